From an optimization exercise on the open Yosys and OpenROAD flow, aimed at small area and few clock cycles; shortcuts taken in it are not production practice. At most, simulation tests tie the RTL to the original design; equivalence was not proved. Order is by start time. A run may have started before the one above it ended, and the first run may already hold edits. Some runs may be left out. An edit can pass the tests and still lose a function that they never use. No functional check of the RTL was part of runs 1, 6, 10, 12 and 13. Power is estimated from default activity; no workload was simulated.

===== constraint.sdc =====
create_clock -name core_clock -period 10.0 [get_ports {clk}]
set_input_delay 2.0000 -clock core_clock [delete_from_list [all_inputs] [get_ports {clk}]]
set_output_delay 2.0000 -clock core_clock [all_outputs]
set_load 0.01 [all_outputs]

===== config.mk =====
export PLATFORM = sky130hd
export DESIGN_NAME = mulaw_dec
export DESIGN_NICKNAME = mulaw_dec
export VERILOG_FILES = /design/flow/design.v
export SDC_FILE = /design/flow/constraint.sdc
export NUM_CORES = 4
export LEC_CHECK = 0
export CAP_MARGIN = 20
export CORE_MARGIN = 2
export CORE_UTILIZATION = 40
export SLEW_MARGIN = 20

===== run.sh =====
#!/bin/bash
# synth_recipe.tcl (not shown) runs the flow's synth.tcl, then flattens the netlist and writes it again
# the make line also repeats each setting of config.mk as NAME=value (left out here)
make -C /OpenROAD-flow-scripts/flow DESIGN_CONFIG=/design/flow/config.mk WORK_HOME=/design/flow/orfs CLKGATE_MAP_FILE= SYNTH_SCRIPT=/design/flow/synth_recipe.tcl finish

===== design.v =====
module mulaw_dec (
    input  wire        clk,
    input  wire        rst,
    input  wire        bus_req,
    input  wire        bus_we,
    input  wire [7:0]  bus_addr,
    input  wire [1:0]  bus_size,
    input  wire [31:0] bus_wdata,
    output wire        bus_ack,
    output reg  [31:0] bus_rdata,
    output wire        bus_err,
    output wire        src_req_valid,
    input  wire        src_req_ready,
    output wire [32:0] src_req_pos,
    output wire [10:0] src_req_len,
    input  wire        src_ans_valid,
    input  wire [1:0]  src_ans_kind,
    input  wire [7:0]  src_ans_data,
    output wire        src_ans_ready,
    output wire        pcm_en,
    output wire        pcm_we,
    output wire [11:0] pcm_addr,
    output wire [15:0] pcm_wdata,
    input  wire [15:0] pcm_rdata
);
    localparam [31:0] PCM_CAP = 32'd4096;
    localparam [1:0] ST_IDLE = 2'd0, ST_BUSY = 2'd1, ST_DONE = 2'd2, ST_ERROR = 2'd3;
    localparam [1:0] PH_ISSUE = 2'd0, PH_WAIT = 2'd1;
    localparam [3:0] DE_NONE = 4'd0, DE_TRUNCATED = 4'd1, DE_CAPACITY = 4'd2, DE_SOURCE_FAULT = 4'd3;
    localparam [3:0] CE_OK = 4'd0, CE_BAD_OPCODE = 4'd1, CE_RESERVED_BITS = 4'd2,
                     CE_BAD_STATE = 4'd3, CE_INDEX_RANGE = 4'd4;
    localparam [1:0] ANS_DATA = 2'd0, ANS_LAST = 2'd1, ANS_EMPTY = 2'd2, ANS_FAULT = 2'd3;
    function [15:0] mulaw_expand(input [7:0] code);
        reg [7:0]  u;
        reg [2:0]  exponent;
        reg [3:0]  mantissa;
        reg [15:0] s;
        begin
            u        = ~code;
            exponent = u[6:4];
            mantissa = u[3:0];
            s        = (({8'd0, mantissa, 3'd0} + 16'h0084) << exponent) - 16'h0084;
            mulaw_expand = u[7] ? -s : s;
        end
    endfunction
    reg [1:0]  state;
    reg [1:0]  phase;
    reg [3:0]  dec_err;
    reg [3:0]  cmd_err;
    reg [31:0] data_offset;
    reg [31:0] data_size;
    reg [31:0] result;
    reg [31:0] produced;
    reg [31:0] length;
    reg [32:0] pos;
    reg        rd_pend;      
    wire admitted  = (bus_size == 2'd2) && (bus_addr[1:0] == 2'b00);
    wire reg_wr    = bus_req && admitted && bus_we;
    wire cmd_wr    = reg_wr && (bus_addr == 8'h00);
    wire [7:0]  opc       = bus_wdata[31:24];
    wire        op_lookup = (opc == 8'h01);
    wire        op_decode = (opc == 8'h02);
    wire        op_pcmrd  = (opc == 8'h03);
    wire [31:0] index     = {8'd0, bus_wdata[23:0]};
    wire pcmrd_ok   = cmd_wr && op_pcmrd && (state == ST_DONE) && (index < length);
    wire pcmrd_wait = pcmrd_ok && !rd_pend;
    assign bus_ack = bus_req && !pcmrd_wait;
    assign bus_err = bus_req && !admitted;
    always @(*) begin
        bus_rdata = 32'd0;
        if (bus_req && admitted && !bus_we) begin
            case (bus_addr)
                8'h04: bus_rdata = {20'd0, cmd_err, dec_err,
                                    (state == ST_BUSY) ? phase : 2'd0, state};
                8'h08: bus_rdata = data_offset;
                8'h0C: bus_rdata = data_size;
                8'h10: bus_rdata = result;
                8'h14: bus_rdata = produced;
                8'h18: bus_rdata = length;
                8'h1C: bus_rdata = PCM_CAP;
                default: bus_rdata = 32'd0;
            endcase
        end
    end
    wire [15:0] lookup_val = mulaw_expand(bus_wdata[7:0]);
    wire [31:0] remaining = length - produced;
    wire [10:0] req_len   = (remaining > 32'd1024) ? 11'd1024 : remaining[10:0];
    wire        eng_issue = (state == ST_BUSY) && (phase == PH_ISSUE);
    wire        eng_wait  = (state == ST_BUSY) && (phase == PH_WAIT);
    assign src_req_valid = eng_issue && (produced != length);
    assign src_req_pos   = pos;
    assign src_req_len   = req_len;
    assign src_ans_ready = eng_wait;
    wire ans_take = eng_wait && src_ans_valid;
    wire ans_byte = ans_take && (src_ans_kind == ANS_DATA || src_ans_kind == ANS_LAST);
    wire [15:0] sample = mulaw_expand(src_ans_data);
    assign pcm_en    = ans_byte || pcmrd_wait;
    assign pcm_we    = ans_byte;
    assign pcm_addr  = ans_byte ? produced[11:0] : index[11:0];
    assign pcm_wdata = sample;
    always @(posedge clk) begin
        if (rst) begin
            state       <= ST_IDLE;
            phase       <= PH_ISSUE;
            dec_err     <= DE_NONE;
            cmd_err     <= CE_OK;
            data_offset <= 32'd0;
            data_size   <= 32'd0;
            result      <= 32'd0;
            produced    <= 32'd0;
            length      <= 32'd0;
            pos         <= 33'd0;
            rd_pend     <= 1'b0;
        end else begin
            if (reg_wr && bus_ack) begin
                case (bus_addr)
                    8'h08: data_offset <= bus_wdata;
                    8'h0C: data_size   <= bus_wdata;
                    8'h00: begin
                        if (op_lookup) begin
                            if (bus_wdata[23:8] != 16'd0)
                                cmd_err <= CE_RESERVED_BITS;
                            else begin
                                result  <= {{16{lookup_val[15]}}, lookup_val};
                                cmd_err <= CE_OK;
                            end
                        end else if (op_decode) begin
                            if (bus_wdata[23:0] != 24'd0)
                                cmd_err <= CE_RESERVED_BITS;
                            else if (state == ST_BUSY || state == ST_ERROR)
                                cmd_err <= CE_BAD_STATE;
                            else begin
                                cmd_err  <= CE_OK;
                                produced <= 32'd0;
                                if (data_size > PCM_CAP) begin
                                    length  <= 32'd0;
                                    dec_err <= DE_CAPACITY;
                                    state   <= ST_ERROR;
                                end else begin
                                    length  <= data_size;
                                    dec_err <= DE_NONE;
                                    pos     <= {1'b0, data_offset};
                                    phase   <= PH_ISSUE;
                                    state   <= ST_BUSY;
                                end
                            end
                        end else if (op_pcmrd) begin
                            if (state != ST_DONE)
                                cmd_err <= CE_BAD_STATE;
                            else if (index >= length)
                                cmd_err <= CE_INDEX_RANGE;
                            else begin
                                result  <= {{16{pcm_rdata[15]}}, pcm_rdata};
                                cmd_err <= CE_OK;
                            end
                        end else begin
                            cmd_err <= CE_BAD_OPCODE;
                        end
                    end
                    default: ;
                endcase
            end
            if (pcmrd_wait)
                rd_pend <= 1'b1;
            else if (bus_ack)
                rd_pend <= 1'b0;
            if (eng_issue) begin
                if (produced == length)
                    state <= ST_DONE;
                else if (src_req_ready)
                    phase <= PH_WAIT;
            end
            if (ans_take) begin
                case (src_ans_kind)
                    ANS_FAULT: begin
                        dec_err <= DE_SOURCE_FAULT;
                        state   <= ST_ERROR;
                        phase   <= PH_ISSUE;
                    end
                    ANS_EMPTY: begin
                        dec_err <= DE_TRUNCATED;
                        state   <= ST_ERROR;
                        phase   <= PH_ISSUE;
                    end
                    default: begin
                        produced <= produced + 32'd1;
                        pos      <= pos + 33'd1;
                        if (src_ans_kind == ANS_LAST)
                            phase <= PH_ISSUE;
                    end
                endcase
            end
        end
    end
endmodule

==> impl_metrics.env, run 1 <==
export IMPL_first_pass_iters=6
export IMPL_wirelength_mm=48.5
export IMPL_gp_congestion=0.902
export IMPL_max_slew_margin_pct=31.4
export IMPL_cts_hold_buf=0
export IMPL_die_x_um=191
export IMPL_cts_inserted_buffers=17
export IMPL_final_fill_count=3448
export IMPL_synth_top_area_share_pct=27.1
export IMPL_min_from="dec_err[0]$_SDFF_PP0_"
export IMPL_core_mm2=0.0345
export IMPL_synth_seq_cells=189
export IMPL_status="finished clean"
export IMPL_worstReg2RegStart="length[1]$_SDFFE_PP0P_"
export IMPL_vias=14200
export IMPL_netlist_top_cells_area="dfxtp_1, a21oi_1, mux2i_1, nand2_1, ha_1"
export IMPL_period_needed_ns=8.27
export IMPL_grt_pass1_wl_mm=75.6
export IMPL_dominantRegCellSynth="dfxtp_1"
export IMPL_ant_nets=0
export IMPL_fin_worst_skew_ns=0.0193
export IMPL_yosysWarnings=1
export IMPL_synth_edf_count=0
export IMPL_synth_area_per_cell_um2=7.38
export IMPL_tritoncts="built"
export IMPL_endpoint_kind="output port"
export IMPL_critPathRequiredTime_ns=8.00
export IMPL_ctsResizeCount=0
export IMPL_io_buffers=181
export IMPL_grt_pass1_vias=13300
export IMPL_grt_max_degree=78
export IMPL_core_rowCount=68
export IMPL_syn_area_mm2=0.0139
export IMPL_cp_startpoint="src_ans_data[5]"
export IMPL_leakage_nw=5.95
export IMPL_cts_setup_buffers=0
export IMPL_cp_start_kind="input port"
export IMPL_min_path_type="reg -> reg"
export IMPL_postSynth_asyncResetShare_pct=0
export IMPL_syn_to_final_growth_pct=18.6
export IMPL_cap_violations=0
export IMPL_place_area_mm2=0.0159
export IMPL_crit_arrival_ns=6.27
export IMPL_hold_end="dec_err[0]$_SDFF_PP0_"
export IMPL_cts_sinks=189
export IMPL_report_final_slew_viol_count=0
export IMPL_final_layout_size_suffix_gt1_share_pct=5.33
export IMPL_dr_first_iter_drc_count=1146
export IMPL_io_pins=184
export IMPL_hpwlAfterDp_mm=36.9
export IMPL_cp_max_fo=20
export IMPL_antenna_cells=0
export IMPL_clkLatencyLatePin_ns=0.46
export IMPL_rr_endpoint="result[12]$_SDFFE_PP0P_"
export IMPL_clk_path_buf_depth=2
export IMPL_finalCritPeriodShare_pct=82.7
export IMPL_reg2reg_slack_ns=6.74
export IMPL_cts_root_buf="clkbuf_16"
export IMPL_cts_clk_slew_worst_paths_ns=0.07
export IMPL_synth_seq_area_share_pct=27.1
export IMPL_die_height_um=191
export IMPL_finalSetupViolCount=0
export IMPL_wl_per_cell_um=19.9
export IMPL_fin_area_mm2=0.0165
export IMPL_r2r_cells=12
export IMPL_viasPerCell=5.81
export IMPL_detail_route_drc_violations=0
export IMPL_synth_distinct_cells=95
export IMPL_criticalPathCategory="in -> out"
export IMPL_antenna_found_initial=1
export IMPL_rsz0062_at_grt="false"
export IMPL_final_net_count=2117
export IMPL_most_common_layout_cells="nand2_1, nor2_1, dfxtp_1"
export IMPL_start_util_pct=40.5
export IMPL_ir_worst_vdd_uv=129
export IMPL_grt_overflow=0
export IMPL_final_setup_tns_ns=0
export IMPL_netlist_instances=1890
export IMPL_p_per_area_mw_per_mm2=101
export IMPL_finalPower_w=0.00167
export IMPL_dieArea_mm2=0.0364
export IMPL_synth_top_area_cell="dfxtp_1"
export IMPL_worst_pin_slew_ns=1.03
export IMPL_min_path_cells=2
export IMPL_finalHoldViolCount=0
export IMPL_layout_commonest_cell="nand2_1"
export IMPL_fmax_mhz=121
export IMPL_cts_htree_levels=4
export IMPL_grt_usage_pct=26.3
## per-layer routing
layer | part of all wire [%] | vias up | routed length (um) | global-route usage (%)
met5 | 0 | - | 0 | 0
met1 | 47 | 6718 | 22700 | 36.9
met4 | 2.8 | 0 | 1360 | 8.17
met2 | 45 | 474 | 22000 | 42.3
met3 | 5.1 | 80 | 2460 | 2.82
li1 | - | 6942 | - | -
## worst max-delay path, cell delays in order
cell	delay (ns)
clkdlybuf4s50_1	0.86
a21boi_0	0.48
nand2_1	0.23
ha_1	0.27
nand2b_1	0.15
a31oi_1	0.29
a311oi_1	0.16
nor3_1	0.25
xnor2_1	0.19
nand4_1	0.17
nor4_1	0.39
a21oi_1	0.13
xor2_1	0.15
clkdlybuf4s50_1	0.54
## cell usage after synthesis, types with 20 or more instances
| master | number |
|---|---|
| nand2_1 | 235 |
| a21o_1 | 20 |
| nand4_1 | 29 |
| nand2b_1 | 20 |
| xor2_1 | 29 |
| inv_1 | 80 |
| nor2_1 | 199 |
| o21ai_0 | 97 |
| ha_1 | 65 |
| dfxtp_1 | 189 |
| nand3_1 | 65 |
| a31oi_1 | 35 |
| nor3_1 | 32 |
| a21oi_1 | 188 |
| xnor2_1 | 38 |
| mux2i_1 | 92 |
| clkbuf_1 | 96 |
| and3_1 | 30 |
| nor4_1 | 25 |
## sequential cells by signal, indices dropped and copies added, names as in the netlist
| register | flops |
|---|---|
| cmd_err | 3 |
| data_offset | 32 |
| data_size | 32 |
| dec_err | 4 |
| length | 32 |
| phase | 2 |
| pos | 33 |
| produced | 32 |
| rd_pend | 1 |
| result | 16 |
| state | 2 |
## logic make-up after synthesis
logic type	synth area share (%)
multiplexers	7.81
AO/OA/AOI/OAI	23.2
flip-flops	27.1
buffers and inverters	6.14
adder cells (fa/ha/maj)	5.97
XOR/XNOR	4.21
other	0.0269
AND/OR/NAND/NOR	25.5
## final cells by class
class | count | area, um2 | area share, %
well taps | 455 | 569 | 3.44
flip-flops and latches | 189 | 3780 | 22.9
clock inverters | 15 | 174 | 1.05
inverters | 81 | 304 | 1.84
repair buffers | 199 | 1940 | 11.7
multi-input cells | 1489 | 9340 | 56.5
clock buffers | 17 | 425 | 2.57
## power by group
group / internal [W] / leakage [nW] / switching, W
logic: 0.0000994 / 4.15 / 0.000125
clock network: 0.000337 / 0.283 / 0.000358
registers: 0.000752 / 1.52 / 0.0000000153
## worst max-delay path by stage
stage | depth (start not counted) | slack [ns] | end
3_5_place_dp | 14 | 1.79 | pcm_wdata[14]
6_report | 14 | 1.73 | pcm_wdata[14]
3_3_place_gp | 14 | 1.90 | pcm_wdata[14]
4_1_cts | 14 | 1.78 | pcm_wdata[14]
5_1_grt | 14 | 1.35 | pcm_wdata[14]
2_1_floorplan | 14 | 3.19 | pcm_wdata[14]
## per-stage QoR
stage	hold slack [ns]	utilization, %	instances	setup WS (ns)
finish	0.461	48.0	2445	1.73
global route	0.479	48.0	2445	1.35
CTS	0.462	48.0	2445	1.78
detailed placement	0.450	46.2	2413	1.79
global placement	0.446	46.2	2412	1.90
floorplan	0.434	-	1891	3.19
==> run 2: changes to the inputs <==
==> design.v (replaced) <==
module mulaw_dec (
    input  wire        clk,
    input  wire        rst,
    input  wire        bus_req,
    input  wire        bus_we,
    input  wire [7:0]  bus_addr,
    input  wire [1:0]  bus_size,
    input  wire [31:0] bus_wdata,
    output wire        bus_ack,
    output reg  [31:0] bus_rdata,
    output wire        bus_err,
    output wire        src_req_valid,
    input  wire        src_req_ready,
    output wire [32:0] src_req_pos,
    output wire [10:0] src_req_len,
    input  wire        src_ans_valid,
    input  wire [1:0]  src_ans_kind,
    input  wire [7:0]  src_ans_data,
    output wire        src_ans_ready,
    output wire        pcm_en,
    output wire        pcm_we,
    output wire [11:0] pcm_addr,
    output wire [15:0] pcm_wdata,
    input  wire [15:0] pcm_rdata
);
    localparam [1:0] ST_IDLE = 2'd0, ST_BUSY = 2'd1, ST_DONE = 2'd2, ST_ERROR = 2'd3;
    localparam [2:0] CE_OK = 3'd0, CE_BAD_OPCODE = 3'd1, CE_RESERVED_BITS = 3'd2,
                     CE_BAD_STATE = 3'd3, CE_INDEX_RANGE = 3'd4;
    localparam [1:0] DE_NONE = 2'd0, DE_CAPACITY = 2'd2;
    localparam [2:0] PH_RB0  = 3'd0,    
                     PH_RB1  = 3'd1,    
                     PH_REQ  = 3'd2,    
                     PH_RST  = 3'd4,    
                     PH_RST1 = 3'd5,    
                     PH_WAIT = 3'd6;    
    function [15:0] mulaw_expand(input [7:0] code);
        reg [7:0]  u;
        reg [15:0] x;
        begin
            u = ~code;
            x = {8'd0, 1'b1, u[3:0], 3'b100} << u[6:4];
            mulaw_expand = (x - 16'd132 - {15'd0, u[7]}) ^ {16{u[7]}};
        end
    endfunction
    reg [1:0]  state;
    reg [1:0]  dec_err;
    reg [2:0]  cmd_err;
    reg [7:0]  res_code;     
    reg        res_mem;      
    reg        res_hi;       
    reg [12:0] produced;
    reg [12:0] length;
    reg        off_sel;      
    reg        base_sel;     
    reg [2:0]  phase;
    reg [15:0] temp;         
    reg [1:0]  hc;           
    reg        ini;          
    reg [1:0]  ic;
    wire busy = (state == ST_BUSY);
    wire admitted = (bus_size == 2'd2) && (bus_addr[1:0] == 2'b00);
    wire hreq     = bus_req && admitted;
    wire a_cmd    = (bus_addr[7:2] == 6'd0);
    wire a_reg    = (bus_addr[7:3] == 5'd1);           
    wire [7:0] opc       = bus_wdata[31:24];
    wire       op_lookup = (opc == 8'h01);
    wire       op_decode = (opc == 8'h02);
    wire       op_pcmrd  = (opc == 8'h03);
    wire       lo_zero   = (bus_wdata[7:0] == 8'd0);
    wire       mid_zero  = (bus_wdata[23:8] == 16'd0);
    wire       in_range  = (bus_wdata[23:13] == 11'd0) && (bus_wdata[12:0] < length);
    wire dec_go  = bus_we && a_cmd && op_decode && mid_zero && lo_zero && !state[0];
    wire mop     = hreq && (a_reg || dec_go);           
    wire m_wr    = bus_we && !dec_go;                   
    wire m_last  = m_wr ? (hc == 2'd1) : (hc == 2'd2);
    wire [12:0] remaining = length - produced;
    wire        rem_zero  = (remaining == 13'd0);
    wire eng_port = busy && ((phase == PH_RB0 && !rem_zero) || phase == PH_RB1 || phase == PH_RST);
    wire hmid     = mop && (hc != 2'd0);                
    wire go       = mop && !ini && (hmid || !eng_port);
    wire ack_m    = go && m_last;
    assign bus_ack = !mop || ack_m;
    assign bus_err = !admitted;
    wire cmd_do   = hreq && bus_we && a_cmd && (!dec_go || ack_m);
    wire pcmrd_ok = hreq && bus_we && a_cmd && op_pcmrd && (state == ST_DONE) && in_range;
    wire [7:0]  res_in  = res_mem ? (res_hi ? pcm_rdata[15:8] : pcm_rdata[7:0]) : res_code;
    wire [15:0] res_val = mulaw_expand(res_in);
    always @(*) begin
        bus_rdata = 32'd0;
        if (bus_addr[7:5] == 3'd0) begin
            case (bus_addr[4:2])
                3'd1: bus_rdata = {20'd0, 1'b0, cmd_err, 2'b00, dec_err, 2'b00, state};
                3'd2, 3'd3: bus_rdata = {pcm_rdata, temp};
                3'd4: bus_rdata = {{16{res_val[15]}}, res_val};
                3'd5: bus_rdata = {19'd0, produced};
                3'd6: bus_rdata = {19'd0, length};
                3'd7: bus_rdata = 32'h0000_1000;
                default: bus_rdata = 32'd0;
            endcase
        end
    end
    wire waitph = busy && (phase == PH_WAIT);
    wire eng_rd = eng_port && !hmid;
    assign src_req_valid = busy && (phase == PH_REQ);
    assign src_req_pos   = {1'b0, pcm_rdata, temp} + {20'd0, produced};
    assign src_req_len   = (remaining > 13'd1024) ? 11'd1024 : remaining[10:0];
    assign src_ans_ready = waitph && !go;
    wire ans_take = waitph && !go && src_ans_valid;
    wire ans_byte = ans_take && !src_ans_kind[1];
    wire       reg_word = ini || go || (eng_rd && !phase[2]);
    wire       r_off    = !(dec_go || bus_addr[2]);
    wire [2:0] r_slot   = ini ? {1'b0, ic} :
                          go  ? {r_off && (bus_we ? !base_sel : off_sel), !r_off, hc[0]} :
                                {base_sel, 1'b0, phase[0]};
    wire [10:0] c_slot  = busy ? produced[11:1] : bus_wdata[11:1];
    assign pcm_en    = ini || go || eng_rd || ans_byte || pcmrd_ok;
    assign pcm_we    = ini || (go ? m_wr : waitph);
    assign pcm_addr  = reg_word ? {1'b1, 8'd0, r_slot} : {1'b0, c_slot};
    assign pcm_wdata = ini ? 16'd0 :
                       go  ? (hc[0] ? bus_wdata[31:16] : bus_wdata[15:0]) :
                             {src_ans_data, produced[0] ? temp[7:0] : src_ans_data};
    wire [31:0] mword = {pcm_rdata, temp};
    wire        cap   = (mword[31:13] != 19'd0) || (mword[12] && mword[11:0] != 12'd0);
    reg [2:0] ph_n;
    always @(*) begin
        ph_n = phase;
        case (phase)
            PH_RB0:  if (!rem_zero && !hmid) ph_n = PH_RB1;
            PH_RB1:  ph_n = PH_REQ;
            PH_REQ:  if (src_req_ready) ph_n = produced[0] ? PH_RST : PH_WAIT;
            PH_RST:  if (!hmid) ph_n = PH_RST1;
            PH_RST1: ph_n = PH_WAIT;
            default: if (ans_take && src_ans_kind != 2'd0) ph_n = PH_RB0;
        endcase
    end
    always @(posedge clk) begin
        if (go) begin
            if (!m_last) hc <= hc + 2'd1;
            else         hc <= 2'd0;
            if (hc == 2'd1 && !m_wr) temp <= pcm_rdata;
            if (ack_m && m_wr && r_off) off_sel <= !base_sel;
        end
        if (res_mem) begin
            res_code <= res_hi ? pcm_rdata[15:8] : pcm_rdata[7:0];
            res_mem  <= 1'b0;
        end
        if (cmd_do) begin
            if (op_lookup) begin
                if (!mid_zero)
                    cmd_err <= CE_RESERVED_BITS;
                else begin
                    res_code <= bus_wdata[7:0];
                    res_mem  <= 1'b0;
                    cmd_err  <= CE_OK;
                end
            end else if (op_decode) begin
                if (!(mid_zero && lo_zero))
                    cmd_err <= CE_RESERVED_BITS;
                else if (state[0])
                    cmd_err <= CE_BAD_STATE;
                else begin
                    cmd_err  <= CE_OK;
                    produced <= 13'd0;
                    base_sel <= off_sel;
                    phase    <= PH_RB0;
                    if (cap) begin
                        length  <= 13'd0;
                        dec_err <= DE_CAPACITY;
                        state   <= ST_ERROR;
                    end else begin
                        length  <= mword[12:0];
                        dec_err <= DE_NONE;
                        state   <= ST_BUSY;
                    end
                end
            end else if (op_pcmrd) begin
                if (state != ST_DONE)
                    cmd_err <= CE_BAD_STATE;
                else if (!in_range)
                    cmd_err <= CE_INDEX_RANGE;
                else begin
                    res_mem <= 1'b1;
                    res_hi  <= bus_wdata[0];
                    cmd_err <= CE_OK;
                end
            end else begin
                cmd_err <= CE_BAD_OPCODE;
            end
        end
        if (busy) begin
            phase <= (go && !m_wr) ? {ph_n[2], 2'b00} : ph_n;
            if (phase == PH_RB0 && rem_zero)
                state <= ST_DONE;
            if (phase == PH_RB1)
                temp <= pcm_rdata;
            if (phase == PH_RST1)
                temp[7:0] <= pcm_rdata[7:0];
            if (ans_take) begin
                if (src_ans_kind[1]) begin
                    dec_err <= {src_ans_kind[0], 1'b1};
                    state   <= ST_ERROR;
                end else begin
                    produced  <= produced + 13'd1;
                    temp[7:0] <= src_ans_data;
                end
            end
        end
        if (ini) begin
            ic <= ic + 2'd1;
            if (ic == 2'd3) ini <= 1'b0;
        end
        if (rst) begin
            state    <= ST_IDLE;
            dec_err  <= DE_NONE;
            cmd_err  <= CE_OK;
            res_code <= 8'hFF;
            res_mem  <= 1'b0;
            produced <= 13'd0;
            length   <= 13'd0;
            off_sel  <= 1'b0;
            base_sel <= 1'b0;
            phase    <= PH_RB0;
            hc       <= 2'd0;
            ini      <= 1'b1;
            ic       <= 2'd0;
        end
    end
endmodule
==> run 2 against run 1 <==
Still clean on timing, DRC and antenna. Final area shrank 42%. Fmax grew 1.4%. Final cell count shrank 43%. Flip-flop and latch count shrank 120. Sequential share of layout area shrank 8.3 points. Area after synthesis shrank 48%. Power shrank 54%. Core utilization grew 5.5 points. Synthesized cell count shrank 46%. Worst hold slack is essentially flat. Via count shrank 41%. Non-clock buffer count shrank 4. Critical path type unchanged.
==> impl_metrics.env, run 2 <==
export IMPL_status="finished clean"
export IMPL_finalHoldViolCount=0
export IMPL_worstPathCellList="clkdlybuf4s50_1 -> mux2i_1 -> a21o_1 -> mux2_4 -> and2_4 -> o31ai_4 -> nand3_2 -> a21o_1 -> or3_4 -> mux2i_4 -> a21o_1 -> clkdlybuf4s50_1"
export IMPL_worst_pin_slew_ns=1.12
export IMPL_syn_area_mm2=0.00725
export IMPL_tritoncts="built"
export IMPL_cts_htree_levels=3
export IMPL_cts_hold_buf=0
export IMPL_min_path_type="reg -> reg"
export IMPL_place_area_mm2=0.00926
export IMPL_synth_top_area_share_pct=18.8
export IMPL_antenna_cells=0
export IMPL_synth_area_per_cell_um2=7.16
export IMPL_netlist_instances=1012
export IMPL_dominantRegCellSynth="dfxtp_1"
export IMPL_critPathRequiredTime_ns=8.00
export IMPL_p_int_w=0.000550
export IMPL_cts_root_buf="clkbuf_16"
export IMPL_netlist_top_cells_area="dfxtp_1, ha_1, nand2_1, mux2i_1, a21oi_1"
export IMPL_yosysMostFrequentCell="nand2_1"
export IMPL_antenna_found_initial=0
export IMPL_gp_congestion=0.982
export IMPL_final_setup_tns_ns=0
export IMPL_vias=8401
export IMPL_clkLatencyLatePin_ns=0.36
export IMPL_criticalPathCategory="in -> out"
export IMPL_synth_edf_count=1
export IMPL_ant_nets=0
export IMPL_start_util_pct=40.5
export IMPL_synth_top_area_cell="dfxtp_1"
export IMPL_fmax_mhz=123
export IMPL_rr_endpoint="temp[4]$_DFF_P_"
export IMPL_detail_route_drc_violations=0
export IMPL_cts_sinks=69
export IMPL_wirelength_mm=30.3
export IMPL_largest_reg_flops=16
export IMPL_io_pins=184
export IMPL_reg2reg_slack_ns=5.12
export IMPL_r2r_cells=12
export IMPL_report_final_slew_viol_count=0
export IMPL_stdcell_count=1401
export IMPL_period_needed_ns=8.15
export IMPL_clk_path_buf_depth=2
export IMPL_grt_max_degree=34
export IMPL_io_buffers=183
export IMPL_dp_cells=1385
export IMPL_worst_path_buf_inv=2
export IMPL_cp_startpoint="pcm_rdata[13]"
export IMPL_grt_pass1_wl_mm=45.3
export IMPL_layout_commonest_cell="clkdlybuf4s50_1"
export IMPL_min_from="dec_err[0]$_SDFF_PP0_"
export IMPL_cp_max_fo=17
export IMPL_fin_area_mm2=0.00957
export IMPL_final_net_count=1288
export IMPL_synth_distinct_cells=76
export IMPL_hold_end="dec_err[0]$_SDFF_PP0_"
export IMPL_core_rowCount=49
export IMPL_yosysWarnings=1
export IMPL_cts_inserted_buffers=9
export IMPL_grt_usage_pct=30.4
export IMPL_hpwlAfterDp_mm=23.4
export IMPL_fin_worst_skew_ns=0.0105
export IMPL_synth_common_cells="nand2_1, nor2_1, a21oi_1, dfxtp_1, o21ai_0"
export IMPL_min_path_cells=2
export IMPL_syn_to_final_growth_pct=32.0
export IMPL_p_per_area_mw_per_mm2=80.4
export IMPL_top_regs="temp x16, length x13, produced x13"
export IMPL_die_x_um=139
export IMPL_first_pass_iters=5
export IMPL_rsz0062_at_grt="false"
export IMPL_core_mm2=0.0179
export IMPL_die_height_um=139
export IMPL_clkPwrFrac_pct=44.2
export IMPL_dr_first_iter_drc_count=836
export IMPL_leakage_nw=3.70
export IMPL_max_slew_margin_pct=24.7
export IMPL_pwr_share_comb_pct=18.7
export IMPL_dieArea_mm2=0.0192
export IMPL_grt_overflow=0
export IMPL_p_sw_w=0.000220
export IMPL_worst_path_max_delay_cell="clkdlybuf4s50_1"
export IMPL_cpLargestDelayFamily="multiplexers"
export IMPL_switching_share_pct=28.5
export IMPL_cap_violations=0
export IMPL_cts_setup_buffers=0
export IMPL_most_common_layout_cells="clkdlybuf4s50_1, nand2_1, nor2_1"
export IMPL_seq_power_share_pct=37.2
export IMPL_postSynth_asyncResetShare_pct=0
export IMPL_viasPerCell=6.00
export IMPL_ir_worst_vdd_uv=79.8
export IMPL_finalCritPeriodShare_pct=81.5
export IMPL_crit_arrival_ns=6.15
export IMPL_cpMostUsedCell="a21o_1"
export IMPL_cp_start_kind="input port"
export IMPL_final_layout_size_suffix_gt1_share_pct=5.20
export IMPL_wl_per_cell_um=21.6
export IMPL_grt_pass1_vias=7604
export IMPL_max_stage_delay_ns=0.55
export IMPL_endpoint_kind="output port"
export IMPL_top_register="temp"
export IMPL_synth_seq_cells=69
export IMPL_synth_seq_area_share_pct=19.2
export IMPL_finalSetupViolCount=0
export IMPL_cts_clk_slew_worst_paths_ns=0.06
export IMPL_worstReg2RegStart="produced[0]$_SDFF_PP0_"
export IMPL_ctsResizeCount=0
-- run 2: layout make-up --
cell class / instances / area, um2
inverter: 55 / 206
clock inverter: 6 / 66.3
clock buffer: 10 / 239
sequential: 69 / 1390
timing repair buffer: 195 / 1920
fill: 1831 / 8330
multi-input combinational: 837 / 5460
tap: 229 / 287
-- run 2: worst register-to-register path, delay by kind of cell, from the launching register on --
family	cells	cell delay, ns
AOI/OAI and AO/OA	7	2.91
buffers and inverters	1	0.22
adders and majority gates	2	0.68
DFF	1	0.30
and+or+nand+nor	2	0.60
-- run 2: layer usage --
layer	up-vias	global-route usage [%]	routed length, um
li1	3976	-	-
met1	3897	43.1	13400
met2	472	46.1	13000
met3	56	6.66	3100
met4	0	9.78	855
met5	-	0	0
-- run 2: kinds of logic (layout without fill, tap and decap cells) --
group / after synthesis / after routing / share of synthesized area, %
simple gates: 388 / 388 / 25.3
compound gates: 285 / 285 / 25.6
buf+inv: 106 / 266 / 5.90
flops: 69 / 69 / 19.2
mux: 62 / 62 / 9.08
xor+xnor: 55 / 55 / 6.64
fa+ha+maj: 47 / 47 / 8.32
-- run 2: how the worst max path moves through the flow --
stage / end / slack (ns) / depth (start not counted)
after floorplan: bus_rdata[21] / 3.60 / 12
after global placement: bus_rdata[24] / 1.90 / 12
after global routing: pcm_addr[0] / 1.59 / 10
after CTS: bus_rdata[24] / 1.88 / 12
final: bus_rdata[24] / 1.85 / 12
after detailed placement: bus_rdata[24] / 1.88 / 12
-- run 2: power by group through the flow --
stage / registers (W) / logic (W) / clock network [W]
CTS: 0.000286 / 0.000142 / 0.000342
global route: 0.000286 / 0.000153 / 0.000354
detailed placement: 0.000292 / 0.000141 / 0
global placement: 0.000292 / 0.000142 / 0
floorplan: 0.000288 / 0.0000548 / 0
finish: 0.000286 / 0.000144 / 0.000340
-- run 2: stage by stage --
| step | hold WS (ns) | power (W) | utilization, % | setup WS [ns] |
|---|---|---|---|---|
| floorplan | 0.429 | 0.000342 | - | 3.60 |
| global placement | 0.444 | 0.000434 | 51.7 | 1.90 |
| detailed placement | 0.452 | 0.000433 | 51.7 | 1.88 |
| CTS | 0.459 | 0.000770 | 53.4 | 1.88 |
| global route | 0.486 | 0.000792 | 53.5 | 1.59 |
| finish | 0.462 | 0.000770 | 53.5 | 1.85 |
Testbench counts for the RTL of run 2, summed over its fixed seeds: cycles 198,978.
==> run 3: changes to the inputs <==
==> flow/run.sh (new file) <==
#!/bin/bash
# The standard layout, with each port buffered by the smallest buffer cell.
set -euo pipefail
bash standard.sh "BUFFER_PORTS_ARGS=-buffer_cell sky130_fd_sc_hd__buf_1" finish > standard_flow.log 2>&1
==> standard.sh (new file) <==
#!/bin/bash
# synth_recipe.tcl (not shown) runs the flow's synth.tcl, then flattens the netlist and writes it again
# the make line also repeats each setting of config.mk as NAME=value (left out here)
make -C /OpenROAD-flow-scripts/flow DESIGN_CONFIG=/design/flow/config.mk WORK_HOME=/design/flow/orfs CLKGATE_MAP_FILE= SYNTH_SCRIPT=/design/flow/synth_recipe.tcl "${@:-finish}"
--- a/config.mk
+++ b/config.mk
@@ -7,5 +7,6 @@
 export LEC_CHECK = 0
 export CAP_MARGIN = 20
 export CORE_MARGIN = 2
-export CORE_UTILIZATION = 40
+export CORE_UTILIZATION = 55
+export CTS_BUF_LIST = sky130_fd_sc_hd__clkbuf_8
 export SLEW_MARGIN = 20
removed: run.sh
==> run 3 against run 2 <==
Power is 18% lower. Non-clock buffer count is 2 lower. Global-route usage is 5.7 points higher.
==> impl_metrics.env, run 3 <==
export IMPL_rsz0062_at_grt="false"
export IMPL_syn_area_mm2=0.00725
export IMPL_tritoncts="built"
export IMPL_final_fill_count=1264
export IMPL_dominantRegCellSynth="dfxtp_1"
export IMPL_cts_inserted_buffers=9
export IMPL_ir_worst_vdd_uv=64.9
export IMPL_leakage_nw=3.16
export IMPL_stdcell_count=1342
export IMPL_grt_max_degree=34
export IMPL_synth_distinct_cells=76
export IMPL_synth_seq_cells=69
export IMPL_worstPathCellList="buf_1 -> mux2i_1 -> a21oi_1 -> and3_1 -> a21oi_1 -> o21ai_0 -> inv_1 -> ha_1 -> a21o_1 -> or3_4 -> mux2i_4 -> a21o_1 -> buf_1"
export IMPL_report_final_slew_viol_count=0
export IMPL_cts_htree_levels=3
export IMPL_core_mm2=0.0127
export IMPL_layout_commonest_cell="buf_1"
export IMPL_synth_seq_area_share_pct=19.2
export IMPL_dr_first_iter_drc_count=1081
export IMPL_final_net_count=1286
export IMPL_crit_arrival_ns=5.32
export IMPL_worst_path_buf_inv=3
export IMPL_synth_top_area_share_pct=18.8
export IMPL_min_path_type="reg -> reg"
export IMPL_cts_root_buf="clkbuf_8"
export IMPL_netlist_instances=1012
export IMPL_ant_nets=0
export IMPL_synth_common_cells="nand2_1, nor2_1, a21oi_1, dfxtp_1, o21ai_0"
export IMPL_period_needed_ns=7.32
export IMPL_endpoint_kind="output port"
export IMPL_multi_input_area_mm2=0.00544
export IMPL_clkLatencyLatePin_ns=0.37
export IMPL_max_slew_margin_pct=33.6
export IMPL_finalHoldViolCount=0
export IMPL_cp_start_kind="input port"
export IMPL_cpLargestDelayFamily="compound AO/OA/AOI/OAI gates"
export IMPL_vias=8235
export IMPL_seqCellArea_mm2=0.00139
export IMPL_most_common_layout_cells="buf_1, nand2_1, nor2_1"
export IMPL_cts_clk_slew_worst_paths_ns=0.09
export IMPL_start_util_pct=57.0
export IMPL_yosysWarnings=1
export IMPL_synth_area_per_cell_um2=7.16
export IMPL_finalPower_w=0.000634
export IMPL_largest_reg_flops=16
export IMPL_dp_cells=1326
export IMPL_worst_path_max_delay_cell="a21oi_1"
export IMPL_wl_per_cell_um=19.4
export IMPL_grt_usage_pct=36.1
export IMPL_status="finished clean"
export IMPL_final_layout_size_suffix_gt1_share_pct=4.96
export IMPL_first_pass_iters=6
export IMPL_cts_setup_buffers=0
export IMPL_viasPerCell=6.14
export IMPL_fin_area_mm2=0.00822
export IMPL_cts_sinks=69
export IMPL_clk_path_buf_depth=2
export IMPL_dieArea_mm2=0.0141
export IMPL_detail_route_drc_violations=0
export IMPL_hpwlAfterDp_mm=20.4
export IMPL_top_regs="temp x16, length x13, produced x13"
export IMPL_fin_worst_skew_ns=0.00808
export IMPL_top_register="temp"
export IMPL_ctsResizeCount=0
export IMPL_cp_max_fo=17
export IMPL_cts_hold_buf=0
export IMPL_syn_to_final_growth_pct=13.4
export IMPL_final_core_util_pct=64.6
export IMPL_max_stage_delay_ns=0.53
export IMPL_wirelength_mm=26.1
export IMPL_antenna_found_initial=0
export IMPL_grt_pass1_vias=7224
export IMPL_io_buffers=183
export IMPL_io_pins=184
export IMPL_final_setup_tns_ns=0
export IMPL_grt_pass1_wl_mm=40.1
export IMPL_synth_edf_count=1
export IMPL_die_height_um=119
export IMPL_synth_top_area_cell="dfxtp_1"
export IMPL_p_per_area_mw_per_mm2=77.1
export IMPL_postSynth_asyncResetShare_pct=0
export IMPL_criticalPathCategory="in -> out"
export IMPL_finalCritPeriodShare_pct=73.2
export IMPL_grt_overflow=0
export IMPL_gp_congestion=0.984
export IMPL_place_area_mm2=0.00802
export IMPL_antenna_cells=0
export IMPL_worst_pin_slew_ns=0.996
export IMPL_fmax_mhz=137
export IMPL_netlist_top_cells_area="dfxtp_1, ha_1, nand2_1, mux2i_1, a21oi_1"
export IMPL_critPathRequiredTime_ns=8.00
export IMPL_cap_violations=0
export IMPL_die_x_um=119
export IMPL_finalSetupViolCount=0
export IMPL_core_rowCount=41
export IMPL_yosysMostFrequentCell="nand2_1"
==> run 3: layout make-up <==
cell class | count | share of cell area [%]
Clock buffer | 9 | 1.51
Clock inverter | 7 | 1.00
Inverter | 55 | 2.51
Multi-Input combinational cell | 837 | 66.2
Sequential cell | 69 | 16.9
Tap cell | 172 | 2.62
Timing Repair Buffer | 193 | 9.27
==> run 3: worst reg2reg max path: cells and delay by family (launching register included) <==
kind | cells | cell delay, ns
buf+inv | 1 | 0.25
compound gates | 6 | 2.43
mux | 1 | 0.40
fa+ha+maj | 1 | 0.27
simple gates | 3 | 0.87
flops | 1 | 0.58
==> run 3: stage by stage <==
stage          setup WS (ns)  hold slack [ns]
2_1_floorplan           3.60            0.429
3_3_place_gp            2.84            0.453
3_5_place_dp            2.77            0.462
4_1_cts                 2.75            0.476
5_1_grt                 2.49            0.491
6_report                2.68            0.477
==> run 3: per-layer routing <==
layer,global-route usage [%],routed length (um),vias up
met5,0,0,-
met4,10.6,805,0
met3,5.27,2530,59
met2,54.8,11300,473
met1,52.7,11400,3741
li1,-,-,3962
==> run 3: cell families after synthesis <==
family | count (synthesis) | share of synthesized area (%)
muxes | 62 | 9.08
AOI/OAI and AO/OA | 285 | 25.6
xor gates and xnor gates | 55 | 6.64
and+or+nand+nor | 388 | 25.3
buffers and inverters | 106 | 5.90
adders and majority gates | 47 | 8.32
DFF | 69 | 19.2
==> run 3: worst paths after layout <==
kind | from | end | slack [ns] | cells after the start
max | pcm_rdata[12] | bus_rdata[27] | 2.68 | 13
min reg2reg | dec_err[0]$_SDFF_PP0_ | dec_err[0]$_SDFF_PP0_ | 0.48 | 2
min | dec_err[0]$_SDFF_PP0_ | dec_err[0]$_SDFF_PP0_ | 0.48 | 2
max reg2reg | produced[1]$_SDFF_PP0_ | temp[15]$_DFF_P_ | 5.10 | 12
==> run 3: where the power goes <==
part | total, W | internal (W) | leakage (nW) | switching (W)
clock | 0.000247 | 0.000119 | 0.0984 | 0.000128
sequential | 0.000285 | 0.000279 | 0.561 | 0.00000631
combinational | 0.000102 | 0.0000339 | 2.50 | 0.0000680
==> run 4: changes to the inputs <==
==> flow/run.sh (replaced) <==
#!/bin/bash
# The standard layout, with each port buffered by the smallest buffer cell and
# a clock tree of fewer, larger sink clusters without dummy loads.
set -euo pipefail
bash standard.sh \
  "BUFFER_PORTS_ARGS=-buffer_cell sky130_fd_sc_hd__buf_1" \
  "CTS_ARGS=-sink_clustering_enable -repair_clock_nets -sink_clustering_size 30 -sink_clustering_max_diameter 100 -buf_list sky130_fd_sc_hd__clkbuf_8 -dont_use_dummy_load" \
  finish > standard_flow.log 2>&1
--- a/config.mk
+++ b/config.mk
@@ -7,6 +7,5 @@
 export LEC_CHECK = 0
 export CAP_MARGIN = 20
 export CORE_MARGIN = 2
-export CORE_UTILIZATION = 55
-export CTS_BUF_LIST = sky130_fd_sc_hd__clkbuf_8
+export CORE_UTILIZATION = 65
 export SLEW_MARGIN = 20
==> run 4 against run 3 <==
Core utilization rose by 10 points. Worst setup slack better by 0.011 ns. Die area shrank 15%. Via count grew 4.2%.
==> impl_metrics.env, run 4 <==
export IMPL_status="finished clean"
export IMPL_cp_endpoint="bus_rdata[16]"
export IMPL_max_slew_margin_pct=29.4
export IMPL_worstReg2RegStart="length[0]$_SDFFE_PP0P_"
export IMPL_report_final_slew_viol_count=0
export IMPL_yosysMostFrequentCell="nand2_1"
export IMPL_synth_top_area_cell="dfxtp_1"
export IMPL_core_mm2=0.0108
export IMPL_io_buffers=183
export IMPL_most_common_layout_cells="buf_1, nand2_1, nor2_1"
export IMPL_grtUsageMet3_pct=9.54
export IMPL_fmax_mhz=137
export IMPL_synth_top_area_share_pct=18.8
export IMPL_period_needed_ns=7.31
export IMPL_cts_setup_buffers=0
export IMPL_layout_commonest_cell="buf_1"
export IMPL_ir_worst_vdd_uv=67.8
export IMPL_hold_slack_ns=0.467
export IMPL_dieArea_mm2=0.0120
export IMPL_cts_inserted_buffers=9
export IMPL_finalHoldViolCount=0
export IMPL_dp_cells=1293
export IMPL_synth_seq_area_share_pct=19.2
export IMPL_ant_nets=0
export IMPL_final_core_util_pct=74.7
export IMPL_r2r_cells=12
export IMPL_netlist_instances=1012
export IMPL_top_usage_layer="met2"
export IMPL_ctsResizeCount=0
export IMPL_worst_pin_slew_ns=1.06
export IMPL_cts_root_buf="clkbuf_8"
export IMPL_endpoint_kind="output port"
export IMPL_clk_path_buf_depth=2
export IMPL_rsz0062_at_grt="false"
export IMPL_synth_edf_count=1
export IMPL_clkLatencyLatePin_ns=0.35
export IMPL_finalSetupViolCount=0
export IMPL_p_per_area_mw_per_mm2=69.7
export IMPL_cts_htree_levels=3
export IMPL_die_height_um=110
export IMPL_rr_endpoint="temp[3]$_DFF_P_"
export IMPL_top_regs="temp x16, length x13, produced x13"
export IMPL_wirelength_mm=25.6
export IMPL_largest_reg_flops=16
export IMPL_leakage_nw=3.12
export IMPL_dominantRegCellSynth="dfxtp_1"
export IMPL_final_net_count=1285
export IMPL_die_x_um=110
export IMPL_syn_to_final_growth_pct=11.6
export IMPL_antenna_cells=0
export IMPL_cp_start_kind="input port"
export IMPL_grt_usage_pct=42.1
export IMPL_detail_route_drc_violations=0
export IMPL_grt_overflow=0
export IMPL_tritoncts="built"
export IMPL_crit_arrival_ns=5.31
export IMPL_yosysWarnings=1
export IMPL_start_util_pct=66.9
export IMPL_cts_hold_buf=0
export IMPL_synth_seq_cells=69
export IMPL_finalCritPeriodShare_pct=73.1
export IMPL_cp_max_fo=17
export IMPL_syn_area_mm2=0.00725
export IMPL_cap_violations=0
export IMPL_first_pass_iters=9
export IMPL_synth_distinct_cells=76
export IMPL_grt_util_met1_pct=55.8
export IMPL_netlist_top_cells_area="dfxtp_1, ha_1, nand2_1, mux2i_1, a21oi_1"
export IMPL_io_pins=184
export IMPL_cp_startpoint="pcm_rdata[12]"
export IMPL_viasPerCell=6.59
export IMPL_hpwlAfterDp_mm=19.7
export IMPL_grt_pass1_vias=7401
export IMPL_grt_max_degree=34
export IMPL_gr_usage_met2_pct=64.4
export IMPL_reg2reg_slack_ns=5.10
export IMPL_synth_area_per_cell_um2=7.16
export IMPL_core_rowCount=38
export IMPL_synth_common_cells="nand2_1, nor2_1, a21oi_1, dfxtp_1, o21ai_0"
export IMPL_cts_clk_slew_worst_paths_ns=0.07
export IMPL_critPathRequiredTime_ns=8.00
export IMPL_vias=8577
export IMPL_criticalPathCategory="in -> out"
export IMPL_dr_first_iter_drc_count=1077
export IMPL_postSynth_asyncResetShare_pct=0
export IMPL_cts_sinks=69
export IMPL_final_layout_size_suffix_gt1_share_pct=4.30
export IMPL_final_setup_tns_ns=0
export IMPL_wl_per_cell_um=19.6
export IMPL_antenna_found_initial=0
export IMPL_top_register="temp"
export IMPL_grt_pass1_wl_mm=38.6
export IMPL_stdcell_count=1302
export IMPL_gp_congestion=1.03
export IMPL_min_path_type="reg -> reg"
export IMPL_fin_worst_skew_ns=0.0172
[run 4: changes by cell type in the layout (fill, tap and decap cells not counted)]
cell,change
buf_4,-1
clkinvlp_4,-2
inv_8,-1
inv_6,-2
bufinv_16,-1
clkinv_4,-1
[run 4: per-stage QoR]
stage | instance area [um2] | total power [W] | setup WS, ns
6_report | 8090 | 0.000565 | 2.69
4_1_cts | 8090 | 0.000562 | 2.78
3_5_place_dp | 7970 | 0.000390 | 2.80
3_3_place_gp | 7970 | 0.000389 | 2.89
5_1_grt | 8090 | 0.000582 | 2.38
2_1_floorplan | 7250 | 0.000342 | 3.60
[run 4: layer usage]
metal,routed length [um],part of all wire [%]
met1,9940,39
met2,11000,43
met3,3390,13
met4,1250,4.9
met5,0,0
[run 4: cell type report]
type | count | area [um2]
Fill cell | 942 | 2750
Sequential cell | 69 | 1390
Multi-Input combinational cell | 837 | 5440
Timing Repair Buffer | 192 | 754
Tap cell | 140 | 175
Inverter | 55 | 206
Clock buffer | 9 | 124
[run 4: report_power, final]
part           internal, W  total, W  switching [W]
Combinational    0.0000340  0.000103      0.0000686
Clock            0.0000803  0.000177      0.0000964
Sequential        0.000279  0.000285     0.00000646
Total             0.000393  0.000565       0.000171
[run 4: worst min-delay path by stage]
stage | start | endpoint | slack (ns) | depth (start not counted)
2_1_floorplan | dec_err[0]$_SDFF_PP0_ | dec_err[0]$_SDFF_PP0_ | 0.43 | 2
3_3_place_gp | dec_err[0]$_SDFF_PP0_ | dec_err[0]$_SDFF_PP0_ | 0.45 | 2
3_5_place_dp | dec_err[0]$_SDFF_PP0_ | dec_err[0]$_SDFF_PP0_ | 0.46 | 2
4_1_cts | dec_err[0]$_SDFF_PP0_ | dec_err[0]$_SDFF_PP0_ | 0.47 | 2
5_1_grt | dec_err[0]$_SDFF_PP0_ | dec_err[0]$_SDFF_PP0_ | 0.50 | 2
6_report | dec_err[0]$_SDFF_PP0_ | dec_err[0]$_SDFF_PP0_ | 0.47 | 2
[run 4: critical path, stage by stage]
cell	delay, ns
buf_1	0.26
mux2i_1	0.18
a21oi_1	0.54
and3_1	0.25
a21oi_1	0.05
o21ai_0	0.35
inv_1	0.09
ha_1	0.20
a21o_1	0.18
or3_4	0.43
mux2i_4	0.46
a21o_1	0.15
buf_1	0.15
[run 4: cell families after synthesis]
logic type	synth area share, %
multiplexers	9.08
adder cells (fa/ha/maj)	8.32
XOR/XNOR	6.64
flip-flops	19.2
AND/OR/NAND/NOR	25.3
AO/OA/AOI/OAI	25.6
buffers and inverters	5.90
==> run 5: changes to the inputs <==
--- a/config.mk
+++ b/config.mk
@@ -5,7 +5,8 @@
 export SDC_FILE = /design/flow/constraint.sdc
 export NUM_CORES = 4
 export LEC_CHECK = 0
-export CAP_MARGIN = 20
+export CAP_MARGIN = 0
 export CORE_MARGIN = 2
-export CORE_UTILIZATION = 65
-export SLEW_MARGIN = 20
+export CORE_UTILIZATION = 55
+export GPL_TIMING_DRIVEN = 0
+export SLEW_MARGIN = 0
==> run 5 against run 4 <==
Critical endpoint is now bus_rdata[24]. Sequential power barely moved. Power up 0.91%. Critical path type unchanged. Non-clock buffer count is 39 higher. Still clean on timing, DRC and antenna. Die area grew 17%.
==> impl_metrics.env, run 5 <==
export IMPL_finalSetupViolCount=0
export IMPL_max_slew_margin_pct=28.7
export IMPL_detail_route_drc_violations=0
export IMPL_synth_compound_area_share_pct=25.6
export IMPL_synth_top_area_share_pct=18.8
export IMPL_synth_common_cells="nand2_1, nor2_1, a21oi_1, dfxtp_1, o21ai_0"
export IMPL_ctsResizeCount=0
export IMPL_yosysMostFrequentCell="nand2_1"
export IMPL_grt_max_degree=13
export IMPL_core_rowCount=41
export IMPL_cp_start_kind="input port"
export IMPL_ir_worst_vdd_uv=62.0
export IMPL_synth_distinct_cells=76
export IMPL_viasPerCell=6.16
export IMPL_leakage_nw=3.17
export IMPL_synth_top_area_cell="dfxtp_1"
export IMPL_crit_arrival_ns=5.34
export IMPL_postSynth_asyncResetShare_pct=0
export IMPL_cts_sinks=69
export IMPL_yosysWarnings=1
export IMPL_io_buffers=180
export IMPL_grt_pass1_wl_mm=40.9
export IMPL_antenna_found_initial=0
export IMPL_fin_worst_skew_ns=0.0179
export IMPL_cp_endpoint="bus_rdata[24]"
export IMPL_report_final_slew_viol_count=0
export IMPL_critPathRequiredTime_ns=8.00
export IMPL_fmax_mhz=136
export IMPL_r2r_cells=13
export IMPL_start_util_pct=57.0
export IMPL_cts_inserted_buffers=9
export IMPL_cp_startpoint="pcm_rdata[12]"
export IMPL_rsz0062_at_grt="false"
export IMPL_netlist_top_cells_area="dfxtp_1, ha_1, nand2_1, mux2i_1, a21oi_1"
export IMPL_syn_to_final_growth_pct=14.0
export IMPL_multi_input_area_mm2=0.00543
export IMPL_finalCritPeriodShare_pct=73.4
export IMPL_worstReg2RegStart="length[0]$_SDFFE_PP0P_"
export IMPL_gp_congestion=1.01
export IMPL_synth_seq_area_share_pct=19.2
export IMPL_dieArea_mm2=0.0141
export IMPL_die_height_um=119
export IMPL_first_pass_iters=6
export IMPL_io_pins=184
export IMPL_syn_area_mm2=0.00725
export IMPL_synth_mux_area_share_pct=9.08
export IMPL_yosys_area_share_simple_pct=25.3
export IMPL_synth_fa_ha_area_share_pct=8.32
export IMPL_p_per_area_mw_per_mm2=68.9
export IMPL_most_common_layout_cells="buf_1, nand2_1, nor2_1"
export IMPL_hpwlAfterDp_mm=21.1
export IMPL_dominantRegCellSynth="dfxtp_1"
export IMPL_criticalPathCategory="in -> out"
export IMPL_worst_pin_slew_ns=1.06
export IMPL_cap_violations=0
export IMPL_period_needed_ns=7.34
export IMPL_grt_pass1_vias=7472
export IMPL_status="finished clean"
export IMPL_antenna_cells=0
export IMPL_min_path_cells=2
export IMPL_cts_setup_buffers=0
export IMPL_min_path_type="reg -> reg"
export IMPL_grt_usage_pct=36.8
export IMPL_ant_nets=0
export IMPL_synth_edf_count=1
export IMPL_final_fill_count=1253
export IMPL_tritoncts="built"
export IMPL_netlist_instances=1012
export IMPL_rr_endpoint="temp[0]$_DFF_P_"
export IMPL_top_regs="temp x16, length x13, produced x13"
export IMPL_final_net_count=1324
export IMPL_largest_reg_flops=16
export IMPL_synth_area_per_cell_um2=7.16
export IMPL_synth_comb_area_leader="compound AO/OA/AOI/OAI gates"
export IMPL_layout_commonest_cell="buf_1"
export IMPL_wirelength_mm=26.5
export IMPL_endpoint_kind="output port"
export IMPL_die_x_um=119
export IMPL_finalHoldViolCount=0
export IMPL_cts_hold_buf=0
export IMPL_synth_seq_cells=69
export IMPL_wl_per_cell_um=19.3
export IMPL_finalPower_w=0.000570
export IMPL_clkLatencyLatePin_ns=0.36
export IMPL_core_mm2=0.0127
export IMPL_final_layout_size_suffix_gt1_share_pct=4.25
export IMPL_grt_overflow=0
export IMPL_reg2reg_slack_ns=5.42
export IMPL_vias=8457
export IMPL_clk_path_buf_depth=2
export IMPL_dr_first_iter_drc_count=1035
export IMPL_final_core_util_pct=65.0
export IMPL_final_setup_tns_ns=0
export IMPL_cts_root_buf="clkbuf_8"
export IMPL_cp_max_fo=10
export IMPL_seqCellArea_mm2=0.00139
export IMPL_cts_clk_slew_worst_paths_ns=0.07
export IMPL_synthXorXnorAreaFrac_pct=6.64
export IMPL_cts_htree_levels=3
export IMPL_top_register="temp"
[run 5: cell type report]
cell class / count / share of cell area, %
buffer: 51 / 2.68
clock buffer: 9 / 1.50
inverter: 55 / 2.50
multi-input combinational: 837 / 65.7
sequential: 69 / 16.8
tap: 172 / 2.60
timing repair buffer: 180 / 8.17
[run 5: cells by family (layout without fill, tap and decap cells)]
kind of cell	Yosys count	after routing
AND/OR/NAND/NOR	388	388
flip-flops	69	69
XOR/XNOR	55	55
multiplexers	62	62
buffers and inverters	106	295
adder cells (fa/ha/maj)	47	47
AO/OA/AOI/OAI	285	285
[run 5: worst max-delay path, cell delays in order]
cell     delay [ns]
buf_1          0.28
mux2i_1        0.20
a21oi_1        0.55
and3_1         0.25
a21oi_1        0.06
o21ai_0        0.34
inv_1          0.09
ha_1           0.20
a21o_1         0.19
or3_4          0.43
mux2i_4        0.31
buf_6          0.19
a21o_1         0.09
buf_1          0.16
[run 5: worst min-delay path by stage]
stage                             end  slack, ns              startpoint
6_report        dec_err[0]$_SDFF_PP0_       0.47   dec_err[0]$_SDFF_PP0_
3_3_place_gp    dec_err[0]$_SDFF_PP0_       0.45   dec_err[0]$_SDFF_PP0_
5_1_grt        length[0]$_SDFFE_PP0P_       0.50  length[0]$_SDFFE_PP0P_
4_1_cts         dec_err[0]$_SDFF_PP0_       0.47   dec_err[0]$_SDFF_PP0_
3_5_place_dp    dec_err[0]$_SDFF_PP0_       0.46   dec_err[0]$_SDFF_PP0_
2_1_floorplan   dec_err[0]$_SDFF_PP0_       0.43   dec_err[0]$_SDFF_PP0_
[run 5: per-stage QoR]
step / std cells / instance area (um2) / hold WS (ns) / worst slack (ns)
final: 1373 / 8270 / 0.472 / 2.66
after global routing: 1373 / 8270 / 0.501 / 2.44
after CTS: 1373 / 8270 / 0.472 / 2.72
after detailed placement: 1364 / 8140 / 0.461 / 2.71
after global placement: 1364 / 8140 / 0.448 / 2.75
after floorplan: 1012 / 7250 / 0.429 / 3.60
[run 5: power breakdown]
| part | internal (W) | switching [W] |
|---|---|---|
| clock network | 0.0000803 | 0.0000997 |
| registers | 0.000279 | 0.00000562 |
| logic | 0.0000351 | 0.0000702 |
| total | 0.000394 | 0.000175 |
[run 5: per-layer routing]
layer	part of all wire, %	track usage, %	wire (um)
met1	42	51.4	11200
met2	44	56.1	11600
met3	11	7.14	3000
met4	2.8	13.2	750
met5	0	0	0
==> run 6: changes to the inputs <==
--- a/design.v
+++ b/design.v
@@ -75,7 +75,9 @@
     wire m_last  = m_wr ? (hc == 2'd1) : (hc == 2'd2);
     wire [12:0] remaining = length - produced;
     wire        rem_zero  = (remaining == 13'd0);
-    wire eng_port = busy && ((phase == PH_RB0 && !rem_zero) || phase == PH_RB1 || phase == PH_RST);
+    wire flush    = busy && phase == PH_RB0 && rem_zero && produced[0];    
+    wire eng_port = busy && ((phase == PH_RB0 && (!rem_zero || produced[0])) ||
+                             phase == PH_RB1 || phase == PH_RST);
     wire hmid     = mop && (hc != 2'd0);                
     wire go       = mop && !ini && (hmid || !eng_port);
     wire ack_m    = go && m_last;
@@ -102,23 +104,24 @@
     wire waitph = busy && (phase == PH_WAIT);
     wire eng_rd = eng_port && !hmid;
     assign src_req_valid = busy && (phase == PH_REQ);
-    assign src_req_pos   = {1'b0, pcm_rdata, temp} + {20'd0, produced};
+    wire [32:0] sum      = {1'b0, pcm_rdata, waitph ? 16'd1 : temp} + {20'd0, produced};
+    assign src_req_pos   = sum;
     assign src_req_len   = (remaining > 13'd1024) ? 11'd1024 : remaining[10:0];
     assign src_ans_ready = waitph && !go;
     wire ans_take = waitph && !go && src_ans_valid;
     wire ans_byte = ans_take && !src_ans_kind[1];
-    wire       reg_word = ini || go || (eng_rd && !phase[2]);
+    wire       reg_word = ini || go || (eng_rd && !phase[2] && !flush);
     wire       r_off    = !(dec_go || bus_addr[2]);
     wire [2:0] r_slot   = ini ? {1'b0, ic} :
                           go  ? {r_off && (bus_we ? !base_sel : off_sel), !r_off, hc[0]} :
                                 {base_sel, 1'b0, phase[0]};
     wire [10:0] c_slot  = busy ? produced[11:1] : bus_wdata[11:1];
     assign pcm_en    = ini || go || eng_rd || ans_byte || pcmrd_ok;
-    assign pcm_we    = ini || (go ? m_wr : waitph);
+    assign pcm_we    = ini || (go ? m_wr : (waitph || flush));
     assign pcm_addr  = reg_word ? {1'b1, 8'd0, r_slot} : {1'b0, c_slot};
     assign pcm_wdata = ini ? 16'd0 :
                        go  ? (hc[0] ? bus_wdata[31:16] : bus_wdata[15:0]) :
-                             {src_ans_data, produced[0] ? temp[7:0] : src_ans_data};
+                             {src_ans_data, temp[7:0]};
     wire [31:0] mword = {pcm_rdata, temp};
     wire        cap   = (mword[31:13] != 19'd0) || (mword[12] && mword[11:0] != 12'd0);
     reg [2:0] ph_n;
@@ -189,18 +192,18 @@
         end
         if (busy) begin
             phase <= (go && !m_wr) ? {ph_n[2], 2'b00} : ph_n;
-            if (phase == PH_RB0 && rem_zero)
+            if (phase == PH_RB0 && rem_zero && !hmid)
                 state <= ST_DONE;
             if (phase == PH_RB1)
                 temp <= pcm_rdata;
             if (phase == PH_RST1)
-                temp[7:0] <= pcm_rdata[7:0];
+                temp[7:0] <= pcm_rdata[15:8];
             if (ans_take) begin
                 if (src_ans_kind[1]) begin
                     dec_err <= {src_ans_kind[0], 1'b1};
                     state   <= ST_ERROR;
                 end else begin
-                    produced  <= produced + 13'd1;
+                    produced  <= sum[12:0];
                     temp[7:0] <= src_ans_data;
                 end
             end
--- a/config.mk
+++ b/config.mk
@@ -5,8 +5,7 @@
 export SDC_FILE = /design/flow/constraint.sdc
 export NUM_CORES = 4
 export LEC_CHECK = 0
-export CAP_MARGIN = 0
+export CAP_MARGIN = 20
 export CORE_MARGIN = 2
 export CORE_UTILIZATION = 55
-export GPL_TIMING_DRIVEN = 0
-export SLEW_MARGIN = 0
+export SLEW_MARGIN = 20
==> run 6 against run 5 <==
Still clean. Global-route usage grew 0.38 points. Clock skew grew 0.0082 ns. Count of clock-buffer cells in the layout is the same. Combinational power grew 11%. Power grew 4.4%. Fmax shrank 6.9%. Critical path type unchanged. Critical endpoint is now pcm_addr[0].
==> impl_metrics.env, run 6 <==
export IMPL_max_slew_margin_pct=22.7
export IMPL_criticalPathCategory="in -> out"
export IMPL_hold_slack_ns=0.470
export IMPL_final_layout_size_suffix_gt1_share_pct=4.46
export IMPL_fin_worst_skew_ns=0.0261
export IMPL_cts_inserted_buffers=9
export IMPL_cts_setup_buffers=0
export IMPL_endpoint_kind="output port"
export IMPL_tritoncts="built"
export IMPL_critPathRequiredTime_ns=8.00
export IMPL_period_needed_ns=7.89
export IMPL_syn_to_final_growth_pct=11.2
export IMPL_core_rowCount=42
export IMPL_final_net_count=1310
export IMPL_layout_commonest_cell="buf_1"
export IMPL_finalHoldViolCount=0
export IMPL_detail_route_drc_violations=0
export IMPL_synth_top_area_cell="dfxtp_1"
export IMPL_cts_sinks=69
export IMPL_vias=8565
export IMPL_worstPathCellList="buf_1 -> clkinv_1 -> and3_1 -> and3_1 -> a21oi_1 -> o21ai_0 -> nor2_1 -> o31ai_1 -> o211ai_1 -> o221ai_1 -> a31oi_1 -> buf_1"
export IMPL_first_pass_iters=7
export IMPL_synth_top_area_share_pct=18.2
export IMPL_clkLatencyLatePin_ns=0.37
export IMPL_status="finished clean"
export IMPL_synth_area_per_cell_um2=7.11
export IMPL_die_height_um=121
export IMPL_max_stage_delay_ns=0.54
export IMPL_grt_overflow=0
export IMPL_yosysMostFrequentCell="nor2_1"
export IMPL_dominantRegCellSynth="dfxtp_1"
export IMPL_final_setup_tns_ns=0
export IMPL_gp_congestion=0.944
export IMPL_hpwlAfterDp_mm=20.5
export IMPL_top_regs="temp x16, length x13, produced x13"
export IMPL_cts_clk_slew_worst_paths_ns=0.07
export IMPL_min_from="dec_err[0]$_SDFF_PP0_"
export IMPL_io_buffers=183
export IMPL_start_util_pct=56.4
export IMPL_antenna_found_initial=0
export IMPL_cts_root_buf="clkbuf_8"
export IMPL_syn_area_mm2=0.00750
export IMPL_stdcell_count=1364
export IMPL_dp_cells=1355
export IMPL_r2r_cells=12
export IMPL_core_mm2=0.0133
export IMPL_report_final_slew_viol_count=0
export IMPL_wl_per_cell_um=20.3
export IMPL_io_pins=184
export IMPL_worst_pin_slew_ns=1.15
export IMPL_synth_seq_cells=69
export IMPL_synth_seq_area_share_pct=18.6
export IMPL_ir_worst_vdd_uv=45.2
export IMPL_synth_distinct_cells=77
export IMPL_finalSetupViolCount=0
export IMPL_grt_pass1_wl_mm=41.7
export IMPL_dieArea_mm2=0.0146
export IMPL_grt_max_degree=54
export IMPL_crit_arrival_ns=5.89
export IMPL_ctsResizeCount=0
export IMPL_worstReg2RegStart="produced[0]$_SDFF_PP0_"
export IMPL_clk_path_buf_depth=2
export IMPL_finalPower_w=0.000595
export IMPL_largest_reg_flops=16
export IMPL_rsz0062_at_grt="false"
export IMPL_cts_htree_levels=3
export IMPL_cp_startpoint="bus_addr[4]"
export IMPL_min_path_cells=2
export IMPL_die_x_um=121
export IMPL_finalCritPeriodShare_pct=78.9
export IMPL_cp_max_fo=20
export IMPL_fmax_mhz=127
export IMPL_top_register="temp"
export IMPL_viasPerCell=6.28
export IMPL_cp_start_kind="input port"
export IMPL_min_path_type="reg -> reg"
export IMPL_dr_first_iter_drc_count=1035
export IMPL_yosysWarnings=1
export IMPL_grt_usage_pct=37.1
export IMPL_cts_hold_buf=0
export IMPL_cap_violations=0
export IMPL_ant_nets=0
export IMPL_worst_path_max_delay_cell="and3_1"
export IMPL_netlist_top_cells_area="dfxtp_1, ha_1, mux2i_1, xnor2_1, nor2_1"
export IMPL_wirelength_mm=27.7
export IMPL_leakage_nw=3.15
export IMPL_most_common_layout_cells="buf_1, nor2_1, nand2_1"
export IMPL_p_per_area_mw_per_mm2=71.4
export IMPL_final_fill_count=1327
export IMPL_synth_common_cells="nor2_1, nand2_1, a21oi_1, dfxtp_1, inv_1"
export IMPL_postSynth_asyncResetShare_pct=0
export IMPL_netlist_instances=1054
export IMPL_antenna_cells=0
export IMPL_synth_edf_count=1
export IMPL_grt_pass1_vias=7342
==> run 6: cell types whose count changed after synthesis, sizes merged, moves of 14 or more <==
cell	delta
o21ai	-15
clkbuf	+19
nor2	+34
nand2	-19
a31oi	+14
==> run 6: final cells by class <==
cell class	count	area (um2)	share of cell area, %
inverter	60	225	2.70
sequential	69	1390	16.7
timing repair buffer	193	763	9.16
multi-input combinational	857	5610	67.3
tap	176	220	2.64
clock buffer	9	124	1.49
==> run 6: metal layers <==
metal	wire, um	global-route usage (%)	share of wire [%]	vias up
li1	-	-	-	4063
met1	11900	51.5	43	3950
met2	12100	57.6	44	484
met3	2760	6.46	10	68
met4	897	13.9	3.2	0
met5	0	0	0	-
==> run 6: where the power goes <==
group | total, W | switching, W | internal (W)
Combinational | 0.000117 | 0.0000786 | 0.0000389
Sequential | 0.000287 | 0.00000800 | 0.000279
Clock | 0.000190 | 0.000110 | 0.0000805
Total | 0.000595 | 0.000196 | 0.000399
==> run 6: worst paths after layout <==
check	endpoint	slack (ns)
max	pcm_addr[0]	2.11
min	dec_err[0]$_SDFF_PP0_	0.47
max reg2reg	temp[14]$_DFF_P_	5.12
min reg2reg	dec_err[0]$_SDFF_PP0_	0.47
==> run 6: logic make-up (layout without fill, tap and decap cells) <==
logic type	Yosys count	in the layout	share of synthesized area [%]
xor+xnor	58	58	6.78
fa+ha+maj	46	46	7.88
compound gates	284	284	25.2
flops	69	69	18.6
buf+inv	128	262	6.76
simple gates	407	407	25.9
mux	62	62	8.90
==> run 6: through the flow <==
stage                     util, %  instance area, um2  setup slack [ns]
after global routing         62.7                8330              1.81
after global placement       61.7                8200              2.33
final                        62.7                8330              2.11
after floorplan                 -                7500              3.35
after CTS                    62.6                8330              2.27
after detailed placement     61.7                8200              2.29
==> run 6: worst max-delay path, delay by kind of cell <==
kind                   cells  cell delay, ns
AOI/OAI and AO/OA          6            1.71
buffers and inverters      3            1.17
and+or+nand+nor            3            0.99
==> run 7: changes to the inputs <==
==> design.v: back to that of run 2 <==
==> run 7 against run 6 <==
Critical path depth rose by 1. Final cell count fell by 2.1%. Clock skew fell by 0.0020 ns. Flip-flop and latch count stayed put. First-iteration DRC count down 4.0%. Clock power decreased by 6%. Synthesized cell count down 4.0%. Worst setup slack better by 0.59 ns. Count of clock-buffer cells in the layout unchanged. Global-route usage shrank 1.0 points. Fmax rose by 8.1%.
==> impl_metrics.env, run 7 <==
export IMPL_gp_congestion=0.984
export IMPL_tritoncts="built"
export IMPL_yosysWarnings=1
export IMPL_synth_comb_area_leader="compound AO/OA/AOI/OAI gates"
export IMPL_hpwlAfterDp_mm=20.4
export IMPL_grt_util_met1_pct=52.4
export IMPL_synth_top_area_share_pct=18.8
export IMPL_ant_nets=0
export IMPL_min_path_cells=2
export IMPL_min_from="dec_err[0]$_SDFF_PP0_"
export IMPL_criticalPathCategory="in -> out"
export IMPL_rr_endpoint="temp[15]$_DFF_P_"
export IMPL_cts_hold_buf=0
export IMPL_cts_inserted_buffers=9
export IMPL_clk_path_buf_depth=2
export IMPL_seq_power_share_pct=50.3
export IMPL_grt_pass1_wl_mm=40.0
export IMPL_p_int_w=0.000393
export IMPL_die_x_um=119
export IMPL_reg2reg_slack_ns=5.13
export IMPL_cts_setup_buffers=0
export IMPL_finalCritPeriodShare_pct=73.0
export IMPL_largest_reg_flops=16
export IMPL_vias=8203
export IMPL_cts_root_buf="clkbuf_8"
export IMPL_die_height_um=119
export IMPL_final_net_count=1286
export IMPL_final_setup_tns_ns=0
export IMPL_dominantRegCellSynth="dfxtp_1"
export IMPL_synth_edf_count=1
export IMPL_leakage_nw=3.12
export IMPL_stdcell_count=1335
export IMPL_first_pass_iters=8
export IMPL_top_register="temp"
export IMPL_dp_cells=1326
export IMPL_ir_worst_vdd_uv=57.0
export IMPL_wirelength_mm=26.0
export IMPL_grtUsageMet3_pct=5.41
export IMPL_cts_clk_slew_worst_paths_ns=0.08
export IMPL_dr_first_iter_drc_count=994
export IMPL_period_needed_ns=7.30
export IMPL_detail_route_drc_violations=0
export IMPL_wl_per_cell_um=19.5
export IMPL_top_usage_layer="met2"
export IMPL_cts_htree_levels=3
export IMPL_syn_to_final_growth_pct=12.3
export IMPL_postSynth_asyncResetShare_pct=0
export IMPL_status="finished clean"
export IMPL_fin_area_mm2=0.00814
export IMPL_layout_commonest_cell="buf_1"
export IMPL_core_mm2=0.0127
export IMPL_grt_usage_pct=36.1
export IMPL_p_sw_w=0.000174
export IMPL_p_per_area_mw_per_mm2=69.6
export IMPL_antenna_found_initial=0
export IMPL_synth_distinct_cells=76
export IMPL_hold_end="dec_err[0]$_SDFF_PP0_"
export IMPL_cp_max_fo=17
export IMPL_grt_pass1_vias=7198
export IMPL_pwr_share_comb_pct=18.0
export IMPL_synth_seq_area_share_pct=19.2
export IMPL_synth_top_area_cell="dfxtp_1"
export IMPL_setup_slack_ns=2.70
export IMPL_cts_sinks=69
export IMPL_dieArea_mm2=0.0141
export IMPL_place_area_mm2=0.00802
export IMPL_final_layout_size_suffix_gt1_share_pct=4.39
export IMPL_r2r_cells=12
export IMPL_endpoint_kind="output port"
export IMPL_worstReg2RegStart="produced[1]$_SDFF_PP0_"
export IMPL_max_slew_margin_pct=31.0
export IMPL_clkLatencyLatePin_ns=0.37
export IMPL_critPathRequiredTime_ns=8.00
export IMPL_crit_arrival_ns=5.30
export IMPL_dp_slack_ns=2.77
export IMPL_gr_usage_met2_pct=55.1
export IMPL_netlist_top_cells_area="dfxtp_1, ha_1, nand2_1, mux2i_1, a21oi_1"
export IMPL_min_path_type="reg -> reg"
export IMPL_most_common_layout_cells="buf_1, nand2_1, nor2_1"
export IMPL_rsz0062_at_grt="false"
export IMPL_fin_worst_skew_ns=0.0241
export IMPL_antenna_cells=0
export IMPL_yosys_area_share_simple_pct=25.3
export IMPL_clkPwrFrac_pct=31.7
export IMPL_ctsResizeCount=0
export IMPL_synth_fa_ha_area_share_pct=8.32
export IMPL_core_rowCount=41
export IMPL_synth_compound_area_share_pct=25.6
export IMPL_io_pins=184
export IMPL_finalPower_w=0.000567
export IMPL_synth_mux_area_share_pct=9.08
export IMPL_finalSetupViolCount=0
export IMPL_report_final_slew_viol_count=0
export IMPL_syn_area_mm2=0.00725
export IMPL_worst_pin_slew_ns=1.04
export IMPL_start_util_pct=57.0
export IMPL_yosysMostFrequentCell="nand2_1"
export IMPL_top_regs="temp x16, length x13, produced x13"
export IMPL_finalHoldViolCount=0
export IMPL_grt_overflow=0
export IMPL_switching_share_pct=30.7
export IMPL_synth_common_cells="nand2_1, nor2_1, a21oi_1, dfxtp_1, o21ai_0"
export IMPL_cap_violations=0
export IMPL_grt_max_degree=34
export IMPL_final_fill_count=1278
export IMPL_cp_start_kind="input port"
export IMPL_synth_area_per_cell_um2=7.16
export IMPL_io_buffers=183
export IMPL_fmax_mhz=137
export IMPL_viasPerCell=6.14
export IMPL_synthXorXnorAreaFrac_pct=6.64
export IMPL_netlist_instances=1012
export IMPL_synth_seq_cells=69
[run 7: cell types whose count changed after synthesis, moves of 9 or more]
cell	before	now
a31oi_1	15	2
nor2_1	118	86
o22ai_1	4	14
clkbuf_1	55	37
a211oi_1	24	15
o221ai_1	9	0
nand2_1	117	136
xnor2_1	52	42
[run 7: worst max path at each step]
stage                        from             to  depth (start not counted)
floorplan            pcm_rdata[0]  bus_rdata[21]                         12
global placement    pcm_rdata[12]  bus_rdata[22]                         13
detailed placement  pcm_rdata[12]  bus_rdata[27]                         13
CTS                 pcm_rdata[12]  bus_rdata[27]                         13
global route        pcm_rdata[12]  bus_rdata[17]                         13
finish              pcm_rdata[12]  bus_rdata[25]                         13
[run 7: per-stage QoR]
step / hold slack, ns / utilization (%)
floorplan: 0.429 / -
detailed placement: 0.462 / 63.0
CTS: 0.473 / 64.0
finish: 0.471 / 64.0
global route: 0.488 / 64.0
global placement: 0.453 / 63.0
[run 7: cells by family (layout without fill, tap and decap cells)]
family	after synthesis	in the layout
mux	62	62
fa+ha+maj	47	47
simple gates	388	388
xor+xnor	55	55
compound gates	285	285
buf+inv	106	257
flops	69	69
[run 7: area by class of cell]
cell class | instances | area, um2 | share of cell area (%)
well taps | 172 | 215 | 2.64
repair buffers | 193 | 762 | 9.36
flip-flops and latches | 69 | 1390 | 17.1
inverters | 55 | 206 | 2.54
multi-input cells | 837 | 5440 | 66.9
clock buffers | 9 | 124 | 1.52
[run 7: power by group through the flow]
stage          clock network, W  registers [W]   logic, W
2_1_floorplan                 0       0.000288  0.0000548
3_3_place_gp                  0       0.000291  0.0000992
3_5_place_dp                  0       0.000291  0.0000993
4_1_cts                0.000180       0.000285  0.0000998
5_1_grt                0.000191       0.000285   0.000111
6_report               0.000179       0.000285   0.000102
[run 7: per-layer routing]
| metal | routed length [um] | vias to the layer above |
|---|---|---|
| li1 | - | 3966 |
| met1 | 11200 | 3721 |
| met2 | 11500 | 461 |
| met3 | 2620 | 55 |
| met4 | 726 | 0 |
| met5 | 0 | - |
[run 7: critical path, cell delays in order]
cell and delay, ns:
buf_1 0.25, mux2i_1 0.16, a21oi_1 0.53, and3_1 0.25
a21oi_1 0.06, o21ai_0 0.38, inv_1 0.09, ha_1 0.20
a21o_1 0.19, or3_4 0.43, mux2i_4 0.45, a21o_1 0.14
buf_1 0.15
Testbench counts for the RTL of run 7, summed over its fixed seeds: cycles 198,978.
==> run 8: changes to the inputs <==
==> flow/run.sh (replaced) <==
#!/bin/bash
# The standard layout, with each port buffered by the smallest buffer cell and
# a clock tree of fewer, larger sink clusters without dummy loads.
set -euo pipefail
bash standard.sh \
  "BUFFER_PORTS_ARGS=-buffer_cell sky130_fd_sc_hd__buf_1" \
  "CTS_ARGS=-sink_clustering_enable -repair_clock_nets -sink_clustering_size 30 -sink_clustering_max_diameter 100 -buf_list sky130_fd_sc_hd__clkbuf_4 -root_buf sky130_fd_sc_hd__clkbuf_8 -dont_use_dummy_load" \
  finish > standard_flow.log 2>&1
--- a/config.mk
+++ b/config.mk
@@ -5,7 +5,7 @@
 export SDC_FILE = /design/flow/constraint.sdc
 export NUM_CORES = 4
 export LEC_CHECK = 0
-export CAP_MARGIN = 20
+export CAP_MARGIN = 0
 export CORE_MARGIN = 2
 export CORE_UTILIZATION = 55
-export SLEW_MARGIN = 20
+export SLEW_MARGIN = 0
==> run 8 against run 7 <==
Sequential power barely moved. Worst hold slack did not move. Wire length did not move. Register-to-register slack barely moved. Critical path type unchanged. Largest power group unchanged. Fmax did not move. Flip-flop and latch count did not move.
==> impl_metrics.env, run 8 <==
export IMPL_clkPwrFrac_pct=31.7
export IMPL_ctsResizeCount=0
export IMPL_cp_max_fo=17
export IMPL_dominantRegCellSynth="dfxtp_1"
export IMPL_place_area_mm2=0.00802
export IMPL_synth_seq_cells=69
export IMPL_wl_per_cell_um=19.5
export IMPL_finalSetupViolCount=0
export IMPL_fin_worst_skew_ns=0.0241
export IMPL_viasPerCell=6.14
export IMPL_criticalPathCategory="in -> out"
export IMPL_die_x_um=119
export IMPL_cp_start_kind="input port"
export IMPL_dr_first_iter_drc_count=994
export IMPL_layout_commonest_cell="buf_1"
export IMPL_pwr_share_comb_pct=18.0
export IMPL_max_slew_margin_pct=31.0
export IMPL_ir_worst_vdd_uv=57.0
export IMPL_synth_seq_area_share_pct=19.2
export IMPL_rsz0062_at_grt="false"
export IMPL_cts_inserted_buffers=9
export IMPL_hpwlAfterDp_mm=20.4
export IMPL_first_pass_iters=8
export IMPL_grt_overflow=0
export IMPL_start_util_pct=57.0
export IMPL_cts_root_buf="clkbuf_8"
export IMPL_final_net_count=1286
export IMPL_critPathRequiredTime_ns=8.00
export IMPL_die_height_um=119
export IMPL_netlist_instances=1012
export IMPL_wirelength_mm=26.0
export IMPL_io_buffers=183
export IMPL_yosysWarnings=1
export IMPL_synth_distinct_cells=76
export IMPL_endpoint_kind="output port"
export IMPL_top_register="temp"
export IMPL_core_mm2=0.0127
export IMPL_seqCellArea_mm2=0.00139
export IMPL_synth_area_per_cell_um2=7.16
export IMPL_p_sw_w=0.000174
export IMPL_cts_setup_buffers=0
export IMPL_final_layout_size_suffix_gt1_share_pct=4.39
export IMPL_cts_htree_levels=3
export IMPL_largest_reg_flops=16
export IMPL_finalCritPeriodShare_pct=73.0
export IMPL_grt_max_degree=34
export IMPL_final_setup_tns_ns=0
export IMPL_final_core_util_pct=64.0
export IMPL_antenna_cells=0
export IMPL_detail_route_drc_violations=0
export IMPL_min_path_type="reg -> reg"
export IMPL_postSynth_asyncResetShare_pct=0
export IMPL_yosysMostFrequentCell="nand2_1"
export IMPL_fin_area_mm2=0.00814
export IMPL_most_common_layout_cells="buf_1, nand2_1, nor2_1"
export IMPL_grt_pass1_wl_mm=40.0
export IMPL_period_needed_ns=7.30
export IMPL_core_rowCount=41
export IMPL_synth_common_cells="nand2_1, nor2_1, a21oi_1, dfxtp_1, o21ai_0"
export IMPL_finalHoldViolCount=0
export IMPL_vias=8203
export IMPL_seq_power_share_pct=50.3
export IMPL_cap_violations=0
export IMPL_io_pins=184
export IMPL_cts_sinks=69
export IMPL_antenna_found_initial=0
export IMPL_cts_clk_slew_worst_paths_ns=0.08
export IMPL_synth_edf_count=1
export IMPL_worst_pin_slew_ns=1.04
export IMPL_p_per_area_mw_per_mm2=69.6
export IMPL_crit_arrival_ns=5.30
export IMPL_report_final_slew_viol_count=0
export IMPL_p_int_w=0.000393
export IMPL_final_fill_count=1278
export IMPL_grt_usage_pct=36.1
export IMPL_cts_hold_buf=0
export IMPL_syn_to_final_growth_pct=12.3
export IMPL_leakage_nw=3.12
export IMPL_clkLatencyLatePin_ns=0.37
export IMPL_fmax_mhz=137
export IMPL_syn_area_mm2=0.00725
export IMPL_dieArea_mm2=0.0141
export IMPL_netlist_top_cells_area="dfxtp_1, ha_1, nand2_1, mux2i_1, a21oi_1"
export IMPL_grt_pass1_vias=7198
export IMPL_gp_congestion=0.984
export IMPL_multi_input_area_mm2=0.00544
export IMPL_status="finished clean"
export IMPL_tritoncts="built"
export IMPL_synth_top_area_cell="dfxtp_1"
export IMPL_top_regs="temp x16, length x13, produced x13"
export IMPL_ant_nets=0
export IMPL_clk_path_buf_depth=2
export IMPL_synth_top_area_share_pct=18.8
export IMPL_switching_share_pct=30.7
run 8: cell type report:
class,count,area share [%]
multi-input combinational,837,66.9
sequential,69,17.1
timing repair buffer,193,9.36
tap,172,2.64
inverter,55,2.54
clock buffer,9,1.52
run 8: critical path, cell delays in order:
cell and delay [ns]:
buf_1 0.25, mux2i_1 0.16, a21oi_1 0.53, and3_1 0.25, a21oi_1 0.06, o21ai_0 0.38, inv_1 0.09, ha_1 0.20
a21o_1 0.19, or3_4 0.43, mux2i_4 0.45, a21o_1 0.14, buf_1 0.15
run 8: routing by layer:
layer | global-route usage, % | share of wire [%] | vias to the layer above | routed length, um
li1 | - | - | 3966 | -
met1 | 52.4 | 43 | 3721 | 11200
met2 | 55.1 | 44 | 461 | 11500
met3 | 5.41 | 10 | 55 | 2620
met4 | 10.8 | 2.8 | 0 | 726
met5 | 0 | 0 | - | 0
run 8: through the flow:
step	total power (W)	hold slack, ns	setup slack (ns)	std cells
6_report	0.000567	0.471	2.70	1335
4_1_cts	0.000564	0.473	2.75	1335
3_3_place_gp	0.000390	0.453	2.84	1326
2_1_floorplan	0.000342	0.429	3.60	1012
3_5_place_dp	0.000390	0.462	2.77	1326
5_1_grt	0.000587	0.488	2.49	1335
run 8: kinds of logic after synthesis:
group	count (synthesis)	share of synthesized area, %
muxes	62	9.08
adders and majority gates	47	8.32
and+or+nand+nor	388	25.3
buffers and inverters	106	5.90
AOI/OAI and AO/OA	285	25.6
xor gates and xnor gates	55	6.64
DFF	69	19.2
run 8: final timing paths:
path                                               to                   start  cells past startpoint  slack [ns]
worst min-delay path            dec_err[0]$_SDFF_PP0_   dec_err[0]$_SDFF_PP0_                      2        0.47
worst min register to register  dec_err[0]$_SDFF_PP0_   dec_err[0]$_SDFF_PP0_                      2        0.47
worst max register to register       temp[15]$_DFF_P_  produced[1]$_SDFF_PP0_                     12        5.13
worst max-delay path                    bus_rdata[25]           pcm_rdata[12]                     13        2.70
run 8: power by group through the flow:
stage | Clock (W) | Sequential (W) | Combinational (W)
floorplan | 0 | 0.000288 | 0.0000548
global placement | 0 | 0.000291 | 0.0000992
detailed placement | 0 | 0.000291 | 0.0000993
CTS | 0.000180 | 0.000285 | 0.0000998
global route | 0.000191 | 0.000285 | 0.000111
finish | 0.000179 | 0.000285 | 0.000102
==> run 9: changes to the inputs <==
==> flow/run.sh (replaced) <==
#!/bin/bash
# The standard layout, with each port buffered by the smallest buffer cell and
# a clock tree of a few large sink clusters without dummy loads.
set -euo pipefail
bash standard.sh \
  "BUFFER_PORTS_ARGS=-buffer_cell sky130_fd_sc_hd__buf_1" \
  "CTS_ARGS=-sink_clustering_enable -repair_clock_nets -sink_clustering_size 40 -sink_clustering_max_diameter 300 -buf_list sky130_fd_sc_hd__clkbuf_16 -dont_use_dummy_load" \
  finish > standard_flow.log 2>&1
--- a/config.mk
+++ b/config.mk
@@ -5,7 +5,7 @@
 export SDC_FILE = /design/flow/constraint.sdc
 export NUM_CORES = 4
 export LEC_CHECK = 0
-export CAP_MARGIN = 0
+export CAP_MARGIN = 20
 export CORE_MARGIN = 2
 export CORE_UTILIZATION = 55
-export SLEW_MARGIN = 0
+export SLEW_MARGIN = 20
==> run 9 against run 8 <==
Sequential power is essentially flat. Sequential share of layout area shrank 0.21 points. Global-route usage grew 0.051 points. Area after synthesis is the same. Synthesized cell count is the same. Combinational power is essentially flat. Die area is the same. Final area grew 1.2%. Final cell count is the same. Wire length grew 0.33%.
==> impl_metrics.env, run 9 <==
export IMPL_stdcell_count=1335
export IMPL_dp_cells=1326
export IMPL_status="finished clean"
export IMPL_report_final_slew_viol_count=0
export IMPL_period_needed_ns=7.31
export IMPL_core_mm2=0.0127
export IMPL_final_setup_tns_ns=0
export IMPL_worst_path_max_delay_cell="a21oi_1"
export IMPL_place_area_mm2=0.00802
export IMPL_top_register="temp"
export IMPL_antenna_found_initial=0
export IMPL_critPathRequiredTime_ns=8.00
export IMPL_die_height_um=119
export IMPL_synth_seq_cells=69
export IMPL_io_buffers=183
export IMPL_postSynth_asyncResetShare_pct=0
export IMPL_largest_reg_flops=16
export IMPL_core_rowCount=41
export IMPL_most_common_layout_cells="buf_1, nand2_1, nor2_1"
export IMPL_io_pins=184
export IMPL_cts_hold_buf=0
export IMPL_grt_pass1_vias=7218
export IMPL_viasPerCell=6.20
export IMPL_grt_util_met1_pct=51.7
export IMPL_synth_top_area_share_pct=18.8
export IMPL_worstPathCellList="buf_1 -> mux2i_1 -> a21oi_1 -> and3_1 -> a21oi_1 -> o21ai_0 -> inv_1 -> ha_1 -> a21o_1 -> or3_4 -> mux2i_4 -> a21o_1 -> buf_1"
export IMPL_top_usage_layer="met2"
export IMPL_final_layout_size_suffix_gt1_share_pct=4.39
export IMPL_min_path_type="reg -> reg"
export IMPL_cpLargestDelayFamily="compound AO/OA/AOI/OAI gates"
export IMPL_dr_first_iter_drc_count=1027
export IMPL_tritoncts="built"
export IMPL_netlist_top_cells_area="dfxtp_1, ha_1, nand2_1, mux2i_1, a21oi_1"
export IMPL_cp_max_fo=17
export IMPL_crit_arrival_ns=5.31
export IMPL_yosysMostFrequentCell="nand2_1"
export IMPL_cts_htree_levels=3
export IMPL_layout_commonest_cell="buf_1"
export IMPL_synth_top_area_cell="dfxtp_1"
export IMPL_syn_to_final_growth_pct=13.7
export IMPL_finalSetupViolCount=0
export IMPL_cap_violations=0
export IMPL_yosysWarnings=1
export IMPL_hold_slack_ns=0.471
export IMPL_max_slew_margin_pct=32.1
export IMPL_grt_usage_pct=36.2
export IMPL_netlist_instances=1012
export IMPL_worst_path_buf_inv=3
export IMPL_synth_seq_area_share_pct=19.2
export IMPL_multi_input_area_mm2=0.00544
export IMPL_cts_sinks=69
export IMPL_die_x_um=119
export IMPL_cts_clk_slew_worst_paths_ns=0.05
export IMPL_ir_worst_vdd_uv=59.8
export IMPL_seqCellArea_mm2=0.00139
export IMPL_finalHoldViolCount=0
export IMPL_cp_start_kind="input port"
export IMPL_leakage_nw=3.17
export IMPL_criticalPathCategory="in -> out"
export IMPL_max_stage_delay_ns=0.53
export IMPL_clkLatencyLatePin_ns=0.34
export IMPL_gp_congestion=0.984
export IMPL_antenna_cells=0
export IMPL_grt_max_degree=34
export IMPL_grt_overflow=0
export IMPL_detail_route_drc_violations=0
export IMPL_cts_root_buf="clkbuf_16"
export IMPL_clk_path_buf_depth=2
export IMPL_synth_edf_count=1
export IMPL_cts_setup_buffers=0
export IMPL_p_per_area_mw_per_mm2=79.3
export IMPL_rsz0062_at_grt="false"
export IMPL_cts_inserted_buffers=9
export IMPL_synth_common_cells="nand2_1, nor2_1, a21oi_1, dfxtp_1, o21ai_0"
export IMPL_first_pass_iters=7
export IMPL_worst_pin_slew_ns=1.02
export IMPL_grtUsageMet3_pct=6.37
export IMPL_synth_area_per_cell_um2=7.16
export IMPL_ant_nets=0
export IMPL_top_regs="temp x16, length x13, produced x13"
export IMPL_dominantRegCellSynth="dfxtp_1"
export IMPL_dieArea_mm2=0.0141
export IMPL_final_fill_count=1269
export IMPL_grt_pass1_wl_mm=40.0
export IMPL_syn_area_mm2=0.00725
export IMPL_hpwlAfterDp_mm=20.4
export IMPL_final_core_util_pct=64.8
export IMPL_ctsResizeCount=0
export IMPL_fmax_mhz=137
export IMPL_finalCritPeriodShare_pct=73.1
export IMPL_final_net_count=1286
export IMPL_fin_area_mm2=0.00824
export IMPL_vias=8277
export IMPL_synth_distinct_cells=76
export IMPL_fin_worst_skew_ns=0.0165
export IMPL_start_util_pct=57.0
export IMPL_wl_per_cell_um=19.6
export IMPL_gr_usage_met2_pct=55.0
export IMPL_endpoint_kind="output port"
export IMPL_wirelength_mm=26.1
## run 9: worst register-to-register path, delay by kind of cell (launching register included)
family / cells / cell delay, ns
multiplexers: 1 / 0.40
adder cells (fa/ha/maj): 1 / 0.27
flip-flops: 1 / 0.57
AO/OA/AOI/OAI: 6 / 2.39
AND/OR/NAND/NOR: 3 / 0.85
buffers and inverters: 1 / 0.26
## run 9: area by class of cell
class	instances	area share (%)
Timing Repair Buffer	193	9.24
Tap cell	172	2.61
Clock buffer	9	2.73
Multi-Input combinational cell	837	66.0
Inverter	55	2.50
Sequential cell	69	16.9
## run 9: routing by layer
layer / part of all wire, % / routed length [um]
met1: 42 / 11000
met2: 44 / 11500
met3: 11 / 2870
met4: 2.9 / 767
met5: 0 / 0
## run 9: per-stage QoR
step	setup WS [ns]	power (W)
2_1_floorplan	3.60	0.000342
3_3_place_gp	2.84	0.000390
3_5_place_dp	2.77	0.000390
4_1_cts	2.75	0.000652
5_1_grt	2.49	0.000676
6_report	2.69	0.000653
## run 9: cell families (layout without fill, tap and decap cells)
family | Yosys count | after routing | share of synthesized area (%)
fa+ha+maj | 47 | 47 | 8.32
compound gates | 285 | 285 | 25.6
buf+inv | 106 | 257 | 5.90
simple gates | 388 | 388 | 25.3
mux | 62 | 62 | 9.08
xor+xnor | 55 | 55 | 6.64
flops | 69 | 69 | 19.2
## run 9: final timing paths
check | to | depth (start not counted) | start | slack (ns)
min | dec_err[0]$_SDFF_PP0_ | 2 | dec_err[0]$_SDFF_PP0_ | 0.47
max reg2reg | temp[15]$_DFF_P_ | 12 | produced[1]$_SDFF_PP0_ | 5.16
max | bus_rdata[27] | 13 | pcm_rdata[12] | 2.69
min reg2reg | dec_err[0]$_SDFF_PP0_ | 2 | dec_err[0]$_SDFF_PP0_ | 0.47
## run 9: where the power goes
| group | internal, W | leakage (nW) | switching (W) |
|---|---|---|---|
| registers | 0.000279 | 0.561 | 0.00000640 |
| clock network | 0.000157 | 0.111 | 0.000108 |
| logic | 0.0000340 | 2.50 | 0.0000683 |
| total | 0.000471 | 3.17 | 0.000183 |
==> run 10: changes to the inputs <==
--- a/design.v
+++ b/design.v
@@ -68,12 +68,13 @@
     wire       op_pcmrd  = (opc == 8'h03);
     wire       lo_zero   = (bus_wdata[7:0] == 8'd0);
     wire       mid_zero  = (bus_wdata[23:8] == 16'd0);
-    wire       in_range  = (bus_wdata[23:13] == 11'd0) && (bus_wdata[12:0] < length);
+    wire [13:0] ldiff    = {1'b0, length} - {1'b0, busy ? produced : bus_wdata[12:0]};
+    wire       in_range  = (bus_wdata[23:13] == 11'd0) && !ldiff[13] && (ldiff[12:0] != 13'd0);
     wire dec_go  = bus_we && a_cmd && op_decode && mid_zero && lo_zero && !state[0];
     wire mop     = hreq && (a_reg || dec_go);           
     wire m_wr    = bus_we && !dec_go;                   
     wire m_last  = m_wr ? (hc == 2'd1) : (hc == 2'd2);
-    wire [12:0] remaining = length - produced;
+    wire [12:0] remaining = ldiff[12:0];
     wire        rem_zero  = (remaining == 13'd0);
     wire eng_port = busy && ((phase == PH_RB0 && !rem_zero) || phase == PH_RB1 || phase == PH_RST);
     wire hmid     = mop && (hc != 2'd0);                
==> flow/run.sh (replaced) <==
#!/bin/bash
# The standard layout, with each port buffered by the smallest buffer cell and
# a clock tree of fewer, larger sink clusters without dummy loads.
set -euo pipefail
bash standard.sh \
  "BUFFER_PORTS_ARGS=-buffer_cell sky130_fd_sc_hd__buf_1" \
  "CTS_ARGS=-sink_clustering_enable -repair_clock_nets -sink_clustering_size 30 -sink_clustering_max_diameter 100 -buf_list sky130_fd_sc_hd__clkbuf_8 -dont_use_dummy_load" \
  finish > standard_flow.log 2>&1
==> run 10 against run 9 <==
Sequential power about the same. Critical path type unchanged. Final cell count grew 2.3%. Still clean on timing, DRC and antenna. Clock skew shrank 0.0026 ns. Wire length up 5.1%.
==> impl_metrics.env, run 10 <==
export IMPL_top_register="temp"
export IMPL_yosysMostFrequentCell="nand2_1"
export IMPL_clkLatencyLatePin_ns=0.37
export IMPL_grt_usage_pct=37.3
export IMPL_io_buffers=183
export IMPL_endpoint_kind="output port"
export IMPL_vias=8577
export IMPL_finalCritPeriodShare_pct=89.0
export IMPL_min_path_type="reg -> reg"
export IMPL_criticalPathCategory="in -> out"
export IMPL_viasPerCell=6.28
export IMPL_top_regs="temp x16, length x13, produced x13"
export IMPL_max_stage_delay_ns=0.60
export IMPL_dp_slack_ns=1.18
export IMPL_wl_per_cell_um=20.1
export IMPL_p_per_area_mw_per_mm2=73.5
export IMPL_syn_to_final_growth_pct=10.8
export IMPL_cts_sinks=69
export IMPL_worstReg2RegStart="state[1]$_SDFF_PP0_"
export IMPL_dominantRegCellSynth="dfxtp_1"
export IMPL_netlist_top_cells_area="dfxtp_1, nand2_1, mux2i_1, nor2_1, a21oi_1"
export IMPL_grt_overflow=0
export IMPL_cts_clk_slew_worst_paths_ns=0.06
export IMPL_hpwlAfterDp_mm=21.2
export IMPL_dieArea_mm2=0.0146
export IMPL_ir_worst_vdd_uv=61.1
export IMPL_grt_pass1_vias=7528
export IMPL_max_slew_margin_pct=28.9
export IMPL_synth_top_area_share_pct=18.1
export IMPL_synth_area_per_cell_um2=7.13
export IMPL_postSynth_asyncResetShare_pct=0
export IMPL_syn_area_mm2=0.00753
export IMPL_worstPathCellList="buf_1 -> a21oi_1 -> inv_1 -> fa_1 -> or4b_1 -> o311ai_0 -> a22oi_1 -> a31oi_1 -> a311oi_1 -> xnor2_1 -> or3_1 -> o31ai_4 -> buf_4 -> nand3_1 -> o21ai_0 -> buf_1"
export IMPL_core_mm2=0.0133
export IMPL_worst_path_buf_inv=4
export IMPL_most_common_layout_cells="buf_1, nand2_1, nor2_1"
export IMPL_period_needed_ns=8.90
export IMPL_die_x_um=121
export IMPL_rsz0062_at_grt="false"
export IMPL_crit_arrival_ns=6.90
export IMPL_final_layout_size_suffix_gt1_share_pct=5.30
export IMPL_worst_pin_slew_ns=1.07
export IMPL_netlist_instances=1057
export IMPL_finalSetupViolCount=0
export IMPL_core_rowCount=42
export IMPL_detail_route_drc_violations=0
export IMPL_critPathRequiredTime_ns=8.00
export IMPL_tritoncts="built"
export IMPL_leakage_nw=3.29
export IMPL_first_pass_iters=6
export IMPL_worst_path_max_delay_cell="nand3_1"
export IMPL_cts_hold_buf=0
export IMPL_yosysWarnings=1
export IMPL_layout_commonest_cell="buf_1"
export IMPL_synth_seq_cells=69
export IMPL_fmax_mhz=112
export IMPL_synth_top_area_cell="dfxtp_1"
export IMPL_synth_common_cells="nand2_1, nor2_1, a21oi_1, dfxtp_1, o21ai_0"
export IMPL_start_util_pct=56.7
export IMPL_ctsResizeCount=0
export IMPL_cp_startpoint="bus_wdata[1]"
export IMPL_cts_root_buf="clkbuf_8"
export IMPL_gp_congestion=0.956
export IMPL_cts_htree_levels=3
export IMPL_cp_start_kind="input port"
export IMPL_setup_slack_ns=1.10
export IMPL_status="finished clean"
export IMPL_ant_nets=0
export IMPL_cpMostUsedCell="buf_1"
export IMPL_min_from="hc[1]$_SDFFE_PP0N_"
export IMPL_dr_first_iter_drc_count=827
export IMPL_grt_max_degree=46
export IMPL_clk_path_buf_depth=2
export IMPL_synth_distinct_cells=76
export IMPL_report_final_slew_viol_count=0
export IMPL_final_setup_tns_ns=0
export IMPL_die_height_um=121
export IMPL_cp_max_fo=23
export IMPL_cts_inserted_buffers=9
export IMPL_antenna_found_initial=2
export IMPL_cap_violations=0
export IMPL_fin_worst_skew_ns=0.0138
export IMPL_final_fill_count=1332
export IMPL_finalHoldViolCount=0
export IMPL_final_net_count=1297
export IMPL_wirelength_mm=27.5
export IMPL_grt_pass1_wl_mm=42.1
export IMPL_synth_edf_count=1
export IMPL_cts_setup_buffers=0
export IMPL_largest_reg_flops=16
export IMPL_io_pins=184
export IMPL_synth_seq_area_share_pct=18.5
export IMPL_cpLargestDelayFamily="compound AO/OA/AOI/OAI gates"
## run 10: cell count changes after synthesis, moves of 9 or more
cell | before | now
o22ai_1 | 14 | 0
nand2b_1 | 14 | 4
ha_1 | 45 | 31
a21o_1 | 29 | 20
nand3_1 | 40 | 52
nor2_1 | 86 | 114
nand2_1 | 136 | 119
clkbuf_1 | 37 | 54
## run 10: layer usage
layer	vias to the layer above	GRT usage, %	wire [um]
met5	-	0	0
met4	0	13.4	892
met3	72	9.68	3040
met2	466	56.8	12000
met1	3943	50.6	11500
li1	4096	-	-
## run 10: worst reg2reg max path, cell delays in order (launching register included)
cell and delay (ns):
dfxtp_1 0.57, nand2b_4 0.43, nor2_1 0.12, a21oi_1 0.31, inv_1 0.11, fa_1 0.53
or4b_1 0.55, o311ai_0 0.14, a22oi_1 0.15, a31oi_1 0.43, a311oi_1 0.20, xnor2_1 0.17
or3_1 0.49, o31ai_4 0.25, buf_4 0.23, and4_1 0.59, o2bb2ai_4 0.30, mux2_4 0.35
## run 10: metrics by stage
stage | utilization [%] | std cells | instance area (um2) | power (W) | hold slack, ns
after floorplan | - | 1057 | 7530 | 0.000374 | 0.445
after global placement | 61.8 | 1355 | 8220 | 0.000433 | 0.461
after detailed placement | 61.8 | 1355 | 8220 | 0.000434 | 0.471
after CTS | 62.8 | 1364 | 8340 | 0.000610 | 0.480
after global routing | 62.8 | 1364 | 8340 | 0.000639 | 0.502
final | 62.8 | 1366 | 8350 | 0.000613 | 0.477
## run 10: cells by family (layout without fill, tap and decap cells)
kind of cell | after synthesis | count (layout) | share of synthesized area [%]
adder cells (fa/ha/maj) | 34 | 34 | 5.83
other | 0 | 2 | 0
flip-flops | 69 | 69 | 18.5
multiplexers | 67 | 67 | 9.75
AO/OA/AOI/OAI | 288 | 288 | 25.7
XOR/XNOR | 58 | 58 | 6.84
buffers and inverters | 121 | 252 | 6.56
AND/OR/NAND/NOR | 420 | 420 | 26.9
## run 10: cell type report
cell class	instances	area (um2)	share of cell area (%)
multi-input cells	867	5650	67.6
flip-flops and latches	69	1390	16.7
repair buffers	196	786	9.41
well taps	176	220	2.64
inverters	47	176	2.11
clock buffers	9	124	1.48
diodes	2	5.00	0.0599
## run 10: final timing paths
kind,endpoint,cells after the start,slack (ns)
min reg2reg,hc[1]$_SDFFE_PP0N_,2,0.48
max reg2reg,temp[9]$_DFF_P_,17,3.98
max,pcm_wdata[15],16,1.10
min,hc[1]$_SDFFE_PP0N_,2,0.48
## run 10: report_power, final
group | internal [W] | total [W] | switching [W]
combinational | 0.0000498 | 0.000145 | 0.0000953
sequential | 0.000279 | 0.000286 | 0.00000673
clock | 0.0000802 | 0.000182 | 0.000102
total | 0.000409 | 0.000613 | 0.000204
==> run 11: changes to the inputs <==
--- a/design.v
+++ b/design.v
@@ -68,13 +68,12 @@
     wire       op_pcmrd  = (opc == 8'h03);
     wire       lo_zero   = (bus_wdata[7:0] == 8'd0);
     wire       mid_zero  = (bus_wdata[23:8] == 16'd0);
-    wire [13:0] ldiff    = {1'b0, length} - {1'b0, busy ? produced : bus_wdata[12:0]};
-    wire       in_range  = (bus_wdata[23:13] == 11'd0) && !ldiff[13] && (ldiff[12:0] != 13'd0);
+    wire       in_range  = (bus_wdata[23:13] == 11'd0) && (bus_wdata[12:0] < length);
     wire dec_go  = bus_we && a_cmd && op_decode && mid_zero && lo_zero && !state[0];
     wire mop     = hreq && (a_reg || dec_go);           
     wire m_wr    = bus_we && !dec_go;                   
     wire m_last  = m_wr ? (hc == 2'd1) : (hc == 2'd2);
-    wire [12:0] remaining = ldiff[12:0];
+    wire [12:0] remaining = length - produced;
     wire        rem_zero  = (remaining == 13'd0);
     wire eng_port = busy && ((phase == PH_RB0 && !rem_zero) || phase == PH_RB1 || phase == PH_RST);
     wire hmid     = mop && (hc != 2'd0);                
==> flow/run.sh (replaced) <==
#!/bin/bash
# The standard layout, with each port buffered by the smallest buffer cell,
# a clock tree without dummy loads, and downsizing of gates off the critical
# paths after global routing.
set -euo pipefail
bash standard.sh \
  "BUFFER_PORTS_ARGS=-buffer_cell sky130_fd_sc_hd__buf_1" \
  "CTS_ARGS=-sink_clustering_enable -repair_clock_nets -sink_clustering_size 30 -sink_clustering_max_diameter 100 -buf_list sky130_fd_sc_hd__clkbuf_8 -dont_use_dummy_load" \
  "RECOVER_POWER=100" \
  finish > standard_flow.log 2>&1
==> run 11 against run 10 <==
The layout now fails its checks (max-capacitance violations, max-slew violations). Final area shrank 3.1%. Clock skew is 0.012 ns higher. Largest power group unchanged. Sequential share of layout area up 0.54 points. Flip-flop and latch count unchanged.
==> impl_metrics.env, run 11 <==
export IMPL_synth_edf_count=1
export IMPL_hpwlAfterDp_mm=20.4
export IMPL_final_layout_size_suffix_gt1_share_pct=3.44
export IMPL_viasPerCell=6.15
export IMPL_synth_seq_area_share_pct=19.2
export IMPL_fmax_mhz=127
export IMPL_syn_area_mm2=0.00725
export IMPL_tritoncts="built"
export IMPL_grt_pass1_vias=7198
export IMPL_top_regs="temp x16, length x13, produced x13"
export IMPL_cts_clk_slew_worst_paths_ns=0.07
export IMPL_cts_htree_levels=3
export IMPL_hold_slack_ns=0.472
export IMPL_postSynth_asyncResetShare_pct=0
export IMPL_rsz0062_at_grt="false"
export IMPL_syn_to_final_growth_pct=11.6
export IMPL_synth_seq_cells=69
export IMPL_wirelength_mm=26.2
export IMPL_ant_nets=0
export IMPL_core_rowCount=41
export IMPL_worst_pin_slew_ns=1.67
export IMPL_report_final_slew_viol_count=34
export IMPL_detail_route_drc_violations=0
export IMPL_ir_worst_vdd_uv=56.9
export IMPL_cts_inserted_buffers=9
export IMPL_final_setup_tns_ns=0
export IMPL_clkLatencyLatePin_ns=0.37
export IMPL_finalPower_w=0.000567
export IMPL_die_height_um=119
export IMPL_final_net_count=1286
export IMPL_synth_common_cells="nand2_1, nor2_1, a21oi_1, dfxtp_1, o21ai_0"
export IMPL_gp_congestion=0.984
export IMPL_layout_commonest_cell="buf_1"
export IMPL_io_pins=184
export IMPL_largest_reg_flops=16
export IMPL_critPathRequiredTime_ns=8.00
export IMPL_antenna_cells=0
export IMPL_die_x_um=119
export IMPL_leakage_nw=3.11
export IMPL_endpoint_kind="output port"
export IMPL_max_slew_margin_pct=-11.3
export IMPL_cts_hold_buf=0
export IMPL_worst_path_max_delay_cell="o21ai_0"
export IMPL_status="complete, but fails checks"
export IMPL_min_path_type="reg -> reg"
export IMPL_finalHoldViolCount=0
export IMPL_netlist_instances=1012
export IMPL_start_util_pct=57.0
export IMPL_grt_max_degree=34
export IMPL_crit_arrival_ns=5.89
export IMPL_antenna_found_initial=0
export IMPL_place_area_mm2=0.00802
export IMPL_grt_usage_pct=36.1
export IMPL_dominantRegCellSynth="dfxtp_1"
export IMPL_dieArea_mm2=0.0141
export IMPL_cp_start_kind="flop"
export IMPL_core_mm2=0.0127
export IMPL_io_buffers=183
export IMPL_finalSetupViolCount=0
export IMPL_synth_area_per_cell_um2=7.16
export IMPL_failed_checks="max-capacitance violations, max-slew violations"
export IMPL_worstPathCellList="clkbuf_1 -> ha_1 -> fa_1 -> nand2b_1 -> a211oi_1 -> o21a_1 -> o2111ai_1 -> a2111oi_0 -> nand4_1 -> nand3_1 -> a21oi_1 -> o21ai_0 -> o2111a_1 -> buf_1"
export IMPL_most_common_layout_cells="buf_1, nand2_1, nor2_1"
export IMPL_yosysWarnings=1
export IMPL_synth_top_area_cell="dfxtp_1"
export IMPL_max_stage_delay_ns=1.05
export IMPL_fin_worst_skew_ns=0.0257
export IMPL_first_pass_iters=8
export IMPL_final_fill_count=1288
export IMPL_cts_root_buf="clkbuf_8"
export IMPL_p_per_area_mw_per_mm2=70.1
export IMPL_ctsResizeCount=0
export IMPL_fin_area_mm2=0.00809
export IMPL_grt_pass1_wl_mm=40.0
export IMPL_synth_distinct_cells=76
export IMPL_cp_max_fo=16
export IMPL_criticalPathCategory="reg -> out"
export IMPL_netlist_top_cells_area="dfxtp_1, ha_1, nand2_1, mux2i_1, a21oi_1"
export IMPL_vias=8209
export IMPL_dr_first_iter_drc_count=1036
export IMPL_cts_sinks=69
export IMPL_r2r_cells=14
export IMPL_finalCritPeriodShare_pct=78.9
export IMPL_wl_per_cell_um=19.6
export IMPL_cap_violations=1
export IMPL_cts_setup_buffers=0
export IMPL_synth_top_area_share_pct=18.8
export IMPL_top_register="temp"
export IMPL_clk_path_buf_depth=2
export IMPL_min_path_cells=2
export IMPL_yosysMostFrequentCell="nand2_1"
export IMPL_period_needed_ns=7.89
export IMPL_grt_overflow=0
[run 11: cell types whose count changed in the layout (fill, tap and decap cells not counted), moves of 12 or more]
cell      before  now
nand2_1      119  136
clkbuf_1       0   12
nor2_1       114   86
nand3_1       52   40
ha_1          31   45
o22ai_1        0   14
[run 11: metal layers]
| layer | track usage (%) | wire length [um] |
|---|---|---|
| met5 | 0 | 0 |
| met4 | 10.8 | 687 |
| met3 | 5.41 | 2730 |
| met2 | 55.1 | 11500 |
| met1 | 52.4 | 11200 |
[run 11: layout make-up]
class,count,area [um2],share of cell area (%)
tap,172,215,2.66
timing repair buffer,193,743,9.19
clock buffer,9,124,1.53
multi-input combinational,837,5410,66.9
inverter,55,206,2.55
sequential,69,1390,17.2
[run 11: worst paths after layout]
kind | startpoint | end | slack, ns
setup / recovery | produced[0]$_SDFF_PP0_ | pcm_addr[0] | 2.11
hold reg to reg | dec_err[0]$_SDFF_PP0_ | dec_err[0]$_SDFF_PP0_ | 0.47
setup reg to reg | produced[0]$_SDFF_PP0_ | produced[9]$_SDFF_PP0_ | 4.37
hold / removal | dec_err[0]$_SDFF_PP0_ | dec_err[0]$_SDFF_PP0_ | 0.47
[run 11: where the power goes]
part / leakage [nW] / switching (W) / internal, W
logic: 2.48 / 0.0000681 / 0.0000337
clock network: 0.0647 / 0.0000996 / 0.0000803
registers: 0.561 / 0.00000631 / 0.000279
[run 11: logic make-up after synthesis]
logic type | count (synthesis) | synth area share (%)
AOI/OAI and AO/OA | 285 | 25.6
adders and majority gates | 47 | 8.32
DFF | 69 | 19.2
buffers and inverters | 106 | 5.90
and+or+nand+nor | 388 | 25.3
xor gates and xnor gates | 55 | 6.64
muxes | 62 | 9.08
[run 11: per-stage QoR]
stage / instances / setup slack (ns) / utilization, %
floorplan: 1012 / 3.60 / -
global placement: 1326 / 2.84 / 63.0
detailed placement: 1326 / 2.77 / 63.0
CTS: 1335 / 2.75 / 64.0
global route: 1335 / 1.67 / 63.6
finish: 1335 / 2.11 / 63.6
[run 11: worst max-delay path: cells and delay by family, from the launching register on]
family / cells / cell delay [ns]
AO/OA/AOI/OAI: 7 / 2.89
AND/OR/NAND/NOR: 3 / 0.88
adder cells (fa/ha/maj): 2 / 0.84
buffers and inverters: 2 / 0.61
flip-flops: 1 / 0.30
Testbench counts for the RTL of run 11, summed over its fixed seeds: cycles 198,978.
==> run 12: changes to the inputs <==
--- a/design.v
+++ b/design.v
@@ -68,12 +68,24 @@
     wire       op_pcmrd  = (opc == 8'h03);
     wire       lo_zero   = (bus_wdata[7:0] == 8'd0);
     wire       mid_zero  = (bus_wdata[23:8] == 16'd0);
-    wire       in_range  = (bus_wdata[23:13] == 11'd0) && (bus_wdata[12:0] < length);
+    wire [13:0] ib;
+    assign ib[0] = 1'b0;
+    genvar gi;
+    generate for (gi = 0; gi < 13; gi = gi + 1) begin : g_idx
+        assign ib[gi+1] = (~bus_wdata[gi] & length[gi]) | (ib[gi] & ~(bus_wdata[gi] ^ length[gi]));
+    end endgenerate
+    wire       in_range  = (bus_wdata[23:13] == 11'd0) && ib[13];
     wire dec_go  = bus_we && a_cmd && op_decode && mid_zero && lo_zero && !state[0];
     wire mop     = hreq && (a_reg || dec_go);           
     wire m_wr    = bus_we && !dec_go;                   
     wire m_last  = m_wr ? (hc == 2'd1) : (hc == 2'd2);
-    wire [12:0] remaining = length - produced;
+    wire [12:0] remaining;
+    wire [13:0] rb;
+    assign rb[0] = 1'b0;
+    generate for (gi = 0; gi < 13; gi = gi + 1) begin : g_rem
+        assign remaining[gi] = length[gi] ^ produced[gi] ^ rb[gi];
+        assign rb[gi+1] = (~length[gi] & produced[gi]) | (rb[gi] & ~(length[gi] ^ produced[gi]));
+    end endgenerate
     wire        rem_zero  = (remaining == 13'd0);
     wire eng_port = busy && ((phase == PH_RB0 && !rem_zero) || phase == PH_RB1 || phase == PH_RST);
     wire hmid     = mop && (hc != 2'd0);                
@@ -102,7 +114,15 @@
     wire waitph = busy && (phase == PH_WAIT);
     wire eng_rd = eng_port && !hmid;
     assign src_req_valid = busy && (phase == PH_REQ);
-    assign src_req_pos   = {1'b0, pcm_rdata, temp} + {20'd0, produced};
+    wire [31:0] pa = {pcm_rdata, temp};
+    wire [31:0] pb = {19'd0, produced};
+    wire [32:0] pc;
+    assign pc[0] = 1'b0;
+    generate for (gi = 0; gi < 32; gi = gi + 1) begin : g_add
+        assign src_req_pos[gi] = pa[gi] ^ pb[gi] ^ pc[gi];
+        assign pc[gi+1] = (pa[gi] & pb[gi]) | (pc[gi] & (pa[gi] ^ pb[gi]));
+    end endgenerate
+    assign src_req_pos[32] = pc[32];
     assign src_req_len   = (remaining > 13'd1024) ? 11'd1024 : remaining[10:0];
     assign src_ans_ready = waitph && !go;
     wire ans_take = waitph && !go && src_ans_valid;
==> flow/run.sh (replaced) <==
#!/bin/bash
# The standard layout, with each port buffered by the smallest buffer cell and
# a clock tree of fewer, larger sink clusters without dummy loads.
set -euo pipefail
bash standard.sh \
  "BUFFER_PORTS_ARGS=-buffer_cell sky130_fd_sc_hd__buf_1" \
  "CTS_ARGS=-sink_clustering_enable -repair_clock_nets -sink_clustering_size 30 -sink_clustering_max_diameter 100 -buf_list sky130_fd_sc_hd__clkbuf_8 -dont_use_dummy_load" \
  finish > standard_flow.log 2>&1
==> run 12 against run 11 <==
Final area decreased by 0.20%. Non-clock buffer count increased by 5. Core utilization increased by 3.1 points. Largest power group unchanged. Area after synthesis decreased by 5.1%. Fails layout checks on negative setup slack. Fmax decreased by 22%. Wire length decreased by 4.1%. Combinational power increased by 9.8%. Global-route usage increased by 0.87 points. Clock skew decreased by 0.0048 ns. First-iteration DRC count decreased by 7.2%. Via count decreased by 5.4%.
==> impl_metrics.env, run 12 <==
export IMPL_io_buffers=183
export IMPL_clk_path_buf_depth=2
export IMPL_max_stage_delay_ns=0.35
export IMPL_core_mm2=0.0121
export IMPL_syn_area_mm2=0.00688
export IMPL_p_per_area_mw_per_mm2=72.2
export IMPL_multi_input_area_mm2=0.00533
export IMPL_finalSetupViolCount=2
export IMPL_yosysMostFrequentCell="nor2_1"
export IMPL_crit_arrival_ns=8.09
export IMPL_dominantRegCellSynth="dfxtp_1"
export IMPL_hpwlAfterDp_mm=18.9
export IMPL_top_layer="met4"
export IMPL_status="complete, but fails checks"
export IMPL_dieArea_mm2=0.0134
export IMPL_top_register="temp"
export IMPL_dr_first_iter_drc_count=961
export IMPL_endpoint_kind="output port"
export IMPL_max_slew_margin_pct=31.8
export IMPL_netlist_instances=891
export IMPL_synth_common_cells="nor2_1, nand2_1, dfxtp_1, a21oi_1, inv_1"
export IMPL_cts_clk_slew_worst_paths_ns=0.08
export IMPL_grt_pass1_vias=6799
export IMPL_cts_root_buf="clkbuf_8"
export IMPL_syn_to_final_growth_pct=17.3
export IMPL_report_final_slew_viol_count=0
export IMPL_first_pass_iters=5
export IMPL_start_util_pct=56.8
export IMPL_io_pins=184
export IMPL_synth_top_area_cell="dfxtp_1"
export IMPL_final_layout_size_suffix_gt1_share_pct=8.81
export IMPL_grt_pass1_wl_mm=37.7
export IMPL_vias=7768
export IMPL_period_needed_ns=10.09
export IMPL_layout_commonest_cell="buf_1"
export IMPL_netlist_top_cells_area="dfxtp_1, ha_1, fa_1, mux2i_1, nor2_1"
export IMPL_top_regs="temp x16, length x13, produced x13"
export IMPL_grt_max_degree=54
export IMPL_cap_violations=0
export IMPL_wirelength_mm=25.1
export IMPL_wl_per_cell_um=20.7
export IMPL_worst_path_max_delay_cell="fa_2"
export IMPL_grt_usage_pct=37.0
export IMPL_fmax_mhz=99.1
export IMPL_leakage_nw=3.16
export IMPL_synth_top_area_share_pct=19.8
export IMPL_finalHoldViolCount=0
export IMPL_die_height_um=116
export IMPL_gp_congestion=1.04
export IMPL_antenna_cells=0
export IMPL_wl_met1_mm=10.7
export IMPL_core_rowCount=40
export IMPL_synth_seq_area_share_pct=20.2
export IMPL_most_common_layout_cells="buf_1, nor2_1, nand2_1"
export IMPL_synth_edf_count=1
export IMPL_postSynth_asyncResetShare_pct=0
export IMPL_antenna_found_initial=0
export IMPL_largest_reg_flops=16
export IMPL_finalPower_w=0.000583
export IMPL_tritoncts="built"
export IMPL_cts_inserted_buffers=9
export IMPL_synth_area_per_cell_um2=7.72
export IMPL_rsz0062_at_grt="true"
export IMPL_ir_worst_vdd_uv=85.8
export IMPL_failed_checks="negative setup slack"
export IMPL_finalCritPeriodShare_pct=101
export IMPL_cts_hold_buf=0
export IMPL_die_x_um=116
export IMPL_min_path_type="reg -> reg"
export IMPL_fin_worst_skew_ns=0.0209
export IMPL_final_core_util_pct=66.7
export IMPL_ant_nets=0
export IMPL_reg2reg_slack_ns=2.23
export IMPL_seqCellArea_mm2=0.00139
export IMPL_clkLatencyLatePin_ns=0.37
export IMPL_cts_htree_levels=3
export IMPL_final_fill_count=1105
export IMPL_viasPerCell=6.41
export IMPL_synth_seq_cells=69
export IMPL_setup_slack_ns=-0.0891
export IMPL_final_net_count=1184
export IMPL_grt_overflow=0
export IMPL_critPathRequiredTime_ns=8.00
export IMPL_synth_distinct_cells=71
export IMPL_yosysWarnings=1
export IMPL_wl_met2_mm=10.8
export IMPL_cp_max_fo=2
export IMPL_detail_route_drc_violations=0
export IMPL_cp_start_kind="flop"
export IMPL_cpMostUsedCell="ha_4"
export IMPL_wl_met3_mm=2.97
export IMPL_worst_pin_slew_ns=1.02
export IMPL_criticalPathCategory="reg -> out"
export IMPL_hold_slack_ns=0.479
export IMPL_cts_sinks=69
==> run 12: metal layers <==
metal	global-route usage, %	vias to the layer above
met2	55.3	518
li1	-	3600
met5	0	-
met3	8.94	59
met4	11.9	0
met1	52.7	3591
==> run 12: power breakdown <==
| part | switching [W] | internal (W) |
|---|---|---|
| registers | 0.00000689 | 0.000279 |
| logic | 0.0000743 | 0.0000377 |
| clock network | 0.000105 | 0.0000804 |
| total | 0.000186 | 0.000397 |
==> run 12: area by class of cell <==
type                            instances  share of cell area, %
Multi-Input combinational cell        720                   66.1
Sequential cell                        69                   17.3
Timing Repair Buffer                  198                   10.3
Tap cell                              168                   2.60
Inverter                               48                   2.23
Clock buffer                            9                   1.53
==> run 12: final timing paths <==
path,start,to,depth (start not counted)
hold reg to reg,off_sel$_SDFFE_PP0P_,base_sel$_SDFFE_PP0P_,2
setup reg to reg,produced[0]$_SDFF_PP0_,produced[3]$_SDFF_PP0_,23
setup / recovery,temp[0]$_DFF_P_,src_req_pos[31],35
hold / removal,off_sel$_SDFFE_PP0P_,base_sel$_SDFFE_PP0P_,2
==> run 12: timing repair <==
action                     4_1_cts  5_1_grt
pin swaps                       13       12
setup buffers                    0        0
setup endpoints to repair        6        6
gates cloned                     0        0
resized for setup               54        0
==> run 12: through the flow <==
| stage | std cells | setup WS (ns) | TNS [ns] | area [um2] |
|---|---|---|---|---|
| 3_3_place_gp | 1203 | -0.281 | -0.512 | 7670 |
| 4_1_cts | 1212 | -0.374 | -0.924 | 8070 |
| 5_1_grt | 1212 | -0.259 | -0.525 | 8070 |
| 6_report | 1212 | -0.0891 | -0.0918 | 8070 |
| 3_5_place_dp | 1203 | -0.364 | -0.748 | 7670 |
| 2_1_floorplan | 891 | 0.00579 | 0 | 6920 |
==> run 12: kinds of logic (layout without fill, tap and decap cells) <==
family	after synthesis	count (layout)	share of synthesized area [%]
and+or+nand+nor	338	338	24.1
AOI/OAI and AO/OA	252	252	25.5
buffers and inverters	102	255	6.36
DFF	69	69	20.2
adders and majority gates	64	64	14.1
muxes	47	47	7.07
xor gates and xnor gates	19	19	2.62
==> run 12: critical path: cells and delay by family, from the launching register on <==
kind	cells	cell delay, ns
buffers and inverters	3	0.20
adders and majority gates	32	7.14
DFF	1	0.34
==> run 13: changes to the inputs <==
--- a/design.v
+++ b/design.v
@@ -123,7 +123,8 @@
         assign pc[gi+1] = (pa[gi] & pb[gi]) | (pc[gi] & (pa[gi] ^ pb[gi]));
     end endgenerate
     assign src_req_pos[32] = pc[32];
-    assign src_req_len   = (remaining > 13'd1024) ? 11'd1024 : remaining[10:0];
+    wire   rem_big       = remaining[12] || remaining[11] || (remaining[10] && remaining[9:0] != 10'd0);
+    assign src_req_len   = rem_big ? 11'd1024 : remaining[10:0];
     assign src_ans_ready = waitph && !go;
     wire ans_take = waitph && !go && src_ans_valid;
     wire ans_byte = ans_take && !src_ans_kind[1];
==> run 13 against run 12 <==
Still fails the layout checks on negative setup slack. Final area decreased by 2.8%. Highest routed layer unchanged. Worst setup slack got worse by 0.082 ns. Die area decreased by 3.2%. Critical path depth unchanged. Critical path type unchanged. Fmax decreased by 0.80%. Non-clock buffer count increased by 2. Critical endpoint unchanged. Clock power decreased by 4%. First-iteration DRC count increased by 17%.
==> impl_metrics.env, run 13 <==
export IMPL_critPathRequiredTime_ns=8.00
export IMPL_min_path_cells=2
export IMPL_cts_hold_buf=0
export IMPL_antenna_found_initial=0
export IMPL_final_fill_count=1062
export IMPL_vias=7528
export IMPL_p_per_area_mw_per_mm2=73.0
export IMPL_period_needed_ns=10.17
export IMPL_p_int_w=0.000396
export IMPL_cp_start_kind="flop"
export IMPL_synth_edf_count=1
export IMPL_grt_max_degree=47
export IMPL_finalCritPeriodShare_pct=102
export IMPL_clkLatencyLatePin_ns=0.37
export IMPL_syn_to_final_growth_pct=17.9
export IMPL_synth_top_area_share_pct=20.4
export IMPL_status="complete, but fails checks"
export IMPL_tritoncts="built"
export IMPL_grt_overflow=0
export IMPL_cts_root_buf="clkbuf_8"
export IMPL_yosysWarnings=1
export IMPL_syn_area_mm2=0.00666
export IMPL_grt_pass1_vias=6996
export IMPL_die_x_um=114
export IMPL_place_area_mm2=0.00744
export IMPL_most_common_layout_cells="buf_1, nor2_1, nand2_1"
export IMPL_first_pass_iters=9
export IMPL_p_sw_w=0.000177
export IMPL_detail_route_drc_violations=0
export IMPL_cap_violations=0
export IMPL_wl_per_cell_um=21.2
export IMPL_pwr_share_comb_pct=18.8
export IMPL_cts_sinks=69
export IMPL_synth_common_cells="nor2_1, nand2_1, dfxtp_1, a21oi_1, inv_1"
export IMPL_setup_slack_ns=-0.171
export IMPL_layout_commonest_cell="buf_1"
export IMPL_fmax_mhz=98.3
export IMPL_r2r_cells=26
export IMPL_top_register="temp"
export IMPL_dieArea_mm2=0.0130
export IMPL_cp_max_fo=2
export IMPL_cpMostUsedCell="ha_4"
export IMPL_largest_reg_flops=16
export IMPL_cts_setup_buffers=0
export IMPL_postSynth_asyncResetShare_pct=0
export IMPL_max_slew_margin_pct=28.5
export IMPL_yosysMostFrequentCell="nor2_1"
export IMPL_top_regs="temp x16, length x13, produced x13"
export IMPL_start_util_pct=55.9
export IMPL_synth_top_area_cell="dfxtp_1"
export IMPL_core_mm2=0.0119
export IMPL_cts_inserted_buffers=9
export IMPL_fin_area_mm2=0.00785
export IMPL_final_layout_size_suffix_gt1_share_pct=10.4
export IMPL_failed_checks="negative setup slack"
export IMPL_hold_end="cmd_err[2]$_SDFFE_PP0N_"
export IMPL_fin_worst_skew_ns=0.0246
export IMPL_reg2reg_slack_ns=2.07
export IMPL_antenna_cells=0
export IMPL_worst_path_max_delay_cell="fa_2"
export IMPL_hpwlAfterDp_mm=19.0
export IMPL_rsz0062_at_grt="true"
export IMPL_final_net_count=1147
export IMPL_worst_path_buf_inv=3
export IMPL_switching_share_pct=30.9
export IMPL_dp_slack_ns=-0.513
export IMPL_ir_worst_vdd_uv=82.8
export IMPL_grt_usage_pct=37.7
export IMPL_synth_area_per_cell_um2=7.83
export IMPL_rr_endpoint="produced[2]$_SDFF_PP0_"
export IMPL_synth_seq_area_share_pct=20.9
export IMPL_cts_htree_levels=3
export IMPL_final_setup_tns_ns=-0.292
export IMPL_min_from="cmd_err[2]$_SDFFE_PP0N_"
export IMPL_dominantRegCellSynth="dfxtp_1"
export IMPL_clk_path_buf_depth=2
export IMPL_min_path_type="reg -> reg"
export IMPL_finalHoldViolCount=0
export IMPL_viasPerCell=6.52
export IMPL_endpoint_kind="output port"
export IMPL_worstReg2RegStart="produced[0]$_SDFF_PP0_"
export IMPL_synth_seq_cells=69
export IMPL_crit_arrival_ns=8.17
export IMPL_criticalPathCategory="reg -> out"
export IMPL_wirelength_mm=24.4
export IMPL_grt_pass1_wl_mm=38.0
export IMPL_io_buffers=183
export IMPL_report_final_slew_viol_count=0
export IMPL_ant_nets=0
export IMPL_core_rowCount=40
export IMPL_worst_pin_slew_ns=1.07
export IMPL_netlist_instances=850
export IMPL_die_height_um=114
export IMPL_cts_clk_slew_worst_paths_ns=0.08
export IMPL_gp_congestion=0.978
export IMPL_netlist_top_cells_area="dfxtp_1, ha_1, fa_1, nor2_1, a21oi_1"
export IMPL_hold_slack_ns=0.460
export IMPL_clkPwrFrac_pct=31.0
export IMPL_finalSetupViolCount=3
export IMPL_synth_distinct_cells=75
export IMPL_io_pins=184
export IMPL_max_stage_delay_ns=0.37
export IMPL_dr_first_iter_drc_count=1126
export IMPL_cpLargestDelayFamily="adder cells"
export IMPL_seq_power_share_pct=50.2
export IMPL_leakage_nw=3.04
[run 13: area by class of cell]
type	count	area (um2)	area share, %
well taps	147	184	2.34
clock buffers	9	124	1.58
multi-input cells	682	5120	65.2
inverters	47	176	2.25
repair buffers	200	853	10.9
flip-flops and latches	69	1400	17.8
[run 13: how the worst max path moves through the flow]
stage	start	to	slack, ns	cells after the start
final	produced[0]$_SDFF_PP0_	src_req_pos[31]	-0.17	35
after detailed placement	produced[0]$_SDFF_PP0_	src_req_pos[31]	-0.51	35
after global routing	produced[0]$_SDFF_PP0_	src_req_pos[31]	-0.34	35
after floorplan	produced[0]$_SDFF_PP0_	src_req_pos[31]	0.01	34
after CTS	temp[0]$_DFF_P_	src_req_pos[31]	-0.50	35
after global placement	produced[0]$_SDFF_PP0_	src_req_pos[31]	-0.38	35
[run 13: layer usage]
layer  global-route usage [%]  vias up  share of wire (%)
li1                         -     3408                  -
met3                     6.59       99                8.8
met2                     61.5      492                 47
met4                     18.0        0                5.0
met1                     48.4     3529                 39
met5                        0        -                  0
[run 13: power by group through the flow]
stage / Combinational [W] / Sequential [W] / Clock [W]
finish: 0.000108 / 0.000288 / 0.000178
global route: 0.000115 / 0.000288 / 0.000189
CTS: 0.000105 / 0.000287 / 0.000177
detailed placement: 0.000100 / 0.000293 / 0
global placement: 0.0000982 / 0.000293 / 0
floorplan: 0.0000569 / 0.000288 / 0
[run 13: cell families after synthesis]
| group | Yosys count | share of synthesized area [%] |
|---|---|---|
| AND/OR/NAND/NOR | 307 | 22.7 |
| adder cells (fa/ha/maj) | 64 | 14.6 |
| XOR/XNOR | 23 | 3.23 |
| flip-flops | 69 | 20.9 |
| multiplexers | 42 | 6.52 |
| buffers and inverters | 99 | 6.48 |
| AO/OA/AOI/OAI | 246 | 25.5 |
[run 13: repair_timing]
item	CTS	global route
pin swaps	14	13
resized for setup	55	1
setup endpoints to repair	7	7
[run 13: worst min-delay path: stages, from the launching register on]
cell	delay, ns
dfxtp_1	0.31
nand2_1	0.05
a21oi_1	0.05
[run 13: through the flow]
stage                     cells  util (%)  power (W)
after floorplan             850         -   0.000345
after global placement     1145      62.4   0.000391
after detailed placement   1145      62.4   0.000394
after CTS                  1154      65.9   0.000569
after global routing       1154      65.9   0.000592
final                      1154      65.9   0.000573
==> run 14: changes to the inputs <==
--- a/design.v
+++ b/design.v
@@ -115,14 +115,19 @@
     wire eng_rd = eng_port && !hmid;
     assign src_req_valid = busy && (phase == PH_REQ);
     wire [31:0] pa = {pcm_rdata, temp};
-    wire [31:0] pb = {19'd0, produced};
-    wire [32:0] pc;
+    wire [13:0] pc;
+    wire [32:13] pp;
     assign pc[0] = 1'b0;
-    generate for (gi = 0; gi < 32; gi = gi + 1) begin : g_add
-        assign src_req_pos[gi] = pa[gi] ^ pb[gi] ^ pc[gi];
-        assign pc[gi+1] = (pa[gi] & pb[gi]) | (pc[gi] & (pa[gi] ^ pb[gi]));
-    end endgenerate
-    assign src_req_pos[32] = pc[32];
+    assign pp[13] = 1'b1;
+    generate for (gi = 0; gi < 13; gi = gi + 1) begin : g_add
+        assign src_req_pos[gi] = pa[gi] ^ produced[gi] ^ pc[gi];
+        assign pc[gi+1] = (pa[gi] & produced[gi]) | (pc[gi] & (pa[gi] ^ produced[gi]));
+    end endgenerate
+    generate for (gi = 13; gi < 32; gi = gi + 1) begin : g_inc
+        assign src_req_pos[gi] = pa[gi] ^ (pc[13] & pp[gi]);
+        assign pp[gi+1] = pp[gi] & pa[gi];
+    end endgenerate
+    assign src_req_pos[32] = pc[13] & pp[32];
     wire   rem_big       = remaining[12] || remaining[11] || (remaining[10] && remaining[9:0] != 10'd0);
     assign src_req_len   = rem_big ? 11'd1024 : remaining[10:0];
     assign src_ans_ready = waitph && !go;
==> run 14 against run 13 <==
Critical path depth decreased by 12. Critical path type unchanged. Now clean on timing, DRC and antenna. Critical endpoint is now pcm_wdata[6]. Final area decreased by 2.1%. Clock power increased by 6%. Clock skew increased by 0.0064 ns. Worst hold slack improved by 0.0045 ns. Power increased by 4.1%. Global-route usage about the same.
==> impl_metrics.env, run 14 <==
export IMPL_largest_reg_flops=16
export IMPL_start_util_pct=57.0
export IMPL_synth_top_area_share_pct=19.7
export IMPL_final_setup_tns_ns=0
export IMPL_cts_htree_levels=3
export IMPL_detail_route_drc_violations=0
export IMPL_grt_overflow=0
export IMPL_synth_area_per_cell_um2=7.55
export IMPL_synth_common_cells="nor2_1, nand2_1, dfxtp_1, a21oi_1, inv_1"
export IMPL_clkLatencyLatePin_ns=0.38
export IMPL_cts_root_buf="clkbuf_8"
export IMPL_ctsResizeCount=0
export IMPL_min_path_type="reg -> reg"
export IMPL_postSynth_asyncResetShare_pct=0
export IMPL_grt_max_degree=54
export IMPL_r2r_cells=23
export IMPL_period_needed_ns=9.49
export IMPL_antenna_found_initial=0
export IMPL_status="finished clean"
export IMPL_vias=7639
export IMPL_most_common_layout_cells="buf_1, nor2_1, nand2_1"
export IMPL_grt_pass1_vias=6525
export IMPL_antenna_cells=0
export IMPL_max_stage_delay_ns=0.49
export IMPL_rsz0062_at_grt="false"
export IMPL_fmax_mhz=105
export IMPL_p_per_area_mw_per_mm2=77.6
export IMPL_critPathRequiredTime_ns=8.00
export IMPL_path_depth=23
export IMPL_syn_to_final_growth_pct=11.3
export IMPL_core_mm2=0.0121
export IMPL_report_final_slew_viol_count=0
export IMPL_synth_distinct_cells=72
export IMPL_cpLargestDelayFamily="adder cells"
export IMPL_wl_met2_mm=10.9
export IMPL_seq_power_share_pct=48.8
export IMPL_wl_met1_mm=10.9
export IMPL_io_buffers=183
export IMPL_final_core_util_pct=63.4
export IMPL_pwr_share_comb_pct=19.6
export IMPL_die_height_um=116
export IMPL_core_rowCount=40
export IMPL_top_register="temp"
export IMPL_die_x_um=116
export IMPL_cts_hold_buf=0
export IMPL_endpoint_kind="output port"
export IMPL_cts_sinks=69
export IMPL_cp_max_fo=26
export IMPL_syn_area_mm2=0.00691
export IMPL_switching_share_pct=33.1
export IMPL_synth_top_area_cell="dfxtp_1"
export IMPL_wl_met3_mm=3.10
export IMPL_wl_per_cell_um=21.0
export IMPL_seqCellArea_mm2=0.00139
export IMPL_cts_clk_slew_worst_paths_ns=0.08
export IMPL_final_fill_count=1168
export IMPL_yosysWarnings=1
export IMPL_synth_seq_cells=69
export IMPL_criticalPathCategory="reg -> out"
export IMPL_cp_start_kind="flop"
export IMPL_tritoncts="built"
export IMPL_wirelength_mm=25.6
export IMPL_finalHoldViolCount=0
export IMPL_grt_usage_pct=37.7
export IMPL_ant_nets=0
export IMPL_p_int_w=0.000399
export IMPL_grt_pass1_wl_mm=37.9
export IMPL_layout_commonest_cell="buf_1"
export IMPL_clkPwrFrac_pct=31.6
export IMPL_netlist_instances=915
export IMPL_gp_congestion=0.985
export IMPL_stdcell_count=1218
export IMPL_multi_input_area_mm2=0.00498
export IMPL_cap_violations=0
export IMPL_p_sw_w=0.000198
export IMPL_fin_worst_skew_ns=0.0309
export IMPL_final_net_count=1172
export IMPL_io_pins=184
export IMPL_leakage_nw=3.02
export IMPL_ir_worst_vdd_uv=81.3
export IMPL_cts_setup_buffers=0
export IMPL_dieArea_mm2=0.0135
export IMPL_final_layout_size_suffix_gt1_share_pct=4.38
export IMPL_clk_path_buf_depth=2
export IMPL_crit_arrival_ns=7.49
export IMPL_top_regs="temp x16, length x13, produced x13"
export IMPL_cpMostUsedCell="fa_1"
export IMPL_cts_inserted_buffers=9
export IMPL_max_slew_margin_pct=35.0
export IMPL_worstPathCellList="inv_1 -> ha_1 -> inv_1 -> fa_1 -> inv_1 -> fa_1 -> fa_1 -> fa_1 -> fa_1 -> fa_1 -> fa_1 -> fa_1 -> fa_1 -> fa_1 -> fa_1 -> xnor3_1 -> nand3_2 -> nor4b_2 -> o21a_1 -> buf_4 -> a211oi_1 -> a211oi_1 -> buf_1"
export IMPL_first_pass_iters=5
export IMPL_worst_path_buf_inv=5
export IMPL_worst_path_max_delay_cell="nor4b_2"
export IMPL_min_path_cells=2
export IMPL_synth_edf_count=1
export IMPL_worst_pin_slew_ns=0.972
export IMPL_top_layer="met4"
export IMPL_dr_first_iter_drc_count=868
export IMPL_yosysMostFrequentCell="nor2_1"
export IMPL_hpwlAfterDp_mm=19.7
export IMPL_finalSetupViolCount=0
export IMPL_synth_seq_area_share_pct=20.1
export IMPL_finalCritPeriodShare_pct=94.9
export IMPL_dp_cells=1209
export IMPL_netlist_top_cells_area="dfxtp_1, fa_1, nor2_1, nand2_1, a21oi_1"
export IMPL_viasPerCell=6.27
export IMPL_dominantRegCellSynth="dfxtp_1"
## run 14: cell types whose count changed in the layout (fill, tap and decap cells not counted), sizes merged, moves of 8 or more
| cell | delta |
|---|---|
| nand3 | +12 |
| inv | +12 |
| ha | -18 |
| a21o | +8 |
| a221oi | +9 |
| a211o | +8 |
| xor2 | +10 |
| a221o | -9 |
| buf | -8 |
## run 14: path summary, 6_finish.rpt
check	start	to	slack, ns
setup / recovery	length[0]$_SDFFE_PP0P_	pcm_wdata[6]	0.51
hold reg to reg	dec_err[0]$_SDFF_PP0_	dec_err[0]$_SDFF_PP0_	0.46
setup reg to reg	length[0]$_SDFFE_PP0P_	produced[2]$_SDFF_PP0_	2.19
hold / removal	dec_err[0]$_SDFF_PP0_	dec_err[0]$_SDFF_PP0_	0.46
## run 14: cell type report
cell class / instances / share of cell area [%]
Sequential cell: 69 / 18.1
Tap cell: 168 / 2.74
Timing Repair Buffer: 192 / 9.84
Multi-Input combinational cell: 722 / 64.9
Clock buffer: 9 / 1.61
Inverter: 58 / 2.83
## run 14: worst reg2reg max path, cell delays in order (launching register included)
cell and delay, ns:
dfxtp_1 0.38, inv_1 0.06, ha_1 0.18, inv_1 0.06, fa_1 0.17, inv_1 0.05
fa_1 0.39, fa_1 0.40, fa_1 0.39, fa_1 0.39, fa_1 0.39, fa_1 0.40
fa_1 0.39, fa_1 0.39, fa_1 0.39, fa_1 0.39, xnor3_1 0.27, nand3_2 0.15
nor4b_2 0.49, o21ba_1 0.40, and3_1 0.77, nor2_1 0.39, o21ai_0 0.30, a21oi_1 0.10
## run 14: metal layers
| metal | GRT usage (%) | vias up |
|---|---|---|
| met5 | 0 | - |
| met3 | 8.68 | 51 |
| met2 | 54.2 | 496 |
| li1 | - | 3561 |
| met1 | 54.6 | 3531 |
| met4 | 14.8 | 0 |
## run 14: cell families after synthesis
| kind of cell | share of synthesized area [%] |
|---|---|
| AND/OR/NAND/NOR | 23.8 |
| buffers and inverters | 7.68 |
| multiplexers | 6.79 |
| XOR/XNOR | 5.02 |
| adder cells (fa/ha/maj) | 10.8 |
| AO/OA/AOI/OAI | 25.7 |
| flip-flops | 20.1 |
## run 14: power by group through the flow
stage	sequential [W]	clock [W]	combinational, W
finish	0.000291	0.000189	0.000117
CTS	0.000291	0.000188	0.000115
global route	0.000291	0.000196	0.000127
floorplan	0.000292	0	0.0000692
detailed placement	0.000297	0	0.000114
global placement	0.000297	0	0.000114
## run 14: per-stage QoR
stage          cell area, um2  total power [W]  setup slack (ns)  hold WS, ns
6_report                 7680         0.000596             0.507        0.465
5_1_grt                  7680         0.000614             0.177        0.492
4_1_cts                  7680         0.000594             0.575        0.463
3_5_place_dp             7560         0.000411              1.03        0.453
3_3_place_gp             7560         0.000411              1.22        0.447
2_1_floorplan            6910         0.000361              1.72        0.436
Testbench counts for the RTL of run 14, summed over its fixed seeds: cycles 198,978.
==> run 15: changes to the inputs <==
--- a/design.v
+++ b/design.v
@@ -87,7 +87,7 @@
         assign rb[gi+1] = (~length[gi] & produced[gi]) | (rb[gi] & ~(length[gi] ^ produced[gi]));
     end endgenerate
     wire        rem_zero  = (remaining == 13'd0);
-    wire eng_port = busy && ((phase == PH_RB0 && !rem_zero) || phase == PH_RB1 || phase == PH_RST);
+    wire eng_port = busy && (phase == PH_RB0 || phase == PH_RB1 || phase == PH_RST);
     wire hmid     = mop && (hc != 2'd0);                
     wire go       = mop && !ini && (hmid || !eng_port);
     wire ack_m    = go && m_last;
==> run 15 against run 14 <==
Non-clock buffer count up 1. Core utilization about the same. Synthesized cell count up 1.7%. Flip-flop and latch count unchanged. Worst hold slack worse by 0.0036 ns. Global-route usage down 0.85 points. Final cell count up 1.7%. Area after synthesis down 1.4%. Clock power down 4%. Sequential share of layout area up 0.071 points. Critical path depth up 2. Critical path type unchanged.
==> impl_metrics.env, run 15 <==
export IMPL_pwr_share_comb_pct=20.8
export IMPL_switching_share_pct=32.6
export IMPL_viasPerCell=6.19
export IMPL_seqCellArea_mm2=0.00139
export IMPL_rsz0062_at_grt="false"
export IMPL_max_slew_margin_pct=28.6
export IMPL_io_buffers=183
export IMPL_postSynth_asyncResetShare_pct=0
export IMPL_core_rowCount=40
export IMPL_tritoncts="built"
export IMPL_criticalPathCategory="reg -> out"
export IMPL_cts_inserted_buffers=9
export IMPL_dp_cells=1230
export IMPL_yosys_area_share_simple_pct=26.1
export IMPL_grt_usage_pct=36.8
export IMPL_start_util_pct=56.5
export IMPL_clkPwrFrac_pct=30.5
export IMPL_p_per_area_mw_per_mm2=78.2
export IMPL_dp_slack_ns=1.21
export IMPL_finalHoldViolCount=0
export IMPL_synthXorXnorAreaFrac_pct=4.63
export IMPL_top_layer="met4"
export IMPL_dominantRegCellSynth="dfxtp_1"
export IMPL_synth_comb_area_leader="simple AND/OR/NAND/NOR gates"
export IMPL_antenna_found_initial=0
export IMPL_final_net_count=1193
export IMPL_p_int_w=0.000404
export IMPL_dr_first_iter_drc_count=984
export IMPL_leakage_nw=2.99
export IMPL_wl_met3_mm=1.96
export IMPL_finalPower_w=0.000599
export IMPL_synth_seq_area_share_pct=20.4
export IMPL_period_needed_ns=9.22
export IMPL_report_final_slew_viol_count=0
export IMPL_io_pins=184
export IMPL_seq_power_share_pct=48.7
export IMPL_synth_seq_cells=69
export IMPL_final_layout_size_suffix_gt1_share_pct=4.30
export IMPL_gp_congestion=0.981
export IMPL_dieArea_mm2=0.0133
export IMPL_status="finished clean"
export IMPL_synth_fa_ha_area_share_pct=11.0
export IMPL_cts_hold_buf=0
export IMPL_cts_root_buf="clkbuf_8"
export IMPL_synth_common_cells="nor2_1, nand2_1, a21oi_1, dfxtp_1, inv_1"
export IMPL_layout_commonest_cell="buf_1"
export IMPL_netlist_instances=931
export IMPL_finalCritPeriodShare_pct=92.2
export IMPL_clkLatencyLatePin_ns=0.37
export IMPL_synth_area_per_cell_um2=7.32
export IMPL_wirelength_mm=24.3
export IMPL_grt_pass1_vias=7045
export IMPL_syn_to_final_growth_pct=12.4
export IMPL_detail_route_drc_violations=0
export IMPL_top_register="temp"
export IMPL_synth_compound_area_share_pct=24.1
export IMPL_largest_reg_flops=16
export IMPL_endpoint_kind="output port"
export IMPL_grt_max_degree=63
export IMPL_cap_violations=0
export IMPL_fin_worst_skew_ns=0.0186
export IMPL_yosysMostFrequentCell="nor2_1"
export IMPL_worst_pin_slew_ns=1.07
export IMPL_die_x_um=115
export IMPL_cts_setup_buffers=0
export IMPL_netlist_top_cells_area="dfxtp_1, fa_1, a21oi_1, nor2_1, nand2_1"
export IMPL_finalSetupViolCount=0
export IMPL_multi_input_area_mm2=0.00494
export IMPL_setup_slack_ns=0.777
export IMPL_ant_nets=0
export IMPL_cp_max_fo=22
export IMPL_syn_area_mm2=0.00681
export IMPL_p_sw_w=0.000195
export IMPL_min_path_type="reg -> reg"
export IMPL_core_mm2=0.0121
export IMPL_die_height_um=115
export IMPL_synth_top_area_cell="dfxtp_1"
export IMPL_grt_overflow=0
export IMPL_critPathRequiredTime_ns=8.00
export IMPL_wl_per_cell_um=19.6
export IMPL_final_fill_count=1189
export IMPL_synth_distinct_cells=68
export IMPL_cp_start_kind="flop"
export IMPL_crit_arrival_ns=7.22
export IMPL_wl_met1_mm=10.1
export IMPL_hpwlAfterDp_mm=18.4
export IMPL_grt_pass1_wl_mm=37.6
export IMPL_most_common_layout_cells="buf_1, nor2_1, nand2_1"
export IMPL_cts_sinks=69
export IMPL_synth_top_area_share_pct=20.0
export IMPL_vias=7664
export IMPL_fmax_mhz=108
export IMPL_wl_met2_mm=11.2
export IMPL_cts_htree_levels=3
export IMPL_antenna_cells=0
export IMPL_cts_clk_slew_worst_paths_ns=0.06
export IMPL_yosysWarnings=1
export IMPL_ctsResizeCount=0
export IMPL_ir_worst_vdd_uv=61.8
export IMPL_stdcell_count=1239
export IMPL_synth_mux_area_share_pct=6.50
export IMPL_top_regs="temp x16, length x13, produced x13"
export IMPL_synth_edf_count=1
export IMPL_final_setup_tns_ns=0
export IMPL_clk_path_buf_depth=2
export IMPL_first_pass_iters=6
==> run 15: cell types whose count changed in the layout (fill, tap and decap cells not counted), sizes merged, moves of 5 or more <==
cell    change
or3        +10
nand4       -5
a211o       -5
a31oi       +9
o22ai       +8
nand3b      -6
a221oi     -12
a21oi      +10
a22o        -8
==> run 15: cell families (layout without fill, tap and decap cells) <==
kind of cell	count (synthesis)	in the layout
AND/OR/NAND/NOR	363	363
AO/OA/AOI/OAI	253	253
buffers and inverters	122	262
flip-flops	69	69
adder cells (fa/ha/maj)	46	46
multiplexers	42	42
XOR/XNOR	36	36
==> run 15: cell type report <==
cell class	count	area share (%)
clock buffer	9	1.62
inverter	60	2.94
multi-input combinational	740	64.5
sequential	69	18.2
tap	168	2.75
timing repair buffer	193	9.97
==> run 15: through the flow <==
step,cell area [um2],utilization [%],hold slack (ns)
after floorplan,6810,-,0.434
after global placement,7530,62.4,0.446
after detailed placement,7530,62.4,0.452
after CTS,7650,63.4,0.459
after global routing,7650,63.4,0.504
final,7650,63.4,0.461
==> run 15: worst paths after layout <==
check                                       startpoint                     to  slack, ns  cells past startpoint
worst max register to register  produced[0]$_SDFF_PP0_  phase[1]$_SDFFE_PP0P_       3.14                     22
worst min-delay path             dec_err[0]$_SDFF_PP0_  dec_err[0]$_SDFF_PP0_       0.46                      2
worst min register to register   dec_err[0]$_SDFF_PP0_  dec_err[0]$_SDFF_PP0_       0.46                      2
worst max-delay path            produced[0]$_SDFF_PP0_        src_req_pos[31]       0.78                     25
==> run 15: critical path, cell delays in order (launching register included) <==
cell     delay [ns]
dfxtp_1        0.54
ha_1           0.32
inv_1          0.06
fa_1           0.17
inv_1          0.05
fa_1           0.38
fa_1           0.39
fa_1           0.38
fa_1           0.39
fa_1           0.39
fa_1           0.40
fa_1           0.40
fa_1           0.39
fa_1           0.39
fa_1           0.36
inv_1          0.07
fa_1           0.18
and4b_1        0.24
and3_1         0.23
nand3_1        0.15
nor2_1         0.10
and4_1         0.24
and4_1         0.24
nand3_1        0.12
xnor2_1        0.13
buf_1          0.17
==> run 15: power groups by stage <==
| stage | Combinational, W | Clock [W] | Sequential [W] |
|---|---|---|---|
| floorplan | 0.0000715 | 0 | 0.000294 |
| global placement | 0.000122 | 0 | 0.000298 |
| detailed placement | 0.000122 | 0 | 0.000298 |
| CTS | 0.000123 | 0.000185 | 0.000291 |
| global route | 0.000136 | 0.000192 | 0.000292 |
| finish | 0.000125 | 0.000182 | 0.000292 |
==> run 15: routing by layer <==
layer	GRT usage, %	vias up
li1	-	3604
met4	19.1	0
met1	48.0	3566
met2	59.6	418
met3	5.17	76
met5	0	-
Testbench counts for the RTL of run 15, summed over its fixed seeds: cycles 198,978.
==> run 16: changes to the inputs <==
--- a/design.v
+++ b/design.v
@@ -97,19 +97,20 @@
     wire pcmrd_ok = hreq && bus_we && a_cmd && op_pcmrd && (state == ST_DONE) && in_range;
     wire [7:0]  res_in  = res_mem ? (res_hi ? pcm_rdata[15:8] : pcm_rdata[7:0]) : res_code;
     wire [15:0] res_val = mulaw_expand(res_in);
+    wire        rd_ok  = (bus_addr[7:5] == 3'd0);
+    wire        s_stat = rd_ok && (bus_addr[4:2] == 3'd1);
+    wire        s_mem  = rd_ok && (bus_addr[4:3] == 2'd1);
+    wire        s_res  = rd_ok && (bus_addr[4:2] == 3'd4);
+    wire        s_prod = rd_ok && (bus_addr[4:2] == 3'd5);
+    wire        s_len  = rd_ok && (bus_addr[4:2] == 3'd6);
+    wire        s_cap  = rd_ok && (bus_addr[4:2] == 3'd7);
     always @(*) begin
-        bus_rdata = 32'd0;
-        if (bus_addr[7:5] == 3'd0) begin
-            case (bus_addr[4:2])
-                3'd1: bus_rdata = {20'd0, 1'b0, cmd_err, 2'b00, dec_err, 2'b00, state};
-                3'd2, 3'd3: bus_rdata = {pcm_rdata, temp};
-                3'd4: bus_rdata = {{16{res_val[15]}}, res_val};
-                3'd5: bus_rdata = {19'd0, produced};
-                3'd6: bus_rdata = {19'd0, length};
-                3'd7: bus_rdata = 32'h0000_1000;
-                default: bus_rdata = 32'd0;
-            endcase
-        end
+        bus_rdata = ({32{s_stat}} & {20'd0, 1'b0, cmd_err, 2'b00, dec_err, 2'b00, state})
+                  | ({32{s_mem}}  & {pcm_rdata, temp})
+                  | ({32{s_res}}  & {{16{res_val[15]}}, res_val})
+                  | ({32{s_prod}} & {19'd0, produced})
+                  | ({32{s_len}}  & {19'd0, length})
+                  | ({32{s_cap}}  & 32'h0000_1000);
     end
     wire waitph = busy && (phase == PH_WAIT);
     wire eng_rd = eng_port && !hmid;
==> run 16 against run 15 <==
Clock skew up 0.0076 ns. Wire length decreased by 1.6%. Final area down 1.6%. Final cell count down 4.8%. Count of clock-buffer cells in the layout did not move. Largest power group unchanged. Power fell by 4.4%. Die area is 1.5% lower. Global-route usage fell by 1.2 points.
==> impl_metrics.env, run 16 <==
export IMPL_io_buffers=183
export IMPL_leakage_nw=2.90
export IMPL_viasPerCell=6.24
export IMPL_grt_usage_pct=35.6
export IMPL_grt_pass1_wl_mm=35.5
export IMPL_antenna_found_initial=0
export IMPL_wl_per_cell_um=20.3
export IMPL_final_fill_count=1170
export IMPL_ir_worst_vdd_uv=68.8
export IMPL_first_pass_iters=5
export IMPL_cts_sinks=69
export IMPL_multi_input_area_mm2=0.00485
export IMPL_ctsResizeCount=0
export IMPL_clk_path_buf_depth=2
export IMPL_core_rowCount=40
export IMPL_stdcell_count=1180
export IMPL_grt_pass1_vias=6164
export IMPL_clkPwrFrac_pct=31.5
export IMPL_seqCellArea_mm2=0.00139
export IMPL_top_regs="temp x16, length x13, produced x13"
export IMPL_synth_distinct_cells=73
export IMPL_layout_commonest_cell="buf_1"
export IMPL_finalSetupViolCount=0
export IMPL_netlist_instances=889
export IMPL_cts_hold_buf=0
export IMPL_fmax_mhz=110
export IMPL_p_sw_w=0.000179
export IMPL_status="finished clean"
export IMPL_tritoncts="built"
export IMPL_cts_setup_buffers=0
export IMPL_max_stage_delay_ns=0.57
export IMPL_ant_nets=0
export IMPL_dominantRegCellSynth="dfxtp_1"
export IMPL_dp_cells=1170
export IMPL_cts_inserted_buffers=9
export IMPL_io_pins=184
export IMPL_final_core_util_pct=63.0
export IMPL_cpMostUsedCell="fa_1"
export IMPL_endpoint_kind="output port"
export IMPL_yosysWarnings=1
export IMPL_final_layout_size_suffix_gt1_share_pct=5.52
export IMPL_cp_max_fo=23
export IMPL_crit_arrival_ns=7.13
export IMPL_cts_clk_slew_worst_paths_ns=0.08
export IMPL_cap_violations=0
export IMPL_synth_area_per_cell_um2=7.55
export IMPL_clkLatencyLatePin_ns=0.37
export IMPL_grt_overflow=0
export IMPL_synth_edf_count=1
export IMPL_synth_top_area_share_pct=20.3
export IMPL_die_height_um=114
export IMPL_grt_max_degree=44
export IMPL_top_register="temp"
export IMPL_finalCritPeriodShare_pct=91.3
export IMPL_die_x_um=114
export IMPL_seq_power_share_pct=50.3
export IMPL_synth_seq_area_share_pct=20.7
export IMPL_min_path_type="reg -> reg"
export IMPL_detail_route_drc_violations=0
export IMPL_switching_share_pct=31.2
export IMPL_most_common_layout_cells="buf_1, nand2_1, nor2_1"
export IMPL_criticalPathCategory="reg -> out"
export IMPL_gp_congestion=1.02
export IMPL_synth_common_cells="nand2_1, nor2_1, dfxtp_1, a21oi_1, inv_1"
export IMPL_period_needed_ns=9.13
export IMPL_rsz0062_at_grt="false"
export IMPL_p_int_w=0.000394
export IMPL_pwr_share_comb_pct=18.2
export IMPL_fin_worst_skew_ns=0.0262
export IMPL_cp_start_kind="flop"
export IMPL_worst_path_max_delay_cell="dfxtp_1"
export IMPL_start_util_pct=56.1
export IMPL_syn_to_final_growth_pct=12.3
export IMPL_fin_area_mm2=0.00753
export IMPL_p_per_area_mw_per_mm2=76.0
export IMPL_critPathRequiredTime_ns=8.00
export IMPL_final_setup_tns_ns=0
export IMPL_hpwlAfterDp_mm=18.2
export IMPL_synth_top_area_cell="dfxtp_1"
export IMPL_place_area_mm2=0.00740
export IMPL_dr_first_iter_drc_count=769
export IMPL_antenna_cells=0
export IMPL_synth_seq_cells=69
export IMPL_core_mm2=0.0120
export IMPL_worst_pin_slew_ns=1.06
export IMPL_max_slew_margin_pct=29.1
export IMPL_netlist_top_cells_area="dfxtp_1, nand2_1, fa_1, a21oi_1, mux2i_1"
export IMPL_report_final_slew_viol_count=0
export IMPL_largest_reg_flops=16
export IMPL_cts_htree_levels=3
export IMPL_vias=7366
export IMPL_finalHoldViolCount=0
export IMPL_wirelength_mm=23.9
export IMPL_yosysMostFrequentCell="nand2_1"
export IMPL_dieArea_mm2=0.0131
export IMPL_final_net_count=1155
export IMPL_syn_area_mm2=0.00671
export IMPL_cts_root_buf="clkbuf_8"
export IMPL_postSynth_asyncResetShare_pct=0
-- run 16: changes by cell type in the layout (fill, tap and decap cells not counted), moves of 6 or more --
| cell | change |
|---|---|
| o21ai_0 | -7 |
| inv_1 | -7 |
| nor3_1 | -11 |
| or3_1 | -11 |
| a21o_1 | -20 |
| nand3_1 | -6 |
| a211o_1 | +8 |
| nand2_1 | +41 |
| a21oi_1 | -12 |
| nand2b_1 | +8 |
| o22ai_1 | -12 |
| a22oi_1 | +9 |
| nor2_1 | -26 |
-- run 16: worst max-delay path: cells and delay by family, from the launching register on --
kind | cells | cell delay (ns)
adders and majority gates | 13 | 4.65
and+or+nand+nor | 7 | 1.06
DFF | 1 | 0.57
buffers and inverters | 4 | 0.35
xor gates and xnor gates | 1 | 0.12
-- run 16: worst paths after layout --
check	start	endpoint	slack, ns	cells after the start
min reg2reg	dec_err[0]$_SDFF_PP0_	dec_err[0]$_SDFF_PP0_	0.45	2
max	produced[0]$_SDFF_PP0_	src_req_pos[31]	0.87	25
min	dec_err[0]$_SDFF_PP0_	dec_err[0]$_SDFF_PP0_	0.45	2
max reg2reg	produced[0]$_SDFF_PP0_	phase[2]$_SDFFE_PP0P_	3.41	21
-- run 16: metrics by stage --
step	total power [W]	setup slack, ns	hold WS (ns)
2_1_floorplan	0.000348	2.12	0.436
3_3_place_gp	0.000395	1.43	0.444
3_5_place_dp	0.000395	1.32	0.448
5_1_grt	0.000592	0.521	0.500
4_1_cts	0.000571	0.913	0.456
6_report	0.000572	0.869	0.452
-- run 16: routing by layer --
| metal | global-route usage, % | vias to the layer above | wire, um |
|---|---|---|---|
| li1 | - | 3476 | - |
| met1 | 52.7 | 3429 | 10400 |
| met2 | 52.7 | 410 | 10500 |
| met3 | 5.19 | 51 | 2260 |
| met4 | 12.4 | 0 | 710 |
| met5 | 0 | - | 0 |
-- run 16: power by group through the flow --
stage          Sequential, W  Combinational [W]  Clock, W
6_report            0.000288           0.000104  0.000180
4_1_cts             0.000288           0.000102  0.000182
5_1_grt             0.000288           0.000112  0.000191
3_3_place_gp        0.000294           0.000102         0
2_1_floorplan       0.000290          0.0000583         0
3_5_place_dp        0.000294           0.000102         0
-- run 16: final cells by class --
| class | count | area share, % |
|---|---|---|
| multi-input cells | 706 | 64.4 |
| well taps | 147 | 2.44 |
| clock buffers | 9 | 1.64 |
| inverters | 53 | 2.64 |
| repair buffers | 196 | 10.4 |
| flip-flops and latches | 69 | 18.5 |
-- run 16: cells by family after synthesis --
family          share of synthesized area [%]
simple gates                             26.2
compound gates                           23.0
flops                                    20.7
fa+ha+maj                                11.2
buf+inv                                  7.03
xor+xnor                                 5.22
mux                                      6.57
Testbench counts for the RTL of run 16, summed over its fixed seeds: cycles 198,978.

==> what the ideal ports hide <==
The results above use ideal ports. As a check the final layouts listed here were re-extracted and re-timed, cells and wires unchanged.
Step 1, drivers: a clkbuf_16 drives clk and a buf_2 each remaining input, both assumed.
Step 2 times the ports against the registers' clock, not the clock port: input delays grow and output delays shrink by t, the midpoint of the rising clock arrivals with the driver on.
Slacks: ideal ports / drivers / drivers and shift; pairs: ideal ports / drivers.
run | shift t [ns] | setup slack, ns | worst setup path after step 2
run 1 | 0.495 | 1.729 / 1.698 / 1.698 | input to output
run 2 | 0.397 | 1.846 / 1.826 / 1.826 | input to output
run 3 | 0.402 | 2.683 / 2.658 / 2.658 | input to output
run 4 | 0.383 | 2.694 / 2.666 / 2.666 | input to output
run 5 | 0.390 | 2.661 / 2.634 / 2.634 | input to output
run 6 | 0.400 | 2.114 / 2.051 / 2.051 | input to output
run 7 | 0.392 | 2.703 / 2.678 / 2.678 | input to output
run 8 | 0.392 | 2.703 / 2.678 / 2.678 | input to output
run 9 | 0.379 | 2.693 / 2.668 / 2.668 | input to output
run 10 | 0.404 | 1.101 / 1.081 / 1.081 | input to output
run 11 | 0.394 | 2.111 / 2.072 / 2.143 | input to output
run 12 | 0.396 | -0.089 / -0.127 / 0.269 | register to output
run 13 | 0.400 | -0.171 / -0.209 / 0.191 | register to output
run 14 | 0.403 | 0.507 / 0.471 / 0.874 | register to output
run 15 | 0.399 | 0.777 / 0.738 / 1.138 | register to output
run 16 | 0.390 | 0.868 / 0.834 / 1.224 | register to output
The setup slack of run 6, which loses most, moves by -0.063 ns with the drivers and by -0.063 ns with both steps.
